Background: an optimization exercise with open tools, aiming at small area, a short achievable clock period and few clock cycles per item. Do not read the settings as production practice. RTL that was checked went through simulation tests only; none was proved equivalent to the original. Runs are listed by start time; runs that overlapped did not see each other's results, and the first one shown may already differ from the original design. Not every run is shown, and edits may drop behaviour that the tests do not exercise. No functional check of the RTL was part of runs 3 to 5, 11, 12, 19, 25 and 26. No activity file was given, so power comes from the tool's default toggle rates.

==> flow/design.v <==
module wfg_divcalc (
    input  wire        clk,
    input  wire        rst,         
    input  wire        start,       
    input  wire [31:0] sysclk_hz,   
    input  wire [31:0] freq,        
    input  wire [31:0] len,         
    output wire        ready,
    output reg         done,        
    output reg  [31:0] divider
);
    localparam [1:0] S_IDLE = 2'd0,
                     S_MUL  = 2'd1,
                     S_DIV  = 2'd2,
                     S_FIN  = 2'd3;
    localparam integer QBITS = 40;    
    reg [1:0]        state;
    reg [5:0]        count;
    reg [31:0]       f_r;
    reg [31:0]       l_r;
    reg [63:0]       d_r;             
    reg [63:0]       rem;             
    reg [QBITS-1:0]  quo;             
    wire [64:0] trial   = {rem, quo[QBITS-1]};
    wire [65:0] diff    = {1'b0, trial} - {2'b00, d_r};
    wire        q_bit   = ~diff[65];
    wire [63:0] rem_nxt = q_bit ? diff[63:0] : trial[63:0];
    assign ready = (state == S_IDLE);
    always @(posedge clk) begin
        if (rst) begin
            state <= S_IDLE;
            done  <= 1'b0;
        end else begin
            done <= 1'b0;
            case (state)
                S_IDLE: begin
                    if (start) begin
                        f_r   <= freq;
                        l_r   <= len;
                        quo   <= {sysclk_hz, 8'h00};
                        state <= S_MUL;
                    end
                end
                S_MUL: begin
                    d_r   <= f_r * l_r;
                    rem   <= 64'd0;
                    count <= 6'd39;
                    state <= S_DIV;
                end
                S_DIV: begin
                    rem <= rem_nxt;
                    quo <= {quo[QBITS-2:0], q_bit};
                    if (count == 6'd0)
                        state <= S_FIN;
                    else
                        count <= count - 6'd1;
                end
                S_FIN: begin
                    if (d_r == 64'd0)
                        divider <= 32'hFFFF_FF00;
                    else if (quo[QBITS-1:8] == 32'd0)
                        divider <= 32'h0001_0000;
                    else
                        divider <= {quo[23:0], 8'h00};
                    done  <= 1'b1;
                    state <= S_IDLE;
                end
                default: state <= S_IDLE;
            endcase
        end
    end
endmodule
==> flow/run.sh <==
#!/bin/bash
# synth_recipe.tcl (not shown) runs the flow's synth.tcl, then flattens the netlist and writes it again
# the make line also repeats each setting of config.mk as NAME=value (left out here)
make -C /OpenROAD-flow-scripts/flow DESIGN_CONFIG=/design/flow/config.mk WORK_HOME=/design/flow/orfs CLKGATE_MAP_FILE= SYNTH_SCRIPT=/design/flow/synth_recipe.tcl finish
==> flow/config.mk <==
export PLATFORM = sky130hd
export DESIGN_NAME = wfg_divcalc
export DESIGN_NICKNAME = wfg_divcalc
export VERILOG_FILES = /design/flow/design.v
export SDC_FILE = /design/flow/constraint.sdc
export NUM_CORES = 4
export LEC_CHECK = 0
export CAP_MARGIN = 20
export CORE_MARGIN = 2
export CORE_UTILIZATION = 40
export PLACE_DENSITY = 0.6
export SLEW_MARGIN = 20
==> flow/constraint.sdc <==
create_clock -name core_clock -period 10.0 [get_ports {clk}]
set_input_delay 2.0000 -clock core_clock [delete_from_list [all_inputs] [get_ports {clk}]]
set_output_delay 2.0000 -clock core_clock [all_outputs]
set_load 0.01 [all_outputs]
==> results of run 1 <==
[routing by layer]
layer | part of all wire | up-vias
met2 | 0.45 | 1104
met5 | 0 | -
met1 | 0.45 | 17151
met4 | 0.025 | 0
li1 | - | 15274
met3 | 0.068 | 169
[per-stage QoR]
stage | hold slack [ns] | worst slack (ns)
2_1_floorplan | 0.513 | 2.53
3_3_place_gp | 0.523 | 1.41
3_5_place_dp | 0.527 | 1.31
4_1_cts | 0.543 | 1.27
5_1_grt | 0.571 | 0.886
6_report | 0.550 | 1.23
[flip-flops by register name, indices dropped and copies added (netlist names)]
signal   count
state        2
quo         40
count        6
rem         64
f_r         32
divider     24
d_r         64
l_r         32
done         1
[cell families after synthesis]
| group | Yosys count |
|---|---|
| mux | 36 |
| simple gates | 1558 |
| fa+ha+maj | 1230 |
| compound gates | 527 |
| xor+xnor | 118 |
| buf+inv | 1219 |
| other cells | 1 |
| flops | 265 |
[path summary, 6_finish.rpt]
| path | depth (start not counted) | startpoint | end |
|---|---|---|---|
| worst min-delay path | 1 | quo[0]$_SDFFCE_PN0P_ | divider[8]$_SDFFCE_PP1P_ |
| worst min register to register | 1 | quo[0]$_SDFFCE_PN0P_ | divider[8]$_SDFFCE_PP1P_ |
| worst max register to register | 24 | f_r[18]$_DFFE_PP_ | d_r[59]$_DFFE_PP_ |
| worst max-delay path | 24 | f_r[18]$_DFFE_PP_ | d_r[59]$_DFFE_PP_ |
[final cells by class]
type | count | share of cell area
clock buffer | 44 | 0.0181
clock inverter | 20 | 0.00336
inverter | 946 | 0.0692
multi-input combinational | 3477 | 0.679
sequential | 265 | 0.154
tap | 1536 | 0.0374
timing repair buffer | 211 | 0.0380
[synth_stat cells (all sizes together), types with 10 or more instances]
master and n:
or2 20, a21oi 203, fa 897, o31ai 10
a21o 73, a31oi 23, nand4 30, o21bai 31
nor2b 15, inv 945, o211ai 11, nand3 39
nor3 28, buf 27, a211oi 26, and2 610
mux2 32, and3 21, ha 333, nor4 30
nand2 626, xor2 44, edfxtp 262, xnor2 74
clkbuf 246, nor2 106, o21ai 85
[critical path, delay by kind of cell, from the launching register on]
family,cells,cell delay [ns]
AO/OA/AOI/OAI,5,1.11
XOR/XNOR,1,0.15
adder cells (fa/ha/maj),9,4.50
buffers and inverters,4,0.72
flip-flops,1,0.94
AND/OR/NAND/NOR,5,1.07
==> flow_summary_export.csv, run 1 <==
group,metric,value,unit
outcome,outcome,"finished clean",
final_layout,multi_input_area,34900,sq um
cts,ctsResizeCount,0,
synthesis,synth_fa_ha_area_frac,0.467,
synthesis,yosys_warnings,1,
placement,gp_congestion,0.906,
worst_setup_path,start_kind,"flip-flop",
timing,finalHoldViolCount,0,
worst_hold_path,hold_class,"reg2reg",
cts,clkSlewWorstSetupHoldPaths,0.06,ns
final_layout,nFillCells,11315,
synthesis,ys.flop_type,"edfxtp_1",
detailed_routing,drt_iter0_markers,2670,
floorplan,start_util,0.402,
worst_setup_path,crit_slowest_cell,"edfxtp_1",
grt,grt_max_degree,66,
synthesis,syn-mean-instance-area,9.56,sq um
timing,min_period,8.77,ns
grt,grt_pass1_vias,35638,
placement,dp_hpwl,103000,um
detailed_routing,ant_nets,0,
worst_setup_path,worst_ep_required_time,10.34,ns
synthesis,ys_types,79,
final_layout,drive_gt1_frac,0.0459,
timing,slew_headroom,0.251,
worst_setup_path,reg2reg_slack,1.23,ns
worst_setup_path,cp_max_fo,17,
detailed_routing,vias_per_cell,5.19,
detailed_routing,routed_wl,130000,um
cts,clockBufferDepth,3,
worst_setup_path,crit_path_max_incr_delay,0.94,ns
detailed_routing,vias,33698,
timing,min_period_over_period,0.877,
final_layout,seq_area,7930,sq um
grt,grt_overflow_total,0,
detailed_routing,avgRoutedWirePerCell,20.0,um
placement,port_buffers,124,
final_layout,antenna_cells,0,
grt,grt_usage,0.218,
detailed_routing,drt_first_pass_iters,5,
final_layout,fin_area,51300,sq um
timing,clock.fmax,114,MHz
synthesis,synth_comb_area_leader,"adder cells",
final_layout,syn2layout_area_growth,8.35,%
synthesis,synthCells,4954,
detailed_routing,remaining_drc_errors,0,
synthesis,ys_async_sr_fraction,0,
floorplan,die_w,348,um
final_layout,nets,6265,
cts,cts_hold_buf,0,
timing,tns,0,ns
worst_setup_path,crit_arrival,9.11,ns
grt,grt_pass1_wl,206000,um
floorplan,io_pins,133,
grt,met2_usage,0.350,
floorplan,die_area,121000,sq um
synthesis,synthTopCellsByArea,"fa_1, edfxtp_1, ha_1",
placement,dp_cells,6431,
timing,fin_skew,0.0378,ns
cts,numCtsBuffers,35,
worst_setup_path,worstSetupEndpointType,"flip-flop",
synthesis,yosysTopAreaCell,"fa_1",
floorplan,rows,126,
floorplan,die_h,348,um
grt,globalRouteMet3Util,0.0341,
grt,grtUsageMet1,0.308,
cts,post-cts-setup-buffers,0,
timing,report.final.slew_viol_count,0,
timing,rsz0062_at_grt,"no",
cts,cts_tree,"built",
cts,clk_latency,0.63,ns
synthesis,synth.top_cell.area_share,0.379,
cts,root_buffer,"clkbuf_16",
synthesis,yosysSeqAreaShare,0.167,
grt,antenna_found_initial,0,
cts,h-tree-depth,2,
floorplan,core_area,118000,sq um
placement,dpl-instance-area,50200,sq um
cts,clkSinkCount,265,
final_layout,layout.cells.most_common,"inv_1",
synthesis,synth.area.mux_share,0.00845,
grt,grt_most_used_layer,"met2",
run,cap_violations,0,
synthesis,synth-simple-area-share,0.166,
synthesis,synth_compound_area_frac,0.0709,
worst_setup_path,crit_path_frequent_cell,"fa_1",
synthesis,synthXorXnorAreaFrac,0.0218,
synthesis,netlist_area,47400,sq um
timing,setup_violations,0,
synthesis,synth_seq_cells,265,
worst_setup_path,cp_cell_sequence,"buf_4 > and2_1 > fa_1 > fa_1 > inv_1 > fa_1 > fa_1 > inv_1 > fa_1 > fa_1 > fa_1 > fa_1 > ha_1 > nand4_1 > nor2_1 > nand2_1 > a2111oi_0 > a211oi_1 > buf_4 > o21ai_1 > a311oi_2 > nor3_1 > a21oi_1 > xnor2_1",
timing,worstMarginPinSlew,1.12,ns
final_layout,utilization,0.436,
final_layout,layoutNonFillerInstCount,6499,
final_layout,layout_common_cells,"inv_1, fa_1, nand2_1",
worst_setup_path,critPathKind,"reg2reg",
synthesis,synth-edff-count,262,
Testbench counts, summed over its fixed seeds: cycles 44,040, items 1,024.
Power of run 1 is not shown: default switching activity piles up to over one toggle a cycle in this logic, so the estimate is an artifact.
==> inputs of run 2 (changes only) <==
==> flow/design.v (replaced) <==
module wfg_divcalc (
    input  wire        clk,
    input  wire        rst,         
    input  wire        start,       
    input  wire [31:0] sysclk_hz,   
    input  wire [31:0] freq,        
    input  wire [31:0] len,         
    output wire        ready,
    output reg         done,        
    output wire [31:0] divider
);
    reg        idle;
    reg        mul;
    reg  [5:0] count;       
    reg [39:0] xq;          
    reg [31:0] r;           
    reg        fovf;        
    reg [31:0] l;           
    reg [31:0] d;           
    assign ready   = idle;
    assign divider = {xq[23:0], 8'h00};
    wire [32:0] acc     = {1'b0, d} + {1'b0, r};
    wire        add     = l[0];
    wire        ovf_nxt = add & (fovf | acc[32]);
    wire        mul_end = (l[31:1] == 31'd0);
    wire [32:0] trial   = {r, xq[39]};
    wire [33:0] diff    = {1'b0, trial} - {2'b00, d};
    wire        q_bit   = ~diff[33];
    wire [31:0] r_step  = q_bit ? diff[31:0] : trial[31:0];
    wire        skip    = ({r, xq[39:32]} < {8'h00, d}) && (count >= 6'd16 || count == 6'd8);
    wire        hi_zero = (xq[31:0] == 32'd0);    
    always @(posedge clk) begin
        if (rst) begin
            idle <= 1'b1;
            mul  <= 1'b0;
            done <= 1'b0;
        end else begin
            done <= 1'b0;
            if (idle) begin
                if (start) begin
                    idle <= 1'b0;
                    mul  <= 1'b1;
                end
            end else if (mul) begin
                if (ovf_nxt) begin
                    idle <= 1'b1;
                    mul  <= 1'b0;
                    done <= 1'b1;
                end else if (mul_end) begin
                    mul  <= 1'b0;
                end
            end else begin
                if ((count == 6'd8 && hi_zero) || (count == 6'd1 && !skip) || (count == 6'd8 && skip)) begin
                    idle <= 1'b1;
                    done <= 1'b1;
                end
            end
        end
    end
    always @(posedge clk) begin
        if (idle) begin
            xq    <= {sysclk_hz, 8'h00};
            r     <= freq;
            l     <= len;
            d     <= 32'd0;
            fovf  <= 1'b0;
            count <= 6'd40;
        end else if (mul) begin
            if (add) d <= acc[31:0];
            r    <= mul_end ? 32'd0 : {r[30:0], 1'b0};
            fovf <= fovf | r[31];
            l    <= {1'b0, l[31:1]};
            if (ovf_nxt) xq[23:0] <= 24'h000100;
        end else begin
            if (count == 6'd8 && hi_zero) begin
                xq[23:0] <= 24'h000100;
            end else if (skip) begin
                r     <= {r[23:0], xq[39:32]};
                xq    <= {xq[31:0], 8'h00};
                count <= count - 6'd8;
            end else begin
                r     <= r_step;
                xq    <= {xq[38:0], q_bit};
                count <= count - 6'd1;
            end
        end
    end
endmodule
==> flow_summary_export.csv, run 2 <==
group,metric,value,unit
outcome,outcome,"finished clean",
synthesis,synth.top_cell.area_share,0.261,
run,cap_violations,0,
detailed_routing,top_layer_used,"met4",
cts,h-tree-depth,4,
final_layout,nFillCells,2626,
placement,gp_congestion,0.914,
cts,numCtsBuffers,17,
timing,fin_skew,0.0122,ns
worst_setup_path,cp_max_fo,16,
synthesis,yosysTopAreaCell,"edfxtp_1",
worst_setup_path,worstReg2RegStart,"r[0]$_DFFE_PP_",
placement,dp_cells,1610,
timing,min_period_over_period,0.390,
worst_setup_path,cp-endpoint,"xq[22]$_DFFE_PP_",
detailed_routing,drt_iter0_markers,903,
cts,cts_hold_buf,0,
timing,worst_slack,6.10,ns
worst_setup_path,reg2reg_slack,6.10,ns
worst_setup_path,reg2regPathDepth,11,
detailed_routing,routed_wl,31800,um
floorplan,core_area,27000,sq um
grt,grt_pass1_wl,49600,um
cts,post-cts-setup-buffers,0,
detailed_routing,drt_first_pass_iters,9,
grt,grt_overflow_total,0,
grt,antenna_found_initial,0,
floorplan,die_area,29000,sq um
final_layout,top_register,"xq",
timing,setup_violations,0,
timing,rsz0062_at_grt,"no",
grt,grt_pass1_vias,9002,
final_layout,antenna_cells,0,
synthesis,netlist_area,11100,sq um
final_layout,nets,1488,
final_layout,multi_input_area,6550,sq um
synthesis,post-synth-top-count-cell,"nand2_1",
detailed_routing,ant_nets,0,
cts,ctsResizeCount,0,
timing,tns,0,ns
final_layout,layout_common_cells,"clkdlybuf4s50_1, nand2_1, a21oi_1",
cts,clkSlewWorstSetupHoldPaths,0.07,ns
synthesis,synth-edff-count,96,
detailed_routing,met3_length,2340,um
power,p_per_area,200,nW/um^2
worst_hold_path,hold_class,"reg2reg",
grt,grt_usage,0.220,
synthesis,ys.flop_type,"edfxtp_1",
cts,clkSinkCount,146,
cts,root_buffer,"clkbuf_16",
synthesis,yosys-top-cells-count,"nand2_1, a21oi_1, ha_1",
detailed_routing,remaining_drc_errors,0,
power,leakagePower,5.18,nW
timing,worstMarginPinSlew,0.812,ns
cts,clk_latency,0.43,ns
placement,dp_hpwl,23400,um
floorplan,die_h,170,um
worst_setup_path,crit_arrival,3.93,ns
synthesis,synthCells,1213,
final_layout,layout.cells.most_common,"clkdlybuf4s50_1",
worst_setup_path,worstSetupEndpointType,"flip-flop",
timing,clock.fmax,257,MHz
final_layout,syn2layout_area_growth,17.5,%
worst_setup_path,start_kind,"flip-flop",
detailed_routing,avgRoutedWirePerCell,19.3,um
worst_setup_path,cp-startpoint,"r[0]$_DFFE_PP_",
final_layout,drive_gt1_frac,0.0699,
final_layout,largest_reg_flops,40,
worst_setup_path,reg2reg_to,"xq[22]$_DFFE_PP_",
final_layout,layoutNonFillerInstCount,1642,
placement,pre_cts_slack,6.10,ns
timing,min_period,3.90,ns
worst_setup_path,critPathKind,"reg2reg",
synthesis,ys_types,77,
timing,finalHoldViolCount,0,
power,ir_drop,0.115,mV
worst_setup_path,worst_ep_required_time,10.03,ns
floorplan,die_w,170,um
synthesis,ys_async_sr_fraction,0,
synthesis,yosysSeqAreaShare,0.351,
detailed_routing,met2_length,13200,um
timing,slew_headroom,0.458,
final_layout,seq_area,3890,sq um
floorplan,start_util,0.409,
cts,clockBufferDepth,2,
synthesis,yosys_warnings,1,
detailed_routing,met1_length,15900,um
synthesis,synthTopCellsByArea,"edfxtp_1, ha_1, dfxtp_1",
placement,port_buffers,124,
detailed_routing,vias_per_cell,5.78,
timing,report.final.slew_viol_count,0,
floorplan,rows,60,
synthesis,synth_seq_cells,146,
grt,grt_max_degree,74,
cts,cts_tree,"built",
detailed_routing,vias,9493,
synthesis,syn-mean-instance-area,9.12,sq um
timing,whs,0.472,ns
floorplan,io_pins,133,
==> run 2: how the worst min path moves through the flow <==
stage | end | startpoint | cells past startpoint | slack [ns]
4_1_cts | fovf$_SDFFE_PP0P_ | fovf$_SDFFE_PP0P_ | 2 | 0.48
6_report | fovf$_SDFFE_PP0P_ | fovf$_SDFFE_PP0P_ | 2 | 0.47
2_1_floorplan | fovf$_SDFFE_PP0P_ | fovf$_SDFFE_PP0P_ | 2 | 0.44
3_3_place_gp | fovf$_SDFFE_PP0P_ | fovf$_SDFFE_PP0P_ | 2 | 0.45
5_1_grt | d[15]$_SDFFE_PP0P_ | d[15]$_SDFFE_PP0P_ | 2 | 0.51
3_5_place_dp | fovf$_SDFFE_PP0P_ | fovf$_SDFFE_PP0P_ | 2 | 0.46
==> run 2: logic make-up after synthesis <==
family | synth area share
XOR/XNOR | 0.0428
other | 0.000339
adder cells (fa/ha/maj) | 0.116
buffers and inverters | 0.0615
AND/OR/NAND/NOR | 0.134
multiplexers | 0.0689
AO/OA/AOI/OAI | 0.225
flip-flops | 0.351
==> run 2: cell type report <==
cell class,count,area share
Inverter,56,0.0162
Clock buffer,17,0.0327
Multi-Input combinational cell,934,0.504
Sequential cell,146,0.299
Clock inverter,15,0.0144
Tap cell,341,0.0328
Timing Repair Buffer,133,0.101
==> run 2: through the flow <==
step,utilization,power (W),instance area [sq um]
final,0.481,0.00260,13000
after global routing,0.481,0.00277,13000
after CTS,0.480,0.00260,13000
after detailed placement,0.458,0.00192,12400
after global placement,0.458,0.00191,12400
after floorplan,-,0.00163,11100
==> run 2: metal layers <==
layer  track usage  vias up
met2         0.317      344
li1              -     4661
met4        0.0505        0
met1         0.339     4461
met5             0        -
met3        0.0363       27
==> run 2: critical path: stages (launching register included) <==
cell and delay (ns):
edfxtp_1 0.52, ha_1 0.30, fa_1 0.43, a211oi_2 0.27, o21bai_1 0.17, a2111oi_2 0.42
o21ai_1 0.20, nand4b_1 0.13, a31oi_1 0.20, a31oi_1 0.23, buf_4 0.20, nand2b_1 0.40
==> run 2: power breakdown <==
group	internal, W	leakage (nW)	switching (W)
Sequential	0.000750	1.43	0.000145
Combinational	0.000454	3.46	0.000581
Clock	0.000381	0.294	0.000294
Testbench counts for the RTL of run 2, summed over its fixed seeds: cycles 30,625, items 1,024.
==> inputs of run 3 (changes only) <==
==> flow/design.v (replaced) <==
module wfg_divcalc (
    input  wire        clk,
    input  wire        rst,         
    input  wire        start,       
    input  wire [31:0] sysclk_hz,   
    input  wire [31:0] freq,        
    input  wire [31:0] len,         
    output wire        ready,
    output reg         done,        
    output wire [31:0] divider
);
    reg        idle;        
    reg        rdy;         
    reg        mul;
    reg  [5:0] count;       
    reg        nleft;       
    reg [31:0] xq;          
    reg [31:0] r;           
    reg        fovf;        
    reg        big;         
    reg [31:0] l;           
    reg [31:0] d;           
    assign ready   = rdy;
    assign divider = {xq[23:0], 8'h00};
    wire [31:0] sum;
    wire        sum_c;
    skl_add #(.W(32)) u_mul (.a(d), .b(r), .cin(1'b0), .s(sum), .cout(sum_c));
    wire        ovf_nxt = l[0] & (fovf | sum_c);
    wire        mul_end = (l[31:1] == 31'd0);
    wire        x1      = nleft & xq[31];
    wire [32:0] trial   = {r, x1};
    wire [32:0] diff;
    wire        q_bit;   
    skl_add #(.W(33)) u_div (.a(trial), .b(~{1'b0, d}), .cin(1'b1), .s(diff), .cout(q_bit));
    wire [31:0] r_step  = q_bit ? diff[31:0] : trial[31:0];
    wire  [7:0] x8      = nleft ? xq[31:24] : 8'h00;
    wire [31:0] lo8;
    wire        ge8;     
    skl_add #(.W(32)) u_cmp (.a({r[23:0], x8}), .b(~d), .cin(1'b1), .s(lo8), .cout(ge8));
    wire        skip    = ~ge8 && (r[31:24] == 8'd0) && (count >= 6'd16 || count == 6'd8);
    wire        hi_zero = (xq == 32'd0);    
    wire        clamp   = big | ((count == 6'd8) & hi_zero);
    wire  [5:0] cnt_m1  = count - 6'd1;
    wire  [5:0] cnt_m8  = count - 6'd8;
    wire  [5:0] cnt_nxt = skip ? cnt_m8 : cnt_m1;
    wire        last    = clamp | (count == 6'd1) | ((count == 6'd8) & skip);
    always @(posedge clk) begin
        if (rst) begin
            idle <= 1'b1;
            rdy  <= 1'b1;
            mul  <= 1'b0;
            done <= 1'b0;
        end else begin
            done <= 1'b0;
            rdy  <= 1'b0;
            if (idle) begin
                if (start) begin
                    idle <= 1'b0;
                    mul  <= 1'b1;
                end else begin
                    rdy  <= 1'b1;
                end
            end else if (mul) begin
                if (big) begin
                    idle <= 1'b1;
                    rdy  <= 1'b1;
                    mul  <= 1'b0;
                    done <= 1'b1;
                end else if (mul_end) begin
                    mul  <= 1'b0;
                end
            end else if (last) begin
                idle <= 1'b1;
                rdy  <= 1'b1;
                done <= 1'b1;
            end
        end
    end
    always @(posedge clk) begin
        if (idle) begin
            xq    <= sysclk_hz;
            r     <= freq;
            l     <= len;
            d     <= 32'd0;
            fovf  <= 1'b0;
            big   <= 1'b0;
            count <= 6'd40;
            nleft <= 1'b1;
        end else if (mul) begin
            r    <= mul_end ? 32'd0 : {r[30:0], 1'b0};
            l    <= {1'b0, l[31:1]};
            if (big) begin
                xq[23:0] <= 24'h000100;
            end else begin
                if (l[0]) d <= sum;
                fovf <= fovf | r[31];
                big  <= ovf_nxt;
            end
        end else begin
            r <= skip ? {r[23:0], x8} : r_step;
            l <= {1'b0, l[31:1]};
            if (clamp) begin
                xq[23:0] <= 24'h000100;
            end else begin
                count <= cnt_nxt;
                nleft <= skip ? (count > 6'd16) : (count > 6'd9);
                xq    <= skip ? {xq[23:0], 8'h00} : {xq[30:0], q_bit};
            end
        end
    end
endmodule
module skl_add #(parameter integer W = 32) (
    input  wire [W-1:0] a,
    input  wire [W-1:0] b,
    input  wire         cin,
    output wire [W-1:0] s,
    output wire         cout
);
    localparam integer N = W + 1;               
    localparam integer L = $clog2(N);
    wire [N-1:0] g [0:L];
    wire [N-1:0] p [0:L];
    assign g[0] = {a & b, cin};
    assign p[0] = {a ^ b, 1'b0};
    genvar k, i;
    generate
        for (k = 0; k < L; k = k + 1) begin : lvl
            for (i = 0; i < N; i = i + 1) begin : pos
                if ((i >> k) & 1) begin : comb
                    localparam integer J = ((i >> k) << k) - 1;
                    assign g[k+1][i] = g[k][i] | (p[k][i] & g[k][J]);
                    assign p[k+1][i] = p[k][i] & p[k][J];
                end else begin : pass
                    assign g[k+1][i] = g[k][i];
                    assign p[k+1][i] = p[k][i];
                end
            end
        end
    endgenerate
    assign s    = p[0][W:1] ^ g[L][W-1:0];
    assign cout = g[L][W];
endmodule
==> flow_summary_export.csv, run 3 <==
group,metric,value,unit
timing,whs,0.469,ns
final_layout,antenna_cells,0,
synthesis,synth_compound_area_frac,0.214,
grt,grt_max_degree,72,
placement,port_buffers,124,
synthesis,synth-edff-count,32,
synthesis,synthTopCellsByArea,"dfxtp_1, ha_1, edfxtp_1",
synthesis,yosysSeqAreaShare,0.307,
final_layout,layout_common_cells,"nand2_1, clkdlybuf4s50_1, dfxtp_1",
detailed_routing,vias,9064,
grt,grt_overflow_total,0,
synthesis,synth_comb_area_leader,"compound AO/OA/AOI/OAI gates",
worst_setup_path,worstReg2RegStart,"nleft$_SDFFE_PP1P_",
detailed_routing,routed_wl,30200,um
synthesis,synth_seq_cells,140,
cts,clk_latency,0.44,ns
synthesis,ys.flop_type,"dfxtp_1",
timing,rsz0062_at_grt,"no",
detailed_routing,drt_first_pass_iters,6,
synthesis,yosysTopAreaCell,"dfxtp_1",
synthesis,ys_async_sr_fraction,0,
detailed_routing,vias_per_cell,5.64,
worst_setup_path,worstSetupEndpointType,"output port",
timing,fin_skew,0.0143,ns
grt,antenna_found_initial,0,
worst_setup_path,start_kind,"flip-flop",
final_layout,layout.cells.most_common,"nand2_1",
worst_hold_path,whs_path_depth,2,
floorplan,start_util,0.406,
synthesis,yosys-top-cells-count,"nand2_1, dfxtp_1, a21oi_1",
floorplan,rows,58,
outcome,outcome,"finished clean",
detailed_routing,remaining_drc_errors,0,
floorplan,io_pins,133,
cts,cts_tree,"built",
power,ir_drop,0.118,mV
worst_setup_path,crit_arrival,1.66,ns
cts,h-tree-depth,4,
worst_setup_path,cp-startpoint,"rdy$_SDFF_PP1_",
floorplan,die_w,163,um
final_layout,fin_area,12100,sq um
final_layout,multi_input_area,6400,sq um
placement,dpl-instance-area,11500,sq um
detailed_routing,drt_iter0_markers,840,
final_layout,utilization,0.484,
worst_hold_path,hold_start,"fovf$_SDFFE_PP0P_",
detailed_routing,avgRoutedWirePerCell,18.8,um
worst_setup_path,critPathKind,"reg2out",
timing,worstMarginPinSlew,1.02,ns
timing,min_period,3.66,ns
synthesis,syn-mean-instance-area,8.57,sq um
cts,cts_hold_buf,0,
cts,numCtsBuffers,17,
synthesis,synth.area.mux_share,0.0765,
grt,grt_pass1_wl,47900,um
power,total_power,0.00243,W
timing,min_period_over_period,0.366,
worst_setup_path,worstPathBufferInverterCount,1,
synthesis,post-synth-top-count-cell,"nand2_1",
final_layout,seq_area,3130,sq um
grt,grt_usage,0.232,
detailed_routing,ant_nets,0,
placement,dp_hpwl,22000,um
synthesis,synthXorXnorAreaFrac,0.0388,
worst_setup_path,cp.depth,1,
power,p_per_area,200,nW/um^2
synthesis,synthCells,1185,
cts,clockBufferDepth,2,
synthesis,synth-simple-area-share,0.158,
worst_hold_path,hold_class,"reg2reg",
run,cap_violations,0,
timing,tns,0,ns
synthesis,synth.top_cell.area_share,0.213,
synthesis,ys_types,83,
grt,grt_pass1_vias,8889,
timing,slew_headroom,0.320,
worst_setup_path,crit_path_max_incr_delay,0.62,ns
synthesis,netlist_area,10200,sq um
cts,clkSlewWorstSetupHoldPaths,0.07,ns
worst_setup_path,reg2reg_slack,6.40,ns
worst_setup_path,cp_top_family,"buffers and inverters",
timing,clock.fmax,273,MHz
floorplan,core_area,25000,sq um
timing,setup_violations,0,
worst_setup_path,crit_slowest_cell,"clkdlybuf4s50_1",
cts,post-cts-setup-buffers,0,
final_layout,drive_gt1_frac,0.0783,
placement,gp_congestion,0.892,
timing,report.final.slew_viol_count,0,
power,leakagePower,4.89,nW
final_layout,nets,1470,
timing,finalHoldViolCount,0,
cts,ctsResizeCount,0,
cts,clkSinkCount,140,
worst_setup_path,cp_max_fo,31,
floorplan,die_h,163,um
cts,root_buffer,"clkbuf_16",
worst_setup_path,reg2regPathDepth,11,
floorplan,die_area,26700,sq um
final_layout,syn2layout_area_growth,19.3,%
worst_setup_path,worst_ep_required_time,8.00,ns
worst_setup_path,cp_cell_sequence,"clkdlybuf4s50_1",
synthesis,synth_fa_ha_area_frac,0.138,
synthesis,yosys_warnings,3,
final_layout,nFillCells,2453,
-- run 3: cell count changes after synthesis, sizes merged, moves of 9 or more --
| cell | change |
|---|---|
| a21o | -23 |
| o21bai | -11 |
| edfxtp | -64 |
| xnor2 | -9 |
| o221ai | +9 |
| dfxtp | +58 |
| o21ai | -23 |
| a222oi | -18 |
| nand2 | +14 |
| a211oi | -13 |
| o22ai | +10 |
-- run 3: path summary, 6_finish.rpt --
kind                            end
hold reg to reg   fovf$_SDFFE_PP0P_
setup / recovery              ready
setup reg to reg      r[13]$_DFF_P_
hold / removal    fovf$_SDFFE_PP0P_
-- run 3: layer usage --
layer,vias up,track usage,share of wire
met4,0,0.0909,0.032
met1,4234,0.296,0.44
met5,-,0,0
li1,4457,-,-
met3,51,0.0655,0.074
met2,322,0.370,0.45
-- run 3: layout make-up --
type	instances	area share
multi-input cells	911	0.528
clock buffers	17	0.0351
repair buffers	138	0.111
clock inverters	15	0.0164
inverters	56	0.0173
well taps	330	0.0341
flip-flops and latches	140	0.258
-- run 3: metrics by stage --
stage | cells | setup slack, ns
after floorplan | 1192 | 6.94
after global placement | 1575 | 6.47
after detailed placement | 1575 | 6.45
after CTS | 1607 | 6.31
after global routing | 1607 | 6.11
final | 1607 | 6.34
-- run 3: power breakdown --
part	internal, W	switching, W	total, W
Combinational	0.000442	0.000519	0.000961
Sequential	0.000667	0.000142	0.000809
Clock	0.000341	0.000317	0.000658
-- run 3: kinds of logic after synthesis --
logic type | count (synthesis)
other cells | 1
buf+inv | 141
xor+xnor | 45
compound gates | 335
mux | 73
simple gates | 343
flops | 140
fa+ha+maj | 107
==> inputs of run 4 (changes only) <==
--- a/flow/design.v
+++ b/flow/design.v
@@ -9,9 +9,9 @@
     output reg         done,        
     output wire [31:0] divider
 );
-    reg        idle;        
+    reg        mul;         
+    reg        div;         
     reg        rdy;         
-    reg        mul;
     reg  [5:0] count;       
     reg        nleft;       
     reg [31:0] xq;          
@@ -44,36 +44,38 @@
     wire  [5:0] cnt_m8  = count - 6'd8;
     wire  [5:0] cnt_nxt = skip ? cnt_m8 : cnt_m1;
     wire        last    = clamp | (count == 6'd1) | ((count == 6'd8) & skip);
+    wire idle = ~mul & ~div;
+    reg  mul_n, div_n, done_n;
+    always @* begin
+        mul_n  = mul;
+        div_n  = div;
+        done_n = 1'b0;
+        if (idle) begin
+            mul_n = start;
+        end else if (mul) begin
+            if (big) begin
+                mul_n  = 1'b0;
+                done_n = 1'b1;
+            end else if (mul_end) begin
+                mul_n  = 1'b0;
+                div_n  = 1'b1;
+            end
+        end else if (last) begin
+            div_n  = 1'b0;
+            done_n = 1'b1;
+        end
+    end
     always @(posedge clk) begin
         if (rst) begin
-            idle <= 1'b1;
+            mul  <= 1'b0;
+            div  <= 1'b0;
             rdy  <= 1'b1;
-            mul  <= 1'b0;
             done <= 1'b0;
         end else begin
-            done <= 1'b0;
-            rdy  <= 1'b0;
-            if (idle) begin
-                if (start) begin
-                    idle <= 1'b0;
-                    mul  <= 1'b1;
-                end else begin
-                    rdy  <= 1'b1;
-                end
-            end else if (mul) begin
-                if (big) begin
-                    idle <= 1'b1;
-                    rdy  <= 1'b1;
-                    mul  <= 1'b0;
-                    done <= 1'b1;
-                end else if (mul_end) begin
-                    mul  <= 1'b0;
-                end
-            end else if (last) begin
-                idle <= 1'b1;
-                rdy  <= 1'b1;
-                done <= 1'b1;
-            end
+            mul  <= mul_n;
+            div  <= div_n;
+            rdy  <= ~mul_n & ~div_n;
+            done <= done_n;
         end
     end
     always @(posedge clk) begin
--- a/flow/config.mk
+++ b/flow/config.mk
@@ -5,8 +5,8 @@
 export SDC_FILE = /design/flow/constraint.sdc
 export NUM_CORES = 4
 export LEC_CHECK = 0
-export CAP_MARGIN = 20
+export CAP_MARGIN = 60
 export CORE_MARGIN = 2
 export CORE_UTILIZATION = 40
 export PLACE_DENSITY = 0.6
-export SLEW_MARGIN = 20
+export SLEW_MARGIN = 80
==> flow_summary_export.csv, run 4 <==
group,metric,value,unit
synthesis,ys_async_sr_fraction,0,
timing,rsz0062_at_grt,"no",
worst_setup_path,reg2regPathDepth,15,
synthesis,ys_types,76,
detailed_routing,vias,9286,
final_layout,utilization,0.518,
grt,grt_overflow_total,0,
cts,root_buffer,"clkbuf_16",
final_layout,nets,1526,
synthesis,synth.area.mux_share,0.0388,
timing,fin_skew,0.0159,ns
grt,grt_max_degree,35,
synthesis,yosysTopAreaCell,"dfxtp_1",
synthesis,yosys-top-cells-count,"nand2_1, dfxtp_1, ha_1",
synthesis,syn-mean-instance-area,8.28,sq um
power,leakagePower,5.10,nW
outcome,outcome,"finished clean",
grt,grt_usage,0.235,
final_layout,drive_gt1_frac,0.131,
synthesis,synth_seq_cells,141,
synthesis,synthCells,1207,
synthesis,synth_compound_area_frac,0.211,
power,p_per_area,164,nW/um^2
grt,grt_pass1_vias,8992,
final_layout,fin_area,12700,sq um
worst_setup_path,worst_ep_required_time,10.35,ns
timing,clock.fmax,267,MHz
worst_setup_path,reg2reg_slack,6.25,ns
timing,finalHoldViolCount,0,
floorplan,die_area,26300,sq um
timing,min_period_over_period,0.375,
synthesis,synthTopCellsByArea,"dfxtp_1, ha_1, edfxtp_1",
timing,report.final.slew_viol_count,0,
synthesis,ys.flop_type,"dfxtp_1",
worst_setup_path,cp_max_fo,9,
worst_setup_path,worstSetupEndpointType,"flip-flop",
synthesis,synth-edff-count,32,
placement,port_buffers,124,
cts,clkSlewWorstSetupHoldPaths,0.08,ns
cts,clockBufferDepth,2,
synthesis,yosysSeqAreaShare,0.314,
synthesis,netlist_area,10000,sq um
worst_setup_path,crit_arrival,4.10,ns
detailed_routing,remaining_drc_errors,0,
grt,grt_pass1_wl,48700,um
cts,numCtsBuffers,17,
cts,clk_latency,0.44,ns
final_layout,layoutNonFillerInstCount,1658,
run,cap_violations,0,
worst_hold_path,hold_start,"l[3]$_DFF_P_",
worst_setup_path,start_kind,"flip-flop",
detailed_routing,drt_iter0_markers,855,
final_layout,syn2layout_area_growth,26.8,%
floorplan,die_h,162,um
cts,post-cts-setup-buffers,0,
floorplan,io_pins,133,
grt,antenna_found_initial,1,
synthesis,post-synth-top-count-cell,"nand2_1",
worst_setup_path,cp-startpoint,"d[16]$_SDFFE_PP0P_",
timing,tns,0,ns
detailed_routing,routed_wl,30700,um
power,ir_drop,0.115,mV
synthesis,synth_comb_area_leader,"compound AO/OA/AOI/OAI gates",
floorplan,start_util,0.409,
worst_setup_path,critPathKind,"reg2reg",
cts,cts_hold_buf,0,
worst_hold_path,hold_class,"reg2reg",
synthesis,synth-simple-area-share,0.184,
floorplan,die_w,162,um
detailed_routing,avgRoutedWirePerCell,18.5,um
worst_setup_path,worstReg2RegStart,"d[16]$_SDFFE_PP0P_",
detailed_routing,drt_first_pass_iters,5,
worst_hold_path,whs_path_depth,2,
worst_hold_path,min_to,"l[2]$_DFF_P_",
floorplan,rows,57,
placement,dp_hpwl,23500,um
synthesis,yosys_warnings,3,
timing,setup_violations,0,
placement,gp_congestion,0.888,
final_layout,layout_common_cells,"nand2_1, clkdlybuf4s50_1, ha_1",
detailed_routing,vias_per_cell,5.60,
final_layout,layout.cells.most_common,"nand2_1",
synthesis,synthXorXnorAreaFrac,0.0368,
synthesis,synth.top_cell.area_share,0.218,
detailed_routing,ant_nets,0,
placement,dpl-instance-area,11800,sq um
cts,clkSinkCount,141,
placement,dp_cells,1617,
cts,ctsResizeCount,0,
synthesis,synth_fa_ha_area_frac,0.141,
cts,h-tree-depth,4,
timing,min_period,3.75,ns
worst_setup_path,reg2reg_to,"r[0]$_DFF_P_",
floorplan,core_area,24500,sq um
cts,cts_tree,"built",
## run 4: changes by cell type in the layout (fill, tap and decap cells not counted), moves of 12 or more
cell      change
dfxtp_2      +20
o21ai_1      +48
dfxtp_1      -20
buf_6        +12
a21oi_1      -26
a222oi_1     +12
mux2_2       -25
nor2_1       -30
o21ai_0      -34
nand2_1      +71
## run 4: worst max-delay path by stage
stage | cells after the start | end
4_1_cts | 13 | xq[8]$_DFFE_PP_
3_5_place_dp | 13 | xq[8]$_DFFE_PP_
5_1_grt | 15 | r[0]$_DFF_P_
6_report | 15 | r[0]$_DFF_P_
3_3_place_gp | 11 | r[15]$_DFF_P_
2_1_floorplan | 13 | d[31]$_SDFFE_PP0P_
## run 4: area by class of cell
class	instances	area, sq um
Antenna cell	1	2.50
Clock buffer	17	425
Clock inverter	15	198
Fill cell	2327	11800
Inverter	68	260
Multi-Input combinational cell	921	6540
Sequential cell	141	3180
Tap cell	324	405
Timing Repair Buffer	171	1680
## run 4: kinds of logic (layout without fill, tap and decap cells)
group           after synthesis  count (layout)
mux                          38              38
fa+ha+maj                   107             107
flops                       141             141
xor+xnor                     42              42
buf+inv                     152             271
simple gates                401             401
compound gates              325             325
other cells                   1               9
## run 4: layer usage
metal | up-vias | GRT usage | routed length, um | part of all wire
met5 | - | 0 | 0 | 0
met4 | 0 | 0.0732 | 644 | 0.021
met3 | 45 | 0.0368 | 1610 | 0.052
met2 | 294 | 0.383 | 14600 | 0.47
met1 | 4399 | 0.319 | 13900 | 0.45
li1 | 4548 | - | - | -
## run 4: critical path, cell delays in order, from the launching register on
cell             delay (ns)
dfxtp_1                0.37
inv_1                  0.09
ha_1                   0.33
a21oi_1                0.17
clkdlybuf4s50_1        0.56
o211ai_1               0.12
a31oi_2                0.26
nor2_1                 0.10
a2111oi_4              0.24
buf_1                  0.18
a21oi_4                0.10
buf_4                  0.18
nor2_2                 0.20
buf_4                  0.27
mux2_2                 0.36
o21ai_0                0.13
## run 4: per-stage QoR
step	power (W)	setup slack (ns)	hold slack (ns)
2_1_floorplan	0.00116	6.97	0.414
3_3_place_gp	0.00135	6.05	0.429
3_5_place_dp	0.00140	6.33	0.434
4_1_cts	0.00206	6.29	0.445
5_1_grt	0.00220	6.08	0.465
6_report	0.00208	6.25	0.437
## run 4: where the power goes
part           total [W]  internal [W]  leakage [nW]  switching [W]
Clock           0.000653      0.000341         0.296       0.000312
Sequential      0.000740      0.000652          1.24      0.0000876
Combinational   0.000689      0.000320          3.56       0.000370
==> inputs of run 5 (changes only) <==
==> flow/config.mk (replaced) <==
export PLATFORM = sky130hd
export DESIGN_NAME = wfg_divcalc
export DESIGN_NICKNAME = wfg_divcalc
export VERILOG_FILES = /design/flow/design.v
export SDC_FILE = /design/flow/constraint.sdc
export NUM_CORES = 4
export LEC_CHECK = 0
export CAP_MARGIN = 20
export CORE_MARGIN = 2
export CORE_UTILIZATION = 65
export PLACE_DENSITY = 0.75
export SLEW_MARGIN = 20
==> flow_summary_export.csv, run 5 <==
group,metric,value,unit
grt,grt_overflow_total,0,
floorplan,die_area,16400,sq um
timing,finalHoldViolCount,0,
cts,clkSlewWorstSetupHoldPaths,0.07,ns
timing,slew_headroom,0.245,
synthesis,ys_async_sr_fraction,0,
final_layout,layout_common_cells,"nand2_1, clkdlybuf4s50_1, dfxtp_1",
worst_hold_path,min_to,"l[11]$_DFF_P_",
synthesis,yosys-top-cells-count,"nand2_1, dfxtp_1, ha_1",
synthesis,synth.top_cell.area_share,0.218,
final_layout,syn2layout_area_growth,16.9,%
grt,grt_max_degree,100,
run,cap_violations,0,
worst_setup_path,reg2reg_to,"r[4]$_DFF_P_",
detailed_routing,routed_wl,28500,um
grt,grt_usage,0.347,
cts,clkSinkCount,141,
power,ir_drop,0.151,mV
cts,numCtsBuffers,17,
synthesis,netlist_area,10000,sq um
worst_setup_path,reg2regPathDepth,11,
timing,min_period,4.14,ns
synthesis,synthTopCellsByArea,"dfxtp_1, ha_1, edfxtp_1",
synthesis,synth_compound_area_frac,0.211,
timing,min_period_over_period,0.414,
grt,grt_pass1_wl,44600,um
timing,worstMarginPinSlew,1.13,ns
floorplan,die_h,128,um
synthesis,post-synth-top-count-cell,"nand2_1",
worst_hold_path,hold_start,"l[12]$_DFF_P_",
cts,h-tree-depth,4,
timing,setup_violations,0,
worst_setup_path,worst_ep_required_time,10.33,ns
final_layout,antenna_cells,0,
detailed_routing,vias,9348,
final_layout,nets,1484,
worst_setup_path,worstSetupEndpointType,"flip-flop",
synthesis,ys_types,76,
synthesis,synth_fa_ha_area_frac,0.141,
synthesis,synthXorXnorAreaFrac,0.0368,
synthesis,synth-simple-area-share,0.184,
timing,report.final.slew_viol_count,0,
power,leakagePower,4.82,nW
floorplan,rows,45,
detailed_routing,vias_per_cell,6.32,
cts,ctsResizeCount,0,
final_layout,layoutNonFillerInstCount,1479,
synthesis,synth.area.mux_share,0.0388,
worst_hold_path,whs_path_depth,2,
detailed_routing,avgRoutedWirePerCell,19.2,um
detailed_routing,ant_nets,0,
synthesis,synth_seq_cells,141,
synthesis,synth_comb_area_leader,"compound AO/OA/AOI/OAI gates",
worst_setup_path,cp_max_fo,24,
worst_setup_path,worstReg2RegStart,"nleft$_SDFFE_PP1P_",
worst_setup_path,reg2reg_slack,5.86,ns
timing,clock.fmax,241,MHz
floorplan,core_area,15100,sq um
placement,pre_cts_slack,6.04,ns
timing,fin_skew,0.0110,ns
cts,cts_tree,"built",
synthesis,synthCells,1207,
cts,cts_hold_buf,0,
floorplan,io_pins,133,
placement,dp_hpwl,20400,um
worst_setup_path,crit_arrival,4.47,ns
floorplan,start_util,0.663,
synthesis,ys.flop_type,"dfxtp_1",
worst_setup_path,cp-startpoint,"nleft$_SDFFE_PP1P_",
timing,worst_slack,5.86,ns
detailed_routing,remaining_drc_errors,0,
floorplan,die_w,128,um
detailed_routing,drt_iter0_markers,967,
cts,post-cts-setup-buffers,0,
final_layout,layout.cells.most_common,"nand2_1",
cts,clockBufferDepth,2,
synthesis,yosys_warnings,3,
final_layout,drive_gt1_frac,0.0503,
outcome,outcome,"finished clean",
synthesis,synth-edff-count,32,
worst_hold_path,hold_class,"reg2reg",
placement,port_buffers,124,
synthesis,yosysSeqAreaShare,0.314,
power,p_per_area,172,nW/um^2
cts,root_buffer,"clkbuf_16",
synthesis,yosysTopAreaCell,"dfxtp_1",
synthesis,syn-mean-instance-area,8.28,sq um
grt,grt_pass1_vias,8820,
timing,tns,0,ns
worst_setup_path,start_kind,"flip-flop",
timing,rsz0062_at_grt,"no",
placement,dp_cells,1447,
cts,clk_latency,0.43,ns
detailed_routing,drt_first_pass_iters,8,
placement,gp_congestion,0.970,
worst_setup_path,critPathKind,"reg2reg",
grt,antenna_found_initial,0,
[run 5: cell counts after synthesis]
Identical to the previous run, type by type.
[run 5: logic make-up after synthesis]
kind of cell             after synthesis
flip-flops                           141
other                                  1
buffers and inverters                152
AND/OR/NAND/NOR                      401
multiplexers                          38
adder cells (fa/ha/maj)              107
XOR/XNOR                              42
AO/OA/AOI/OAI                        325
[run 5: how the worst max path moves through the flow]
| stage | end | depth (start not counted) |
|---|---|---|
| finish | r[4]$_DFF_P_ | 11 |
| floorplan | d[31]$_SDFFE_PP0P_ | 13 |
| global route | r[4]$_DFF_P_ | 11 |
| global placement | r[15]$_DFF_P_ | 11 |
| detailed placement | r[15]$_DFF_P_ | 11 |
| CTS | r[15]$_DFF_P_ | 11 |
[run 5: through the flow]
step / instance area (sq um) / total power [W] / utilization / hold slack [ns]
2_1_floorplan: 10000 / 0.00116 / - / 0.414
3_3_place_gp: 11100 / 0.00132 / 0.733 / 0.427
3_5_place_dp: 11100 / 0.00134 / 0.733 / 0.431
4_1_cts: 11700 / 0.00200 / 0.774 / 0.442
5_1_grt: 11700 / 0.00210 / 0.774 / 0.460
6_report: 11700 / 0.00201 / 0.774 / 0.440
[run 5: layer usage]
layer,track usage,part of all wire,up-vias,wire (um)
met5,0,0,-,0
met4,0.109,0.027,0,757
met3,0.0797,0.098,70,2780
met2,0.533,0.44,487,12600
met1,0.488,0.43,4343,12300
li1,-,-,4448,-
[run 5: report_power, final]
part	switching (W)	internal (W)	total (W)	leakage, nW
logic	0.000334	0.000276	0.000610	3.29
clock network	0.000275	0.000392	0.000667	0.297
registers	0.0000868	0.000651	0.000738	1.24
total	0.000697	0.00132	0.00201	4.82
[run 5: worst max-delay path, cell delays in order (launching register included)]
cell and delay (ns):
dfxtp_1 0.50, nand2_1 0.16, ha_1 0.24, nor2b_1 0.17, o31ai_1 0.14, a211oi_2 0.29
a21oi_2 0.18, or3_4 0.41, a21oi_2 0.48, or2_1 0.94, a211oi_1 0.19, o31ai_1 0.31
[run 5: cell type report]
cell class,count,area (sq um)
fill,1159,3410
timing repair buffer,129,1280
clock buffer,20,500
tap,188,235
multi-input combinational,921,6150
sequential,141,3140
inverter,68,255
clock inverter,12,119
==> inputs of run 6 (changes only) <==
--- a/flow/design.v
+++ b/flow/design.v
@@ -119,7 +119,7 @@
     output wire         cout
 );
     localparam integer N = W + 1;               
-    localparam integer L = $clog2(N);
+    localparam integer L = (N <= 2) ? 1 : (N <= 4) ? 2 : (N <= 8) ? 3 : (N <= 16) ? 4 : (N <= 32) ? 5 : 6;
     wire [N-1:0] g [0:L];
     wire [N-1:0] p [0:L];
     assign g[0] = {a & b, cin};
--- a/flow/config.mk
+++ b/flow/config.mk
@@ -7,6 +7,6 @@
 export LEC_CHECK = 0
 export CAP_MARGIN = 20
 export CORE_MARGIN = 2
-export CORE_UTILIZATION = 65
-export PLACE_DENSITY = 0.75
+export CORE_UTILIZATION = 40
+export PLACE_DENSITY = 0.6
 export SLEW_MARGIN = 20
==> flow_summary_export.csv, run 6 <==
group,metric,value,unit
power,p_switching,0.000724,W
worst_setup_path,crit_slowest_cell,"a221o_1",
power,leakagePower,4.84,nW
placement,gp_congestion,0.888,
cts,cts_tree,"built",
detailed_routing,drt_first_pass_iters,8,
worst_setup_path,start_kind,"flip-flop",
synthesis,yosys-top-cells-count,"nand2_1, dfxtp_1, ha_1",
detailed_routing,avgRoutedWirePerCell,18.8,um
timing,fin_skew,0.0132,ns
final_layout,drive_gt1_frac,0.0511,
cts,clkSinkCount,141,
synthesis,synth-simple-area-share,0.184,
placement,dp_hpwl,22500,um
cts,ctsResizeCount,0,
floorplan,rows,57,
synthesis,synth.top_cell.area_share,0.218,
timing,setup_violations,0,
cts,clockBufferDepth,2,
synthesis,synth.area.mux_share,0.0388,
timing,min_period_over_period,0.383,
grt,grt_overflow_total,0,
timing,finalHoldViolCount,0,
synthesis,synth_compound_area_frac,0.211,
detailed_routing,drt_iter0_markers,809,
floorplan,die_w,162,um
detailed_routing,vias,9082,
final_layout,nets,1485,
synthesis,synthXorXnorAreaFrac,0.0368,
synthesis,yosysSeqAreaShare,0.314,
worst_setup_path,critPathKind,"reg2reg",
final_layout,antenna_cells,0,
timing,worst_slack,6.17,ns
grt,grt_pass1_wl,47800,um
floorplan,io_pins,133,
detailed_routing,remaining_drc_errors,0,
grt,grt_max_degree,100,
synthesis,synthCells,1207,
synthesis,netlist_area,10000,sq um
floorplan,die_h,162,um
synthesis,post-synth-top-count-cell,"nand2_1",
final_layout,syn2layout_area_growth,18.7,%
grt,antenna_found_initial,0,
timing,slew_headroom,0.257,
timing,min_period,3.83,ns
synthesis,synth_fa_ha_area_frac,0.141,
floorplan,die_area,26300,sq um
power,p_per_area,172,nW/um^2
synthesis,synth_seq_cells,141,
cts,root_buffer,"clkbuf_16",
worst_setup_path,crit_arrival,4.15,ns
worst_hold_path,hold_class,"reg2reg",
detailed_routing,vias_per_cell,5.62,
cts,cts_hold_buf,0,
cts,numCtsBuffers,17,
power,power.share.clock,0.338,
synthesis,ys.flop_type,"dfxtp_1",
detailed_routing,ant_nets,0,
grt,grt_usage,0.231,
worst_setup_path,worstPathBufferInverterCount,0,
synthesis,synth_comb_area_leader,"compound AO/OA/AOI/OAI gates",
detailed_routing,routed_wl,30400,um
worst_setup_path,worstSetupEndpointType,"flip-flop",
final_layout,layout_common_cells,"nand2_1, clkdlybuf4s50_1, dfxtp_1",
floorplan,start_util,0.409,
worst_setup_path,reg2regPathDepth,13,
power,ir_drop,0.118,mV
timing,clock.fmax,261,MHz
cts,clk_latency,0.43,ns
timing,worstMarginPinSlew,1.11,ns
run,cap_violations,0,
worst_setup_path,cp.depth,13,
synthesis,yosys_warnings,3,
synthesis,synthTopCellsByArea,"dfxtp_1, ha_1, edfxtp_1",
cts,post-cts-setup-buffers,0,
cts,clkSlewWorstSetupHoldPaths,0.07,ns
final_layout,layout.cells.most_common,"nand2_1",
placement,port_buffers,124,
final_layout,layoutNonFillerInstCount,1616,
power,seqPwrFrac,0.360,
synthesis,ys_async_sr_fraction,0,
placement,dp_cells,1584,
worst_setup_path,cp_max_fo,7,
synthesis,syn-mean-instance-area,8.28,sq um
worst_setup_path,cp_top_family,"compound AO/OA/AOI/OAI gates",
power,p_sw_frac,0.355,
grt,grt_pass1_vias,8725,
worst_setup_path,crit_path_max_incr_delay,0.56,ns
worst_hold_path,whs_path_depth,2,
worst_setup_path,cp_cell_sequence,"ha_1 > a21o_1 > nand4_1 > a41oi_1 > a221o_1 > a311oi_2 > o31ai_1 > and2_1 > o21ai_0 > nand2b_1 > fa_1 > o211ai_1 > nand2_1",
timing,rsz0062_at_grt,"no",
power,p_int,0.00131,W
timing,report.final.slew_viol_count,0,
cts,h-tree-depth,4,
power,comb_power_share,0.302,
synthesis,yosysTopAreaCell,"dfxtp_1",
floorplan,core_area,24500,sq um
synthesis,synth-edff-count,32,
timing,tns,0,ns
synthesis,ys_types,76,
placement,pre_cts_slack,5.93,ns
outcome,outcome,"finished clean",
worst_setup_path,worst_ep_required_time,10.32,ns
-- run 6: routing by layer --
metal | track usage | vias to the layer above | routed length (um)
met5 | 0 | - | 0
met4 | 0.0648 | 0 | 592
met3 | 0.0337 | 40 | 1450
met2 | 0.380 | 266 | 14400
met1 | 0.316 | 4319 | 13900
li1 | - | 4457 | -
-- run 6: cell type report --
class / count / area [sq um]
Fill cell: 2391 / 12600
Sequential cell: 141 / 3140
Clock buffer: 19 / 475
Clock inverter: 13 / 153
Multi-Input combinational cell: 921 / 6150
Timing Repair Buffer: 130 / 1290
Tap cell: 324 / 405
Inverter: 68 / 255
-- run 6: worst paths after layout --
| path | from | end | slack (ns) |
|---|---|---|---|
| max | r[1]$_DFF_P_ | big$_SDFFE_PP0P_ | 6.17 |
| min | l[18]$_DFF_P_ | l[17]$_DFF_P_ | 0.44 |
| max reg2reg | r[1]$_DFF_P_ | big$_SDFFE_PP0P_ | 6.17 |
| min reg2reg | l[18]$_DFF_P_ | l[17]$_DFF_P_ | 0.44 |
-- run 6: metrics by stage --
step | util | power, W | instance area [sq um] | hold WS (ns)
after global placement | 0.459 | 0.00135 | 11200 | 0.429
after CTS | 0.485 | 0.00204 | 11900 | 0.444
final | 0.485 | 0.00204 | 11900 | 0.442
after detailed placement | 0.459 | 0.00135 | 11200 | 0.434
after floorplan | - | 0.00116 | 10000 | 0.414
after global routing | 0.485 | 0.00215 | 11900 | 0.453
-- run 6: power by group through the flow --
stage          combinational, W  clock (W)  sequential, W
5_1_grt                0.000682   0.000724       0.000742
2_1_floorplan          0.000451          0       0.000709
6_report               0.000615   0.000689       0.000734
3_3_place_gp           0.000602          0       0.000745
3_5_place_dp           0.000606          0       0.000745
4_1_cts                0.000611   0.000698       0.000733
-- run 6: tightest hold or removal path, stage by stage (launching register included) --
cell	delay [ns]
dfxtp_1	0.31
nand2_1	0.05
nand2_1	0.04
-- run 6: cells by family after synthesis --
kind of cell / after synthesis
buffers and inverters: 152
adder cells (fa/ha/maj): 107
AO/OA/AOI/OAI: 325
flip-flops: 141
XOR/XNOR: 42
other: 1
AND/OR/NAND/NOR: 401
multiplexers: 38
Testbench counts for the RTL of run 6, summed over its fixed seeds: cycles 30,693, items 1,024.
==> inputs of run 7 (changes only) <==
==> flow/flow/run.sh (new file) <==
#!/bin/bash
# Layout flow: the standard flow, with two changes to how the layout is
# made (the constraints, the clock period and the synthesis are unchanged):
#  - the port buffers are buf_4 cells instead of the resizer's default pick
#  - the slow delay cells are not used as repair buffers
# Each tool's full output goes to a log file in this folder.
set -euo pipefail

# the platform's don't-use list, plus the delay cells
DU="sky130_fd_sc_hd__probe_p_8 sky130_fd_sc_hd__probec_p_8 sky130_fd_sc_hd__lpflow_bleeder_1 sky130_fd_sc_hd__lpflow_clkbufkapwr_1 sky130_fd_sc_hd__lpflow_clkbufkapwr_16 sky130_fd_sc_hd__lpflow_clkbufkapwr_2 sky130_fd_sc_hd__lpflow_clkbufkapwr_4 sky130_fd_sc_hd__lpflow_clkbufkapwr_8 sky130_fd_sc_hd__lpflow_clkinvkapwr_1 sky130_fd_sc_hd__lpflow_clkinvkapwr_16 sky130_fd_sc_hd__lpflow_clkinvkapwr_2 sky130_fd_sc_hd__lpflow_clkinvkapwr_4 sky130_fd_sc_hd__lpflow_clkinvkapwr_8 sky130_fd_sc_hd__lpflow_decapkapwr_12 sky130_fd_sc_hd__lpflow_decapkapwr_3 sky130_fd_sc_hd__lpflow_decapkapwr_4 sky130_fd_sc_hd__lpflow_decapkapwr_6 sky130_fd_sc_hd__lpflow_decapkapwr_8 sky130_fd_sc_hd__lpflow_inputiso0n_1 sky130_fd_sc_hd__lpflow_inputiso0p_1 sky130_fd_sc_hd__lpflow_inputiso1n_1 sky130_fd_sc_hd__lpflow_inputiso1p_1 sky130_fd_sc_hd__lpflow_inputisolatch_1 sky130_fd_sc_hd__lpflow_isobufsrc_1 sky130_fd_sc_hd__lpflow_isobufsrc_16 sky130_fd_sc_hd__lpflow_isobufsrc_2 sky130_fd_sc_hd__lpflow_isobufsrc_4 sky130_fd_sc_hd__lpflow_isobufsrc_8 sky130_fd_sc_hd__lpflow_isobufsrckapwr_16 sky130_fd_sc_hd__lpflow_lsbuf_lh_hl_isowell_tap_1 sky130_fd_sc_hd__lpflow_lsbuf_lh_hl_isowell_tap_2 sky130_fd_sc_hd__lpflow_lsbuf_lh_hl_isowell_tap_4 sky130_fd_sc_hd__lpflow_lsbuf_lh_isowell_4 sky130_fd_sc_hd__lpflow_lsbuf_lh_isowell_tap_1 sky130_fd_sc_hd__lpflow_lsbuf_lh_isowell_tap_2 sky130_fd_sc_hd__lpflow_lsbuf_lh_isowell_tap_4"
DU="$DU sky130_fd_sc_hd__clkdlybuf4s15_1 sky130_fd_sc_hd__clkdlybuf4s15_2 sky130_fd_sc_hd__clkdlybuf4s18_1 sky130_fd_sc_hd__clkdlybuf4s18_2 sky130_fd_sc_hd__clkdlybuf4s25_1 sky130_fd_sc_hd__clkdlybuf4s25_2 sky130_fd_sc_hd__clkdlybuf4s50_1 sky130_fd_sc_hd__clkdlybuf4s50_2 sky130_fd_sc_hd__dlygate4sd1_1 sky130_fd_sc_hd__dlygate4sd2_1 sky130_fd_sc_hd__dlygate4sd3_1 sky130_fd_sc_hd__dlymetal6s2s_1 sky130_fd_sc_hd__dlymetal6s4s_1 sky130_fd_sc_hd__dlymetal6s6s_1"

# the standard synthesis, unchanged
bash standard.sh synth > synth.log 2>&1

# floorplan to final layout
bash standard.sh "DONT_USE_CELLS=$DU" "BUFFER_PORTS_ARGS=-buffer_cell sky130_fd_sc_hd__buf_4" finish > layout.log 2>&1
==> flow/standard.sh (new file) <==
#!/bin/bash
# synth_recipe.tcl (not shown) runs the flow's synth.tcl, then flattens the netlist and writes it again
# the make line also repeats each setting of config.mk as NAME=value (left out here)
make -C /OpenROAD-flow-scripts/flow DESIGN_CONFIG=/design/flow/config.mk WORK_HOME=/design/flow/orfs CLKGATE_MAP_FILE= SYNTH_SCRIPT=/design/flow/synth_recipe.tcl "${@:-finish}"
removed: flow/run.sh
==> flow_summary_export.csv, run 7 <==
group,metric,value,unit
outcome,outcome,"finished clean",
detailed_routing,vias_per_cell,5.66,
synthesis,ys_async_sr_fraction,0,
final_layout,seq_area,3140,sq um
power,leakagePower,4.95,nW
synthesis,synthCells,1207,
floorplan,core_area,24500,sq um
worst_setup_path,worstSetupEndpointType,"flip-flop",
timing,finalHoldViolCount,0,
placement,dp_cells,1584,
placement,gp_congestion,0.918,
grt,grt_pass1_wl,47300,um
grt,grt_most_used_layer,"met2",
synthesis,synth.top_cell.area_share,0.218,
grt,grt_pass1_vias,8764,
worst_setup_path,cp_max_fo,24,
floorplan,rows,57,
detailed_routing,drt_iter0_markers,743,
final_layout,layoutNonFillerInstCount,1618,
floorplan,start_util,0.409,
synthesis,yosysSeqAreaShare,0.314,
cts,clkSlewWorstSetupHoldPaths,0.07,ns
detailed_routing,avgRoutedWirePerCell,18.6,um
final_layout,nFillCells,2366,
timing,rsz0062_at_grt,"no",
grt,grt_max_degree,65,
cts,root_buffer,"clkbuf_16",
detailed_routing,routed_wl,30100,um
grt,globalRouteMet3Util,0.0411,
cts,cts_hold_buf,0,
power,p_per_area,172,nW/um^2
final_layout,syn2layout_area_growth,15.7,%
final_layout,layout_common_cells,"nand2_1, buf_4, dfxtp_1",
worst_setup_path,crit_arrival,4.23,ns
worst_setup_path,crit_slowest_cell,"or2_2",
placement,dp_hpwl,22400,um
timing,min_period,3.88,ns
final_layout,antenna_cells,0,
worst_hold_path,hold_class,"reg2reg",
cts,ctsResizeCount,0,
floorplan,die_area,26300,sq um
cts,clkSinkCount,141,
grt,met2_usage,0.369,
timing,min_period_over_period,0.388,
synthesis,synth_seq_cells,141,
power,total_power,0.00200,W
timing,whs,0.439,ns
worst_setup_path,start_kind,"flip-flop",
synthesis,yosys-top-cells-count,"nand2_1, dfxtp_1, ha_1",
worst_setup_path,critPathKind,"reg2reg",
timing,setup_violations,0,
grt,antenna_found_initial,0,
synthesis,netlist_area,10000,sq um
timing,tns,0,ns
placement,port_buffers,124,
floorplan,die_h,162,um
cts,numCtsBuffers,17,
detailed_routing,ant_nets,0,
cts,clk_latency,0.44,ns
final_layout,nets,1487,
worst_setup_path,crit_path_frequent_cell,"a21oi_2",
final_layout,multi_input_area,6150,sq um
cts,post-cts-setup-buffers,0,
cts,cts_tree,"built",
synthesis,post-synth-top-count-cell,"nand2_1",
synthesis,yosys_warnings,3,
synthesis,synthTopCellsByArea,"dfxtp_1, ha_1, edfxtp_1",
floorplan,die_w,162,um
timing,slew_headroom,0.339,
synthesis,synth-edff-count,32,
timing,fin_skew,0.0117,ns
detailed_routing,remaining_drc_errors,0,
run,cap_violations,0,
detailed_routing,drt_first_pass_iters,5,
floorplan,io_pins,133,
detailed_routing,vias,9162,
synthesis,ys_types,76,
final_layout,layout.cells.most_common,"nand2_1",
cts,clockBufferDepth,2,
timing,worstMarginPinSlew,0.991,ns
grt,grtUsageMet1,0.306,
power,ir_drop,0.108,mV
worst_setup_path,cp_cell_sequence,"nand2_1 > ha_1 > nor2b_1 > o31ai_1 > a211oi_2 > a21oi_2 > or3_4 > a21oi_2 > or2_2 > mux2i_1 > a221oi_2",
synthesis,syn-mean-instance-area,8.28,sq um
grt,grt_usage,0.229,
synthesis,ys.flop_type,"dfxtp_1",
final_layout,utilization,0.473,
synthesis,yosysTopAreaCell,"dfxtp_1",
timing,report.final.slew_viol_count,0,
timing,clock.fmax,258,MHz
worst_setup_path,crit_path_max_incr_delay,0.70,ns
grt,grt_overflow_total,0,
worst_setup_path,worst_ep_required_time,10.35,ns
final_layout,drive_gt1_frac,0.147,
cts,h-tree-depth,4,
run 7: cell counts after synthesis:
Identical to the previous run, type by type.
run 7: worst paths after layout:
check | startpoint | endpoint | slack [ns] | depth (start not counted)
setup / recovery | nleft$_SDFFE_PP1P_ | r[15]$_DFF_P_ | 6.12 | 11
hold / removal | l[28]$_DFF_P_ | l[27]$_DFF_P_ | 0.44 | 2
setup reg to reg | nleft$_SDFFE_PP1P_ | r[15]$_DFF_P_ | 6.12 | 11
hold reg to reg | l[28]$_DFF_P_ | l[27]$_DFF_P_ | 0.44 | 2
run 7: worst max-delay path: cells and delay by family (launching register included):
family	cells	cell delay [ns]
muxes	1	0.18
DFF	1	0.47
AOI/OAI and AO/OA	5	1.44
adders and majority gates	1	0.24
and+or+nand+nor	4	1.45
run 7: per-stage QoR:
step | setup WS [ns] | cell area [sq um]
after floorplan | 6.97 | 10000
after global placement | 6.05 | 10900
after detailed placement | 5.86 | 10900
after CTS | 5.83 | 11500
after global routing | 5.87 | 11600
final | 6.12 | 11600
run 7: per-layer routing:
metal	wire length, um	part of all wire	up-vias
met2	13900	0.46	299
met3	1760	0.059	64
met5	0	0	-
met4	829	0.028	0
li1	-	-	4456
met1	13600	0.45	4343
run 7: cells by family after synthesis:
kind of cell / count (synthesis) / synth area share
fa+ha+maj: 107 / 0.141
buf+inv: 152 / 0.0740
flops: 141 / 0.314
compound gates: 325 / 0.211
mux: 38 / 0.0388
other cells: 1 / 0.000375
simple gates: 401 / 0.184
xor+xnor: 42 / 0.0368
run 7: area by class of cell:
| type | count | area share |
|---|---|---|
| clock inverters | 15 | 0.0161 |
| inverters | 68 | 0.0221 |
| clock buffers | 17 | 0.0368 |
| repair buffers | 132 | 0.0863 |
| multi-input cells | 921 | 0.532 |
| well taps | 324 | 0.0350 |
| flip-flops and latches | 141 | 0.272 |
run 7: power breakdown:
part	internal (W)	leakage (nW)	total [W]	switching (W)
clock	0.000342	0.300	0.000662	0.000319
combinational	0.000261	3.41	0.000600	0.000338
sequential	0.000650	1.24	0.000734	0.0000836
total	0.00125	4.95	0.00200	0.000741
==> inputs of run 8 (changes only) <==
--- a/flow/flow/run.sh
+++ b/flow/flow/run.sh
@@ -3,6 +3,7 @@
 # made (the constraints, the clock period and the synthesis are unchanged):
 #  - the port buffers are buf_4 cells instead of the resizer's default pick
 #  - the slow delay cells are not used as repair buffers
+#  - timing repair aims for 6.7 ns of setup slack, i.e. paths of at most 3.3 ns
 # Each tool's full output goes to a log file in this folder.
 set -euo pipefail
 
@@ -14,4 +15,4 @@
 bash standard.sh synth > synth.log 2>&1
 
 # floorplan to final layout
-bash standard.sh "DONT_USE_CELLS=$DU" "BUFFER_PORTS_ARGS=-buffer_cell sky130_fd_sc_hd__buf_4" finish > layout.log 2>&1
+bash standard.sh "DONT_USE_CELLS=$DU" "BUFFER_PORTS_ARGS=-buffer_cell sky130_fd_sc_hd__buf_4" SETUP_SLACK_MARGIN=6.7 finish > layout.log 2>&1
==> flow_summary_export.csv, run 8 <==
group,metric,value,unit
outcome,outcome,"finished clean",
detailed_routing,drt_iter0_markers,717,
timing,setup_violations,0,
synthesis,synth_seq_cells,141,
cts,clkSlewWorstSetupHoldPaths,0.08,ns
cts,root_buffer,"clkbuf_16",
timing,clock.fmax,301,MHz
final_layout,antenna_cells,0,
worst_setup_path,worstReg2RegStart,"r[17]$_DFF_P_",
detailed_routing,avgRoutedWirePerCell,19.1,um
final_layout,syn2layout_area_growth,21.1,%
synthesis,ys_types,76,
timing,min_period,3.32,ns
cts,h-tree-depth,4,
synthesis,yosys-top-cells-count,"nand2_1, dfxtp_1, ha_1",
cts,clk_latency,0.45,ns
timing,fin_skew,0.0150,ns
timing,slew_headroom,0.333,
cts,clkSinkCount,141,
timing,rsz0062_at_grt,"yes",
synthesis,ys.flop_type,"dfxtp_1",
synthesis,yosysTopAreaCell,"dfxtp_1",
grt,grt_pass1_vias,9009,
placement,pre_cts_slack,5.86,ns
placement,port_buffers,124,
final_layout,drive_gt1_frac,0.196,
grt,grt_pass1_wl,48800,um
cts,numCtsBuffers,17,
synthesis,post-synth-top-count-cell,"nand2_1",
synthesis,synth.top_cell.area_share,0.218,
final_layout,layout_common_cells,"nand2_1, buf_4, dfxtp_1",
worst_setup_path,reg2reg_to,"d[29]$_SDFFE_PP0P_",
worst_setup_path,reg2regPathDepth,19,
worst_setup_path,cp_max_fo,5,
grt,grt_usage,0.237,
synthesis,synthTopCellsByArea,"dfxtp_1, ha_1, edfxtp_1",
timing,finalHoldViolCount,0,
timing,report.final.slew_viol_count,0,
synthesis,netlist_area,10000,sq um
power,p_per_area,169,nW/um^2
cts,clockBufferDepth,2,
timing,tns,0,ns
synthesis,synth-edff-count,32,
timing,whs,0.434,ns
timing,worst_slack,6.68,ns
cts,cts_tree,"built",
power,leakagePower,5.12,nW
timing,worstMarginPinSlew,0.999,ns
floorplan,start_util,0.409,
worst_setup_path,cp-endpoint,"d[29]$_SDFFE_PP0P_",
synthesis,yosysSeqAreaShare,0.314,
synthesis,synthCells,1207,
worst_setup_path,worst_ep_required_time,10.36,ns
grt,antenna_found_initial,0,
worst_hold_path,hold_class,"reg2reg",
grt,grt_overflow_total,0,
floorplan,die_w,162,um
worst_setup_path,critPathKind,"reg2reg",
timing,min_period_over_period,0.332,
placement,dp_hpwl,22400,um
placement,gp_congestion,0.918,
worst_setup_path,start_kind,"flip-flop",
synthesis,yosys_warnings,3,
final_layout,nets,1527,
worst_setup_path,worstSetupEndpointType,"flip-flop",
run,cap_violations,0,
final_layout,layout.cells.most_common,"nand2_1",
detailed_routing,remaining_drc_errors,0,
worst_setup_path,cp-startpoint,"r[17]$_DFF_P_",
detailed_routing,ant_nets,0,
detailed_routing,vias_per_cell,5.65,
power,ir_drop,0.112,mV
floorplan,rows,57,
synthesis,ys_async_sr_fraction,0,
floorplan,die_area,26300,sq um
floorplan,core_area,24500,sq um
worst_setup_path,crit_arrival,3.68,ns
detailed_routing,drt_first_pass_iters,7,
floorplan,io_pins,133,
detailed_routing,vias,9375,
grt,grt_max_degree,65,
detailed_routing,routed_wl,31700,um
synthesis,syn-mean-instance-area,8.28,sq um
floorplan,die_h,162,um
worst_setup_path,reg2reg_slack,6.68,ns
run 8: cell counts after synthesis:
Identical to the previous run, type by type.
run 8: layer usage:
metal  vias to the layer above  global-route usage  wire length [um]
li1                       4546                   -                 -
met1                      4466               0.310             14100
met2                       297               0.384             14700
met3                        66              0.0470              1910
met4                         0              0.0981               958
met5                         -                   0                 0
run 8: worst min path at each step:
stage	to	slack, ns	depth (start not counted)	start
after floorplan	l[1]$_DFF_P_	0.41	2	l[2]$_DFF_P_
after global placement	l[2]$_DFF_P_	0.43	2	l[3]$_DFF_P_
after detailed placement	l[2]$_DFF_P_	0.43	2	l[3]$_DFF_P_
after CTS	l[23]$_DFF_P_	0.44	2	l[24]$_DFF_P_
after global routing	l[23]$_DFF_P_	0.45	2	l[24]$_DFF_P_
final	l[23]$_DFF_P_	0.43	2	l[24]$_DFF_P_
run 8: stage by stage:
step | total power, W | cells | utilization | instance area (sq um)
4_1_cts | 0.00201 | 1639 | 0.480 | 11700
6_report | 0.00204 | 1658 | 0.495 | 12100
5_1_grt | 0.00215 | 1658 | 0.495 | 12100
3_5_place_dp | 0.00133 | 1584 | 0.446 | 10900
2_1_floorplan | 0.00116 | 1214 | - | 10000
3_3_place_gp | 0.00133 | 1584 | 0.446 | 10900
run 8: where the power goes:
part           leakage (nW)  total (W)  internal [W]  switching [W]
combinational          3.58   0.000643      0.000284       0.000359
sequential             1.24   0.000737      0.000652      0.0000851
clock                 0.300   0.000663      0.000342       0.000321
total                  5.12    0.00204       0.00128       0.000765
run 8: logic make-up (layout without fill, tap and decap cells):
| group | count (synthesis) | after routing | share of synthesized area |
|---|---|---|---|
| AO/OA/AOI/OAI | 325 | 327 | 0.211 |
| XOR/XNOR | 42 | 42 | 0.0368 |
| adder cells (fa/ha/maj) | 107 | 107 | 0.141 |
| buffers and inverters | 152 | 268 | 0.0740 |
| flip-flops | 141 | 141 | 0.314 |
| multiplexers | 38 | 38 | 0.0388 |
| other | 1 | 8 | 0.000375 |
| AND/OR/NAND/NOR | 401 | 403 | 0.184 |
run 8: timing repair:
action,in CTS,in global routing
setup buffers,20,15
endpoints found under the setup margin,45,48
pin swaps,7,15
resized for setup,26,48
hold buffers,0,0
cloned,3,1
run 8: area by class of cell:
cell class / instances / area (sq um)
sequential: 141 / 3180
fill: 2325 / 12400
clock inverter: 15 / 186
tap: 324 / 405
clock buffer: 17 / 425
multi-input combinational: 925 / 6460
inverter: 68 / 255
timing repair buffer: 168 / 1200
run 8: worst max-delay path: stages, from the launching register on:
cell and delay [ns]:
dfxtp_2 0.36, ha_2 0.36, o21a_1 0.12, o21ai_0 0.13, or3_4 0.39, nor3b_4 0.27, a311oi_4 0.08, o31ai_4 0.31
buf_1 0.13, buf_1 0.10, buf_1 0.11, buf_1 0.12, buf_1 0.10, buf_1 0.09, buf_1 0.09, buf_1 0.09
buf_1 0.08, buf_1 0.09, nor2_1 0.04, o31ai_1 0.17
==> inputs of run 9 (changes only) <==
--- a/flow/flow/run.sh
+++ b/flow/flow/run.sh
@@ -3,7 +3,7 @@
 # made (the constraints, the clock period and the synthesis are unchanged):
 #  - the port buffers are buf_4 cells instead of the resizer's default pick
 #  - the slow delay cells are not used as repair buffers
-#  - timing repair aims for 6.7 ns of setup slack, i.e. paths of at most 3.3 ns
+#  - timing repair aims for 7.0 ns of setup slack, i.e. paths of at most 3.0 ns
 # Each tool's full output goes to a log file in this folder.
 set -euo pipefail
 
@@ -15,4 +15,4 @@
 bash standard.sh synth > synth.log 2>&1
 
 # floorplan to final layout
-bash standard.sh "DONT_USE_CELLS=$DU" "BUFFER_PORTS_ARGS=-buffer_cell sky130_fd_sc_hd__buf_4" SETUP_SLACK_MARGIN=6.7 finish > layout.log 2>&1
+bash standard.sh "DONT_USE_CELLS=$DU" "BUFFER_PORTS_ARGS=-buffer_cell sky130_fd_sc_hd__buf_4" SETUP_SLACK_MARGIN=7.0 finish > layout.log 2>&1
==> flow_summary_export.csv, run 9 <==
group,metric,value,unit
synthesis,ys_types,76,
floorplan,start_util,0.409,
timing,min_period,3.11,ns
run,cap_violations,0,
worst_setup_path,cp-endpoint,"d[31]$_SDFFE_PP0P_",
detailed_routing,vias,9509,
grt,antenna_found_initial,0,
detailed_routing,remaining_drc_errors,0,
placement,dpl-instance-area,10900,sq um
cts,clk_latency,0.43,ns
power,p_per_area,168,nW/um^2
timing,tns,0,ns
worst_setup_path,cp_max_fo,2,
grt,met2_usage,0.396,
timing,fin_skew,0.0149,ns
detailed_routing,avgRoutedWirePerCell,18.9,um
grt,grt_usage,0.240,
synthesis,ys.flop_type,"dfxtp_1",
grt,grtUsageMet1,0.321,
worst_setup_path,worstSetupEndpointType,"flip-flop",
worst_setup_path,reg2regPathDepth,13,
final_layout,nets,1547,
floorplan,die_w,162,um
worst_setup_path,worstReg2RegStart,"r[1]$_DFF_P_",
cts,clkSinkCount,141,
detailed_routing,routed_wl,31800,um
worst_setup_path,critPathKind,"reg2reg",
synthesis,yosys-top-cells-count,"nand2_1, dfxtp_1, ha_1",
grt,grt_most_used_layer,"met2",
timing,rsz0062_at_grt,"yes",
synthesis,synthTopCellsByArea,"dfxtp_1, ha_1, edfxtp_1",
detailed_routing,drt_first_pass_iters,5,
worst_setup_path,worst_ep_required_time,10.35,ns
final_layout,drive_gt1_frac,0.211,
grt,grt_max_degree,106,
worst_setup_path,start_kind,"flip-flop",
final_layout,multi_input_area,6590,sq um
final_layout,nFillCells,2328,
worst_hold_path,hold_class,"reg2reg",
placement,port_buffers,124,
placement,dp_hpwl,22300,um
placement,dp_cells,1584,
timing,slew_headroom,0.272,
synthesis,synthCells,1207,
grt,grt_pass1_wl,49400,um
timing,clock.fmax,322,MHz
synthesis,yosysSeqAreaShare,0.314,
final_layout,syn2layout_area_growth,24.3,%
floorplan,core_area,24500,sq um
timing,worstMarginPinSlew,1.09,ns
grt,grt_overflow_total,0,
final_layout,layout.cells.most_common,"nand2_1",
grt,globalRouteMet3Util,0.0393,
detailed_routing,vias_per_cell,5.67,
floorplan,die_area,26300,sq um
final_layout,seq_area,3190,sq um
synthesis,ys_async_sr_fraction,0,
outcome,outcome,"finished clean",
worst_setup_path,reg2reg_slack,6.89,ns
synthesis,synth-edff-count,32,
cts,clockBufferDepth,2,
grt,grt_pass1_vias,9200,
worst_setup_path,crit_arrival,3.46,ns
power,ir_drop,0.128,mV
detailed_routing,drt_iter0_markers,729,
synthesis,post-synth-top-count-cell,"nand2_1",
synthesis,yosysTopAreaCell,"dfxtp_1",
final_layout,layoutNonFillerInstCount,1678,
synthesis,synth.top_cell.area_share,0.218,
detailed_routing,ant_nets,0,
synthesis,synth_seq_cells,141,
worst_setup_path,reg2reg_to,"d[31]$_SDFFE_PP0P_",
floorplan,io_pins,133,
power,leakagePower,5.19,nW
final_layout,fin_area,12400,sq um
cts,cts_hold_buf,0,
final_layout,layout_common_cells,"nand2_1, buf_4, ha_1",
final_layout,antenna_cells,0,
cts,h-tree-depth,4,
timing,report.final.slew_viol_count,0,
worst_hold_path,whs_path_depth,2,
cts,root_buffer,"clkbuf_16",
cts,cts_tree,"built",
cts,clkSlewWorstSetupHoldPaths,0.07,ns
synthesis,yosys_warnings,3,
synthesis,syn-mean-instance-area,8.28,sq um
timing,min_period_over_period,0.311,
floorplan,rows,57,
worst_setup_path,cp-startpoint,"r[1]$_DFF_P_",
timing,setup_violations,0,
floorplan,die_h,162,um
synthesis,netlist_area,10000,sq um
cts,numCtsBuffers,17,
timing,finalHoldViolCount,0,
placement,gp_congestion,0.894,
==> run 9: cell type report <==
class,count,area share
Tap cell,324,0.0326
Inverter,68,0.0207
Timing Repair Buffer,188,0.111
Clock buffer,18,0.0362
Clock inverter,14,0.0130
Multi-Input combinational cell,925,0.530
Sequential cell,141,0.257
==> run 9: critical path: stages (launching register included) <==
cell and delay [ns]:
dfxtp_4 0.36, ha_4 0.22, a21o_1 0.16, nand4_1 0.12
a41oi_2 0.14, a221o_2 0.46, a311oi_4 0.35, o31ai_2 0.14
and2_4 0.18, o21ai_2 0.10, nand2b_1 0.08, fa_2 0.52
nand2_1 0.05, a21oi_1 0.13
==> run 9: repair_timing <==
item                                   in CTS  in global routing
pin swaps                                  17                 18
setup endpoints to repair                 103                117
resized for setup                          79                 63
endpoints found under the hold margin       0                  0
setup buffers                              46                 12
gates cloned                                3                  1
==> run 9: how the worst min path moves through the flow <==
stage / from / end / slack, ns
6_report: l[5]$_DFF_P_ / l[4]$_DFF_P_ / 0.44
3_5_place_dp: l[3]$_DFF_P_ / l[2]$_DFF_P_ / 0.43
4_1_cts: l[3]$_DFF_P_ / l[2]$_DFF_P_ / 0.44
2_1_floorplan: l[2]$_DFF_P_ / l[1]$_DFF_P_ / 0.41
5_1_grt: l[3]$_DFF_P_ / l[2]$_DFF_P_ / 0.45
3_3_place_gp: l[3]$_DFF_P_ / l[2]$_DFF_P_ / 0.43
==> run 9: report_power, final <==
group | switching, W | total, W | internal, W
combinational | 0.000379 | 0.000690 | 0.000310
clock | 0.000296 | 0.000668 | 0.000372
sequential | 0.0000790 | 0.000732 | 0.000653
total | 0.000754 | 0.00209 | 0.00134
==> run 9: stage by stage <==
stage	utilization	hold WS [ns]	setup slack [ns]	total power, W
floorplan	-	0.414	7.00	0.00116
finish	0.508	0.441	6.89	0.00209
global route	0.508	0.445	6.77	0.00221
detailed placement	0.446	0.429	6.06	0.00133
CTS	0.494	0.439	6.78	0.00205
global placement	0.446	0.429	5.97	0.00133
==> run 9: cells by family after synthesis <==
family          share of synthesized area
xor+xnor                           0.0368
mux                                0.0388
flops                               0.314
other cells                      0.000375
compound gates                      0.211
buf+inv                            0.0740
fa+ha+maj                           0.141
simple gates                        0.184
==> run 9: metal layers <==
| layer | share of wire | wire length, um | vias up |
|---|---|---|---|
| met5 | 0 | 0 | - |
| met4 | 0.022 | 686 | 0 |
| met3 | 0.060 | 1910 | 52 |
| met2 | 0.48 | 15100 | 340 |
| met1 | 0.44 | 14100 | 4533 |
| li1 | - | - | 4584 |
==> inputs of run 10 (changes only) <==
--- a/flow/flow/run.sh
+++ b/flow/flow/run.sh
@@ -1,7 +1,7 @@
 #!/bin/bash
 # Layout flow: the standard flow, with two changes to how the layout is
 # made (the constraints, the clock period and the synthesis are unchanged):
-#  - the port buffers are buf_4 cells instead of the resizer's default pick
+#  - the port buffers start as buf_1 cells instead of the resizer's default pick
 #  - the slow delay cells are not used as repair buffers
 #  - timing repair aims for 7.0 ns of setup slack, i.e. paths of at most 3.0 ns
 # Each tool's full output goes to a log file in this folder.
@@ -15,4 +15,4 @@
 bash standard.sh synth > synth.log 2>&1
 
 # floorplan to final layout
-bash standard.sh "DONT_USE_CELLS=$DU" "BUFFER_PORTS_ARGS=-buffer_cell sky130_fd_sc_hd__buf_4" SETUP_SLACK_MARGIN=7.0 finish > layout.log 2>&1
+bash standard.sh "DONT_USE_CELLS=$DU" "BUFFER_PORTS_ARGS=-buffer_cell sky130_fd_sc_hd__buf_1" SETUP_SLACK_MARGIN=7.0 finish > layout.log 2>&1
==> flow_summary_export.csv, run 10 <==
group,metric,value,unit
detailed_routing,vias,9784,
synthesis,synthXorXnorAreaFrac,0.0368,
power,total_power,0.00208,W
final_layout,nets,1588,
timing,slew_headroom,0.327,
final_layout,layoutNonFillerInstCount,1719,
grt,grt_max_degree,111,
cts,cts_hold_buf,0,
synthesis,syn-mean-instance-area,8.28,sq um
grt,grt_pass1_vias,9405,
cts,root_buffer,"clkbuf_16",
cts,h-tree-depth,4,
synthesis,synth_fa_ha_area_frac,0.141,
grt,grt_usage,0.241,
synthesis,synth_comb_area_leader,"compound AO/OA/AOI/OAI gates",
run,cap_violations,0,
timing,min_period_over_period,0.339,
detailed_routing,remaining_drc_errors,0,
synthesis,ys_async_sr_fraction,0,
final_layout,layout.cells.most_common,"nand2_1",
floorplan,die_h,162,um
final_layout,drive_gt1_frac,0.171,
synthesis,ys.flop_type,"dfxtp_1",
detailed_routing,met3_length,2170,um
cts,numCtsBuffers,17,
placement,dp_hpwl,22000,um
worst_hold_path,hold_class,"reg2reg",
timing,min_period,3.39,ns
detailed_routing,met2_length,15500,um
cts,clkSlewWorstSetupHoldPaths,0.07,ns
floorplan,rows,57,
detailed_routing,met1_length,14200,um
synthesis,synth.area.mux_share,0.0388,
timing,rsz0062_at_grt,"yes",
synthesis,yosys_warnings,3,
final_layout,layout_common_cells,"nand2_1, buf_1, ha_1",
synthesis,synthCells,1207,
synthesis,synth-edff-count,32,
synthesis,synth_compound_area_frac,0.211,
final_layout,nFillCells,2331,
timing,clock.fmax,295,MHz
detailed_routing,avgRoutedWirePerCell,19.1,um
placement,dp_cells,1584,
final_layout,antenna_cells,0,
worst_setup_path,cp_max_fo,7,
synthesis,yosysSeqAreaShare,0.314,
synthesis,synth_seq_cells,141,
timing,fin_skew,0.0145,ns
placement,gp_congestion,0.883,
grt,grt_pass1_wl,49700,um
detailed_routing,drt_first_pass_iters,6,
floorplan,start_util,0.409,
floorplan,die_w,162,um
grt,antenna_found_initial,0,
synthesis,synthTopCellsByArea,"dfxtp_1, ha_1, edfxtp_1",
synthesis,synth-simple-area-share,0.184,
timing,worstMarginPinSlew,1.01,ns
cts,cts_tree,"built",
synthesis,yosysTopAreaCell,"dfxtp_1",
detailed_routing,drt_iter0_markers,805,
grt,grt_overflow_total,0,
placement,dpl-instance-area,10400,sq um
synthesis,ys_types,76,
final_layout,syn2layout_area_growth,22.8,%
synthesis,post-synth-top-count-cell,"nand2_1",
worst_setup_path,critPathKind,"reg2reg",
power,ir_drop,0.100,mV
power,p_per_area,169,nW/um^2
synthesis,synth.top_cell.area_share,0.218,
detailed_routing,ant_nets,0,
cts,clockBufferDepth,2,
floorplan,io_pins,133,
detailed_routing,vias_per_cell,5.69,
worst_setup_path,worstSetupEndpointType,"flip-flop",
power,leakagePower,4.90,nW
detailed_routing,routed_wl,32800,um
detailed_routing,top_layer_used,"met4",
timing,setup_violations,0,
timing,report.final.slew_viol_count,0,
placement,port_buffers,124,
timing,finalHoldViolCount,0,
final_layout,fin_area,12300,sq um
outcome,outcome,"finished clean",
cts,clkSinkCount,141,
floorplan,core_area,24500,sq um
synthesis,yosys-top-cells-count,"nand2_1, dfxtp_1, ha_1",
final_layout,seq_area,3210,sq um
floorplan,die_area,26300,sq um
worst_setup_path,start_kind,"flip-flop",
timing,tns,0,ns
synthesis,netlist_area,10000,sq um
final_layout,multi_input_area,6770,sq um
cts,clk_latency,0.44,ns
worst_setup_path,crit_arrival,3.70,ns
worst_setup_path,worst_ep_required_time,10.31,ns
## run 10: where the power goes
group	leakage [nW]	internal [W]	total, W	switching [W]
Sequential	1.25	0.000653	0.000731	0.0000783
Combinational	3.36	0.000296	0.000693	0.000397
Clock	0.298	0.000340	0.000652	0.000312
Total	4.90	0.00129	0.00208	0.000787
## run 10: critical path: stages (launching register included)
cell	delay, ns
dfxtp_2	0.46
ha_1	0.28
nand3_1	0.14
a41oi_2	0.16
a221o_2	0.47
a311oi_4	0.37
o31ai_2	0.15
buf_2	0.14
buf_1	0.08
buf_1	0.09
buf_1	0.08
buf_1	0.08
buf_1	0.09
buf_1	0.09
buf_1	0.09
buf_2	0.12
buf_2	0.12
buf_1	0.08
nor2_1	0.09
o31ai_1	0.08
## run 10: path summary, 6_finish.rpt
check	from	to	slack, ns	depth (start not counted)
hold / removal	l[5]$_DFF_P_	l[4]$_DFF_P_	0.44	2
setup reg to reg	r[3]$_DFF_P_	d[29]$_SDFFE_PP0P_	6.61	19
hold reg to reg	l[5]$_DFF_P_	l[4]$_DFF_P_	0.44	2
setup / recovery	r[3]$_DFF_P_	d[29]$_SDFFE_PP0P_	6.61	19
## run 10: final cells by class
cell class / count / area share
Inverter: 68 / 0.0210
Clock buffer: 17 / 0.0347
Multi-Input combinational cell: 928 / 0.551
Sequential cell: 141 / 0.261
Clock inverter: 15 / 0.0150
Timing Repair Buffer: 226 / 0.0837
Tap cell: 324 / 0.0330
## run 10: cells by family after synthesis
family / Yosys count
AOI/OAI and AO/OA: 325
adders and majority gates: 107
buffers and inverters: 152
and+or+nand+nor: 401
muxes: 38
xor gates and xnor gates: 42
other: 1
DFF: 141
## run 10: metrics by stage
stage,utilization,setup slack [ns],hold slack (ns)
3_3_place_gp,0.427,6.07,0.431
5_1_grt,0.502,6.45,0.471
3_5_place_dp,0.427,5.97,0.432
6_report,0.502,6.61,0.445
4_1_cts,0.476,6.73,0.442
2_1_floorplan,-,7.00,0.414
## run 10: per-layer routing
layer | vias to the layer above | GRT usage
met5 | - | 0
met4 | 0 | 0.0813
met3 | 74 | 0.0465
met2 | 345 | 0.395
met1 | 4689 | 0.320
li1 | 4676 | -
## run 10: repair_timing
| action | in CTS | in global routing |
|---|---|---|
| resized for setup | 72 | 132 |
| gates cloned | 3 | 4 |
| setup buffers | 67 | 29 |
| setup endpoints to repair | 107 | 98 |
| pin swaps | 21 | 38 |
==> inputs of run 11 (changes only) <==
==> flow/design.v (replaced) <==
module wfg_divcalc (
    input  wire        clk,
    input  wire        rst,         
    input  wire        start,       
    input  wire [31:0] sysclk_hz,   
    input  wire [31:0] freq,        
    input  wire [31:0] len,         
    output wire        ready,
    output reg         done,        
    output wire [31:0] divider
);
    reg        a_full;      
    reg        a_fin;       
    reg [31:0] an;          
    reg [31:0] af;          
    reg        afovf;       
    reg [31:0] al;          
    reg [31:0] acc;         
    reg        abig;        
    reg        b_busy;
    reg  [5:0] count;       
    reg        nleft;       
    reg [31:0] xq;          
    reg [31:0] r;           
    reg [31:0] d;           
    reg        bbig;        
    reg        rdy;         
    wire take   = a_full & a_fin & ~b_busy;    
    wire a_free = ~a_full | take;              
    assign ready   = rdy;
    assign divider = {xq[23:0], 8'h00};
    wire [31:0] sum;
    wire        sum_c;
    skl_add #(.W(32)) u_mul (.a(acc), .b(af & {32{al[0]}}), .cin(1'b0), .s(sum), .cout(sum_c));
    wire        ovf_nxt = (al[0] & afovf) | sum_c;
    wire        mul_end = (al[31:1] == 31'd0);
    wire        x1      = nleft & xq[31];
    wire [32:0] trial   = {r, x1};
    wire [32:0] diff;
    wire        q_bit;   
    skl_add #(.W(33)) u_div (.a(trial), .b(~{1'b0, d}), .cin(1'b1), .s(diff), .cout(q_bit));
    wire [31:0] r_step  = q_bit ? diff[31:0] : trial[31:0];
    wire  [7:0] x8      = nleft ? xq[31:24] : 8'h00;
    wire [31:0] lo8;
    wire        ge8;     
    skl_add #(.W(32)) u_cmp (.a({r[23:0], x8}), .b(~d), .cin(1'b1), .s(lo8), .cout(ge8));
    wire        skip    = ~ge8 && (r[31:24] == 8'd0) && (count >= 6'd16 || count == 6'd8);
    wire        hi_zero = (xq == 32'd0);    
    wire        clamp   = bbig | ((count == 6'd8) & hi_zero);
    wire  [5:0] cnt_m1  = count - 6'd1;
    wire  [5:0] cnt_m8  = count - 6'd8;
    wire  [5:0] cnt_nxt = skip ? cnt_m8 : cnt_m1;
    wire        last    = clamp | (count == 6'd1) | ((count == 6'd8) & skip);
    wire a_full_n = a_free ? start : a_full;
    wire a_fin_n  = a_free ? 1'b0 : (a_fin | ovf_nxt | mul_end);
    wire b_busy_n = take | (b_busy & ~last);
    always @(posedge clk) begin
        if (rst) begin
            a_full <= 1'b0;
            a_fin  <= 1'b0;
            b_busy <= 1'b0;
            rdy    <= 1'b1;
            done   <= 1'b0;
        end else begin
            a_full <= a_full_n;
            a_fin  <= a_fin_n;
            b_busy <= b_busy_n;
            rdy    <= ~a_full_n | (a_fin_n & ~b_busy_n);
            done   <= b_busy & last;
        end
    end
    always @(posedge clk) begin
        if (a_free) begin
            an    <= sysclk_hz;
            af    <= freq;
            al    <= len;
            acc   <= 32'd0;
            afovf <= 1'b0;
            abig  <= 1'b0;
        end else begin
            af    <= {af[30:0], 1'b0};
            al    <= {1'b0, al[31:1]};
            if (!a_fin) begin
                acc   <= sum;
                afovf <= afovf | af[31];
                abig  <= ovf_nxt;
            end
        end
    end
    always @(posedge clk) begin
        if (take) begin
            xq    <= an;
            r     <= 32'd0;
            d     <= acc;
            bbig  <= abig;
            count <= 6'd40;
            nleft <= 1'b1;
        end else begin
            r     <= skip ? {r[23:0], x8} : r_step;
            count <= cnt_nxt;
            nleft <= skip ? (count > 6'd16) : (count > 6'd9);
            if (clamp)
                xq[23:0] <= 24'h000100;
            else
                xq <= skip ? {xq[23:0], 8'h00} : {xq[30:0], q_bit};
        end
    end
endmodule
module skl_add #(parameter integer W = 32) (
    input  wire [W-1:0] a,
    input  wire [W-1:0] b,
    input  wire         cin,
    output wire [W-1:0] s,
    output wire         cout
);
    localparam integer N = W + 1;               
    localparam integer L = (N <= 2) ? 1 : (N <= 4) ? 2 : (N <= 8) ? 3 : (N <= 16) ? 4 : (N <= 32) ? 5 : 6;
    wire [N-1:0] g [0:L];
    wire [N-1:0] p [0:L];
    assign g[0] = {a & b, cin};
    assign p[0] = {a ^ b, 1'b0};
    genvar k, i;
    generate
        for (k = 0; k < L; k = k + 1) begin : lvl
            for (i = 0; i < N; i = i + 1) begin : pos
                if ((i >> k) & 1) begin : comb
                    localparam integer J = ((i >> k) << k) - 1;
                    assign g[k+1][i] = g[k][i] | (p[k][i] & g[k][J]);
                    assign p[k+1][i] = p[k][i] & p[k][J];
                end else begin : pass
                    assign g[k+1][i] = g[k][i];
                    assign p[k+1][i] = p[k][i];
                end
            end
        end
    endgenerate
    assign s    = p[0][W:1] ^ g[L][W-1:0];
    assign cout = g[L][W];
endmodule
--- a/flow/flow/run.sh
+++ b/flow/flow/run.sh
@@ -1,7 +1,7 @@
 #!/bin/bash
 # Layout flow: the standard flow, with two changes to how the layout is
 # made (the constraints, the clock period and the synthesis are unchanged):
-#  - the port buffers start as buf_1 cells instead of the resizer's default pick
+#  - the port buffers are buf_4 cells instead of the resizer's default pick
 #  - the slow delay cells are not used as repair buffers
 #  - timing repair aims for 7.0 ns of setup slack, i.e. paths of at most 3.0 ns
 # Each tool's full output goes to a log file in this folder.
@@ -15,4 +15,4 @@
 bash standard.sh synth > synth.log 2>&1
 
 # floorplan to final layout
-bash standard.sh "DONT_USE_CELLS=$DU" "BUFFER_PORTS_ARGS=-buffer_cell sky130_fd_sc_hd__buf_1" SETUP_SLACK_MARGIN=7.0 finish > layout.log 2>&1
+bash standard.sh "DONT_USE_CELLS=$DU" "BUFFER_PORTS_ARGS=-buffer_cell sky130_fd_sc_hd__buf_4" SETUP_SLACK_MARGIN=7.0 finish > layout.log 2>&1
==> flow_summary_export.csv, run 11 <==
group,metric,value,unit
cts,h-tree-depth,1,
synthesis,netlist_area,12400,sq um
floorplan,core_area,30500,sq um
detailed_routing,drt_first_pass_iters,6,
synthesis,synthTopCellsByArea,"dfxtp_1, edfxtp_1, ha_1",
power,leakagePower,7.14,nW
detailed_routing,ant_nets,0,
synthesis,yosys_warnings,3,
grt,grt_pass1_vias,10090,
synthesis,synth-edff-count,73,
timing,min_period_over_period,0.377,
synthesis,post-synth-top-count-cell,"nand2_1",
detailed_routing,vias,10306,
final_layout,layout_common_cells,"nand2_1, dfxtp_1, buf_4",
final_layout,nets,1774,
cts,clockBufferDepth,3,
final_layout,fin_area,15900,sq um
floorplan,die_h,180,um
timing,worstMarginPinSlew,0.922,ns
power,total_power,0.00353,W
grt,grt_usage,0.191,
floorplan,die_w,180,um
timing,slew_headroom,0.377,
worst_setup_path,cp.depth,28,
final_layout,syn2layout_area_growth,28.7,%
worst_setup_path,crit_path_max_incr_delay,0.35,ns
cts,clkSlewWorstSetupHoldPaths,0.06,ns
worst_setup_path,crit_path_frequent_cell,"buf_1",
timing,rsz0062_at_grt,"yes",
worst_hold_path,whs_path_depth,2,
worst_setup_path,critPathKind,"reg2reg",
placement,dpl-instance-area,13500,sq um
timing,setup_violations,0,
synthesis,yosys-top-cells-count,"nand2_1, dfxtp_1, ha_1",
placement,dp_hpwl,21900,um
timing,report.final.slew_viol_count,0,
worst_setup_path,worstSetupEndpointType,"flip-flop",
synthesis,ys.flop_type,"dfxtp_1",
synthesis,synthCells,1349,
detailed_routing,vias_per_cell,5.19,
timing,finalHoldViolCount,0,
floorplan,start_util,0.406,
grt,grt_pass1_wl,51400,um
detailed_routing,drt_iter0_markers,591,
cts,clkSinkCount,239,
outcome,outcome,"finished clean",
synthesis,synth_seq_cells,239,
power,p_per_area,221,nW/um^2
synthesis,synth.top_cell.area_share,0.269,
synthesis,ys_types,74,
cts,cts_tree,"built",
worst_setup_path,cp_top_family,"buffers and inverters",
timing,tns,0,ns
cts,clk_latency,0.55,ns
final_layout,multi_input_area,6920,sq um
grt,grt_overflow_total,0,
final_layout,layout.cells.most_common,"nand2_1",
placement,gp_congestion,0.860,
synthesis,yosysSeqAreaShare,0.446,
cts,root_buffer,"clkbuf_16",
detailed_routing,avgRoutedWirePerCell,16.6,um
grt,antenna_found_initial,0,
worst_setup_path,reg2regPathDepth,28,
floorplan,io_pins,133,
worst_setup_path,start_kind,"flip-flop",
detailed_routing,routed_wl,32900,um
worst_setup_path,crit_arrival,4.16,ns
synthesis,syn-mean-instance-area,9.17,sq um
final_layout,nFillCells,2769,
power,ir_drop,0.122,mV
worst_setup_path,worstPathBufferInverterCount,19,
worst_setup_path,worst_ep_required_time,10.40,ns
final_layout,antenna_cells,0,
timing,min_period,3.77,ns
final_layout,seq_area,5600,sq um
floorplan,die_area,32400,sq um
worst_setup_path,crit_slowest_cell,"dfxtp_4",
cts,numCtsBuffers,27,
synthesis,ys_async_sr_fraction,0,
worst_setup_path,cp_max_fo,5,
timing,fin_skew,0.0131,ns
run,cap_violations,0,
worst_hold_path,hold_class,"reg2reg",
synthesis,yosysTopAreaCell,"dfxtp_1",
final_layout,drive_gt1_frac,0.231,
placement,port_buffers,124,
detailed_routing,remaining_drc_errors,0,
timing,clock.fmax,265,MHz
floorplan,rows,64,
grt,grt_max_degree,104,
[run 11: through the flow]
stage / hold slack (ns) / setup slack [ns] / utilization / cells
final: 0.434 / 6.23 / 0.522 / 1985
after global routing: 0.453 / 6.08 / 0.522 / 1985
after CTS: 0.436 / 6.58 / 0.501 / 1937
after detailed placement: 0.427 / 6.17 / 0.443 / 1798
after global placement: 0.423 / 6.22 / 0.443 / 1798
after floorplan: 0.407 / 6.70 / - / 1356
[run 11: worst register-to-register path, delay by kind of cell, from the launching register on]
kind                       cells  cell delay, ns
buffers and inverters         19            1.92
adders and majority gates      1            0.24
AOI/OAI and AO/OA              5            0.63
DFF                            1            0.35
and+or+nand+nor                2            0.33
xor gates and xnor gates       1            0.17
[run 11: kinds of logic (layout without fill, tap and decap cells)]
kind of cell / after synthesis / in the layout / share of synthesized area
AO/OA/AOI/OAI: 269 / 271 / 0.143
XOR/XNOR: 46 / 46 / 0.0326
adder cells (fa/ha/maj): 107 / 107 / 0.114
buffers and inverters: 142 / 373 / 0.0556
flip-flops: 239 / 239 / 0.446
multiplexers: 32 / 32 / 0.0261
other: 1 / 8 / 0.000303
AND/OR/NAND/NOR: 513 / 513 / 0.184
[run 11: what timing repair did]
action | in CTS | in global routing
hold buffers | 0 | 0
gates resized for setup | 141 | 91
hold endpoints to repair | 0 | 0
pin swaps | 27 | 39
setup buffers | 88 | 44
cloned | 1 | 4
endpoints found under the setup margin | 158 | 86
[run 11: power by group]
part           switching (W)  internal (W)
sequential          0.000181       0.00115
clock               0.000400      0.000610
combinational       0.000621      0.000564
total                0.00120       0.00232
[run 11: cell type report]
class,instances,area share
Multi-Input combinational cell,977,0.434
Clock buffer,35,0.0449
Timing Repair Buffer,266,0.112
Sequential cell,239,0.352
Tap cell,396,0.0311
Inverter,57,0.0139
Clock inverter,15,0.0119
[run 11: layer usage]
layer,track usage,wire (um)
met5,0,0
met4,0.0462,520
met3,0.0249,1570
met2,0.329,16000
met1,0.256,14800
[run 11: final timing paths]
check	from	endpoint	slack, ns
worst max-delay path	al[0]$_DFF_P_	acc[22]$_SDFFE_PN0N_	6.23
worst min-delay path	af[12]$_DFF_P_	af[13]$_DFF_P_	0.43
worst min register to register	af[12]$_DFF_P_	af[13]$_DFF_P_	0.43
worst max register to register	al[0]$_DFF_P_	acc[22]$_SDFFE_PN0N_	6.23
==> inputs of run 12 (changes only) <==
--- a/flow/design.v
+++ b/flow/design.v
@@ -20,6 +20,7 @@
     reg        b_busy;
     reg  [5:0] count;       
     reg        nleft;       
+    reg        n2left;      
     reg [31:0] xq;          
     reg [31:0] r;           
     reg [31:0] d;           
@@ -35,11 +36,18 @@
     wire        ovf_nxt = (al[0] & afovf) | sum_c;
     wire        mul_end = (al[31:1] == 31'd0);
     wire        x1      = nleft & xq[31];
-    wire [32:0] trial   = {r, x1};
-    wire [32:0] diff;
-    wire        q_bit;   
-    skl_add #(.W(33)) u_div (.a(trial), .b(~{1'b0, d}), .cin(1'b1), .s(diff), .cout(q_bit));
-    wire [31:0] r_step  = q_bit ? diff[31:0] : trial[31:0];
+    wire        x2      = n2left & xq[30];
+    wire [32:0] t1      = {r, x1};
+    wire [32:0] s1;
+    wire        q1;      
+    skl_add #(.W(33)) u_div1 (.a(t1), .b(~{1'b0, d}), .cin(1'b1), .s(s1), .cout(q1));
+    wire [33:0] t2      = {r, x1, x2};
+    wire [33:0] s2;
+    wire        q2;      
+    skl_add #(.W(34)) u_div2 (.a(t2), .b(~{2'b00, d}), .cin(1'b1), .s(s2), .cout(q2));
+    wire        room2   = (count >= 6'd10) || (count >= 6'd2 && count <= 6'd8);
+    wire        two     = ~q1 & room2;
+    wire [31:0] r_two   = q2 ? s2[31:0] : t2[31:0];
     wire  [7:0] x8      = nleft ? xq[31:24] : 8'h00;
     wire [31:0] lo8;
     wire        ge8;     
@@ -48,9 +56,10 @@
     wire        hi_zero = (xq == 32'd0);    
     wire        clamp   = bbig | ((count == 6'd8) & hi_zero);
     wire  [5:0] cnt_m1  = count - 6'd1;
+    wire  [5:0] cnt_m2  = count - 6'd2;
     wire  [5:0] cnt_m8  = count - 6'd8;
-    wire  [5:0] cnt_nxt = skip ? cnt_m8 : cnt_m1;
-    wire        last    = clamp | (count == 6'd1) | ((count == 6'd8) & skip);
+    wire  [5:0] cnt_nxt = skip ? cnt_m8 : two ? cnt_m2 : cnt_m1;
+    wire        last    = clamp | (count == 6'd1) | ((count == 6'd2) & ~q1) | ((count == 6'd8) & skip);
     wire a_full_n = a_free ? start : a_full;
     wire a_fin_n  = a_free ? 1'b0 : (a_fin | ovf_nxt | mul_end);
     wire b_busy_n = take | (b_busy & ~last);
@@ -95,14 +104,16 @@
             bbig  <= abig;
             count <= 6'd40;
             nleft <= 1'b1;
+            n2left <= 1'b1;
         end else begin
-            r     <= skip ? {r[23:0], x8} : r_step;
-            count <= cnt_nxt;
-            nleft <= skip ? (count > 6'd16) : (count > 6'd9);
+            r      <= skip ? {r[23:0], x8} : two ? r_two : q1 ? s1[31:0] : t1[31:0];
+            count  <= cnt_nxt;
+            nleft  <= (cnt_nxt > 6'd8);
+            n2left <= (cnt_nxt > 6'd9);
             if (clamp)
                 xq[23:0] <= 24'h000100;
             else
-                xq <= skip ? {xq[23:0], 8'h00} : {xq[30:0], q_bit};
+                xq <= skip ? {xq[23:0], 8'h00} : two ? {xq[29:0], 1'b0, q2} : {xq[30:0], q1};
         end
     end
 endmodule
==> flow_summary_export.csv, run 12 <==
group,metric,value,unit
synthesis,synth_fa_ha_area_frac,0.129,
final_layout,layout_common_cells,"buf_1, nand2_1, dfxtp_1",
worst_setup_path,crit_slowest_cell,"edfxtp_1",
timing,setup_violations,0,
grt,grt_max_degree,75,
power,power.share.clock,0.174,
cts,clockBufferDepth,3,
synthesis,ys.flop_type,"dfxtp_1",
final_layout,layout.cells.most_common,"buf_1",
cts,clk_latency,0.57,ns
synthesis,synthTopCellsByArea,"dfxtp_1, edfxtp_1, ha_1",
floorplan,start_util,0.404,
worst_setup_path,critPathKind,"reg2reg",
grt,grt_pass1_vias,14307,
worst_setup_path,worstPathBufferInverterCount,22,
timing,finalHoldViolCount,0,
cts,h-tree-depth,1,
timing,worstMarginPinSlew,0.872,ns
synthesis,synth-simple-area-share,0.167,
grt,antenna_found_initial,0,
worst_hold_path,hold_class,"reg2reg",
detailed_routing,routed_wl,52100,um
power,p_per_area,290,nW/um^2
detailed_routing,vias_per_cell,5.84,
floorplan,die_w,199,um
detailed_routing,drt_iter0_markers,1396,
timing,min_period,3.56,ns
detailed_routing,drt_first_pass_iters,6,
placement,port_buffers,124,
worst_setup_path,crit_path_max_incr_delay,0.43,ns
final_layout,syn2layout_area_growth,40.4,%
final_layout,nets,2269,
cts,clkSlewWorstSetupHoldPaths,0.07,ns
final_layout,antenna_cells,0,
synthesis,yosysSeqAreaShare,0.365,
synthesis,yosys-top-cells-count,"dfxtp_1, nand2_1, ha_1",
timing,whs,0.435,ns
worst_setup_path,start_kind,"flip-flop",
synthesis,yosys_warnings,4,
floorplan,core_area,37500,sq um
final_layout,drive_gt1_frac,0.364,
timing,clock.fmax,281,MHz
power,p_int,0.00353,W
detailed_routing,ant_nets,0,
power,leakagePower,8.75,nW
run,cap_violations,0,
synthesis,netlist_area,15100,sq um
synthesis,yosysTopAreaCell,"dfxtp_1",
cts,root_buffer,"clkbuf_16",
timing,min_period_over_period,0.356,
floorplan,die_h,199,um
outcome,outcome,"finished clean",
power,total_power,0.00617,W
power,p_sw_frac,0.428,
cts,clkSinkCount,240,
worst_setup_path,worst_ep_required_time,10.46,ns
synthesis,synthCells,1669,
cts,cts_tree,"built",
timing,fin_skew,0.0271,ns
timing,tns,0,ns
detailed_routing,remaining_drc_errors,0,
worst_setup_path,crit_arrival,4.01,ns
floorplan,die_area,39400,sq um
synthesis,ys_types,81,
placement,gp_congestion,0.909,
synthesis,synth-edff-count,73,
detailed_routing,vias,14910,
power,p_switching,0.00264,W
cts,numCtsBuffers,28,
synthesis,synthXorXnorAreaFrac,0.0330,
timing,rsz0062_at_grt,"yes",
power,comb_power_share,0.585,
floorplan,io_pins,133,
synthesis,synth_compound_area_frac,0.189,
timing,slew_headroom,0.418,
synthesis,synth_comb_area_leader,"compound AO/OA/AOI/OAI gates",
placement,dp_hpwl,31800,um
worst_setup_path,reg2reg_slack,6.44,ns
grt,grt_overflow_total,0,
floorplan,rows,71,
grt,grt_usage,0.249,
timing,report.final.slew_viol_count,0,
detailed_routing,avgRoutedWirePerCell,20.4,um
synthesis,syn-mean-instance-area,9.07,sq um
worst_setup_path,crit_path_frequent_cell,"buf_1",
power,seqPwrFrac,0.241,
worst_setup_path,cp_max_fo,2,
cts,cts_hold_buf,0,
synthesis,ys_async_sr_fraction,0,
synthesis,synth_seq_cells,240,
grt,grt_pass1_wl,77900,um
synthesis,synth.top_cell.area_share,0.221,
synthesis,synth.area.mux_share,0.0615,
worst_setup_path,cp_top_family,"buffers and inverters",
worst_setup_path,worstSetupEndpointType,"flip-flop",
power,ir_drop,0.170,mV
run 12: power groups by stage:
stage               Clock, W  Combinational, W  Sequential (W)
global route         0.00113           0.00383         0.00150
floorplan                  0           0.00176         0.00134
CTS                  0.00109           0.00307         0.00145
detailed placement         0           0.00223         0.00145
finish               0.00107           0.00361         0.00149
global placement           0           0.00221         0.00144
run 12: layer usage:
layer	track usage	part of all wire
met5	0	0
met4	0.108	0.050
met3	0.0441	0.088
met2	0.404	0.46
met1	0.326	0.40
run 12: logic make-up (layout without fill, tap and decap cells):
group,after synthesis,count (layout)
simple gates,520,523
compound gates,441,448
flops,240,240
buf+inv,177,535
fa+ha+maj,148,148
mux,85,85
xor+xnor,57,57
other cells,1,8
run 12: stage by stage:
step	instance area (sq um)	setup slack (ns)	util	instances
6_report	21300	6.44	0.567	2555
2_1_floorplan	15300	6.84	-	1676
5_1_grt	21300	6.33	0.567	2555
3_3_place_gp	16400	5.56	0.437	2218
3_5_place_dp	16400	5.40	0.437	2218
4_1_cts	20000	6.60	0.534	2488
run 12: worst reg2reg max path, delay by kind of cell, from the launching register on:
kind            cells  cell delay [ns]
compound gates      2             0.35
xor+xnor            1             0.17
fa+ha+maj           1             0.33
buf+inv            22             2.05
flops               1             0.43
simple gates        1             0.10
run 12: final cells by class:
type	instances	area (sq um)
Fill cell	3179	16200
Multi-Input combinational cell	1269	10800
Sequential cell	240	5680
Timing Repair Buffer	412	2930
Clock buffer	39	846
Tap cell	511	639
Inverter	71	269
Clock inverter	13	144
run 12: timing repair:
action,4_1_cts,5_1_grt
resized for setup,448,251
endpoints found under the setup margin,142,145
cloned,13,3
setup buffers,205,64
hold endpoints to repair,0,0
pin swaps,124,123
run 12: worst paths after layout:
path / startpoint / endpoint / cells past startpoint
max: d[1]$_DFFE_PP_ / r[2]$_SDFF_PP0_ / 27
min: abig$_SDFFE_PN0N_ / bbig$_DFFE_PP_ / 0
min reg2reg: abig$_SDFFE_PN0N_ / bbig$_DFFE_PP_ / 0
max reg2reg: d[1]$_DFFE_PP_ / r[2]$_SDFF_PP0_ / 27
==> inputs of run 13 (changes only) <==
--- a/flow/design.v
+++ b/flow/design.v
@@ -25,15 +25,13 @@
     reg [31:0] r;           
     reg [31:0] d;           
     reg        bbig;        
-    reg        rdy;         
     wire take   = a_full & a_fin & ~b_busy;    
-    wire a_free = ~a_full | take;              
-    assign ready   = rdy;
+    assign ready   = ~a_full;
     assign divider = {xq[23:0], 8'h00};
     wire [31:0] sum;
     wire        sum_c;
     skl_add #(.W(32)) u_mul (.a(acc), .b(af & {32{al[0]}}), .cin(1'b0), .s(sum), .cout(sum_c));
-    wire        ovf_nxt = (al[0] & afovf) | sum_c;
+    wire        ovf_nxt = abig | (al[0] & afovf) | sum_c;
     wire        mul_end = (al[31:1] == 31'd0);
     wire        x1      = nleft & xq[31];
     wire        x2      = n2left & xq[30];
@@ -60,26 +58,27 @@
     wire  [5:0] cnt_m8  = count - 6'd8;
     wire  [5:0] cnt_nxt = skip ? cnt_m8 : two ? cnt_m2 : cnt_m1;
     wire        last    = clamp | (count == 6'd1) | ((count == 6'd2) & ~q1) | ((count == 6'd8) & skip);
-    wire a_full_n = a_free ? start : a_full;
-    wire a_fin_n  = a_free ? 1'b0 : (a_fin | ovf_nxt | mul_end);
-    wire b_busy_n = take | (b_busy & ~last);
     always @(posedge clk) begin
         if (rst) begin
             a_full <= 1'b0;
             a_fin  <= 1'b0;
             b_busy <= 1'b0;
-            rdy    <= 1'b1;
             done   <= 1'b0;
         end else begin
-            a_full <= a_full_n;
-            a_fin  <= a_fin_n;
-            b_busy <= b_busy_n;
-            rdy    <= ~a_full_n | (a_fin_n & ~b_busy_n);
+            if (!a_full) begin
+                a_full <= start;
+                a_fin  <= 1'b0;
+            end else begin
+                if (take)
+                    a_full <= 1'b0;
+                a_fin <= a_fin | mul_end | abig;
+            end
+            b_busy <= take | (b_busy & ~last);
             done   <= b_busy & last;
         end
     end
     always @(posedge clk) begin
-        if (a_free) begin
+        if (!a_full) begin
             an    <= sysclk_hz;
             af    <= freq;
             al    <= len;
--- a/flow/flow/run.sh
+++ b/flow/flow/run.sh
@@ -3,7 +3,7 @@
 # made (the constraints, the clock period and the synthesis are unchanged):
 #  - the port buffers are buf_4 cells instead of the resizer's default pick
 #  - the slow delay cells are not used as repair buffers
-#  - timing repair aims for 7.0 ns of setup slack, i.e. paths of at most 3.0 ns
+#  - timing repair aims for 6.7 ns of setup slack, i.e. paths of at most 3.3 ns
 # Each tool's full output goes to a log file in this folder.
 set -euo pipefail
 
@@ -15,4 +15,4 @@
 bash standard.sh synth > synth.log 2>&1
 
 # floorplan to final layout
-bash standard.sh "DONT_USE_CELLS=$DU" "BUFFER_PORTS_ARGS=-buffer_cell sky130_fd_sc_hd__buf_4" SETUP_SLACK_MARGIN=7.0 finish > layout.log 2>&1
+bash standard.sh "DONT_USE_CELLS=$DU" "BUFFER_PORTS_ARGS=-buffer_cell sky130_fd_sc_hd__buf_4" SETUP_SLACK_MARGIN=6.7 finish > layout.log 2>&1
==> flow_summary_export.csv, run 13 <==
group,metric,value,unit
synthesis,synthTopCellsByArea,"dfxtp_1, edfxtp_1, ha_1",
detailed_routing,vias,12660,
detailed_routing,routed_wl,41900,um
synthesis,netlist_area,14700,sq um
timing,finalHoldViolCount,0,
synthesis,yosysSeqAreaShare,0.376,
power,p_switching,0.00203,W
timing,worstMarginPinSlew,1.33,ns
final_layout,layout.cells.most_common,"dfxtp_1",
final_layout,utilization,0.504,
power,p_per_area,274,nW/um^2
worst_setup_path,worstSetupEndpointType,"flip-flop",
timing,tns,0,ns
worst_setup_path,worstPathBufferInverterCount,3,
final_layout,layout_common_cells,"dfxtp_1, nand2_1, buf_4",
power,seqPwrFrac,0.285,
worst_hold_path,whs_path_depth,2,
floorplan,die_area,38200,sq um
power,ir_drop,0.129,mV
cts,clockBufferDepth,3,
placement,gp_congestion,0.924,
worst_setup_path,cp_top_family,"compound AO/OA/AOI/OAI gates",
detailed_routing,met1_length,19100,um
worst_setup_path,start_kind,"flip-flop",
cts,cts_hold_buf,0,
detailed_routing,vias_per_cell,5.63,
synthesis,post-synth-top-count-cell,"dfxtp_1",
worst_setup_path,reg2reg_to,"r[28]$_SDFF_PP0_",
placement,dp_hpwl,27700,um
grt,grt_pass1_wl,64600,um
timing,slew_headroom,0.111,
worst_setup_path,crit_arrival,3.88,ns
synthesis,yosys-top-cells-count,"dfxtp_1, nand2_1, ha_1",
floorplan,io_pins,133,
grt,grt_overflow_total,0,
power,p_int,0.00300,W
worst_setup_path,crit_path_max_incr_delay,0.54,ns
detailed_routing,drt_first_pass_iters,6,
worst_setup_path,cp_max_fo,3,
cts,root_buffer,"clkbuf_16",
synthesis,yosys_warnings,4,
cts,cts_tree,"built",
timing,fin_skew,0.0172,ns
power,comb_power_share,0.507,
grt,grt_usage,0.209,
detailed_routing,met2_length,19300,um
detailed_routing,drt_iter0_markers,1006,
synthesis,synth_seq_cells,239,
detailed_routing,ant_nets,0,
synthesis,syn-mean-instance-area,9.38,sq um
final_layout,syn2layout_area_growth,25.1,%
worst_setup_path,crit_slowest_cell,"or4_4",
floorplan,die_w,195,um
worst_setup_path,reg2regPathDepth,15,
power,p_sw_frac,0.404,
timing,clock.fmax,296,MHz
power,leakagePower,7.84,nW
detailed_routing,avgRoutedWirePerCell,18.6,um
detailed_routing,met3_length,2400,um
worst_setup_path,worstReg2RegStart,"xq[31]$_DFFE_PP_",
placement,port_buffers,124,
timing,min_period,3.38,ns
grt,grt_max_degree,59,
final_layout,drive_gt1_frac,0.266,
synthesis,ys_types,83,
outcome,outcome,"finished clean",
cts,clkSlewWorstSetupHoldPaths,0.06,ns
synthesis,ys_async_sr_fraction,0,
floorplan,start_util,0.403,
worst_setup_path,reg2reg_slack,6.62,ns
cts,numCtsBuffers,28,
synthesis,synthCells,1562,
worst_hold_path,hold_start,"an[3]$_DFFE_PN_",
final_layout,nets,2006,
floorplan,die_h,195,um
synthesis,yosysTopAreaCell,"dfxtp_1",
cts,clkSinkCount,239,
run,cap_violations,0,
cts,clk_latency,0.56,ns
grt,antenna_found_initial,0,
timing,min_period_over_period,0.338,
synthesis,synth-edff-count,73,
power,total_power,0.00503,W
detailed_routing,remaining_drc_errors,0,
worst_setup_path,cp_cell_sequence,"nand2_2 > buf_6 > inv_8 > ha_4 > nand2b_4 > a21oi_4 > o21ai_4 > a211oi_4 > o21ai_2 > a311o_2 > buf_1 > a21o_4 > or4_4 > a21oi_2 > a211o_1",
floorplan,core_area,36300,sq um
floorplan,rows,70,
final_layout,antenna_cells,0,
timing,rsz0062_at_grt,"yes",
worst_hold_path,hold_class,"reg2reg",
detailed_routing,top_layer_used,"met4",
synthesis,synth.top_cell.area_share,0.227,
power,power.share.clock,0.207,
grt,grt_pass1_vias,12169,
worst_setup_path,worst_ep_required_time,10.50,ns
synthesis,ys.flop_type,"dfxtp_1",
timing,setup_violations,0,
cts,h-tree-depth,1,
timing,report.final.slew_viol_count,0,
worst_hold_path,min_to,"xq[3]$_DFF_P_",
worst_setup_path,critPathKind,"reg2reg",
run 13: cell count changes in the layout (fill, tap and decap cells not counted), moves of 26 or more:
cell	before	now
a31oi_1	11	39
buf_1	145	48
buf_6	79	22
dfxtp_1	113	149
dfxtp_4	29	3
o21ai_0	40	69
o21ai_1	57	8
run 13: metrics by stage:
stage	hold slack, ns	instances	setup WS, ns	cell area [sq um]
detailed placement	0.444	2076	5.21	15700
floorplan	0.418	1569	6.73	14700
global placement	0.424	2076	5.41	15700
CTS	0.458	2181	6.70	17300
global route	0.475	2249	6.51	18300
finish	0.451	2249	6.62	18300
run 13: cell type report:
cell class	count	area (sq um)
fillers	3296	18000
multi-input cells	1171	9210
flip-flops and latches	239	5540
repair buffers	250	1780
clock buffers	36	781
well taps	468	586
inverters	69	285
clock inverters	16	159
run 13: routing by layer:
layer / global-route usage / vias to the layer above
li1: - / 6096
met2: 0.340 / 438
met4: 0.0667 / 0
met5: 0 / -
met3: 0.0316 / 89
met1: 0.284 / 6037
run 13: power groups by stage:
stage                     Combinational [W]  Clock [W]  Sequential [W]
after floorplan                     0.00154          0         0.00132
after global placement              0.00189          0         0.00142
after detailed placement            0.00192          0         0.00142
after CTS                           0.00214    0.00106         0.00141
after global routing                0.00278    0.00110         0.00145
final                               0.00255    0.00104         0.00144
run 13: worst max path at each step:
stage / from / to / slack [ns] / cells past startpoint
2_1_floorplan: al[0]$_DFF_P_ / acc[31]$_SDFFE_PN0N_ / 6.73 / 18
3_3_place_gp: xq[31]$_DFFE_PP_ / r[9]$_SDFF_PP0_ / 5.41 / 14
3_5_place_dp: xq[31]$_DFFE_PP_ / r[10]$_SDFF_PP0_ / 5.21 / 14
4_1_cts: al[0]$_DFF_P_ / acc[31]$_SDFFE_PN0N_ / 6.70 / 17
5_1_grt: al[0]$_DFF_P_ / acc[31]$_SDFFE_PN0N_ / 6.51 / 17
6_report: xq[31]$_DFFE_PP_ / r[28]$_SDFF_PP0_ / 6.62 / 15
run 13: cell families after synthesis:
family,Yosys count,share of synthesized area
AOI/OAI and AO/OA,410,0.185
xor gates and xnor gates,61,0.0365
adders and majority gates,148,0.133
buffers and inverters,164,0.0519
DFF,239,0.376
muxes,92,0.0691
other,1,0.000256
and+or+nand+nor,447,0.147
run 13: timing repair:
action,CTS,global route
setup endpoints to repair,133,78
gates cloned,4,4
resized for setup,89,148
pin swaps,28,61
setup buffers,49,64
run 13: worst min-delay path, delay by kind of cell, from the launching register on:
family	cells	cell delay, ns
DFF	1	0.32
AOI/OAI and AO/OA	1	0.05
and+or+nand+nor	1	0.04
Testbench counts for the RTL of run 13, summed over its fixed seeds: cycles 16,935, items 1,024.
==> inputs of run 14 (changes only) <==
--- a/flow/flow/run.sh
+++ b/flow/flow/run.sh
@@ -3,7 +3,7 @@
 # made (the constraints, the clock period and the synthesis are unchanged):
 #  - the port buffers are buf_4 cells instead of the resizer's default pick
 #  - the slow delay cells are not used as repair buffers
-#  - timing repair aims for 6.7 ns of setup slack, i.e. paths of at most 3.3 ns
+#  - timing repair aims for 7.0 ns of setup slack, i.e. paths of at most 3.0 ns
 # Each tool's full output goes to a log file in this folder.
 set -euo pipefail
 
@@ -15,4 +15,4 @@
 bash standard.sh synth > synth.log 2>&1
 
 # floorplan to final layout
-bash standard.sh "DONT_USE_CELLS=$DU" "BUFFER_PORTS_ARGS=-buffer_cell sky130_fd_sc_hd__buf_4" SETUP_SLACK_MARGIN=6.7 finish > layout.log 2>&1
+bash standard.sh "DONT_USE_CELLS=$DU" "BUFFER_PORTS_ARGS=-buffer_cell sky130_fd_sc_hd__buf_4" SETUP_SLACK_MARGIN=7.0 finish > layout.log 2>&1
==> flow_summary_export.csv, run 14 <==
group,metric,value,unit
detailed_routing,vias,13340,
worst_hold_path,hold_class,"reg2reg",
cts,root_buffer,"clkbuf_16",
power,comb_power_share,0.551,
final_layout,layout_common_cells,"nand2_1, dfxtp_1, buf_4",
cts,h-tree-depth,1,
detailed_routing,avgRoutedWirePerCell,19.2,um
worst_setup_path,cp_top_family,"compound AO/OA/AOI/OAI gates",
detailed_routing,ant_nets,0,
timing,finalHoldViolCount,0,
cts,clkSinkCount,239,
synthesis,ys.flop_type,"dfxtp_1",
synthesis,netlist_area,14700,sq um
power,seqPwrFrac,0.265,
placement,gp_congestion,0.914,
power,p_per_area,276,nW/um^2
floorplan,die_area,38200,sq um
grt,grt_max_degree,60,
run,cap_violations,0,
timing,slew_headroom,0.262,
timing,fin_skew,0.0120,ns
timing,clock.fmax,301,MHz
floorplan,die_w,195,um
cts,numCtsBuffers,28,
detailed_routing,met2_length,20700,um
detailed_routing,routed_wl,45000,um
grt,grt_pass1_vias,13004,
synthesis,synth.top_cell.area_share,0.227,
worst_setup_path,worst_ep_required_time,10.43,ns
placement,pre_cts_slack,5.33,ns
floorplan,rows,70,
synthesis,post-synth-top-count-cell,"dfxtp_1",
timing,rsz0062_at_grt,"yes",
floorplan,core_area,36300,sq um
final_layout,layout.cells.most_common,"nand2_1",
worst_setup_path,start_kind,"flip-flop",
detailed_routing,met1_length,19500,um
synthesis,yosysTopAreaCell,"dfxtp_1",
timing,worstMarginPinSlew,1.11,ns
power,leakagePower,8.22,nW
synthesis,synth-edff-count,73,
synthesis,synthCells,1562,
worst_setup_path,crit_slowest_cell,"edfxtp_1",
grt,grt_usage,0.224,
worst_setup_path,crit_path_max_incr_delay,0.41,ns
synthesis,yosys_warnings,4,
power,p_switching,0.00222,W
final_layout,syn2layout_area_growth,34.7,%
worst_setup_path,critPathKind,"reg2reg",
final_layout,drive_gt1_frac,0.331,
detailed_routing,met3_length,3370,um
synthesis,ys_async_sr_fraction,0,
final_layout,antenna_cells,0,
cts,clockBufferDepth,3,
timing,report.final.slew_viol_count,0,
synthesis,synthTopCellsByArea,"dfxtp_1, edfxtp_1, ha_1",
detailed_routing,drt_first_pass_iters,7,
timing,min_period_over_period,0.332,
worst_setup_path,cp_max_fo,8,
cts,clk_latency,0.57,ns
worst_setup_path,cp_cell_sequence,"nand2_2 > inv_2 > ha_4 > nand2b_4 > buf_6 > a21oi_4 > o21ai_4 > a211oi_4 > o21ai_4 > a311o_2 > a21oi_4 > buf_8 > mux2_4 > a221oi_2 > a21oi_1",
detailed_routing,vias_per_cell,5.70,
cts,cts_tree,"built",
cts,cts_hold_buf,0,
outcome,outcome,"finished clean",
cts,clkSlewWorstSetupHoldPaths,0.06,ns
synthesis,ys_types,83,
power,p_sw_frac,0.408,
power,power.share.clock,0.184,
final_layout,multi_input_area,9860,sq um
detailed_routing,remaining_drc_errors,0,
floorplan,io_pins,133,
placement,port_buffers,124,
timing,whs,0.451,ns
synthesis,yosys-top-cells-count,"dfxtp_1, nand2_1, ha_1",
power,p_int,0.00322,W
final_layout,nets,2096,
final_layout,seq_area,5640,sq um
placement,dp_hpwl,27900,um
power,ir_drop,0.138,mV
synthesis,synth_seq_cells,239,
worst_setup_path,worstPathBufferInverterCount,3,
grt,grt_pass1_wl,68700,um
timing,worst_slack,6.68,ns
synthesis,yosysSeqAreaShare,0.376,
detailed_routing,top_layer_used,"met4",
grt,antenna_found_initial,0,
worst_setup_path,crit_arrival,3.75,ns
timing,tns,0,ns
detailed_routing,drt_iter0_markers,1012,
floorplan,die_h,195,um
timing,min_period,3.32,ns
synthesis,syn-mean-instance-area,9.38,sq um
timing,setup_violations,0,
grt,grt_overflow_total,0,
worst_setup_path,worstSetupEndpointType,"flip-flop",
final_layout,nFillCells,3132,
floorplan,start_util,0.403,
## run 14: cell count changes in the layout (fill, tap and decap cells not counted), moves of 7 or more
| cell | delta |
|---|---|
| a21oi_1 | -13 |
| buf_4 | -17 |
| buf_1 | +46 |
| nand2_1 | -18 |
| dfxtp_1 | -24 |
| a21oi_2 | +11 |
| dfxtp_4 | +25 |
| ha_4 | +11 |
| ha_1 | -11 |
| nand2_2 | +18 |
| buf_8 | +12 |
| buf_6 | +45 |
| o21ai_0 | -7 |
## run 14: final timing paths
path / to / cells past startpoint / slack, ns / startpoint
min reg2reg: xq[3]$_DFF_P_ / 2 / 0.45 / an[3]$_DFFE_PN_
min: xq[3]$_DFF_P_ / 2 / 0.45 / an[3]$_DFFE_PN_
max reg2reg: r[15]$_SDFF_PP0_ / 15 / 6.68 / xq[31]$_DFFE_PP_
max: r[15]$_SDFF_PP0_ / 15 / 6.68 / xq[31]$_DFFE_PP_
## run 14: repair_timing
action | CTS | global route
pin swaps | 98 | 75
gates resized for setup | 344 | 149
setup buffers | 169 | 31
gates cloned | 10 | 0
setup endpoints to repair | 157 | 118
## run 14: final cells by class
| class | count | share of cell area |
|---|---|---|
| Clock inverter | 19 | 0.00869 |
| Timing Repair Buffer | 335 | 0.125 |
| Multi-Input combinational cell | 1175 | 0.500 |
| Tap cell | 468 | 0.0297 |
| Clock buffer | 33 | 0.0365 |
| Inverter | 69 | 0.0145 |
| Sequential cell | 239 | 0.286 |
| Timing Repair inverter | 1 | 0.000444 |
## run 14: kinds of logic (layout without fill, tap and decap cells)
group	count (synthesis)	count (layout)	share of synthesized area
and+or+nand+nor	447	456	0.147
AOI/OAI and AO/OA	410	410	0.185
DFF	239	239	0.376
buffers and inverters	164	457	0.0519
adders and majority gates	148	148	0.133
muxes	92	92	0.0691
xor gates and xnor gates	61	61	0.0365
other	1	8	0.000256
## run 14: metal layers
layer	vias up	GRT usage
li1	6279	-
met1	6372	0.294
met2	558	0.363
met3	131	0.0447
met4	0	0.0893
met5	-	0
## run 14: power groups by stage
stage                     clock network [W]  registers (W)  logic [W]
final                              0.000999        0.00144    0.00300
after global routing                0.00106        0.00145    0.00322
after CTS                           0.00102        0.00142    0.00262
after detailed placement                  0        0.00143    0.00193
after global placement                    0        0.00142    0.00192
after floorplan                           0        0.00132    0.00155
## run 14: stage by stage
stage | total power (W) | util | cells | area (sq um)
finish | 0.00544 | 0.543 | 2339 | 19700
global route | 0.00572 | 0.543 | 2339 | 19700
CTS | 0.00506 | 0.521 | 2306 | 18900
detailed placement | 0.00336 | 0.434 | 2075 | 15800
global placement | 0.00334 | 0.434 | 2075 | 15800
floorplan | 0.00286 | - | 1569 | 14700
## run 14: worst register-to-register path, stage by stage, from the launching register on
cell	delay (ns)
edfxtp_1	0.41
nand2_2	0.12
inv_2	0.06
ha_4	0.27
nand2b_4	0.06
buf_6	0.12
a21oi_4	0.18
o21ai_4	0.09
a211oi_4	0.32
o21ai_4	0.10
a311o_2	0.41
a21oi_4	0.26
buf_8	0.19
mux2_4	0.32
a221oi_2	0.21
a21oi_1	0.08
==> inputs of run 15 (changes only) <==
--- a/flow/flow/run.sh
+++ b/flow/flow/run.sh
@@ -3,7 +3,7 @@
 # made (the constraints, the clock period and the synthesis are unchanged):
 #  - the port buffers are buf_4 cells instead of the resizer's default pick
 #  - the slow delay cells are not used as repair buffers
-#  - timing repair aims for 7.0 ns of setup slack, i.e. paths of at most 3.0 ns
+#  - timing repair aims for 5.0 ns of setup slack, i.e. paths of at most 5.0 ns
 # Each tool's full output goes to a log file in this folder.
 set -euo pipefail
 
@@ -15,4 +15,4 @@
 bash standard.sh synth > synth.log 2>&1
 
 # floorplan to final layout
-bash standard.sh "DONT_USE_CELLS=$DU" "BUFFER_PORTS_ARGS=-buffer_cell sky130_fd_sc_hd__buf_4" SETUP_SLACK_MARGIN=7.0 finish > layout.log 2>&1
+bash standard.sh "DONT_USE_CELLS=$DU" "BUFFER_PORTS_ARGS=-buffer_cell sky130_fd_sc_hd__buf_4" SETUP_SLACK_MARGIN=5.0 finish > layout.log 2>&1
==> flow_summary_export.csv, run 15 <==
group,metric,value,unit
timing,slew_headroom,0.242,
worst_setup_path,crit_slowest_cell,"a21oi_2",
final_layout,syn2layout_area_growth,14.1,%
grt,grt_usage,0.199,
synthesis,yosysTopAreaCell,"dfxtp_1",
final_layout,fin_area,16700,sq um
floorplan,io_pins,133,
cts,clkSinkCount,239,
final_layout,layout.cells.most_common,"dfxtp_1",
synthesis,netlist_area,14700,sq um
timing,report.final.slew_viol_count,0,
cts,ctsResizeCount,0,
detailed_routing,remaining_drc_errors,0,
worst_setup_path,cp_cell_sequence,"nand2_1 > inv_1 > ha_1 > nand2b_1 > a21oi_2 > o21ai_2 > a211oi_4 > o21ai_2 > a311o_2 > a21oi_2 > clkbuf_2 > mux2_1 > a221oi_2 > a21oi_1",
cts,clkSlewWorstSetupHoldPaths,0.06,ns
synthesis,ys_types,83,
synthesis,synth_compound_area_frac,0.185,
final_layout,nFillCells,3447,
worst_setup_path,critPathKind,"reg2reg",
cts,clk_latency,0.56,ns
grt,antenna_found_initial,0,
cts,root_buffer,"clkbuf_16",
worst_setup_path,start_kind,"flip-flop",
worst_setup_path,worst_ep_required_time,10.39,ns
synthesis,synthTopCellsByArea,"dfxtp_1, edfxtp_1, ha_1",
power,ir_drop,0.146,mV
timing,clock.fmax,227,MHz
power,p_per_area,266,nW/um^2
grt,grt_pass1_wl,62200,um
timing,fin_skew,0.0147,ns
worst_setup_path,worstSetupEndpointType,"flip-flop",
synthesis,synth_fa_ha_area_frac,0.133,
timing,rsz0062_at_grt,"no",
floorplan,start_util,0.403,
detailed_routing,drt_first_pass_iters,6,
grt,grt_pass1_vias,11769,
timing,worstMarginPinSlew,1.14,ns
detailed_routing,ant_nets,0,
synthesis,ys_async_sr_fraction,0,
synthesis,synth.top_cell.area_share,0.227,
timing,tns,0,ns
detailed_routing,drt_iter0_markers,719,
final_layout,antenna_cells,0,
timing,min_period_over_period,0.440,
floorplan,die_w,195,um
run,cap_violations,0,
floorplan,die_area,38200,sq um
synthesis,synth_comb_area_leader,"compound AO/OA/AOI/OAI gates",
detailed_routing,vias_per_cell,5.60,
worst_setup_path,cp_max_fo,18,
detailed_routing,routed_wl,38300,um
timing,setup_violations,0,
timing,min_period,4.40,ns
final_layout,drive_gt1_frac,0.166,
grt,grt_max_degree,62,
worst_setup_path,crit_path_max_incr_delay,0.64,ns
cts,cts_tree,"built",
synthesis,synth.area.mux_share,0.0691,
cts,clockBufferDepth,3,
detailed_routing,vias,11902,
worst_setup_path,crit_arrival,4.80,ns
synthesis,synth_seq_cells,239,
final_layout,layout_common_cells,"dfxtp_1, nand2_1, ha_1",
synthesis,synthXorXnorAreaFrac,0.0365,
power,total_power,0.00444,W
synthesis,yosysSeqAreaShare,0.376,
synthesis,synth-edff-count,73,
placement,dpl-instance-area,15700,sq um
floorplan,die_h,195,um
power,leakagePower,7.26,nW
placement,dp_hpwl,28000,um
cts,post-cts-setup-buffers,0,
placement,port_buffers,124,
synthesis,syn-mean-instance-area,9.38,sq um
synthesis,synthCells,1562,
synthesis,ys.flop_type,"dfxtp_1",
outcome,outcome,"finished clean",
synthesis,yosys-top-cells-count,"dfxtp_1, nand2_1, ha_1",
floorplan,rows,70,
detailed_routing,avgRoutedWirePerCell,18.0,um
floorplan,core_area,36300,sq um
timing,finalHoldViolCount,0,
final_layout,nets,1885,
cts,h-tree-depth,1,
grt,grt_overflow_total,0,
worst_hold_path,hold_class,"reg2reg",
synthesis,yosys_warnings,4,
cts,numCtsBuffers,27,
synthesis,synth-simple-area-share,0.147,
cts,cts_hold_buf,0,
synthesis,post-synth-top-count-cell,"dfxtp_1",
placement,gp_congestion,0.909,
-- run 15: cell types whose count changed in the layout (fill, tap and decap cells not counted), sizes merged, moves of 2 or more --
cell / delta
buf: -195
clkinv: -5
clkbuf: -4
nand2: -4
nor2: -4
bufinv: +2
clkinvlp: -2
-- run 15: area by class of cell --
type | count | area, sq um | share of cell area
Inverter | 69 | 260 | 0.0156
Clock inverter | 16 | 211 | 0.0126
Tap cell | 468 | 586 | 0.0350
Sequential cell | 239 | 5520 | 0.330
Clock buffer | 34 | 743 | 0.0445
Multi-Input combinational cell | 1166 | 8410 | 0.503
Timing Repair Buffer | 135 | 996 | 0.0596
-- run 15: where the power goes --
| part | leakage [nW] | switching, W | internal (W) |
|---|---|---|---|
| clock | 0.465 | 0.000427 | 0.000636 |
| combinational | 4.72 | 0.00110 | 0.000865 |
| sequential | 2.07 | 0.000244 | 0.00117 |
-- run 15: kinds of logic (layout without fill, tap and decap cells) --
family	after synthesis	count (layout)
AO/OA/AOI/OAI	410	410
AND/OR/NAND/NOR	447	447
buffers and inverters	164	254
other	1	8
flip-flops	239	239
adder cells (fa/ha/maj)	148	148
XOR/XNOR	61	61
multiplexers	92	92
-- run 15: final timing paths --
kind | slack [ns] | cells after the start | start | to
max reg2reg | 5.60 | 14 | xq[31]$_DFFE_PP_ | r[15]$_SDFF_PP0_
max | 5.60 | 14 | xq[31]$_DFFE_PP_ | r[15]$_SDFF_PP0_
min reg2reg | 0.45 | 2 | an[0]$_DFFE_PN_ | xq[0]$_DFF_P_
min | 0.45 | 2 | an[0]$_DFFE_PN_ | xq[0]$_DFF_P_
-- run 15: worst max-delay path, delay by kind of cell, from the launching register on --
kind	cells	cell delay, ns
mux	1	0.38
compound gates	8	2.24
simple gates	2	0.25
fa+ha+maj	1	0.29
flops	1	0.42
buf+inv	2	0.66
-- run 15: metal layers --
| metal | wire (um) | track usage | vias to the layer above |
|---|---|---|---|
| met1 | 17800 | 0.271 | 5631 |
| li1 | - | - | 5833 |
| met2 | 17200 | 0.328 | 371 |
| met4 | 1090 | 0.0605 | 0 |
| met5 | 0 | 0 | - |
| met3 | 2270 | 0.0307 | 67 |
-- run 15: metrics by stage --
stage | setup slack (ns) | utilization | instances | hold WS, ns
2_1_floorplan | 6.18 | - | 1569 | 0.418
3_3_place_gp | 5.41 | 0.433 | 2076 | 0.438
3_5_place_dp | 5.28 | 0.433 | 2076 | 0.436
4_1_cts | 5.29 | 0.459 | 2126 | 0.450
5_1_grt | 5.10 | 0.460 | 2127 | 0.491
6_report | 5.60 | 0.460 | 2127 | 0.448
==> inputs of run 16 (changes only) <==
--- a/flow/flow/run.sh
+++ b/flow/flow/run.sh
@@ -1,10 +1,4 @@
 #!/bin/bash
-# Layout flow: the standard flow, with two changes to how the layout is
-# made (the constraints, the clock period and the synthesis are unchanged):
-#  - the port buffers are buf_4 cells instead of the resizer's default pick
-#  - the slow delay cells are not used as repair buffers
-#  - timing repair aims for 5.0 ns of setup slack, i.e. paths of at most 5.0 ns
-# Each tool's full output goes to a log file in this folder.
 set -euo pipefail
 
 # the platform's don't-use list, plus the delay cells
@@ -15,4 +9,4 @@
 bash standard.sh synth > synth.log 2>&1
 
 # floorplan to final layout
-bash standard.sh "DONT_USE_CELLS=$DU" "BUFFER_PORTS_ARGS=-buffer_cell sky130_fd_sc_hd__buf_4" SETUP_SLACK_MARGIN=5.0 finish > layout.log 2>&1
+bash standard.sh "DONT_USE_CELLS=$DU" "BUFFER_PORTS_ARGS=-buffer_cell sky130_fd_sc_hd__buf_4" SETUP_SLACK_MARGIN=6.0 finish > layout.log 2>&1
==> flow_summary_export.csv, run 16 <==
group,metric,value,unit
outcome,outcome,"finished clean",
worst_setup_path,reg2regPathDepth,11,
timing,min_period,3.79,ns
grt,grt_usage,0.200,
timing,clock.fmax,264,MHz
detailed_routing,routed_wl,38900,um
cts,cts_tree,"built",
synthesis,yosys-top-cells-count,"dfxtp_1, nand2_1, ha_1",
worst_setup_path,cp_cell_sequence,"inv_2 > buf_4",
timing,report.final.slew_viol_count,0,
detailed_routing,drt_first_pass_iters,5,
worst_setup_path,crit_path_max_incr_delay,0.61,ns
timing,tns,0,ns
synthesis,ys_types,83,
synthesis,synth-simple-area-share,0.147,
worst_setup_path,critPathKind,"reg2out",
power,leakagePower,7.30,nW
worst_setup_path,reg2reg_to,"r[22]$_SDFF_PP0_",
detailed_routing,drt_iter0_markers,788,
placement,gp_congestion,0.909,
floorplan,die_area,38200,sq um
timing,fin_skew,0.0116,ns
grt,grt_pass1_vias,11784,
power,ir_drop,0.141,mV
worst_hold_path,hold_class,"reg2reg",
timing,worstMarginPinSlew,1.12,ns
detailed_routing,vias,11895,
synthesis,synthCells,1562,
run,cap_violations,0,
floorplan,die_w,195,um
final_layout,layout_common_cells,"dfxtp_1, nand2_1, ha_1",
worst_setup_path,cp_top_family,"buffers and inverters",
timing,whs,0.447,ns
synthesis,netlist_area,14700,sq um
final_layout,antenna_cells,0,
worst_hold_path,min_to,"xq[0]$_DFF_P_",
placement,pre_cts_slack,5.28,ns
synthesis,ys_async_sr_fraction,0,
placement,port_buffers,124,
power,total_power,0.00448,W
synthesis,synthTopCellsByArea,"dfxtp_1, edfxtp_1, ha_1",
cts,clk_latency,0.56,ns
floorplan,core_area,36300,sq um
final_layout,layout.cells.most_common,"dfxtp_1",
timing,rsz0062_at_grt,"no",
synthesis,yosys_warnings,4,
synthesis,synth_compound_area_frac,0.185,
final_layout,nFillCells,3446,
worst_hold_path,hold_start,"an[0]$_DFFE_PN_",
synthesis,synth_comb_area_leader,"compound AO/OA/AOI/OAI gates",
floorplan,io_pins,133,
worst_setup_path,start_kind,"flip-flop",
worst_setup_path,crit_arrival,1.79,ns
synthesis,synth.top_cell.area_share,0.227,
synthesis,yosysSeqAreaShare,0.376,
detailed_routing,ant_nets,0,
timing,worst_slack,6.21,ns
synthesis,synth_seq_cells,239,
placement,dp_hpwl,28000,um
synthesis,synth.area.mux_share,0.0691,
worst_setup_path,cp_max_fo,33,
final_layout,nets,1892,
cts,clkSinkCount,239,
worst_setup_path,worstReg2RegStart,"r[3]$_SDFF_PP0_",
detailed_routing,avgRoutedWirePerCell,18.2,um
floorplan,die_h,195,um
cts,numCtsBuffers,27,
synthesis,yosysTopAreaCell,"dfxtp_1",
timing,min_period_over_period,0.379,
worst_setup_path,worst_ep_required_time,8.00,ns
floorplan,rows,70,
timing,setup_violations,0,
detailed_routing,vias_per_cell,5.57,
grt,grt_pass1_wl,62300,um
synthesis,synth-edff-count,73,
timing,slew_headroom,0.252,
timing,finalHoldViolCount,0,
worst_setup_path,crit_slowest_cell,"dfxtp_4",
cts,h-tree-depth,1,
grt,grt_overflow_total,0,
final_layout,drive_gt1_frac,0.175,
detailed_routing,remaining_drc_errors,0,
floorplan,start_util,0.403,
worst_setup_path,worstSetupEndpointType,"output port",
synthesis,post-synth-top-count-cell,"dfxtp_1",
worst_hold_path,whs_path_depth,2,
final_layout,syn2layout_area_growth,15.0,%
final_layout,fin_area,16800,sq um
synthesis,synth_fa_ha_area_frac,0.133,
worst_setup_path,worstPathBufferInverterCount,2,
cts,clkSlewWorstSetupHoldPaths,0.06,ns
worst_setup_path,reg2reg_slack,6.21,ns
synthesis,ys.flop_type,"dfxtp_1",
cts,root_buffer,"clkbuf_16",
synthesis,synthXorXnorAreaFrac,0.0365,
power,p_per_area,266,nW/um^2
grt,grt_max_degree,62,
cts,clockBufferDepth,3,
grt,antenna_found_initial,0,
placement,dpl-instance-area,15700,sq um
synthesis,syn-mean-instance-area,9.38,sq um
-- run 16: cell counts after synthesis --
No cell type changed its count.
-- run 16: cell type report --
cell class / instances / area, sq um / area share
Clock inverter: 16 / 211 / 0.0126
Multi-Input combinational cell: 1169 / 8500 / 0.505
Timing Repair Buffer: 139 / 1020 / 0.0604
Sequential cell: 239 / 5520 / 0.328
Inverter: 69 / 265 / 0.0157
Tap cell: 468 / 586 / 0.0348
Clock buffer: 34 / 743 / 0.0441
-- run 16: power by group --
group	switching, W	leakage (nW)	total, W	internal, W
Combinational	0.00113	4.76	0.00200	0.000876
Clock	0.000428	0.465	0.00106	0.000637
Sequential	0.000244	2.07	0.00142	0.00117
-- run 16: logic make-up after synthesis --
kind of cell,Yosys count
buf+inv,164
fa+ha+maj,148
simple gates,447
xor+xnor,61
compound gates,410
other cells,1
mux,92
flops,239
-- run 16: worst max-delay path by stage --
| stage | startpoint | end | cells after the start |
|---|---|---|---|
| 6_report | a_full$_SDFF_PP0_ | ready | 2 |
| 5_1_grt | al[0]$_DFF_P_ | acc[31]$_SDFFE_PN0N_ | 17 |
| 4_1_cts | a_fin$_SDFF_PP0_ | xq[24]$_DFFE_PP_ | 7 |
| 3_5_place_dp | xq[31]$_DFFE_PP_ | r[9]$_SDFF_PP0_ | 14 |
| 3_3_place_gp | xq[31]$_DFFE_PP_ | r[15]$_SDFF_PP0_ | 14 |
| 2_1_floorplan | a_full$_SDFF_PP0_ | ready | 3 |
-- run 16: per-layer routing --
layer,GRT usage,vias up,wire [um]
met1,0.272,5619,18000
li1,-,5853,-
met3,0.0295,62,2340
met2,0.332,361,17600
met5,0,-,0
met4,0.0548,0,957
-- run 16: what timing repair did --
item | CTS | global route
endpoints found under the setup margin | 86 | 77
pin swaps | 1 | 3
hold buffers | 0 | 0
cloned | 1 | 2
resized for setup | 17 | 12
setup buffers | 0 | 5
-- run 16: metrics by stage --
stage | cells | utilization
6_report | 2134 | 0.463
5_1_grt | 2134 | 0.463
4_1_cts | 2127 | 0.461
3_5_place_dp | 2076 | 0.433
3_3_place_gp | 2076 | 0.433
2_1_floorplan | 1569 | -
-- run 16: worst reg2reg max path, cell delays in order (launching register included) --
cell and delay [ns]:
dfxtp_1 0.57, ha_1 0.34, a21oi_1 0.23, o21ai_0 0.14, o21ai_1 0.35, a211oi_2 0.19, o2111ai_1 0.42, nand3_4 0.37
buf_2 0.35, a32oi_1 0.38, o21ai_0 0.14, o21a_1 0.20
==> inputs of run 17 (changes only) <==
--- a/flow/flow/run.sh
+++ b/flow/flow/run.sh
@@ -1,4 +1,10 @@
 #!/bin/bash
+# Layout flow: the standard flow, with two changes to how the layout is
+# made (the constraints, the clock period and the synthesis are unchanged):
+#  - the port buffers are buf_4 cells instead of the resizer's default pick
+#  - the slow delay cells are not used as repair buffers
+#  - timing repair aims for 6.4 ns of setup slack, i.e. paths of at most 3.6 ns
+# Each tool's full output goes to a log file in this folder.
 set -euo pipefail
 
 # the platform's don't-use list, plus the delay cells
@@ -9,4 +15,4 @@
 bash standard.sh synth > synth.log 2>&1
 
 # floorplan to final layout
-bash standard.sh "DONT_USE_CELLS=$DU" "BUFFER_PORTS_ARGS=-buffer_cell sky130_fd_sc_hd__buf_4" SETUP_SLACK_MARGIN=6.0 finish > layout.log 2>&1
+bash standard.sh "DONT_USE_CELLS=$DU" "BUFFER_PORTS_ARGS=-buffer_cell sky130_fd_sc_hd__buf_4" SETUP_SLACK_MARGIN=6.4 finish > layout.log 2>&1
--- a/flow/config.mk
+++ b/flow/config.mk
@@ -7,6 +7,6 @@
 export LEC_CHECK = 0
 export CAP_MARGIN = 20
 export CORE_MARGIN = 2
-export CORE_UTILIZATION = 40
-export PLACE_DENSITY = 0.6
+export CORE_UTILIZATION = 55
+export PLACE_DENSITY = 0.7
 export SLEW_MARGIN = 20
==> flow_summary_export.csv, run 17 <==
group,metric,value,unit
outcome,outcome,"finished clean",
final_layout,utilization,0.648,
timing,tns,0,ns
detailed_routing,drt_iter0_markers,981,
worst_setup_path,cp_max_fo,12,
worst_setup_path,worstPathBufferInverterCount,3,
timing,clock.fmax,284,MHz
worst_setup_path,crit_path_max_incr_delay,0.45,ns
synthesis,yosys-top-cells-count,"dfxtp_1, nand2_1, ha_1",
worst_setup_path,cp_top_family,"compound AO/OA/AOI/OAI gates",
grt,grt_usage,0.266,
synthesis,synth-edff-count,73,
worst_setup_path,crit_path_frequent_cell,"a21oi_1",
power,ir_drop,0.148,mV
worst_hold_path,whs_path_depth,2,
final_layout,drive_gt1_frac,0.192,
grt,grt_pass1_vias,11737,
detailed_routing,vias,12253,
synthesis,netlist_area,14700,sq um
timing,worstMarginPinSlew,1.02,ns
timing,worst_slack,6.48,ns
detailed_routing,vias_per_cell,6.00,
worst_setup_path,cp_cell_sequence,"nand2_2 > inv_2 > ha_1 > nand2b_1 > a21oi_2 > o21ai_2 > a211oi_4 > o21ai_4 > a311o_2 > a21oi_4 > buf_12 > buf_2 > mux2_1 > a21oi_1 > a21oi_1",
cts,numCtsBuffers,27,
detailed_routing,routed_wl,38400,um
timing,whs,0.459,ns
cts,clkSinkCount,239,
cts,clkSlewWorstSetupHoldPaths,0.06,ns
synthesis,ys_async_sr_fraction,0,
final_layout,syn2layout_area_growth,15.7,%
cts,root_buffer,"clkbuf_16",
power,leakagePower,7.41,nW
floorplan,start_util,0.561,
detailed_routing,ant_nets,0,
floorplan,die_w,167,um
synthesis,ys_types,83,
timing,min_period_over_period,0.352,
worst_setup_path,crit_arrival,3.92,ns
grt,grt_max_degree,64,
timing,min_period,3.52,ns
final_layout,layout_common_cells,"dfxtp_1, nand2_1, ha_1",
synthesis,yosys_warnings,4,
timing,finalHoldViolCount,0,
synthesis,yosysTopAreaCell,"dfxtp_1",
floorplan,die_area,28000,sq um
synthesis,syn-mean-instance-area,9.38,sq um
floorplan,die_h,167,um
placement,port_buffers,124,
floorplan,core_area,26100,sq um
final_layout,layout.cells.most_common,"dfxtp_1",
synthesis,synth.top_cell.area_share,0.227,
timing,setup_violations,0,
final_layout,nFillCells,2209,
floorplan,io_pins,133,
cts,h-tree-depth,1,
placement,dp_hpwl,27100,um
cts,clk_latency,0.54,ns
power,p_per_area,265,nW/um^2
cts,clockBufferDepth,3,
worst_setup_path,start_kind,"flip-flop",
floorplan,rows,59,
grt,antenna_found_initial,0,
worst_hold_path,hold_class,"reg2reg",
detailed_routing,avgRoutedWirePerCell,18.8,um
worst_setup_path,reg2regPathDepth,15,
grt,grt_pass1_wl,61300,um
synthesis,synthCells,1562,
synthesis,synth_seq_cells,239,
timing,fin_skew,0.0213,ns
timing,rsz0062_at_grt,"yes",
worst_setup_path,crit_slowest_cell,"a311o_2",
grt,grt_overflow_total,0,
worst_setup_path,critPathKind,"reg2reg",
placement,gp_congestion,0.933,
final_layout,antenna_cells,0,
worst_setup_path,worst_ep_required_time,10.40,ns
final_layout,nets,1933,
synthesis,ys.flop_type,"dfxtp_1",
synthesis,synthTopCellsByArea,"dfxtp_1, edfxtp_1, ha_1",
worst_setup_path,worstSetupEndpointType,"flip-flop",
detailed_routing,remaining_drc_errors,0,
synthesis,yosysSeqAreaShare,0.376,
timing,report.final.slew_viol_count,0,
run,cap_violations,0,
detailed_routing,drt_first_pass_iters,17,
cts,cts_tree,"built",
placement,pre_cts_slack,5.17,ns
synthesis,post-synth-top-count-cell,"dfxtp_1",
timing,slew_headroom,0.319,
worst_setup_path,cp.depth,15,
cts,cts_hold_buf,0,
## run 17: cell counts after synthesis
No cell type changed its count.
## run 17: logic make-up after synthesis
family	Yosys count	share of synthesized area
and+or+nand+nor	447	0.147
buffers and inverters	164	0.0519
muxes	92	0.0691
AOI/OAI and AO/OA	410	0.185
DFF	239	0.376
adders and majority gates	148	0.133
xor gates and xnor gates	61	0.0365
other	1	0.000256
## run 17: worst reg2reg max path: stages (launching register included)
cell	delay [ns]
edfxtp_1	0.42
nand2_2	0.11
inv_2	0.08
ha_1	0.27
nand2b_1	0.08
a21oi_2	0.24
o21ai_2	0.14
a211oi_4	0.36
o21ai_4	0.13
a311o_2	0.45
a21oi_4	0.22
buf_12	0.17
buf_2	0.18
mux2_1	0.34
a21oi_1	0.14
a21oi_1	0.07
## run 17: area by class of cell
cell class | count | area (sq um) | share of cell area
well taps | 335 | 419 | 0.0247
clock buffers | 40 | 764 | 0.0451
multi-input cells | 1168 | 8640 | 0.510
clock inverters | 10 | 82.6 | 0.00487
flip-flops and latches | 239 | 5530 | 0.326
inverters | 69 | 268 | 0.0158
repair buffers | 181 | 1240 | 0.0734
## run 17: metrics by stage
step	std cells	cell area [sq um]	total power [W]
6_report	2042	16900	0.00449
5_1_grt	2042	16900	0.00480
4_1_cts	2000	16600	0.00435
3_5_place_dp	1944	15600	0.00333
3_3_place_gp	1944	15600	0.00330
2_1_floorplan	1569	14700	0.00286
## run 17: power breakdown
group / internal (W) / total (W) / switching (W)
clock network: 0.000555 / 0.000950 / 0.000394
registers: 0.00117 / 0.00141 / 0.000233
logic: 0.000955 / 0.00213 / 0.00118
## run 17: worst paths after layout
kind                                  startpoint               to  slack (ns)
worst min-delay path             an[3]$_DFFE_PN_    xq[3]$_DFF_P_        0.46
worst max register to register  xq[31]$_DFFE_PP_  r[5]$_SDFF_PP0_        6.48
worst min register to register   an[3]$_DFFE_PN_    xq[3]$_DFF_P_        0.46
worst max-delay path            xq[31]$_DFFE_PP_  r[5]$_SDFF_PP0_        6.48
## run 17: timing repair
action | CTS | global route
setup buffers | 5 | 41
endpoints found under the setup margin | 129 | 99
resized for setup | 41 | 35
cloned | 1 | 1
pin swaps | 6 | 17
## run 17: per-layer routing
| metal | part of all wire | up-vias | GRT usage |
|---|---|---|---|
| met5 | 0 | - | 0 |
| met4 | 0.032 | 0 | 0.0911 |
| met3 | 0.066 | 93 | 0.0340 |
| met2 | 0.46 | 470 | 0.425 |
| met1 | 0.44 | 5755 | 0.375 |
| li1 | - | 5935 | - |
==> inputs of run 18 (changes only) <==
--- a/flow/config.mk
+++ b/flow/config.mk
@@ -7,6 +7,7 @@
 export LEC_CHECK = 0
 export CAP_MARGIN = 20
 export CORE_MARGIN = 2
-export CORE_UTILIZATION = 55
-export PLACE_DENSITY = 0.7
+export CORE_UTILIZATION = 40
+export GPL_TIMING_DRIVEN = 1
+export PLACE_DENSITY = 0.6
 export SLEW_MARGIN = 20
==> flow_summary_export.csv, run 18 <==
group,metric,value,unit
outcome,outcome,"finished clean",
timing,worst_slack,6.54,ns
detailed_routing,avgRoutedWirePerCell,18.0,um
worst_setup_path,reg2regPathDepth,12,
timing,worstMarginPinSlew,1.24,ns
worst_setup_path,crit_arrival,1.46,ns
timing,fin_skew,0.0205,ns
floorplan,die_h,195,um
worst_setup_path,critPathKind,"reg2out",
synthesis,ys_async_sr_fraction,0,
worst_setup_path,worstReg2RegStart,"xq[26]$_DFFE_PP_",
synthesis,yosysSeqAreaShare,0.376,
cts,cts_tree,"built",
synthesis,syn-mean-instance-area,9.38,sq um
floorplan,rows,70,
synthesis,synth_seq_cells,239,
power,leakagePower,7.45,nW
placement,port_buffers,124,
synthesis,synth.top_cell.area_share,0.227,
detailed_routing,remaining_drc_errors,0,
worst_setup_path,start_kind,"flip-flop",
detailed_routing,drt_first_pass_iters,8,
timing,slew_headroom,0.173,
final_layout,utilization,0.474,
worst_setup_path,reg2reg_slack,6.54,ns
cts,clockBufferDepth,3,
timing,setup_violations,0,
floorplan,start_util,0.403,
timing,min_period_over_period,0.346,
cts,root_buffer,"clkbuf_16",
timing,finalHoldViolCount,0,
synthesis,post-synth-top-count-cell,"dfxtp_1",
timing,min_period,3.46,ns
grt,grt_usage,0.201,
grt,grt_overflow_total,0,
worst_hold_path,hold_start,"an[0]$_DFFE_PN_",
power,p_per_area,269,nW/um^2
worst_hold_path,hold_class,"reg2reg",
synthesis,netlist_area,14700,sq um
run,cap_violations,0,
final_layout,layout.cells.most_common,"dfxtp_1",
synthesis,synth-edff-count,73,
final_layout,drive_gt1_frac,0.200,
worst_hold_path,min_to,"xq[0]$_DFF_P_",
power,ir_drop,0.127,mV
placement,dp_hpwl,27600,um
floorplan,die_area,38200,sq um
detailed_routing,top_layer_used,"met4",
cts,cts_hold_buf,0,
final_layout,nets,1923,
detailed_routing,vias_per_cell,5.59,
timing,report.final.slew_viol_count,0,
detailed_routing,drt_iter0_markers,1031,
timing,tns,0,ns
detailed_routing,met2_length,17500,um
grt,grt_pass1_vias,11954,
worst_setup_path,cp_max_fo,24,
synthesis,yosys_warnings,4,
cts,clkSlewWorstSetupHoldPaths,0.06,ns
cts,h-tree-depth,1,
detailed_routing,met3_length,2220,um
synthesis,synthCells,1562,
floorplan,die_w,195,um
worst_setup_path,worst_ep_required_time,8.00,ns
placement,gp_congestion,0.909,
grt,antenna_found_initial,0,
floorplan,io_pins,133,
timing,clock.fmax,289,MHz
cts,numCtsBuffers,28,
cts,clk_latency,0.56,ns
detailed_routing,routed_wl,39000,um
timing,rsz0062_at_grt,"yes",
synthesis,synthTopCellsByArea,"dfxtp_1, edfxtp_1, ha_1",
final_layout,syn2layout_area_growth,17.6,%
floorplan,core_area,36300,sq um
detailed_routing,vias,12116,
placement,pre_cts_slack,5.28,ns
synthesis,ys.flop_type,"dfxtp_1",
grt,grt_max_degree,57,
worst_setup_path,reg2reg_to,"r[6]$_SDFF_PP0_",
cts,clkSinkCount,239,
synthesis,yosysTopAreaCell,"dfxtp_1",
detailed_routing,ant_nets,0,
final_layout,layout_common_cells,"dfxtp_1, nand2_1, ha_1",
synthesis,ys_types,83,
detailed_routing,met1_length,18000,um
synthesis,yosys-top-cells-count,"dfxtp_1, nand2_1, ha_1",
worst_hold_path,whs_path_depth,2,
worst_setup_path,worstSetupEndpointType,"output port",
grt,grt_pass1_wl,62400,um
[run 18: cell count changes in the layout (fill, tap and decap cells not counted), moves of 2 or more]
cell	before	now
buf_1	22	11
clkbuf_1	9	1
clkinvlp_4	0	4
buf_2	24	21
buf_6	2	5
bufinv_16	1	4
inv_4	4	1
nor2_4	2	5
a31oi_2	0	2
clkbuf_16	27	29
clkbuf_8	4	2
clkinv_1	0	2
o21ai_1	1	3
[run 18: worst max path at each step]
stage	startpoint	endpoint	cells after the start	slack [ns]
global route	nleft$_SDFF_PP1_	r[26]$_SDFF_PP0_	14	6.33
floorplan	al[0]$_DFF_P_	acc[31]$_SDFFE_PN0N_	18	6.61
detailed placement	xq[31]$_DFFE_PP_	r[9]$_SDFF_PP0_	14	5.28
CTS	xq[31]$_DFFE_PP_	r[6]$_SDFF_PP0_	14	6.40
finish	a_full$_SDFF_PP0_	ready	2	6.54
global placement	xq[31]$_DFFE_PP_	r[9]$_SDFF_PP0_	14	5.37
[run 18: critical path, cell delays in order, from the launching register on]
cell and delay [ns]:
dfxtp_4 0.43, inv_4 0.25, buf_4 0.22
[run 18: timing repair]
| action | 4_1_cts | 5_1_grt |
|---|---|---|
| gates cloned | 3 | 1 |
| resized for setup | 43 | 38 |
| pin swaps | 5 | 17 |
| setup buffers | 11 | 24 |
| setup endpoints to repair | 98 | 73 |
[run 18: area by class of cell]
cell class                      instances  area (sq um)
Antenna cell                            1          2.50
Clock buffer                           31           732
Multi-Input combinational cell       1169          8650
Clock inverter                         21           239
Inverter                               69           270
Sequential cell                       239          5530
Timing Repair Buffer                  169          1220
Tap cell                              468           586
Fill cell                            3413         19100
[run 18: cells by family after synthesis]
| family | after synthesis | share of synthesized area |
|---|---|---|
| buffers and inverters | 164 | 0.0519 |
| adders and majority gates | 148 | 0.133 |
| muxes | 92 | 0.0691 |
| xor gates and xnor gates | 61 | 0.0365 |
| other | 1 | 0.000256 |
| DFF | 239 | 0.376 |
| and+or+nand+nor | 447 | 0.147 |
| AOI/OAI and AO/OA | 410 | 0.185 |
[run 18: per-stage QoR]
step                      cell area (sq um)  total power, W  hold slack (ns)  cells
after floorplan                       14700         0.00286            0.418   1569
after global placement                15700         0.00331            0.446   2075
after detailed placement              15700         0.00335            0.446   2075
after CTS                             17000         0.00452            0.475   2141
after global routing                  17200         0.00494            0.481   2166
final                                 17200         0.00463            0.468   2167
[run 18: per-layer routing]
metal,GRT usage,up-vias
li1,-,5927
met1,0.271,5721
met2,0.325,383
met3,0.0335,85
met4,0.0732,0
met5,0,-
[run 18: where the power goes]
| group | total, W | internal, W | switching (W) | leakage [nW] |
|---|---|---|---|---|
| registers | 0.00142 | 0.00117 | 0.000241 | 2.07 |
| clock network | 0.00107 | 0.000636 | 0.000432 | 0.469 |
| logic | 0.00215 | 0.000965 | 0.00118 | 4.91 |
| total | 0.00463 | 0.00277 | 0.00185 | 7.45 |
==> inputs of run 19 (changes only) <==
--- a/flow/design.v
+++ b/flow/design.v
@@ -56,7 +56,8 @@
     wire  [5:0] cnt_m1  = count - 6'd1;
     wire  [5:0] cnt_m2  = count - 6'd2;
     wire  [5:0] cnt_m8  = count - 6'd8;
-    wire  [5:0] cnt_nxt = skip ? cnt_m8 : two ? cnt_m2 : cnt_m1;
+    wire  [5:0] cnt_q0  = skip ? cnt_m8 : room2 ? cnt_m2 : cnt_m1;
+    wire  [5:0] cnt_nxt = q1 ? cnt_m1 : cnt_q0;
     wire        last    = clamp | (count == 6'd1) | ((count == 6'd2) & ~q1) | ((count == 6'd8) & skip);
     always @(posedge clk) begin
         if (rst) begin
@@ -105,14 +106,16 @@
             nleft <= 1'b1;
             n2left <= 1'b1;
         end else begin
-            r      <= skip ? {r[23:0], x8} : two ? r_two : q1 ? s1[31:0] : t1[31:0];
+            r      <= q1 ? s1[31:0] : skip ? {r[23:0], x8} : room2 ? r_two : t1[31:0];
             count  <= cnt_nxt;
             nleft  <= (cnt_nxt > 6'd8);
             n2left <= (cnt_nxt > 6'd9);
             if (clamp)
-                xq[23:0] <= 24'h000100;
+                xq <= 32'h0000_0100;
+            else if (q1)
+                xq <= {xq[30:0], 1'b1};
             else
-                xq <= skip ? {xq[23:0], 8'h00} : two ? {xq[29:0], 1'b0, q2} : {xq[30:0], q1};
+                xq <= skip ? {xq[23:0], 8'h00} : room2 ? {xq[29:0], 1'b0, q2} : {xq[30:0], 1'b0};
         end
     end
 endmodule
--- a/flow/config.mk
+++ b/flow/config.mk
@@ -8,6 +8,5 @@
 export CAP_MARGIN = 20
 export CORE_MARGIN = 2
 export CORE_UTILIZATION = 40
-export GPL_TIMING_DRIVEN = 1
 export PLACE_DENSITY = 0.6
 export SLEW_MARGIN = 20
==> flow_summary_export.csv, run 19 <==
group,metric,value,unit
outcome,outcome,"finished clean",
worst_setup_path,worstPathBufferInverterCount,0,
synthesis,yosysSeqAreaShare,0.371,
run,cap_violations,0,
timing,setup_violations,0,
worst_hold_path,min_to,"xq[16]$_DFF_P_",
worst_setup_path,crit_slowest_cell,"o31ai_2",
worst_hold_path,hold_start,"an[16]$_DFFE_PN_",
final_layout,seq_area,5450,sq um
worst_setup_path,cp_cell_sequence,"ha_1 > a21o_1 > a21o_1 > a2111oi_2 > nor3_1 > a21o_1 > o31ai_2 > nor3_1 > a31oi_1 > a41oi_1",
grt,grt_pass1_wl,64700,um
worst_setup_path,cp_top_family,"compound AO/OA/AOI/OAI gates",
worst_setup_path,crit_path_max_incr_delay,0.89,ns
timing,min_period_over_period,0.351,
placement,pre_cts_slack,5.23,ns
power,total_power,0.00466,W
worst_setup_path,reg2reg_slack,6.49,ns
floorplan,die_area,38200,sq um
grt,grt_overflow_total,0,
synthesis,yosys_warnings,4,
worst_setup_path,worstSetupEndpointType,"flip-flop",
synthesis,synthCells,1615,
detailed_routing,ant_nets,0,
placement,dp_hpwl,29100,um
floorplan,die_w,195,um
power,ir_drop,0.147,mV
synthesis,netlist_area,14700,sq um
timing,tns,0,ns
grt,grt_pass1_vias,12126,
final_layout,multi_input_area,8920,sq um
worst_setup_path,worst_ep_required_time,10.39,ns
worst_setup_path,reg2regPathDepth,10,
final_layout,layout_common_cells,"dfxtp_1, nand2_1, buf_4",
grt,grt_usage,0.209,
cts,clkSlewWorstSetupHoldPaths,0.06,ns
worst_setup_path,cp_max_fo,13,
final_layout,drive_gt1_frac,0.210,
grt,grt_max_degree,53,
synthesis,synthTopCellsByArea,"dfxtp_1, edfxtp_1, ha_1",
placement,port_buffers,124,
synthesis,synth.top_cell.area_share,0.238,
timing,worstMarginPinSlew,1.04,ns
detailed_routing,vias,12633,
floorplan,die_h,195,um
cts,h-tree-depth,1,
timing,report.final.slew_viol_count,0,
synthesis,post-synth-top-count-cell,"dfxtp_1",
floorplan,start_util,0.403,
synthesis,ys_async_sr_fraction,0,
detailed_routing,routed_wl,41600,um
detailed_routing,drt_iter0_markers,976,
detailed_routing,vias_per_cell,5.68,
floorplan,core_area,36300,sq um
cts,clockBufferDepth,3,
timing,fin_skew,0.0102,ns
power,leakagePower,7.37,nW
synthesis,ys_types,74,
cts,numCtsBuffers,26,
cts,clkSinkCount,239,
power,p_per_area,269,nW/um^2
final_layout,antenna_cells,0,
cts,cts_tree,"built",
floorplan,rows,70,
worst_setup_path,worstReg2RegStart,"r[22]$_SDFF_PP0_",
worst_setup_path,crit_path_frequent_cell,"a21o_1",
detailed_routing,remaining_drc_errors,0,
worst_hold_path,whs_path_depth,2,
detailed_routing,avgRoutedWirePerCell,18.7,um
final_layout,layout.cells.most_common,"dfxtp_1",
worst_setup_path,cp-startpoint,"r[22]$_SDFF_PP0_",
floorplan,io_pins,133,
timing,slew_headroom,0.299,
synthesis,ys.flop_type,"dfxtp_1",
worst_setup_path,reg2reg_to,"r[22]$_SDFF_PP0_",
detailed_routing,drt_first_pass_iters,6,
synthesis,yosysTopAreaCell,"dfxtp_1",
timing,rsz0062_at_grt,"yes",
timing,clock.fmax,284,MHz
cts,clk_latency,0.55,ns
synthesis,yosys-top-cells-count,"dfxtp_1, nand2_1, ha_1",
final_layout,nets,1985,
cts,root_buffer,"clkbuf_16",
grt,antenna_found_initial,0,
timing,min_period,3.51,ns
synthesis,synth_seq_cells,239,
placement,gp_congestion,0.885,
cts,cts_hold_buf,0,
synthesis,synth-edff-count,65,
timing,finalHoldViolCount,0,
worst_setup_path,critPathKind,"reg2reg",
worst_hold_path,hold_class,"reg2reg",
worst_setup_path,crit_arrival,3.91,ns
synthesis,syn-mean-instance-area,9.07,sq um
final_layout,syn2layout_area_growth,18.5,%
final_layout,nFillCells,3443,
timing,worst_slack,6.49,ns
worst_setup_path,start_kind,"flip-flop",
-- run 19: cell count changes after synthesis, sizes merged, moves of 10 or more --
cell / previous run / this run
a21o: 41 / 31
a22o: 15 / 1
a31oi: 45 / 22
and3: 8 / 19
clkbuf: 38 / 55
mux2: 73 / 62
nand2: 152 / 137
nor2: 99 / 119
nor3: 25 / 58
o2111ai: 6 / 26
o21ai: 82 / 109
-- run 19: kinds of logic after synthesis --
kind of cell    Yosys count  share of synthesized area
simple gates            502                      0.165
other cells               1                   0.000256
mux                      75                     0.0565
flops                   239                      0.371
xor+xnor                 68                     0.0406
fa+ha+maj               148                      0.133
buf+inv                 177                     0.0561
compound gates          405                      0.178
-- run 19: area by class of cell --
class	count	area share
Sequential cell	239	0.314
Tap cell	468	0.0337
Clock buffer	32	0.0394
Timing Repair Buffer	191	0.0763
Inverter	70	0.0154
Clock inverter	16	0.00743
Multi-Input combinational cell	1210	0.514
-- run 19: where the power goes --
part           internal, W  switching [W]  leakage, nW
sequential         0.00119       0.000276         2.06
clock             0.000513       0.000401        0.386
combinational     0.000982        0.00130         4.92
-- run 19: stage by stage --
step                hold WS (ns)  cells   util  instance area (sq um)
global route               0.443   2226  0.478                  17400
global placement           0.413   2119  0.433                  15700
detailed placement         0.417   2119  0.433                  15700
floorplan                  0.408   1622      -                  14700
CTS                        0.427   2200  0.463                  16800
finish                     0.426   2226  0.478                  17400
-- run 19: worst max-delay path by stage --
stage / cells after the start / end / slack [ns]
after CTS: 13 / r[20]$_SDFF_PP0_ / 6.37
after floorplan: 18 / acc[31]$_SDFFE_PN0N_ / 6.50
after global routing: 13 / r[20]$_SDFF_PP0_ / 6.31
after global placement: 14 / r[11]$_SDFF_PP0_ / 5.43
after detailed placement: 14 / r[8]$_SDFF_PP0_ / 5.23
final: 10 / r[22]$_SDFF_PP0_ / 6.49
-- run 19: worst min-delay path: cells and delay by family (launching register included) --
family	cells	cell delay, ns
DFF	1	0.32
and+or+nand+nor	2	0.09
-- run 19: layer usage --
metal | vias to the layer above | track usage | share of wire
li1 | 6092 | - | -
met1 | 5965 | 0.287 | 0.45
met2 | 485 | 0.338 | 0.46
met3 | 91 | 0.0302 | 0.066
met4 | 0 | 0.0701 | 0.029
met5 | - | 0 | 0
-- run 19: what timing repair did --
action                     in CTS  in global routing
setup endpoints to repair     122                 63
resized for setup              37                 92
pin swaps                       6                 28
gates cloned                    3                  2
setup buffers                  30                 24
==> inputs of run 20 (changes only) <==
--- a/flow/design.v
+++ b/flow/design.v
@@ -56,8 +56,7 @@
     wire  [5:0] cnt_m1  = count - 6'd1;
     wire  [5:0] cnt_m2  = count - 6'd2;
     wire  [5:0] cnt_m8  = count - 6'd8;
-    wire  [5:0] cnt_q0  = skip ? cnt_m8 : room2 ? cnt_m2 : cnt_m1;
-    wire  [5:0] cnt_nxt = q1 ? cnt_m1 : cnt_q0;
+    wire  [5:0] cnt_nxt = skip ? cnt_m8 : two ? cnt_m2 : cnt_m1;
     wire        last    = clamp | (count == 6'd1) | ((count == 6'd2) & ~q1) | ((count == 6'd8) & skip);
     always @(posedge clk) begin
         if (rst) begin
@@ -106,16 +105,14 @@
             nleft <= 1'b1;
             n2left <= 1'b1;
         end else begin
-            r      <= q1 ? s1[31:0] : skip ? {r[23:0], x8} : room2 ? r_two : t1[31:0];
+            r      <= skip ? {r[23:0], x8} : two ? r_two : q1 ? s1[31:0] : t1[31:0];
             count  <= cnt_nxt;
             nleft  <= (cnt_nxt > 6'd8);
             n2left <= (cnt_nxt > 6'd9);
             if (clamp)
-                xq <= 32'h0000_0100;
-            else if (q1)
-                xq <= {xq[30:0], 1'b1};
+                xq[23:0] <= 24'h000100;
             else
-                xq <= skip ? {xq[23:0], 8'h00} : room2 ? {xq[29:0], 1'b0, q2} : {xq[30:0], 1'b0};
+                xq <= skip ? {xq[23:0], 8'h00} : two ? {xq[29:0], 1'b0, q2} : {xq[30:0], q1};
         end
     end
 endmodule
==> flow_summary_export.csv, run 20 <==
group,metric,value,unit
synthesis,synth_compound_area_frac,0.185,
detailed_routing,routed_wl,39000,um
synthesis,synthCells,1562,
cts,root_buffer,"clkbuf_16",
synthesis,yosysTopAreaCell,"dfxtp_1",
grt,grt_overflow_total,0,
synthesis,ys_async_sr_fraction,0,
timing,setup_violations,0,
grt,grt_usage,0.201,
cts,clkSlewWorstSetupHoldPaths,0.06,ns
floorplan,die_w,195,um
worst_setup_path,reg2reg_to,"r[6]$_SDFF_PP0_",
detailed_routing,vias_per_cell,5.59,
outcome,outcome,"finished clean",
final_layout,drive_gt1_frac,0.200,
worst_setup_path,crit_arrival,1.46,ns
timing,tns,0,ns
worst_setup_path,cp_max_fo,24,
synthesis,ys_types,83,
final_layout,layout.cells.most_common,"dfxtp_1",
run,cap_violations,0,
detailed_routing,drt_first_pass_iters,8,
detailed_routing,remaining_drc_errors,0,
detailed_routing,top_layer_used,"met4",
grt,grt_max_degree,57,
worst_setup_path,worstReg2RegStart,"xq[26]$_DFFE_PP_",
synthesis,synthXorXnorAreaFrac,0.0365,
timing,rsz0062_at_grt,"yes",
timing,min_period_over_period,0.346,
synthesis,synth.area.mux_share,0.0691,
synthesis,yosys-top-cells-count,"dfxtp_1, nand2_1, ha_1",
cts,clockBufferDepth,3,
worst_setup_path,reg2reg_slack,6.54,ns
synthesis,synth.top_cell.area_share,0.227,
timing,finalHoldViolCount,0,
cts,clk_latency,0.56,ns
worst_setup_path,critPathKind,"reg2out",
timing,min_period,3.46,ns
worst_setup_path,cp-endpoint,"ready",
placement,pre_cts_slack,5.28,ns
worst_setup_path,start_kind,"flip-flop",
power,p_per_area,269,nW/um^2
detailed_routing,met1_length,18000,um
grt,antenna_found_initial,0,
cts,cts_tree,"built",
placement,port_buffers,124,
final_layout,syn2layout_area_growth,17.6,%
worst_setup_path,worstSetupEndpointType,"output port",
synthesis,synth_fa_ha_area_frac,0.133,
worst_setup_path,worst_ep_required_time,8.00,ns
floorplan,core_area,36300,sq um
cts,clkSinkCount,239,
cts,cts_hold_buf,0,
final_layout,nets,1923,
detailed_routing,avgRoutedWirePerCell,18.0,um
synthesis,synth-edff-count,73,
final_layout,layout_common_cells,"dfxtp_1, nand2_1, ha_1",
placement,gp_congestion,0.909,
floorplan,die_area,38200,sq um
grt,grt_pass1_vias,11954,
synthesis,synth_comb_area_leader,"compound AO/OA/AOI/OAI gates",
cts,numCtsBuffers,28,
synthesis,post-synth-top-count-cell,"dfxtp_1",
synthesis,yosysSeqAreaShare,0.376,
timing,slew_headroom,0.173,
timing,worstMarginPinSlew,1.24,ns
floorplan,die_h,195,um
floorplan,start_util,0.403,
worst_hold_path,hold_class,"reg2reg",
floorplan,rows,70,
synthesis,synthTopCellsByArea,"dfxtp_1, edfxtp_1, ha_1",
worst_setup_path,reg2regPathDepth,12,
timing,report.final.slew_viol_count,0,
synthesis,ys.flop_type,"dfxtp_1",
power,total_power,0.00463,W
synthesis,yosys_warnings,4,
power,ir_drop,0.127,mV
placement,dp_hpwl,27600,um
synthesis,netlist_area,14700,sq um
timing,fin_skew,0.0205,ns
synthesis,syn-mean-instance-area,9.38,sq um
detailed_routing,ant_nets,0,
cts,h-tree-depth,1,
worst_setup_path,cp-startpoint,"a_full$_SDFF_PP0_",
timing,worst_slack,6.54,ns
detailed_routing,met3_length,2220,um
grt,grt_pass1_wl,62400,um
power,leakagePower,7.45,nW
detailed_routing,vias,12116,
synthesis,synth_seq_cells,239,
detailed_routing,drt_iter0_markers,1031,
detailed_routing,met2_length,17500,um
timing,clock.fmax,289,MHz
floorplan,io_pins,133,
synthesis,synth-simple-area-share,0.147,
==> run 20: cell types whose count changed after synthesis, moves of 9 or more <==
cell       change
o211ai_1       +9
o21ai_0       -27
a21o_1        +10
nor2_1        -22
a31oi_1       +22
nor3_1        -35
nand3_1        -9
o2111ai_1     -20
and3_1        -10
a22o_1        +14
clkbuf_1      -17
nand2_1       +14
==> run 20: logic make-up after synthesis <==
group,count (synthesis)
other,1
AO/OA/AOI/OAI,410
adder cells (fa/ha/maj),148
multiplexers,92
buffers and inverters,164
AND/OR/NAND/NOR,447
XOR/XNOR,61
flip-flops,239
==> run 20: through the flow <==
step,util,std cells,hold slack (ns),cell area [sq um]
finish,0.474,2167,0.468,17200
global route,0.474,2166,0.481,17200
CTS,0.466,2141,0.475,17000
detailed placement,0.433,2075,0.446,15700
global placement,0.433,2075,0.446,15700
floorplan,-,1569,0.418,14700
==> run 20: routing by layer <==
layer / GRT usage / vias to the layer above
met3: 0.0335 / 85
met5: 0 / -
met4: 0.0732 / 0
met1: 0.271 / 5721
met2: 0.325 / 383
li1: - / 5927
==> run 20: worst min path at each step <==
stage                      from             end  slack (ns)  cells past startpoint
6_report        an[0]$_DFFE_PN_   xq[0]$_DFF_P_        0.47                      2
5_1_grt        an[23]$_DFFE_PN_  xq[23]$_DFF_P_        0.48                      1
3_5_place_dp    an[0]$_DFFE_PN_   xq[0]$_DFF_P_        0.45                      2
2_1_floorplan   an[0]$_DFFE_PN_   xq[0]$_DFF_P_        0.42                      2
4_1_cts         an[3]$_DFFE_PN_   xq[3]$_DFF_P_        0.48                      2
3_3_place_gp    an[0]$_DFFE_PN_   xq[0]$_DFF_P_        0.45                      2
==> run 20: report_power, final <==
part | internal [W] | total, W | switching [W]
clock network | 0.000636 | 0.00107 | 0.000432
registers | 0.00117 | 0.00142 | 0.000241
logic | 0.000965 | 0.00215 | 0.00118
total | 0.00277 | 0.00463 | 0.00185
==> run 20: repair_timing <==
item	CTS	global route
setup buffers	11	24
endpoints found under the hold margin	0	0
gates cloned	3	1
pin swaps	5	17
endpoints found under the setup margin	98	73
resized for setup	43	38
==> run 20: final cells by class <==
type,count,area [sq um]
Antenna cell,1,2.50
Clock buffer,31,732
Clock inverter,21,239
Fill cell,3413,19100
Inverter,69,270
Multi-Input combinational cell,1169,8650
Sequential cell,239,5530
Tap cell,468,586
Timing Repair Buffer,169,1220
==> run 20: critical path: stages (launching register included) <==
cell and delay, ns:
dfxtp_4 0.43, inv_4 0.25, buf_4 0.22
Testbench counts for the RTL of run 20, summed over its fixed seeds: cycles 16,935, items 1,024.
==> inputs of run 21 (changes only) <==
--- a/flow/flow/run.sh
+++ b/flow/flow/run.sh
@@ -1,7 +1,7 @@
 #!/bin/bash
 # Layout flow: the standard flow, with two changes to how the layout is
 # made (the constraints, the clock period and the synthesis are unchanged):
-#  - the port buffers are buf_4 cells instead of the resizer's default pick
+#  - the port buffers are buf_2 cells instead of the resizer's default pick
 #  - the slow delay cells are not used as repair buffers
 #  - timing repair aims for 6.4 ns of setup slack, i.e. paths of at most 3.6 ns
 # Each tool's full output goes to a log file in this folder.
@@ -15,4 +15,4 @@
 bash standard.sh synth > synth.log 2>&1
 
 # floorplan to final layout
-bash standard.sh "DONT_USE_CELLS=$DU" "BUFFER_PORTS_ARGS=-buffer_cell sky130_fd_sc_hd__buf_4" SETUP_SLACK_MARGIN=6.4 finish > layout.log 2>&1
+bash standard.sh "DONT_USE_CELLS=$DU" "BUFFER_PORTS_ARGS=-buffer_cell sky130_fd_sc_hd__buf_2" SETUP_SLACK_MARGIN=6.4 finish > layout.log 2>&1
==> flow_summary_export.csv, run 21 <==
group,metric,value,unit
final_layout,layout.cells.most_common,"dfxtp_1",
power,total_power,0.00447,W
outcome,outcome,"finished clean",
cts,clockBufferDepth,3,
floorplan,die_w,195,um
final_layout,seq_area,5530,sq um
synthesis,yosys-top-cells-count,"dfxtp_1, nand2_1, ha_1",
synthesis,netlist_area,14700,sq um
grt,grt_overflow_total,0,
grt,grt_usage,0.195,
detailed_routing,ant_nets,0,
cts,cts_tree,"built",
power,power.share.clock,0.226,
floorplan,core_area,36300,sq um
placement,port_buffers,124,
worst_setup_path,start_kind,"flip-flop",
synthesis,post-synth-top-count-cell,"dfxtp_1",
timing,slew_headroom,0.238,
power,comb_power_share,0.458,
power,p_int,0.00267,W
synthesis,ys.flop_type,"dfxtp_1",
timing,whs,0.447,ns
final_layout,antenna_cells,0,
cts,h-tree-depth,1,
final_layout,layout_common_cells,"dfxtp_1, nand2_1, ha_1",
cts,clkSlewWorstSetupHoldPaths,0.06,ns
synthesis,yosysTopAreaCell,"dfxtp_1",
grt,grt_max_degree,58,
synthesis,ys_types,83,
floorplan,start_util,0.403,
timing,report.final.slew_viol_count,0,
grt,grt_pass1_vias,11540,
timing,fin_skew,0.0140,ns
placement,gp_congestion,0.911,
synthesis,synth_seq_cells,239,
grt,grt_pass1_wl,60600,um
timing,worstMarginPinSlew,1.14,ns
synthesis,synth-edff-count,73,
detailed_routing,drt_iter0_markers,858,
detailed_routing,vias_per_cell,5.57,
worst_setup_path,worstReg2RegStart,"xq[25]$_DFFE_PP_",
power,p_per_area,267,nW/um^2
cts,numCtsBuffers,28,
floorplan,io_pins,133,
final_layout,nFillCells,3476,
synthesis,yosys_warnings,4,
final_layout,multi_input_area,8610,sq um
power,leakagePower,7.29,nW
timing,setup_violations,0,
synthesis,ys_async_sr_fraction,0,
timing,tns,0,ns
detailed_routing,routed_wl,38800,um
worst_setup_path,cp_max_fo,31,
worst_hold_path,hold_start,"an[0]$_DFFE_PN_",
synthesis,synth.top_cell.area_share,0.227,
power,seqPwrFrac,0.316,
run,cap_violations,0,
floorplan,die_h,195,um
cts,root_buffer,"clkbuf_16",
final_layout,utilization,0.460,
synthesis,synthCells,1562,
power,p_switching,0.00180,W
worst_setup_path,reg2reg_slack,6.52,ns
floorplan,die_area,38200,sq um
grt,antenna_found_initial,0,
final_layout,nets,1910,
timing,min_period,3.48,ns
cts,clkSinkCount,239,
final_layout,drive_gt1_frac,0.188,
timing,rsz0062_at_grt,"yes",
floorplan,rows,70,
worst_setup_path,worstSetupEndpointType,"flip-flop",
worst_setup_path,critPathKind,"reg2reg",
power,p_sw_frac,0.403,
power,ir_drop,0.141,mV
cts,cts_hold_buf,0,
synthesis,synthTopCellsByArea,"dfxtp_1, edfxtp_1, ha_1",
worst_setup_path,worst_ep_required_time,10.50,ns
timing,clock.fmax,287,MHz
placement,dp_hpwl,27400,um
worst_hold_path,hold_class,"reg2reg",
detailed_routing,avgRoutedWirePerCell,18.0,um
synthesis,syn-mean-instance-area,9.38,sq um
worst_setup_path,crit_arrival,3.98,ns
final_layout,syn2layout_area_growth,14.2,%
timing,finalHoldViolCount,0,
synthesis,yosysSeqAreaShare,0.376,
worst_setup_path,cp-startpoint,"xq[25]$_DFFE_PP_",
timing,min_period_over_period,0.348,
detailed_routing,drt_first_pass_iters,5,
detailed_routing,remaining_drc_errors,0,
detailed_routing,vias,11985,
cts,clk_latency,0.55,ns
-- run 21: through the flow --
stage	instance area [sq um]	setup WS, ns	instances
2_1_floorplan	14700	6.61	1569
3_3_place_gp	15400	5.47	2077
3_5_place_dp	15400	5.26	2077
4_1_cts	16500	6.40	2135
5_1_grt	16700	6.29	2153
6_report	16700	6.52	2153
-- run 21: metal layers --
layer | track usage | part of all wire | up-vias
met1 | 0.266 | 0.46 | 5645
met2 | 0.321 | 0.45 | 370
li1 | - | - | 5891
met4 | 0.0571 | 0.029 | 0
met3 | 0.0307 | 0.058 | 79
met5 | 0 | 0 | -
-- run 21: cells by family after synthesis --
family	synth area share
AOI/OAI and AO/OA	0.185
xor gates and xnor gates	0.0365
adders and majority gates	0.133
buffers and inverters	0.0519
DFF	0.376
muxes	0.0691
other	0.000256
and+or+nand+nor	0.147
-- run 21: area by class of cell --
| class | count | share of cell area |
|---|---|---|
| well taps | 468 | 0.0350 |
| multi-input cells | 1168 | 0.514 |
| inverters | 69 | 0.0160 |
| clock buffers | 36 | 0.0473 |
| repair buffers | 157 | 0.0490 |
| flip-flops and latches | 239 | 0.330 |
| clock inverters | 16 | 0.00785 |
-- run 21: timing repair --
action / CTS / global route
cloned: 1 / 1
setup endpoints to repair: 140 / 63
pin swaps: 3 / 13
setup buffers: 5 / 17
gates resized for setup: 36 / 27
-- run 21: path summary, 6_finish.rpt --
check / end / cells after the start
setup / recovery: r[28]$_SDFF_PP0_ / 13
hold reg to reg: xq[0]$_DFF_P_ / 2
hold / removal: xq[0]$_DFF_P_ / 2
setup reg to reg: r[28]$_SDFF_PP0_ / 13
-- run 21: critical path: stages (launching register included) --
cell	delay, ns
edfxtp_1	0.48
and2_1	0.23
ha_1	0.27
o21ai_0	0.06
a31oi_1	0.27
o21ai_0	0.14
a31oi_1	0.36
o21ai_2	0.18
and2_1	0.20
buf_4	0.25
nor3_4	0.41
nand2_1	0.25
a21oi_1	0.21
a211o_1	0.11
-- run 21: power groups by stage --
| stage | clock (W) | sequential [W] | combinational (W) |
|---|---|---|---|
| floorplan | 0 | 0.00132 | 0.00154 |
| global placement | 0 | 0.00142 | 0.00187 |
| detailed placement | 0 | 0.00142 | 0.00190 |
| CTS | 0.00104 | 0.00140 | 0.00196 |
| global route | 0.00107 | 0.00143 | 0.00227 |
| finish | 0.00101 | 0.00141 | 0.00205 |
==> inputs of run 22 (changes only) <==
--- a/flow/config.mk
+++ b/flow/config.mk
@@ -8,5 +8,6 @@
 export CAP_MARGIN = 20
 export CORE_MARGIN = 2
 export CORE_UTILIZATION = 40
+export CTS_BUF_LIST = sky130_fd_sc_hd__clkbuf_8
 export PLACE_DENSITY = 0.6
 export SLEW_MARGIN = 20
==> flow_summary_export.csv, run 22 <==
group,metric,value,unit
worst_setup_path,reg2reg_slack,6.51,ns
final_layout,syn2layout_area_growth,14.6,%
synthesis,yosysSeqAreaShare,0.376,
timing,min_period,3.50,ns
cts,root_buffer,"clkbuf_8",
grt,met2_usage,0.323,
final_layout,antenna_cells,0,
detailed_routing,remaining_drc_errors,0,
placement,dp_cells,2077,
grt,grt_pass1_wl,61100,um
synthesis,post-synth-top-count-cell,"dfxtp_1",
placement,dp_hpwl,27400,um
grt,grt_most_used_layer,"met2",
worst_setup_path,crit_path_max_incr_delay,0.43,ns
worst_setup_path,crit_slowest_cell,"dfxtp_4",
power,p_switching,0.00184,W
cts,clkSlewWorstSetupHoldPaths,0.06,ns
power,p_per_area,266,nW/um^2
run,cap_violations,0,
power,seqPwrFrac,0.317,
cts,cts_tree,"built",
timing,slew_headroom,0.265,
detailed_routing,drt_first_pass_iters,5,
final_layout,nets,1937,
worst_hold_path,hold_class,"reg2reg",
floorplan,die_area,38200,sq um
detailed_routing,vias,12232,
floorplan,die_w,195,um
grt,globalRouteMet3Util,0.0394,
cts,h-tree-depth,2,
power,comb_power_share,0.467,
synthesis,yosys_warnings,4,
worst_setup_path,start_kind,"flip-flop",
final_layout,layout_common_cells,"dfxtp_1, nand2_1, buf_2",
power,leakagePower,7.38,nW
cts,clkSinkCount,239,
synthesis,syn-mean-instance-area,9.38,sq um
cts,numCtsBuffers,45,
final_layout,layout.cells.most_common,"dfxtp_1",
synthesis,ys.flop_type,"dfxtp_1",
worst_setup_path,worst_ep_required_time,8.00,ns
timing,report.final.slew_viol_count,0,
worst_setup_path,worstPathBufferInverterCount,2,
worst_setup_path,cp_max_fo,21,
grt,grt_usage,0.198,
timing,rsz0062_at_grt,"yes",
final_layout,drive_gt1_frac,0.197,
cts,clockBufferDepth,3,
synthesis,ys_types,83,
timing,setup_violations,0,
synthesis,synth_seq_cells,239,
synthesis,synthCells,1562,
worst_setup_path,worstSetupEndpointType,"output port",
grt,grt_overflow_total,0,
placement,port_buffers,124,
floorplan,io_pins,133,
floorplan,start_util,0.403,
final_layout,layoutNonFillerInstCount,2195,
worst_setup_path,critPathKind,"reg2out",
floorplan,die_h,195,um
timing,finalHoldViolCount,0,
synthesis,synth-edff-count,73,
synthesis,yosysTopAreaCell,"dfxtp_1",
final_layout,nFillCells,3474,
cts,clk_latency,0.58,ns
placement,gp_congestion,0.911,
detailed_routing,ant_nets,0,
detailed_routing,routed_wl,39300,um
synthesis,synthTopCellsByArea,"dfxtp_1, edfxtp_1, ha_1",
detailed_routing,drt_iter0_markers,941,
cts,cts_hold_buf,0,
worst_setup_path,crit_arrival,1.50,ns
synthesis,yosys-top-cells-count,"dfxtp_1, nand2_1, ha_1",
timing,fin_skew,0.0256,ns
timing,min_period_over_period,0.350,
power,power.share.clock,0.216,
detailed_routing,avgRoutedWirePerCell,17.9,um
grt,grt_pass1_vias,11694,
synthesis,synth.top_cell.area_share,0.227,
timing,clock.fmax,286,MHz
detailed_routing,vias_per_cell,5.57,
grt,grtUsageMet1,0.265,
floorplan,core_area,36300,sq um
floorplan,rows,70,
grt,grt_max_degree,58,
grt,antenna_found_initial,0,
timing,worstMarginPinSlew,1.10,ns
synthesis,netlist_area,14700,sq um
outcome,outcome,"finished clean",
synthesis,ys_async_sr_fraction,0,
worst_setup_path,cp_cell_sequence,"inv_4 > buf_2",
power,p_sw_frac,0.411,
worst_setup_path,cp_top_family,"buffers and inverters",
power,ir_drop,0.124,mV
power,p_int,0.00263,W
timing,tns,0,ns
[run 22: cell families (layout without fill, tap and decap cells)]
logic type / Yosys count / after routing / share of synthesized area
xor gates and xnor gates: 61 / 61 / 0.0365
other: 1 / 8 / 0.000256
buffers and inverters: 164 / 320 / 0.0519
DFF: 239 / 239 / 0.376
AOI/OAI and AO/OA: 410 / 410 / 0.185
and+or+nand+nor: 447 / 449 / 0.147
muxes: 92 / 92 / 0.0691
adders and majority gates: 148 / 148 / 0.133
[run 22: layout make-up]
| cell class | count | area [sq um] | area share |
|---|---|---|---|
| clock inverter | 33 | 206 | 0.0123 |
| tap | 468 | 586 | 0.0349 |
| clock buffer | 51 | 702 | 0.0418 |
| inverter | 69 | 268 | 0.0159 |
| sequential | 239 | 5530 | 0.329 |
| timing repair buffer | 167 | 886 | 0.0527 |
| multi-input combinational | 1168 | 8620 | 0.513 |
[run 22: power groups by stage]
stage	clock [W]	sequential [W]	combinational (W)
2_1_floorplan	0	0.00132	0.00154
6_report	0.000966	0.00141	0.00208
3_5_place_dp	0	0.00142	0.00190
5_1_grt	0.00104	0.00143	0.00230
3_3_place_gp	0	0.00142	0.00187
4_1_cts	0.000998	0.00140	0.00195
[run 22: repair_timing]
item                                    CTS  global route
pin swaps                                 2            11
gates cloned                              1             1
setup buffers                             5            27
gates resized for setup                  34            36
endpoints found under the setup margin  140            66
[run 22: final timing paths]
path,start,endpoint,cells after the start
max,a_full$_SDFF_PP0_,ready,2
min,an[19]$_DFFE_PN_,xq[19]$_DFF_P_,1
min reg2reg,an[19]$_DFFE_PN_,xq[19]$_DFF_P_,1
max reg2reg,d[31]$_DFFE_PP_,nleft$_SDFF_PP1_,13
[run 22: routing by layer]
layer  vias to the layer above  share of wire
met5                         -              0
li1                       5954              -
met4                         0          0.027
met2                       430           0.45
met1                      5767           0.45
met3                        81          0.070
[run 22: stage by stage]
| stage | worst slack [ns] | total power, W | util | hold WS (ns) | cell area, sq um |
|---|---|---|---|---|---|
| after global routing | 6.28 | 0.00477 | 0.462 | 0.478 | 16800 |
| after CTS | 6.28 | 0.00435 | 0.454 | 0.463 | 16500 |
| after floorplan | 6.61 | 0.00286 | - | 0.418 | 14700 |
| after detailed placement | 5.26 | 0.00332 | 0.425 | 0.441 | 15400 |
| after global placement | 5.47 | 0.00328 | 0.425 | 0.439 | 15400 |
| final | 6.50 | 0.00446 | 0.462 | 0.461 | 16800 |
==> inputs of run 23 (changes only) <==
--- a/flow/config.mk
+++ b/flow/config.mk
@@ -8,6 +8,7 @@
 export CAP_MARGIN = 20
 export CORE_MARGIN = 2
 export CORE_UTILIZATION = 40
-export CTS_BUF_LIST = sky130_fd_sc_hd__clkbuf_8
+export CTS_BUF_LIST = sky130_fd_sc_hd__clkbuf_4
+export CTS_CLUSTER_SIZE = 12
 export PLACE_DENSITY = 0.6
 export SLEW_MARGIN = 20
==> flow_summary_export.csv, run 23 <==
group,metric,value,unit
outcome,outcome,"finished clean",
synthesis,yosys-top-cells-count,"dfxtp_1, nand2_1, ha_1",
cts,cts_tree,"built",
final_layout,layout_common_cells,"dfxtp_1, nand2_1, buf_2",
placement,dp_hpwl,27400,um
synthesis,ys_types,83,
detailed_routing,ant_nets,0,
final_layout,fin_area,16800,sq um
placement,gp_congestion,0.911,
synthesis,yosys_warnings,4,
detailed_routing,vias_per_cell,5.52,
grt,antenna_found_initial,1,
detailed_routing,vias,12328,
synthesis,syn-mean-instance-area,9.38,sq um
worst_setup_path,crit_arrival,4.13,ns
floorplan,io_pins,133,
timing,min_period,3.49,ns
floorplan,start_util,0.403,
cts,clk_latency,0.74,ns
floorplan,rows,70,
floorplan,core_area,36300,sq um
floorplan,die_h,195,um
synthesis,post-synth-top-count-cell,"dfxtp_1",
synthesis,synth-edff-count,73,
synthesis,ys.flop_type,"dfxtp_1",
timing,report.final.slew_viol_count,0,
power,p_per_area,264,nW/um^2
timing,setup_violations,0,
worst_setup_path,reg2reg_slack,6.51,ns
detailed_routing,remaining_drc_errors,0,
timing,tns,0,ns
timing,finalHoldViolCount,0,
power,leakagePower,7.41,nW
worst_setup_path,worstSetupEndpointType,"flip-flop",
grt,grt_max_degree,58,
worst_hold_path,hold_class,"reg2reg",
grt,grt_overflow_total,0,
synthesis,synth_seq_cells,239,
grt,grt_pass1_wl,61300,um
cts,clockBufferDepth,3,
cts,clkSinkCount,239,
timing,worstMarginPinSlew,1.12,ns
worst_setup_path,critPathKind,"reg2reg",
run,cap_violations,0,
timing,min_period_over_period,0.349,
worst_setup_path,worst_ep_required_time,10.63,ns
final_layout,layout.cells.most_common,"dfxtp_1",
cts,h-tree-depth,3,
grt,grt_usage,0.200,
synthesis,yosysTopAreaCell,"dfxtp_1",
synthesis,synth.top_cell.area_share,0.227,
cts,clkSlewWorstSetupHoldPaths,0.06,ns
detailed_routing,drt_iter0_markers,881,
final_layout,drive_gt1_frac,0.220,
timing,whs,0.440,ns
placement,dpl-instance-area,15400,sq um
synthesis,ys_async_sr_fraction,0,
synthesis,synthCells,1562,
worst_setup_path,cp_max_fo,56,
cts,root_buffer,"clkbuf_4",
detailed_routing,drt_first_pass_iters,5,
worst_setup_path,start_kind,"flip-flop",
timing,slew_headroom,0.251,
synthesis,netlist_area,14700,sq um
detailed_routing,avgRoutedWirePerCell,17.5,um
power,ir_drop,0.118,mV
final_layout,syn2layout_area_growth,14.5,%
timing,clock.fmax,286,MHz
power,total_power,0.00443,W
detailed_routing,routed_wl,39000,um
timing,fin_skew,0.0635,ns
synthesis,yosysSeqAreaShare,0.376,
final_layout,nets,1961,
placement,dp_cells,2077,
synthesis,synthTopCellsByArea,"dfxtp_1, edfxtp_1, ha_1",
placement,port_buffers,124,
floorplan,die_w,195,um
floorplan,die_area,38200,sq um
cts,numCtsBuffers,69,
timing,rsz0062_at_grt,"yes",
final_layout,layoutNonFillerInstCount,2235,
grt,grt_pass1_vias,11896,
==> run 23: what timing repair did <==
item | CTS | global route
hold buffers | 0 | 0
pin swaps | 3 | 12
cloned | 1 | 1
setup buffers | 6 | 26
resized for setup | 37 | 24
endpoints found under the setup margin | 136 | 65
==> run 23: final timing paths <==
check | start | end | cells after the start
max | count[1]$_SDFF_PP0_ | done$_SDFF_PP0_ | 11
min | acc[29]$_SDFFE_PN0N_ | d[29]$_DFFE_PP_ | 0
max reg2reg | count[1]$_SDFF_PP0_ | done$_SDFF_PP0_ | 11
min reg2reg | acc[29]$_SDFFE_PN0N_ | d[29]$_DFFE_PP_ | 0
==> run 23: stage by stage <==
stage	utilization	setup slack, ns
floorplan	-	6.61
global placement	0.425	5.47
detailed placement	0.425	5.26
CTS	0.454	6.39
global route	0.461	6.35
finish	0.461	6.51
==> run 23: layout make-up <==
cell class	count	area [sq um]
Tap cell	468	586
Clock inverter	19	139
Inverter	69	270
Fill cell	3507	19600
Timing Repair Buffer	167	865
Antenna cell	1	2.50
Sequential cell	239	5530
Clock buffer	104	781
Multi-Input combinational cell	1168	8600
==> run 23: worst max-delay path: stages (launching register included) <==
cell      delay [ns]
dfxtp_1         0.38
inv_1           0.17
ha_1            0.27
a22oi_1         0.12
o21ai_0         0.55
o211a_1         0.25
o31a_1          0.29
nand2_4         0.24
buf_8           0.28
o221ai_1        0.43
and2_1          0.26
nor2b_1         0.14
==> run 23: cells by family after synthesis <==
logic type               synth area share
AND/OR/NAND/NOR                     0.147
AO/OA/AOI/OAI                       0.185
flip-flops                          0.376
buffers and inverters              0.0519
adder cells (fa/ha/maj)             0.133
multiplexers                       0.0691
XOR/XNOR                           0.0365
other                            0.000256
==> run 23: where the power goes <==
part	switching (W)	total [W]	internal [W]
registers	0.000238	0.00141	0.00117
clock network	0.000432	0.000960	0.000529
logic	0.00114	0.00206	0.000915
total	0.00181	0.00443	0.00262
==> run 23: routing by layer <==
| metal | track usage | up-vias | share of wire |
|---|---|---|---|
| li1 | - | 6022 | - |
| met1 | 0.261 | 5794 | 0.44 |
| met2 | 0.322 | 431 | 0.46 |
| met3 | 0.0440 | 81 | 0.074 |
| met4 | 0.0823 | 0 | 0.026 |
| met5 | 0 | - | 0 |
==> inputs of run 24 (changes only) <==
==> flow/config.mk (replaced) <==
export PLATFORM = sky130hd
export DESIGN_NAME = wfg_divcalc
export DESIGN_NICKNAME = wfg_divcalc
export VERILOG_FILES = /design/flow/design.v
export SDC_FILE = /design/flow/constraint.sdc
export NUM_CORES = 4
export LEC_CHECK = 0
export ABC_AREA = 1
export CAP_MARGIN = 20
export CORE_MARGIN = 2
export CORE_UTILIZATION = 40
export PLACE_DENSITY = 0.6
export SLEW_MARGIN = 20
==> flow_summary_export.csv, run 24 <==
group,metric,value,unit
cts,clkSlewWorstSetupHoldPaths,0.07,ns
synthesis,netlist_area,15300,sq um
timing,min_period_over_period,0.351,
timing,fin_skew,0.0129,ns
synthesis,synth_seq_cells,239,
detailed_routing,remaining_drc_errors,0,
cts,cts_tree,"built",
worst_setup_path,critPathKind,"reg2out",
floorplan,die_area,39700,sq um
detailed_routing,avgRoutedWirePerCell,15.5,um
timing,setup_violations,0,
detailed_routing,vias,13703,
synthesis,synth.top_cell.area_share,0.218,
synthesis,yosys-top-cells-count,"nand2_1, inv_1, dfxtp_1",
detailed_routing,met2_length,18300,um
synthesis,synth-edff-count,73,
synthesis,synthTopCellsByArea,"dfxtp_1, edfxtp_1, nand2_1",
power,p_switching,0.00206,W
detailed_routing,met1_length,19000,um
detailed_routing,top_layer_used,"met4",
cts,cts_hold_buf,0,
worst_setup_path,reg2regPathDepth,18,
placement,dp_hpwl,29800,um
floorplan,die_w,199,um
cts,h-tree-depth,1,
power,p_sw_frac,0.442,
power,comb_power_share,0.466,
detailed_routing,vias_per_cell,5.16,
final_layout,antenna_cells,0,
timing,report.final.slew_viol_count,0,
power,leakagePower,8.63,nW
power,power.share.clock,0.224,
timing,rsz0062_at_grt,"no",
grt,grt_max_degree,83,
grt,grt_pass1_wl,65900,um
power,ir_drop,0.138,mV
timing,slew_headroom,0.265,
cts,clkSinkCount,239,
detailed_routing,ant_nets,0,
synthesis,ys_async_sr_fraction,0,
floorplan,rows,71,
floorplan,io_pins,133,
synthesis,yosys_warnings,4,
timing,finalHoldViolCount,0,
cts,clk_latency,0.57,ns
power,p_int,0.00260,W
detailed_routing,routed_wl,41100,um
outcome,outcome,"finished clean",
detailed_routing,drt_iter0_markers,1043,
final_layout,layout_common_cells,"nand2_1, inv_1, dfxtp_1",
cts,root_buffer,"clkbuf_16",
timing,tns,0,ns
worst_setup_path,worstSetupEndpointType,"output port",
synthesis,yosysSeqAreaShare,0.362,
grt,grt_overflow_total,0,
grt,grt_pass1_vias,12798,
synthesis,syn-mean-instance-area,7.44,sq um
worst_setup_path,crit_arrival,1.51,ns
placement,gp_congestion,0.896,
final_layout,layout.cells.most_common,"nand2_1",
cts,clockBufferDepth,3,
final_layout,drive_gt1_frac,0.109,
floorplan,core_area,37600,sq um
grt,antenna_found_initial,0,
timing,worstMarginPinSlew,1.10,ns
worst_hold_path,whs_path_depth,2,
floorplan,die_h,199,um
run,cap_violations,0,
worst_setup_path,cp_max_fo,82,
synthesis,post-synth-top-count-cell,"nand2_1",
worst_setup_path,start_kind,"flip-flop",
timing,min_period,3.51,ns
synthesis,ys.flop_type,"dfxtp_1",
timing,clock.fmax,285,MHz
power,seqPwrFrac,0.309,
final_layout,syn2layout_area_growth,12.1,%
power,p_per_area,272,nW/um^2
worst_setup_path,worst_ep_required_time,8.00,ns
floorplan,start_util,0.406,
synthesis,yosysTopAreaCell,"dfxtp_1",
detailed_routing,drt_first_pass_iters,5,
detailed_routing,met3_length,2520,um
final_layout,nets,2373,
cts,numCtsBuffers,27,
placement,port_buffers,124,
timing,whs,0.447,ns
grt,grt_usage,0.206,
synthesis,ys_types,52,
worst_hold_path,hold_class,"reg2reg",
synthesis,synthCells,2050,
## run 24: cell types whose count changed after synthesis, sizes merged, moves of 43 or more
cell,before,now
nand2,152,569
inv,68,255
mux2,73,0
o21ai,82,144
nor2,99,159
nand3,33,86
and2,44,1
## run 24: final cells by class
type	count	area [sq um]
fillers	3794	20500
multi-input cells	1467	8310
flip-flops and latches	239	5520
inverters	257	1000
clock buffers	35	787
repair buffers	134	671
well taps	511	639
clock inverters	15	164
## run 24: metal layers
metal | global-route usage | up-vias
met5 | 0 | -
met4 | 0.0680 | 0
met3 | 0.0275 | 82
met2 | 0.332 | 448
met1 | 0.285 | 6272
li1 | - | 6901
## run 24: power by group through the flow
stage                     Clock, W  Combinational, W  Sequential (W)
final                      0.00104           0.00217         0.00144
after global routing       0.00111           0.00245         0.00146
after CTS                  0.00106           0.00211         0.00143
after detailed placement         0           0.00208         0.00145
after global placement           0           0.00205         0.00145
after floorplan                  0           0.00169         0.00134
## run 24: cell families (layout without fill, tap and decap cells)
group                    count (synthesis)  after routing  synth area share
AO/OA/AOI/OAI                          372            372             0.140
XOR/XNOR                                49             49            0.0281
adder cells (fa/ha/maj)                148            148             0.128
buffers and inverters                  354            441            0.0999
flip-flops                             239            239             0.362
other                                    1              8          0.000246
AND/OR/NAND/NOR                        887            890             0.242
## run 24: per-stage QoR
| stage | cell area, sq um | utilization | total power [W] | setup WS (ns) | std cells |
|---|---|---|---|---|---|
| 6_report | 17100 | 0.455 | 0.00465 | 6.49 | 2658 |
| 5_1_grt | 17100 | 0.455 | 0.00502 | 6.40 | 2658 |
| 4_1_cts | 17000 | 0.453 | 0.00461 | 6.42 | 2654 |
| 3_5_place_dp | 16000 | 0.427 | 0.00353 | 6.15 | 2603 |
| 3_3_place_gp | 16000 | 0.427 | 0.00350 | 6.20 | 2603 |
| 2_1_floorplan | 15300 | - | 0.00302 | 6.57 | 2057 |
## run 24: worst max-delay path, cell delays in order (launching register included)
cell,delay (ns)
dfxtp_4,0.44
inv_16,0.22
buf_2,0.24
## run 24: what timing repair did
item	in CTS	in global routing
gates cloned	1	2
pin swaps	0	2
setup buffers	0	2
gates resized for setup	7	16
setup endpoints to repair	48	66
## run 24: final timing paths
path | slack, ns | end | from
worst max register to register | 6.68 | r[14]$_SDFF_PP0_ | xq[31]$_DFFE_PP_
worst min-delay path | 0.45 | al[28]$_DFF_P_ | al[29]$_DFF_P_
worst min register to register | 0.45 | al[28]$_DFF_P_ | al[29]$_DFF_P_
worst max-delay path | 6.49 | ready | a_full$_SDFF_PP0_
==> inputs of run 25 (changes only) <==
--- a/flow/design.v
+++ b/flow/design.v
@@ -25,6 +25,7 @@
     reg [31:0] r;           
     reg [31:0] d;           
     reg        bbig;        
+    reg        skip;        
     wire take   = a_full & a_fin & ~b_busy;    
     assign ready   = ~a_full;
     assign divider = {xq[23:0], 8'h00};
@@ -46,18 +47,19 @@
     wire        room2   = (count >= 6'd10) || (count >= 6'd2 && count <= 6'd8);
     wire        two     = ~q1 & room2;
     wire [31:0] r_two   = q2 ? s2[31:0] : t2[31:0];
-    wire  [7:0] x8      = nleft ? xq[31:24] : 8'h00;
-    wire [31:0] lo8;
-    wire        ge8;     
-    skl_add #(.W(32)) u_cmp (.a({r[23:0], x8}), .b(~d), .cin(1'b1), .s(lo8), .cout(ge8));
-    wire        skip    = ~ge8 && (r[31:24] == 8'd0) && (count >= 6'd16 || count == 6'd8);
+    wire [31:0] lo16;
+    wire        ge16;    
+    skl_add #(.W(32)) u_cmp (.a({r[15:0], xq[31:16]}), .b(~d), .cin(1'b1), .s(lo16), .cout(ge16));
+    wire        skip_n  = skip & ~ge16 & (r[31:16] == 16'd0) & (count >= 6'd24);
+    wire        skip_0  = (acc[31:8] != 24'd0) | (acc[7:0] > an[31:24]);
+    wire  [7:0] x8      = xq[31:24];
     wire        hi_zero = (xq == 32'd0);    
     wire        clamp   = bbig | ((count == 6'd8) & hi_zero);
     wire  [5:0] cnt_m1  = count - 6'd1;
     wire  [5:0] cnt_m2  = count - 6'd2;
     wire  [5:0] cnt_m8  = count - 6'd8;
     wire  [5:0] cnt_nxt = skip ? cnt_m8 : two ? cnt_m2 : cnt_m1;
-    wire        last    = clamp | (count == 6'd1) | ((count == 6'd2) & ~q1) | ((count == 6'd8) & skip);
+    wire        last    = clamp | (count == 6'd1) | ((count == 6'd2) & ~q1);
     always @(posedge clk) begin
         if (rst) begin
             a_full <= 1'b0;
@@ -104,9 +106,11 @@
             count <= 6'd40;
             nleft <= 1'b1;
             n2left <= 1'b1;
+            skip  <= skip_0;
         end else begin
             r      <= skip ? {r[23:0], x8} : two ? r_two : q1 ? s1[31:0] : t1[31:0];
             count  <= cnt_nxt;
+            skip   <= skip_n;
             nleft  <= (cnt_nxt > 6'd8);
             n2left <= (cnt_nxt > 6'd9);
             if (clamp)
--- a/flow/config.mk
+++ b/flow/config.mk
@@ -5,7 +5,6 @@
 export SDC_FILE = /design/flow/constraint.sdc
 export NUM_CORES = 4
 export LEC_CHECK = 0
-export ABC_AREA = 1
 export CAP_MARGIN = 20
 export CORE_MARGIN = 2
 export CORE_UTILIZATION = 40
==> flow_summary_export.csv, run 25 <==
group,metric,value,unit
outcome,outcome,"finished clean",
worst_setup_path,crit_slowest_cell,"edfxtp_1",
detailed_routing,vias,12165,
detailed_routing,top_layer_used,"met4",
cts,root_buffer,"clkbuf_16",
timing,report.final.slew_viol_count,0,
final_layout,multi_input_area,8680,sq um
worst_setup_path,cp_top_family,"compound AO/OA/AOI/OAI gates",
timing,clock.fmax,283,MHz
synthesis,post-synth-top-count-cell,"dfxtp_1",
worst_setup_path,worstSetupEndpointType,"flip-flop",
detailed_routing,vias_per_cell,5.59,
worst_setup_path,reg2reg_slack,6.46,ns
worst_setup_path,cp.depth,17,
final_layout,drive_gt1_frac,0.189,
grt,grt_usage,0.215,
synthesis,ys_async_sr_fraction,0,
worst_setup_path,crit_arrival,3.96,ns
worst_setup_path,critPathKind,"reg2reg",
grt,antenna_found_initial,0,
worst_setup_path,worst_ep_required_time,10.42,ns
cts,clk_latency,0.56,ns
worst_setup_path,worstPathBufferInverterCount,4,
timing,min_period_over_period,0.354,
final_layout,seq_area,5550,sq um
synthesis,synth-edff-count,73,
synthesis,yosysSeqAreaShare,0.377,
detailed_routing,routed_wl,41600,um
detailed_routing,drt_first_pass_iters,5,
worst_setup_path,reg2reg_to,"r[10]$_SDFF_PP0_",
timing,finalHoldViolCount,0,
detailed_routing,remaining_drc_errors,0,
run,cap_violations,0,
synthesis,yosysTopAreaCell,"dfxtp_1",
detailed_routing,avgRoutedWirePerCell,19.1,um
placement,gp_congestion,0.886,
cts,clockBufferDepth,3,
grt,grt_max_degree,73,
cts,cts_tree,"built",
timing,slew_headroom,0.285,
timing,tns,0,ns
synthesis,yosys-top-cells-count,"dfxtp_1, a21oi_1, ha_1",
floorplan,die_area,38300,sq um
worst_hold_path,hold_start,"an[21]$_DFFE_PN_",
grt,grt_overflow_total,0,
floorplan,die_w,196,um
synthesis,netlist_area,14700,sq um
placement,dp_hpwl,29400,um
final_layout,nFillCells,3422,
placement,port_buffers,124,
detailed_routing,met3_length,2580,um
worst_setup_path,cp_max_fo,5,
power,p_per_area,271,nW/um^2
worst_setup_path,worstReg2RegStart,"xq[31]$_DFFE_PP_",
final_layout,layoutNonFillerInstCount,2175,
worst_setup_path,cp_cell_sequence,"nand2_2 > inv_2 > ha_1 > nor2b_1 > o2111ai_2 > nand3_2 > a31o_4 > a31o_4 > o311ai_4 > nand2_4 > a41oi_4 > buf_8 > buf_8 > buf_1 > mux2_1 > nand2_1 > a221oi_1",
synthesis,syn-mean-instance-area,9.43,sq um
floorplan,start_util,0.404,
final_layout,layout.cells.most_common,"dfxtp_1",
worst_setup_path,reg2regPathDepth,17,
worst_setup_path,crit_path_max_incr_delay,0.43,ns
final_layout,utilization,0.468,
final_layout,syn2layout_area_growth,15.8,%
floorplan,io_pins,133,
cts,clkSlewWorstSetupHoldPaths,0.06,ns
timing,setup_violations,0,
placement,dp_cells,2088,
floorplan,rows,70,
cts,numCtsBuffers,28,
floorplan,die_h,196,um
timing,min_period,3.54,ns
detailed_routing,met1_length,18800,um
worst_setup_path,start_kind,"flip-flop",
worst_hold_path,whs_path_depth,2,
power,leakagePower,7.33,nW
timing,fin_skew,0.0101,ns
grt,grt_pass1_vias,11976,
power,ir_drop,0.151,mV
placement,dpl-instance-area,15600,sq um
floorplan,core_area,36300,sq um
detailed_routing,ant_nets,0,
detailed_routing,drt_iter0_markers,826,
synthesis,synth.top_cell.area_share,0.228,
synthesis,ys_types,82,
worst_hold_path,hold_class,"reg2reg",
timing,worstMarginPinSlew,1.07,ns
cts,h-tree-depth,1,
worst_hold_path,min_to,"xq[21]$_DFF_P_",
timing,rsz0062_at_grt,"yes",
cts,clkSinkCount,240,
final_layout,fin_area,17000,sq um
synthesis,synthCells,1557,
final_layout,antenna_cells,0,
synthesis,synth_seq_cells,240,
grt,grt_pass1_wl,65400,um
final_layout,nets,1940,
final_layout,layout_common_cells,"dfxtp_1, ha_1, buf_2",
synthesis,ys.flop_type,"dfxtp_1",
synthesis,synthTopCellsByArea,"dfxtp_1, edfxtp_1, ha_1",
detailed_routing,met2_length,18800,um
synthesis,yosys_warnings,4,
-- run 25: changes by cell type in the layout (fill, tap and decap cells not counted), sizes merged, moves of 26 or more --
cell	before	now
mux2i	0	26
mux2	0	77
o21ai	144	107
buf	131	165
nand3	88	39
nand2	570	125
and2	1	44
nor2	159	86
a21o	8	37
inv	259	70
-- run 25: power breakdown --
part           switching (W)  total, W  internal (W)
Clock               0.000424   0.00104      0.000619
Combinational        0.00117   0.00215      0.000981
Sequential          0.000241   0.00142       0.00117
Total                0.00183   0.00461       0.00277
-- run 25: worst min-delay path, stage by stage, from the launching register on --
cell	delay, ns
edfxtp_1	0.32
nand2_1	0.04
o21ai_0	0.05
-- run 25: how the worst max path moves through the flow --
stage / endpoint / from
floorplan: acc[31]$_SDFFE_PN0N_ / al[0]$_DFF_P_
CTS: r[19]$_SDFF_PP0_ / xq[31]$_DFFE_PP_
finish: r[10]$_SDFF_PP0_ / xq[31]$_DFFE_PP_
detailed placement: r[16]$_SDFF_PP0_ / xq[31]$_DFFE_PP_
global placement: r[5]$_SDFF_PP0_ / xq[31]$_DFFE_PP_
global route: r[10]$_SDFF_PP0_ / xq[31]$_DFFE_PP_
-- run 25: cell families after synthesis --
family / after synthesis / share of synthesized area
multiplexers: 103 / 0.0768
XOR/XNOR: 69 / 0.0412
AND/OR/NAND/NOR: 434 / 0.146
buffers and inverters: 149 / 0.0457
flip-flops: 240 / 0.377
adder cells (fa/ha/maj): 156 / 0.140
AO/OA/AOI/OAI: 405 / 0.173
other: 1 / 0.000255
-- run 25: per-stage QoR --
stage,hold slack [ns],worst slack [ns],total power [W]
floorplan,0.418,6.56,0.00286
global placement,0.431,5.21,0.00329
detailed placement,0.436,5.15,0.00333
CTS,0.450,6.38,0.00447
global route,0.472,6.35,0.00493
finish,0.445,6.46,0.00461
-- run 25: area by class of cell --
class | count | share of cell area
flip-flops and latches | 240 | 0.326
inverters | 69 | 0.0157
well taps | 468 | 0.0344
clock inverters | 14 | 0.00972
clock buffers | 38 | 0.0453
repair buffers | 170 | 0.0579
multi-input cells | 1176 | 0.511
-- run 25: routing by layer --
layer | GRT usage | up-vias
li1 | - | 5917
met1 | 0.291 | 5770
met2 | 0.345 | 385
met3 | 0.0368 | 93
met4 | 0.0817 | 0
met5 | 0 | -
-- run 25: what timing repair did --
| action | 4_1_cts | 5_1_grt |
|---|---|---|
| cloned | 2 | 1 |
| setup endpoints to repair | 94 | 39 |
| setup buffers | 7 | 25 |
| hold buffers | 0 | 0 |
| pin swaps | 3 | 20 |
| gates resized for setup | 30 | 44 |
==> inputs of run 26 (changes only) <==
--- a/flow/design.v
+++ b/flow/design.v
@@ -25,7 +25,6 @@
     reg [31:0] r;           
     reg [31:0] d;           
     reg        bbig;        
-    reg        skip;        
     wire take   = a_full & a_fin & ~b_busy;    
     assign ready   = ~a_full;
     assign divider = {xq[23:0], 8'h00};
@@ -47,19 +46,18 @@
     wire        room2   = (count >= 6'd10) || (count >= 6'd2 && count <= 6'd8);
     wire        two     = ~q1 & room2;
     wire [31:0] r_two   = q2 ? s2[31:0] : t2[31:0];
-    wire [31:0] lo16;
-    wire        ge16;    
-    skl_add #(.W(32)) u_cmp (.a({r[15:0], xq[31:16]}), .b(~d), .cin(1'b1), .s(lo16), .cout(ge16));
-    wire        skip_n  = skip & ~ge16 & (r[31:16] == 16'd0) & (count >= 6'd24);
-    wire        skip_0  = (acc[31:8] != 24'd0) | (acc[7:0] > an[31:24]);
-    wire  [7:0] x8      = xq[31:24];
+    wire  [7:0] x8      = nleft ? xq[31:24] : 8'h00;
+    wire [31:0] lo8;
+    wire        ge8;     
+    skl_add #(.W(32)) u_cmp (.a({r[23:0], x8}), .b(~d), .cin(1'b1), .s(lo8), .cout(ge8));
+    wire        skip    = ~ge8 && (r[31:24] == 8'd0) && (count >= 6'd16 || count == 6'd8);
     wire        hi_zero = (xq == 32'd0);    
     wire        clamp   = bbig | ((count == 6'd8) & hi_zero);
     wire  [5:0] cnt_m1  = count - 6'd1;
     wire  [5:0] cnt_m2  = count - 6'd2;
     wire  [5:0] cnt_m8  = count - 6'd8;
     wire  [5:0] cnt_nxt = skip ? cnt_m8 : two ? cnt_m2 : cnt_m1;
-    wire        last    = clamp | (count == 6'd1) | ((count == 6'd2) & ~q1);
+    wire        last    = clamp | (count == 6'd1) | ((count == 6'd2) & ~q1) | ((count == 6'd8) & skip);
     always @(posedge clk) begin
         if (rst) begin
             a_full <= 1'b0;
@@ -106,15 +104,13 @@
             count <= 6'd40;
             nleft <= 1'b1;
             n2left <= 1'b1;
-            skip  <= skip_0;
         end else begin
             r      <= skip ? {r[23:0], x8} : two ? r_two : q1 ? s1[31:0] : t1[31:0];
             count  <= cnt_nxt;
-            skip   <= skip_n;
             nleft  <= (cnt_nxt > 6'd8);
             n2left <= (cnt_nxt > 6'd9);
             if (clamp)
-                xq[23:0] <= 24'h000100;
+                xq <= 32'h0000_0100;
             else
                 xq <= skip ? {xq[23:0], 8'h00} : two ? {xq[29:0], 1'b0, q2} : {xq[30:0], q1};
         end
==> flow_summary_export.csv, run 26 <==
group,metric,value,unit
synthesis,synth_seq_cells,239,
cts,h-tree-depth,1,
detailed_routing,routed_wl,41100,um
cts,numCtsBuffers,27,
final_layout,nets,1972,
worst_setup_path,start_kind,"flip-flop",
power,p_int,0.00268,W
power,p_per_area,271,nW/um^2
final_layout,nFillCells,3468,
grt,grt_usage,0.210,
placement,dp_hpwl,29300,um
final_layout,layout_common_cells,"dfxtp_1, nand2_1, buf_2",
cts,clockBufferDepth,3,
synthesis,synthCells,1630,
timing,worstMarginPinSlew,1.09,ns
synthesis,yosysSeqAreaShare,0.371,
worst_setup_path,critPathKind,"reg2reg",
detailed_routing,avgRoutedWirePerCell,18.6,um
timing,min_period_over_period,0.356,
cts,root_buffer,"clkbuf_16",
worst_setup_path,crit_slowest_cell,"or4_4",
synthesis,yosysTopAreaCell,"dfxtp_1",
worst_setup_path,cp_cell_sequence,"buf_12 > and2_4 > ha_4 > or4_4 > a21oi_4 > nor2_4 > a21oi_4 > o31ai_4 > a221o_1 > a41o_1 > o21a_1 > nor2_2 > fa_1 > nor2_1 > a21oi_1 > nor2_1",
power,comb_power_share,0.470,
grt,grt_pass1_wl,64500,um
final_layout,syn2layout_area_growth,14.9,%
floorplan,die_area,38200,sq um
floorplan,die_h,195,um
final_layout,drive_gt1_frac,0.181,
worst_setup_path,worstSetupEndpointType,"flip-flop",
grt,grt_pass1_vias,12052,
power,p_sw_frac,0.412,
worst_setup_path,reg2regPathDepth,16,
detailed_routing,vias_per_cell,5.61,
power,total_power,0.00457,W
power,seqPwrFrac,0.306,
synthesis,ys_async_sr_fraction,0,
cts,clk_latency,0.55,ns
worst_setup_path,crit_path_max_incr_delay,0.54,ns
worst_setup_path,worstPathBufferInverterCount,1,
detailed_routing,ant_nets,0,
synthesis,post-synth-top-count-cell,"dfxtp_1",
cts,clkSinkCount,239,
power,leakagePower,7.26,nW
synthesis,yosys_warnings,4,
worst_hold_path,hold_class,"reg2reg",
worst_setup_path,cp-endpoint,"acc[31]$_SDFFE_PN0N_",
run,cap_violations,0,
placement,gp_congestion,0.914,
cts,cts_hold_buf,0,
synthesis,netlist_area,14700,sq um
worst_setup_path,worst_ep_required_time,10.47,ns
synthesis,synthTopCellsByArea,"dfxtp_1, edfxtp_1, ha_1",
floorplan,die_w,195,um
timing,tns,0,ns
synthesis,synth.top_cell.area_share,0.238,
worst_setup_path,cp-startpoint,"al[0]$_DFF_P_",
timing,slew_headroom,0.273,
final_layout,utilization,0.464,
timing,setup_violations,0,
timing,min_period,3.56,ns
outcome,outcome,"finished clean",
grt,grt_max_degree,47,
timing,report.final.slew_viol_count,0,
synthesis,ys_types,81,
synthesis,syn-mean-instance-area,9.00,sq um
floorplan,rows,70,
worst_setup_path,crit_arrival,4.03,ns
placement,dpl-instance-area,15500,sq um
detailed_routing,drt_first_pass_iters,5,
floorplan,start_util,0.404,
power,power.share.clock,0.224,
synthesis,ys.flop_type,"dfxtp_1",
timing,rsz0062_at_grt,"yes",
power,p_switching,0.00188,W
worst_setup_path,reg2reg_slack,6.44,ns
grt,antenna_found_initial,1,
timing,finalHoldViolCount,0,
final_layout,layout.cells.most_common,"dfxtp_1",
placement,port_buffers,124,
final_layout,multi_input_area,8760,sq um
worst_setup_path,cp_top_family,"compound AO/OA/AOI/OAI gates",
cts,clkSlewWorstSetupHoldPaths,0.06,ns
worst_setup_path,cp_max_fo,8,
final_layout,seq_area,5450,sq um
synthesis,yosys-top-cells-count,"dfxtp_1, nand2_1, a21oi_1, ha_1, o21ai_0",
detailed_routing,drt_iter0_markers,970,
grt,grt_overflow_total,0,
worst_setup_path,cp.depth,16,
cts,cts_tree,"built",
detailed_routing,vias,12431,
power,ir_drop,0.151,mV
detailed_routing,remaining_drc_errors,0,
worst_setup_path,worstReg2RegStart,"al[0]$_DFF_P_",
worst_setup_path,reg2reg_to,"acc[31]$_SDFFE_PN0N_",
floorplan,core_area,36300,sq um
final_layout,fin_area,16900,sq um
synthesis,synth-edff-count,65,
timing,fin_skew,0.0117,ns
timing,clock.fmax,281,MHz
floorplan,io_pins,133,
-- run 26: power by group through the flow --
stage	clock (W)	combinational, W	sequential [W]
detailed placement	0	0.00197	0.00141
global route	0.00108	0.00238	0.00141
CTS	0.00104	0.00205	0.00139
global placement	0	0.00195	0.00141
floorplan	0	0.00158	0.00130
finish	0.00102	0.00215	0.00140
-- run 26: cell type report --
class	count	area share
inverter	74	0.0171
tap	468	0.0347
antenna	1	0.000148
multi-input combinational	1229	0.520
timing repair buffer	156	0.0504
clock buffer	40	0.0498
sequential	239	0.323
clock inverter	10	0.00512
-- run 26: worst min-delay path: cells and delay by family (launching register included) --
kind,cells,cell delay [ns]
and+or+nand+nor,1,0.04
DFF,1,0.32
AOI/OAI and AO/OA,1,0.06
-- run 26: timing repair --
item,CTS,global route
resized for setup,36,57
pin swaps,6,20
setup buffers,7,11
endpoints found under the setup margin,109,44
gates cloned,2,1
endpoints found under the hold margin,0,0
-- run 26: layer usage --
layer | track usage | part of all wire
met3 | 0.0268 | 0.059
met2 | 0.343 | 0.46
met1 | 0.281 | 0.44
met5 | 0 | 0
met4 | 0.0851 | 0.033
-- run 26: how the worst min path moves through the flow --
stage,cells after the start,from,to,slack (ns)
after floorplan,2,an[0]$_DFFE_PN_,xq[0]$_DFF_P_,0.42
after global placement,2,an[1]$_DFFE_PN_,xq[1]$_DFF_P_,0.43
after detailed placement,2,an[11]$_DFFE_PN_,xq[11]$_DFF_P_,0.43
after CTS,2,an[4]$_DFFE_PN_,xq[4]$_DFF_P_,0.45
after global routing,2,an[10]$_DFFE_PN_,xq[10]$_DFF_P_,0.47
final,2,an[4]$_DFFE_PN_,xq[4]$_DFF_P_,0.45
-- run 26: cell families after synthesis --
group | synth area share
flops | 0.371
buf+inv | 0.0537
mux | 0.0692
xor+xnor | 0.0424
simple gates | 0.160
other cells | 0.000256
fa+ha+maj | 0.131
compound gates | 0.173
-- run 26: through the flow --
stage                     worst slack (ns)  instances  hold slack, ns
after detailed placement              5.26       2145           0.431
after global placement                5.34       2145           0.425
after CTS                             6.39       2204           0.448
final                                 6.44       2217           0.448
after floorplan                       6.44       1637           0.418
after global routing                  6.29       2217           0.475
==> inputs of run 27 (changes only) <==
--- a/flow/design.v
+++ b/flow/design.v
@@ -110,7 +110,7 @@
             nleft  <= (cnt_nxt > 6'd8);
             n2left <= (cnt_nxt > 6'd9);
             if (clamp)
-                xq <= 32'h0000_0100;
+                xq[23:0] <= 24'h000100;
             else
                 xq <= skip ? {xq[23:0], 8'h00} : two ? {xq[29:0], 1'b0, q2} : {xq[30:0], q1};
         end
==> flow/run.sh (new file) <==
#!/bin/bash
# synth_recipe.tcl (not shown) runs the flow's synth.tcl, then flattens the netlist and writes it again
# the make line also repeats each setting of config.mk as NAME=value (left out here)
make -C /OpenROAD-flow-scripts/flow DESIGN_CONFIG=/design/flow/config.mk WORK_HOME=/design/flow/orfs CLKGATE_MAP_FILE= SYNTH_SCRIPT=/design/flow/synth_recipe.tcl finish
removed: flow/flow/run.sh
removed: flow/standard.sh
==> flow_summary_export.csv, run 27 <==
group,metric,value,unit
timing,slew_headroom,0.359,
worst_setup_path,reg2regPathDepth,13,
worst_setup_path,worst_ep_required_time,8.00,ns
synthesis,synth_seq_cells,239,
timing,finalHoldViolCount,0,
floorplan,die_h,195,um
worst_setup_path,cp_max_fo,43,
worst_setup_path,worstSetupEndpointType,"output port",
timing,report.final.slew_viol_count,0,
final_layout,seq_area,5520,sq um
detailed_routing,drt_iter0_markers,806,
timing,min_period_over_period,0.453,
timing,tns,0,ns
synthesis,netlist_area,14700,sq um
final_layout,layout_common_cells,"dfxtp_1, nand2_1, ha_1",
worst_setup_path,cp_cell_sequence,"inv_2 > buf_4 > clkdlybuf4s50_1",
synthesis,synthCells,1562,
grt,grt_pass1_wl,60800,um
placement,dp_hpwl,27600,um
worst_hold_path,whs_path_depth,2,
cts,cts_hold_buf,0,
power,power.share.clock,0.237,
synthesis,ys_async_sr_fraction,0,
floorplan,core_area,36300,sq um
power,seqPwrFrac,0.318,
final_layout,layoutNonFillerInstCount,2129,
final_layout,nets,1886,
detailed_routing,vias,11828,
synthesis,synth.top_cell.area_share,0.227,
final_layout,layout.cells.most_common,"dfxtp_1",
final_layout,antenna_cells,0,
floorplan,start_util,0.403,
worst_setup_path,crit_slowest_cell,"clkdlybuf4s50_1",
placement,port_buffers,124,
power,p_int,0.00268,W
cts,clockBufferDepth,3,
worst_hold_path,hold_start,"an[4]$_DFFE_PN_",
timing,fin_skew,0.0124,ns
timing,clock.fmax,221,MHz
power,p_per_area,260,nW/um^2
power,ir_drop,0.162,mV
timing,rsz0062_at_grt,"no",
synthesis,synth-edff-count,73,
cts,root_buffer,"clkbuf_16",
floorplan,die_area,38200,sq um
grt,grt_max_degree,83,
cts,clk_latency,0.56,ns
synthesis,yosys_warnings,4,
synthesis,ys.flop_type,"dfxtp_1",
timing,setup_violations,0,
worst_setup_path,cp-startpoint,"a_full$_SDFF_PP0_",
detailed_routing,ant_nets,0,
cts,ctsResizeCount,0,
floorplan,die_w,195,um
worst_hold_path,hold_class,"reg2reg",
worst_setup_path,critPathKind,"reg2out",
floorplan,rows,70,
final_layout,multi_input_area,8410,sq um
synthesis,yosysTopAreaCell,"dfxtp_1",
synthesis,yosys-top-cells-count,"dfxtp_1, nand2_1, ha_1",
power,leakagePower,7.15,nW
cts,clkSlewWorstSetupHoldPaths,0.06,ns
grt,grt_usage,0.196,
detailed_routing,routed_wl,37900,um
worst_setup_path,worstReg2RegStart,"r[3]$_SDFF_PP0_",
cts,numCtsBuffers,28,
final_layout,drive_gt1_frac,0.0945,
cts,clkSinkCount,239,
detailed_routing,remaining_drc_errors,0,
worst_setup_path,crit_path_max_incr_delay,0.65,ns
placement,gp_congestion,0.879,
run,cap_violations,0,
timing,worstMarginPinSlew,0.937,ns
outcome,outcome,"finished clean",
detailed_routing,avgRoutedWirePerCell,17.8,um
worst_setup_path,crit_arrival,2.53,ns
cts,post-cts-setup-buffers,0,
grt,antenna_found_initial,0,
grt,grt_overflow_total,0,
synthesis,syn-mean-instance-area,9.38,sq um
timing,whs,0.446,ns
cts,h-tree-depth,1,
synthesis,ys_types,83,
timing,min_period,4.53,ns
detailed_routing,drt_first_pass_iters,6,
synthesis,post-synth-top-count-cell,"dfxtp_1",
power,comb_power_share,0.445,
cts,cts_tree,"built",
floorplan,io_pins,133,
placement,dp_cells,2077,
detailed_routing,vias_per_cell,5.56,
grt,grt_pass1_vias,11679,
power,p_switching,0.00175,W
power,p_sw_frac,0.395,
final_layout,syn2layout_area_growth,16.4,%
worst_setup_path,start_kind,"flip-flop",
final_layout,nFillCells,3453,
synthesis,synthTopCellsByArea,"dfxtp_1, edfxtp_1, ha_1",
synthesis,yosysSeqAreaShare,0.376,
==> run 27: cell types whose count changed in the layout (fill, tap and decap cells not counted), moves of 11 or more <==
cell,before,now
buf_2,136,0
clkdlybuf4s50_1,0,124
nand3_1,71,33
a31oi_1,10,44
o21ai_1,33,1
a21oi_1,125,104
o21ai_0,97,79
a22o_1,1,15
a21o_1,29,41
nand2_1,161,150
==> run 27: worst max-delay path, delay by kind of cell, from the launching register on <==
kind / cells / cell delay, ns
buffers and inverters: 3 / 1.58
flip-flops: 1 / 0.32
==> run 27: cells by family after synthesis <==
logic type,share of synthesized area
buffers and inverters,0.0519
AND/OR/NAND/NOR,0.147
adder cells (fa/ha/maj),0.133
flip-flops,0.376
other,0.000256
multiplexers,0.0691
XOR/XNOR,0.0365
AO/OA/AOI/OAI,0.185
==> run 27: power by group through the flow <==
stage / sequential, W / clock (W) / combinational [W]
CTS: 0.00140 / 0.00108 / 0.00196
finish: 0.00141 / 0.00105 / 0.00197
detailed placement: 0.00142 / 0 / 0.00194
global route: 0.00143 / 0.00111 / 0.00220
global placement: 0.00142 / 0 / 0.00192
floorplan: 0.00132 / 0 / 0.00154
==> run 27: final timing paths <==
| kind | endpoint | slack (ns) |
|---|---|---|
| worst max-delay path | ready | 5.47 |
| worst min-delay path | xq[4]$_DFF_P_ | 0.45 |
| worst max register to register | xq[25]$_DFFE_PP_ | 5.64 |
| worst min register to register | xq[4]$_DFF_P_ | 0.45 |
==> run 27: stage by stage <==
step / total power, W / utilization / setup slack [ns] / cell area, sq um
floorplan: 0.00286 / - / 6.18 / 14700
global route: 0.00474 / 0.469 / 5.35 / 17100
finish: 0.00443 / 0.469 / 5.47 / 17100
CTS: 0.00444 / 0.469 / 5.45 / 17100
global placement: 0.00334 / 0.443 / 5.70 / 16100
detailed placement: 0.00337 / 0.443 / 5.73 / 16100
==> run 27: final cells by class <==
class / count / area share
clock buffer: 35 / 0.0456
clock inverter: 17 / 0.0107
inverter: 69 / 0.0153
multi-input combinational: 1166 / 0.493
sequential: 239 / 0.323
tap: 468 / 0.0343
timing repair buffer: 135 / 0.0776
==> run 27: layer usage <==
metal	track usage	vias up	wire length, um
li1	-	5844	-
met1	0.266	5534	17400
met2	0.320	372	17200
met3	0.0295	78	2300
met4	0.0625	0	1020
met5	0	-	0
Testbench counts for the RTL of run 27, summed over its fixed seeds: cycles 16,935, items 1,024.

==> afterwards: timing with drivers on the ports <==
How much do the figures lean on ideal ports? The routed layouts below were timed once more, with nothing changed but the port constraints.
Step 1 sets driving cells, clkbuf_16 on the clock port and buf_2 on the other inputs (assumed; they add their load-dependent delay and slew).
Step 2 also shifts input and output timing later by t, the mid clock arrival at the registers, as if the neighbouring blocks saw the same clock.
Slacks: no drivers / after step 1 / after step 2; pairs: no drivers / after step 1.
run | t, ns | slack for setup (ns) | worst setup path after step 2 | latest minus earliest clock arrival (ns) | worst register clock-pin slew, ns
run 1 | 0.683 | 1.225 / 1.225 / 1.225 | register to register | 0.043 / 0.043 | 0.06 / 0.06
run 2 | 0.472 | 6.104 / 6.104 / 6.104 | register to register | 0.012 / 0.012 | 0.07 / 0.07
run 3 | 0.485 | 6.338 / 6.286 / 6.398 | register to register | 0.015 / 0.015 | 0.08 / 0.08
run 4 | 0.481 | 6.252 / 6.252 / 6.252 | register to register | 0.016 / 0.016 | 0.08 / 0.08
run 5 | 0.475 | 5.857 / 5.857 / 5.857 | register to register | 0.011 / 0.011 | 0.07 / 0.07
run 6 | 0.476 | 6.168 / 6.168 / 6.168 | register to register | 0.014 / 0.013 | 0.07 / 0.07
run 7 | 0.487 | 6.121 / 6.121 / 6.121 | register to register | 0.011 / 0.012 | 0.08 / 0.08
run 8 | 0.489 | 6.681 / 6.681 / 6.681 | register to register | 0.015 / 0.015 | 0.08 / 0.08
run 9 | 0.475 | 6.894 / 6.894 / 6.894 | register to register | 0.015 / 0.014 | 0.07 / 0.07
run 10 | 0.483 | 6.609 / 6.609 / 6.609 | register to register | 0.015 / 0.014 | 0.08 / 0.08
run 11 | 0.589 | 6.232 / 6.232 / 6.232 | register to register | 0.013 / 0.013 | 0.06 / 0.06
run 12 | 0.615 | 6.442 / 6.442 / 6.442 | register to register | 0.027 / 0.027 | 0.07 / 0.07
run 13 | 0.609 | 6.619 / 6.619 / 6.619 | register to register | 0.017 / 0.017 | 0.07 / 0.07
run 14 | 0.611 | 6.675 / 6.675 / 6.675 | register to register | 0.012 / 0.013 | 0.07 / 0.07
run 15 | 0.607 | 5.596 / 5.596 / 5.596 | register to register | 0.017 / 0.017 | 0.07 / 0.07
run 16 | 0.604 | 6.206 / 6.156 / 6.209 | register to register | 0.014 / 0.014 | 0.07 / 0.07
run 17 | 0.579 | 6.477 / 6.477 / 6.477 | register to register | 0.022 / 0.022 | 0.06 / 0.06
run 18 | 0.599 | 6.537 / 6.485 / 6.543 | register to register | 0.020 / 0.021 | 0.07 / 0.07
run 19 | 0.594 | 6.485 / 6.484 / 6.485 | register to register | 0.010 / 0.010 | 0.06 / 0.06
run 20 | 0.599 | 6.537 / 6.485 / 6.543 | register to register | 0.020 / 0.021 | 0.07 / 0.07
run 21 | 0.597 | 6.516 / 6.470 / 6.516 | register to register | 0.015 / 0.015 | 0.06 / 0.06
run 22 | 0.619 | 6.498 / 6.451 / 6.512 | register to register | 0.026 / 0.026 | 0.07 / 0.07
run 23 | 0.750 | 6.509 / 6.501 / 6.509 | register to register | 0.063 / 0.063 | 0.07 / 0.07
run 24 | 0.613 | 6.494 / 6.442 / 6.675 | register to register | 0.013 / 0.013 | 0.07 / 0.07
run 25 | 0.605 | 6.465 / 6.465 / 6.465 | register to register | 0.011 / 0.011 | 0.06 / 0.06
run 26 | 0.589 | 6.442 / 6.442 / 6.442 | register to register | 0.013 / 0.013 | 0.06 / 0.06
run 27 | 0.601 | 5.466 / 5.416 / 5.639 | register to register | 0.012 / 0.013 | 0.06 / 0.06
After both steps setup and hold are still met in every run listed.
